This design comes from an exercise in tuning for a short achievable clock period and few clock cycles on the open sky130 flow, not from production work. In this exercise RTL edits were held to simulation tests only and were not proved equivalent to the original. Order is by start time. A run may have started before the one above it ended, and the first run may already hold edits. Some runs may be left out. An edit can pass the tests and still lose a function that they never use. Power and IR drop assume default switching activity.

`flow/design.v`:
```
module wolf_expander (
    input  wire        clk,
    input  wire        rst,           
    input  wire        reg_we,
    input  wire [7:0]  reg_addr,      
    input  wire [31:0] reg_wdata,
    output reg  [31:0] reg_rdata,
    output wire        busy,
    output reg         mem_req,
    output reg         mem_we,
    output reg  [15:0] mem_addr,
    output reg  [7:0]  mem_wdata,
    input  wire        mem_ready,
    input  wire [7:0]  mem_rdata
);
    localparam [31:0] ID_VALUE = 32'h4C570007;
    localparam [7:0] ERR_NONE         = 8'h00;
    localparam [7:0] ERR_BAD_CMD      = 8'h01;
    localparam [7:0] ERR_ADDR_RANGE   = 8'h03;
    localparam [7:0] ERR_OVERLAP      = 8'h04;
    localparam [7:0] ERR_TRUNC        = 8'h05;
    localparam [7:0] ERR_LEN_MISMATCH = 8'h06;
    localparam [7:0] ERR_COUNT_OVERRUN= 8'h07;
    localparam [7:0] ERR_SRC_RANGE    = 8'h08;
    localparam [7:0] ERR_OUT_OVERFLOW = 8'h09;
    localparam [3:0] ST_IDLE  = 4'd0,
                     ST_CHECK = 4'd1,
                     ST_FETCH = 4'd2,    
                     ST_FWAIT = 4'd3,    
                     ST_LOOP  = 4'd4,    
                     ST_EMIT  = 4'd5,    
                     ST_CRD   = 4'd6,    
                     ST_CWAIT = 4'd7;    
    localparam [3:0] FB_SZ0 = 4'd0,
                     FB_SZ1 = 4'd1,
                     FB_W0  = 4'd2,
                     FB_W1  = 4'd3,
                     FB_OP1 = 4'd4,      
                     FB_OP2 = 4'd5,      
                     FB_C0  = 4'd6,      
                     FB_C1  = 4'd7,
                     FB_V0  = 4'd8,      
                     FB_V1  = 4'd9;
    localparam [1:0] EM_PAIR = 2'd0,     
                     EM_COPY = 2'd1;     
    reg [31:0] r_cmd;
    reg [31:0] r_src_base, r_src_len, r_dst_base, r_dst_cap;
    reg [15:0] r_tag;
    reg        st_busy, st_done, st_err, st_ign;
    reg [7:0]  r_errcode;
    reg [16:0] e_ip;           
    reg [16:0] e_op;           
    reg [15:0] r_size;         
    reg [3:0]  state;
    reg [3:0]  fb;             
    reg        is_rlew;        
    reg [7:0]  size_lo;
    reg [14:0] e_rem;          
    reg [7:0]  w_lo, w_hi;     
    reg [7:0]  op1;            
    reg [15:0] run_cnt;        
    reg [7:0]  e_lo, e_hi;     
    reg [1:0]  em_kind;
    reg [16:0] em_left;        
    reg [16:0] cp_src;         
    reg [7:0]  cp_data;
    assign busy = st_busy;
    always @(*) begin
        case (reg_addr[7:2])
            6'h00: reg_rdata = ID_VALUE;
            6'h01: reg_rdata = r_cmd;
            6'h02: reg_rdata = {26'd0, st_ign, 1'b0, 1'b0, st_err, st_done, st_busy};
            6'h03: reg_rdata = {24'd0, r_errcode};
            6'h04: reg_rdata = r_src_base;
            6'h05: reg_rdata = r_src_len;
            6'h06: reg_rdata = r_dst_base;
            6'h07: reg_rdata = r_dst_cap;
            6'h08: reg_rdata = {16'd0, r_tag};
            6'h0C: reg_rdata = {15'd0, e_ip};
            6'h0D: reg_rdata = {15'd0, e_op};
            6'h0E: reg_rdata = {16'd0, r_size};
            default: reg_rdata = 32'd0;
        endcase
    end
    wire        cmd_valid  = (r_cmd == 32'h1) || (r_cmd == 32'h2);
    wire [32:0] src_end    = {1'b0, r_src_base} + {1'b0, r_src_len};
    wire [32:0] dst_end    = {1'b0, r_dst_base} + {1'b0, r_dst_cap};
    wire        src_oor    = src_end > 33'h10000;
    wire        dst_oor    = dst_end > 33'h10000;
    wire        overlap    = (r_src_len != 32'd0) && (r_dst_cap != 32'd0) &&
                             ({1'b0, r_src_base} < dst_end) &&
                             ({1'b0, r_dst_base} < src_end);
    wire        src_empty  = {15'd0, e_ip} >= r_src_len;
    wire        dst_full   = {15'd0, e_op} >= r_dst_cap;
    wire [7:0]  copy_n     = w_lo;
    wire [16:0] near_dist2 = {8'd0, mem_rdata, 1'b0};           
    wire [16:0] far_idx2   = {mem_rdata, op1, 1'b0};            
    always @(*) begin
        mem_req   = 1'b0;
        mem_we    = 1'b0;
        mem_addr  = 16'd0;
        mem_wdata = 8'd0;
        case (state)
            ST_FETCH: if (!src_empty) begin
                mem_req  = 1'b1;
                mem_addr = r_src_base[15:0] + e_ip[15:0];
            end
            ST_EMIT: if (!dst_full) begin
                mem_req   = 1'b1;
                mem_we    = 1'b1;
                mem_addr  = r_dst_base[15:0] + e_op[15:0];
                mem_wdata = (em_kind == EM_COPY) ? cp_data :
                            (em_left[0] ? e_hi : e_lo);
            end
            ST_CRD: begin
                mem_req  = 1'b1;
                mem_addr = r_dst_base[15:0] + cp_src[15:0];
            end
            default: ;
        endcase
    end
    task automatic fail(input [7:0] code);
        begin
            r_errcode <= code;
            st_err    <= 1'b1;
            st_done   <= 1'b1;
            st_busy   <= 1'b0;
            state     <= ST_IDLE;
        end
    endtask
    task automatic succeed;
        begin
            st_done <= 1'b1;
            st_busy <= 1'b0;
            state   <= ST_IDLE;
        end
    endtask
    task automatic fetch(input [3:0] which);
        begin
            fb    <= which;
            state <= ST_FETCH;
        end
    endtask
    always @(posedge clk) begin
        if (rst) begin
            r_cmd      <= 32'd0;
            r_src_base <= 32'd0;
            r_src_len  <= 32'd0;
            r_dst_base <= 32'd0;
            r_dst_cap  <= 32'd0;
            r_tag      <= 16'd0;
            st_busy    <= 1'b0;
            st_done    <= 1'b0;
            st_err     <= 1'b0;
            st_ign     <= 1'b0;
            r_errcode  <= 8'd0;
            e_ip       <= 17'd0;
            e_op       <= 17'd0;
            r_size     <= 16'd0;
            state      <= ST_IDLE;
            fb         <= FB_SZ0;
            is_rlew    <= 1'b0;
            size_lo    <= 8'd0;
            e_rem      <= 15'd0;
            w_lo       <= 8'd0;
            w_hi       <= 8'd0;
            op1        <= 8'd0;
            run_cnt    <= 16'd0;
            e_lo       <= 8'd0;
            e_hi       <= 8'd0;
            em_kind    <= EM_PAIR;
            em_left    <= 17'd0;
            cp_src     <= 17'd0;
            cp_data    <= 8'd0;
        end else begin
            if (reg_we) begin
                if (st_busy) begin
                    st_ign <= 1'b1;
                end else begin
                    case (reg_addr[7:2])
                        6'h01: begin
                            r_cmd     <= reg_wdata;
                            st_busy   <= 1'b1;
                            st_done   <= 1'b0;
                            st_err    <= 1'b0;
                            st_ign    <= 1'b0;
                            r_errcode <= ERR_NONE;
                            e_ip      <= 17'd0;
                            e_op      <= 17'd0;
                            r_size    <= 16'd0;
                            state     <= ST_CHECK;
                        end
                        6'h04: r_src_base <= reg_wdata;
                        6'h05: r_src_len  <= reg_wdata;
                        6'h06: r_dst_base <= reg_wdata;
                        6'h07: r_dst_cap  <= reg_wdata;
                        6'h08: r_tag      <= reg_wdata[15:0];
                        default: ;
                    endcase
                end
            end
            case (state)
                ST_IDLE: ;
                ST_CHECK: begin
                    is_rlew <= (r_cmd == 32'h2);
                    if (!cmd_valid)      fail(ERR_BAD_CMD);
                    else if (src_oor)    fail(ERR_ADDR_RANGE);
                    else if (dst_oor)    fail(ERR_ADDR_RANGE);
                    else if (overlap)    fail(ERR_OVERLAP);
                    else                 fetch(FB_SZ0);
                end
                ST_FETCH: begin
                    if (src_empty) begin
                        fail(ERR_TRUNC);
                    end else if (mem_ready) begin
                        e_ip  <= e_ip + 17'd1;
                        state <= ST_FWAIT;
                    end
                end
                ST_FWAIT: begin
                    case (fb)
                        FB_SZ0: begin
                            size_lo <= mem_rdata;
                            fetch(FB_SZ1);
                        end
                        FB_SZ1: begin
                            r_size <= {mem_rdata, size_lo};
                            e_rem  <= {mem_rdata, size_lo[7:1]};
                            state  <= ST_LOOP;
                        end
                        FB_W0: begin
                            w_lo <= mem_rdata;
                            fetch(FB_W1);
                        end
                        FB_W1: begin
                            w_hi <= mem_rdata;
                            if (is_rlew) begin
                                if ({mem_rdata, w_lo} == r_tag) begin
                                    fetch(FB_C0);
                                end else begin
                                    e_lo    <= w_lo;
                                    e_hi    <= mem_rdata;
                                    em_kind <= EM_PAIR;
                                    em_left <= 17'd2;
                                    state   <= ST_EMIT;
                                end
                            end else begin
                                if (mem_rdata == 8'hA7 || mem_rdata == 8'hA8) begin
                                    fetch(FB_OP1);
                                end else begin
                                    e_lo    <= w_lo;
                                    e_hi    <= mem_rdata;
                                    em_kind <= EM_PAIR;
                                    em_left <= 17'd2;
                                    e_rem   <= e_rem - 15'd1;
                                    state   <= ST_EMIT;
                                end
                            end
                        end
                        FB_OP1: begin
                            op1 <= mem_rdata;
                            if (copy_n == 8'd0) begin
                                e_lo    <= mem_rdata;
                                e_hi    <= w_hi;
                                em_kind <= EM_PAIR;
                                em_left <= 17'd2;
                                e_rem   <= e_rem - 15'd1;
                                state   <= ST_EMIT;
                            end else if (w_hi == 8'hA8) begin
                                fetch(FB_OP2);
                            end else begin
                                if ({7'd0, copy_n} > e_rem) begin
                                    fail(ERR_COUNT_OVERRUN);
                                end else if (mem_rdata == 8'd0 || near_dist2 > e_op) begin
                                    fail(ERR_SRC_RANGE);
                                end else begin
                                    cp_src  <= e_op - near_dist2;
                                    em_kind <= EM_COPY;
                                    em_left <= {8'd0, copy_n, 1'b0};
                                    e_rem   <= e_rem - {7'd0, copy_n};
                                    state   <= ST_CRD;
                                end
                            end
                        end
                        FB_OP2: begin
                            if ({7'd0, copy_n} > e_rem) begin
                                fail(ERR_COUNT_OVERRUN);
                            end else if (far_idx2 >= e_op) begin
                                fail(ERR_SRC_RANGE);
                            end else begin
                                cp_src  <= far_idx2;
                                em_kind <= EM_COPY;
                                em_left <= {8'd0, copy_n, 1'b0};
                                e_rem   <= e_rem - {7'd0, copy_n};
                                state   <= ST_CRD;
                            end
                        end
                        FB_C0: begin
                            run_cnt[7:0] <= mem_rdata;
                            fetch(FB_C1);
                        end
                        FB_C1: begin
                            run_cnt[15:8] <= mem_rdata;
                            fetch(FB_V0);
                        end
                        FB_V0: begin
                            e_lo <= mem_rdata;
                            fetch(FB_V1);
                        end
                        FB_V1: begin
                            e_hi    <= mem_rdata;
                            em_kind <= EM_PAIR;
                            em_left <= {run_cnt, 1'b0};
                            state   <= (run_cnt == 16'd0) ? ST_LOOP : ST_EMIT;
                        end
                        default: state <= ST_LOOP;
                    endcase
                end
                ST_LOOP: begin
                    if (is_rlew) begin
                        if (e_op < {1'b0, r_size})        fetch(FB_W0);
                        else if (e_op != {1'b0, r_size})  fail(ERR_LEN_MISMATCH);
                        else                              succeed();
                    end else begin
                        if (e_rem != 15'd0)               fetch(FB_W0);
                        else if (e_op != {1'b0, r_size})  fail(ERR_LEN_MISMATCH);
                        else                              succeed();
                    end
                end
                ST_EMIT: begin
                    if (dst_full) begin
                        fail(ERR_OUT_OVERFLOW);
                    end else if (mem_ready) begin
                        e_op    <= e_op + 17'd1;
                        em_left <= em_left - 17'd1;
                        if (em_left == 17'd1)
                            state <= ST_LOOP;
                        else if (em_kind == EM_COPY)
                            state <= ST_CRD;
                    end
                end
                ST_CRD: begin
                    if (mem_ready) begin
                        cp_src <= cp_src + 17'd1;
                        state  <= ST_CWAIT;
                    end
                end
                ST_CWAIT: begin
                    cp_data <= mem_rdata;
                    state   <= ST_EMIT;
                end
                default: state <= ST_IDLE;
            endcase
        end
    end
endmodule
```
`flow/run.sh`:
```
#!/bin/bash
# synth_recipe.tcl (not shown) runs the flow's synth.tcl, then flattens the netlist and writes it again
# the make line also repeats each setting of config.mk as NAME=value (left out here)
make -C /OpenROAD-flow-scripts/flow DESIGN_CONFIG=/design/flow/config.mk WORK_HOME=/design/flow/orfs CLKGATE_MAP_FILE= SYNTH_SCRIPT=/design/flow/synth_recipe.tcl finish
```
`flow/config.mk`:
```
export PLATFORM = sky130hd
export DESIGN_NAME = wolf_expander
export DESIGN_NICKNAME = wolf_expander
export VERILOG_FILES = /design/flow/design.v
export SDC_FILE = /design/flow/constraint.sdc
export NUM_CORES = 4
export LEC_CHECK = 0
export CAP_MARGIN = 20
export CORE_MARGIN = 2
export CORE_UTILIZATION = 40
export PLACE_DENSITY = 0.6
export SLEW_MARGIN = 20
```
`flow/constraint.sdc`:
```
create_clock -name core_clock -period 8.0 [get_ports {clk}]
set_input_delay 1.6000 -clock core_clock [delete_from_list [all_inputs] [get_ports {clk}]]
set_output_delay 1.6000 -clock core_clock [all_outputs]
set_load 0.01 [all_outputs]
```
==> impl_metrics.ini, run 1 <==
[power_and_ir_drop]
power.share.combinational = 0.055
share_clk_of_total_power = 0.502
irDropWorstVdd_v = 0.000126
seqPwrFrac = 0.444
pwr_density_cell_nw_per_um2 = 134
total_switching_power_mw = 1.08
power_switching_share = 0.259
power_leakage_nw = 11.8
cellInternalPower_mw = 3.08

[logic_synthesis]
yosys.area.top_type_share = 0.269
synth.distinct_cells = 87
dominantRegCellSynth = dfxtp_1
synth.area.top_cells = dfxtp_1 (27%), ha_1 (12%), nand2_1 (8.4%)
post_synth_inst_count = 3714
syn_avg_cell_area_sq_um = 7.38
netlist_area_sq_um = 27400
post-synth-top-area-cell = dfxtp_1
synth_most_common_cell = nand2_1
post_synth_most_frequent_cells = nand2_1 (617), a21oi_1 (427), dfxtp_1 (368)
asyncSetResetFlopFracSynth = 0
synth-seq-area-share = 0.269
synthesis.yosys.warnings = 1
synth.ff_latch_count = 368
post_synth_edffs = 0

[global_routing]
overflow_left_after_global_routing = 0
wire_length_of_the_first_global_routing_pass_mm = 167
global_route.usage.total = 0.307
vias_in_the_first_global_route = 26000
grt_max_degree = 133
grt_antenna_before_repair = 1

[timing]
worstMarginPinSlew_ps = 1060
rsz0062_at_grt = false
max_freq_mhz = 145
timing.slew.headroom = 0.289
timing.setup.tns_ps = 0
timing.final.hold_violations = 0
finalWorstSetupSlack_ps = 1090
layout_min_cycle_time_ps = 6910
period_utilization = 0.864
finalSetupViolCount = 0
fin_worst_skew_ps = 28.5
timing_max_transition_violations_final = 0

[hold_path]
path_category_of_the_worst_min_delay_check = reg -> reg

[clock_network]
cts_made_buffers = 45
max-clock-path-buffers = 3
cts-root-buf = clkbuf_16
insertion_delay_ps = 610
cts_resized = 0
postCtsSetupBuffers = 0
ctsHtreeMaxLevel = 2
cts_sinks = 368
clkSlewWorstSetupHoldPaths_ps = 60
cts-hold-fix-buffers = 0
cts_tree = done

[outcome]
run_status = timing/DRC/antenna clean

[setup_path]
crit_required_ps = 8450
critical_path.max_fanout = 7
path_cells = ha_1 > fa_1 > a21o_1 > o2bb2ai_2 > or4_4 > a211oi_2 > a21oi_1 > nor2_1 > o21ai_1 > xnor2_1 > ha_1 > nand4_1 > nor2_1 > o211ai_1 > a2111oi_0 > nor3_1 > o22ai_1 > a211oi_1 > o221ai_1 > nand4_1 > nand2_1 > a41oi_1
timing.critical_path.from = r_dst_cap[0]$_SDFFE_PP0P_
setup.worst_path.end_class = flip-flop
worst_r2r_startpoint = r_dst_cap[0]$_SDFFE_PP0P_
crit_cells = 22
reg2reg_setup_slack_ps = 1090
start_kind = flip-flop
critical_path.n_buffers_inverters = 0
cp_top_family = compound AO/OA/AOI/OAI gates
cp.arrival_ps = 7360
worst-r2r-cell-count = 22
critical_path_slowest_stage_cell = a2111oi_0
slowest_delay_ps = 760
setup.worst_path.end = fb[1]$_SDFFE_PP0P_
crit_type = reg -> reg
r2r-end = fb[1]$_SDFFE_PP0P_

[routing]
drt-pass1-iter-count = 6
detail_route.wl_per_cell_um = 23.9
route.antenna.remaining_nets = 0
vias = 28700
route.final.wire_length_mm = 112
drc = 0
drt_first_iter_violations = 3194
avgViaCountPerCell = 6.16

[floorplanning]
rows = 96
floorplan.die_area_sq_um = 70700
core_area_sq_um = 68200
initial_core_utilization = 0.402
boundaryPins = 111
fp.dieW_um = 266
die_height_um = 266

[finish]
insertedDiodeCount = 0
final_net_count = 4062
share_of_post_route_cells_with_drive_strength_above_1 = 0.0548
area_delta_synth_final_pct = 13.1

[placed_design]
post-dp-hpwl_mm = 81.3
pre_cts_ws_ps = 1250
routabilityCongestion = 1.01
placement.io_buffers = 108

[run]
drv_cap = 0
[worst min path at each step]
stage	slack, ps	end	from	cells after the start
after floorplan	420	r_errcode[5]$_SDFF_PP0_	r_errcode[5]$_SDFF_PP0_	2
after global placement	440	cp_data[4]$_SDFFE_PP0N_	cp_data[4]$_SDFFE_PP0N_	2
after detailed placement	450	cp_data[6]$_SDFFE_PP0N_	cp_data[6]$_SDFFE_PP0N_	2
after CTS	460	cp_data[6]$_SDFFE_PP0N_	cp_data[6]$_SDFFE_PP0N_	2
after global routing	480	cp_data[2]$_SDFFE_PP0N_	cp_data[2]$_SDFFE_PP0N_	2
final	450	cp_data[5]$_SDFFE_PP0N_	cp_data[5]$_SDFFE_PP0N_	2
[per-stage QoR]
| step | cells | hold slack [ps] | util | cell area, sq um | total power, mW |
|---|---|---|---|---|---|
| after floorplan | 3714 | 418 | - | 27400 | 1.99 |
| after global placement | 4580 | 444 | 0.432 | 29500 | 2.11 |
| after detailed placement | 4580 | 448 | 0.432 | 29500 | 2.11 |
| after CTS | 4662 | 456 | 0.454 | 31000 | 4.18 |
| after global routing | 4662 | 479 | 0.455 | 31000 | 4.27 |
| final | 4662 | 454 | 0.455 | 31000 | 4.16 |
[final cells by class]
class	instances	area, sq um
Clock buffer	61	1290
Clock inverter	21	203
Fill cell	6988	37200
Inverter	148	556
Multi-Input combinational cell	3000	18900
Sequential cell	368	7370
Tap cell	882	1100
Timing Repair Buffer	182	1640
[kinds of logic after synthesis]
family,after synthesis,synth area share
compound gates,1137,0.263
fa+ha+maj,265,0.123
xor+xnor,137,0.0438
mux,51,0.0192
flops,368,0.269
buf+inv,346,0.0475
other cells,1,0.000137
simple gates,1409,0.235
[layout by cell type, fill, tap and decap left out, types with 11 or more instances in the layout]
| master | netlist | layout |
|---|---|---|
| xor2_1 | 49 | 49 |
| or2_2 | 12 | 12 |
| a211oi_1 | 53 | 53 |
| ha_1 | 258 | 258 |
| o21a_1 | 20 | 20 |
| clkdlybuf4s50_1 | 0 | 107 |
| a221oi_1 | 33 | 33 |
| and2_1 | 23 | 23 |
| o211ai_1 | 16 | 16 |
| nand3_1 | 86 | 86 |
| o22ai_1 | 20 | 20 |
| nand2b_1 | 39 | 39 |
| xnor2_1 | 88 | 88 |
| a31oi_1 | 31 | 30 |
| a21oi_1 | 427 | 427 |
| a22o_1 | 30 | 30 |
| nand2_1 | 617 | 613 |
| dfxtp_1 | 368 | 368 |
| a211o_1 | 11 | 11 |
| nor2_1 | 304 | 300 |
| or3_1 | 20 | 20 |
| a311oi_1 | 15 | 15 |
| nor2b_1 | 39 | 38 |
| a222oi_1 | 16 | 16 |
| a22oi_1 | 95 | 95 |
| inv_1 | 147 | 147 |
| and3_1 | 56 | 55 |
| a21boi_0 | 11 | 11 |
| nor4_1 | 48 | 44 |
| buf_4 | 0 | 74 |
| o21ai_0 | 196 | 196 |
| a21o_1 | 61 | 61 |
| clkinv_2 | 0 | 11 |
| clkbuf_16 | 0 | 45 |
| nor3_1 | 58 | 54 |
| nand4_1 | 56 | 56 |
| mux2i_1 | 47 | 47 |
[layer usage]
metal / routed length, um / up-vias / global-route usage
met5: 0 / - / 0
met4: 4530 / 0 / 0.116
met3: 9730 / 221 / 0.0462
met2: 46900 / 1265 / 0.460
met1: 50400 / 13700 / 0.442
li1: - / 13500 / -
[power by group through the flow]
stage | logic [mW] | clock network, mW | registers, mW
final | 0.228 | 2.09 | 1.84
after global routing | 0.240 | 2.19 | 1.84
after CTS | 0.222 | 2.11 | 1.84
after detailed placement | 0.221 | 0 | 1.88
after global placement | 0.221 | 0 | 1.88
after floorplan | 0.113 | 0 | 1.88
[flip-flops by register name, indices dropped and copies added (netlist names), 15 cells and up]
signal,cells
run_cnt,16
r_size,16
r_tag,16
e_rem,15
e_op,17
cp_src,16
r_src_base,32
r_dst_cap,32
r_dst_base,32
em_left,17
r_cmd,32
r_src_len,32
e_ip,17
[worst min-delay path: cells and delay by family (launching register included)]
family	cells	cell delay, ps
DFF	1	310
AOI/OAI and AO/OA	1	50
and+or+nand+nor	1	50
Testbench counts, summed over its fixed seeds: cycles 1,173,878.
==> run 2: changes to the inputs <==
==> flow/design.v (replaced) <==
module wolf_expander (
    input  wire        clk,
    input  wire        rst,           
    input  wire        reg_we,
    input  wire [7:0]  reg_addr,      
    input  wire [31:0] reg_wdata,
    output reg  [31:0] reg_rdata,
    output wire        busy,
    output wire        mem_req,
    output wire        mem_we,
    output wire [15:0] mem_addr,
    output wire [7:0]  mem_wdata,
    input  wire        mem_ready,
    input  wire [7:0]  mem_rdata
);
    localparam [31:0] ID_VALUE = 32'h4C570007;
    localparam [7:0] ERR_NONE         = 8'h00;
    localparam [7:0] ERR_BAD_CMD      = 8'h01;
    localparam [7:0] ERR_ADDR_RANGE   = 8'h03;
    localparam [7:0] ERR_OVERLAP      = 8'h04;
    localparam [7:0] ERR_TRUNC        = 8'h05;
    localparam [7:0] ERR_LEN_MISMATCH = 8'h06;
    localparam [7:0] ERR_COUNT_OVERRUN= 8'h07;
    localparam [7:0] ERR_SRC_RANGE    = 8'h08;
    localparam [7:0] ERR_OUT_OVERFLOW = 8'h09;
    localparam integer WK = 7;
    localparam integer WB = 1 << (WK + 1);    
    localparam integer FN = 12;               
    localparam [2:0] T_PFX   = 3'd0,
                     T_LIT   = 3'd1,          
                     T_ESC   = 3'd2,
                     T_NEAR  = 3'd3,
                     T_FAR   = 3'd4,
                     T_RUN   = 3'd5,
                     T_TRUNC = 3'd6;
    localparam [1:0] K_PAIR  = 2'd0,          
                     K_WCOPY = 2'd1,          
                     K_MCOPY = 2'd2;          
    reg [31:0] r_cmd;
    reg [31:0] r_src_base, r_src_len, r_dst_base, r_dst_cap;
    reg [15:0] r_tag;
    reg        st_busy, st_done, st_err, st_ign;
    reg [7:0]  r_errcode;
    reg [16:0] r_inpos;
    reg [16:0] r_outlen;
    reg [15:0] r_size;
    reg        chk;                
    reg        run;                
    reg        is_rlew;
    assign busy = st_busy;
    always @(*) begin
        case (reg_addr[7:2])
            6'h00: reg_rdata = ID_VALUE;
            6'h01: reg_rdata = r_cmd;
            6'h02: reg_rdata = {26'd0, st_ign, 1'b0, 1'b0, st_err, st_done, st_busy};
            6'h03: reg_rdata = {24'd0, r_errcode};
            6'h04: reg_rdata = r_src_base;
            6'h05: reg_rdata = r_src_len;
            6'h06: reg_rdata = r_dst_base;
            6'h07: reg_rdata = r_dst_cap;
            6'h08: reg_rdata = {16'd0, r_tag};
            6'h0C: reg_rdata = {15'd0, r_inpos};
            6'h0D: reg_rdata = {15'd0, r_outlen};
            6'h0E: reg_rdata = {16'd0, r_size};
            default: reg_rdata = 32'd0;
        endcase
    end
    wire        cmd_valid  = (r_cmd == 32'h1) || (r_cmd == 32'h2);
    wire [32:0] src_end    = {1'b0, r_src_base} + {1'b0, r_src_len};
    wire [32:0] dst_end    = {1'b0, r_dst_base} + {1'b0, r_dst_cap};
    wire        src_oor    = src_end > 33'h10000;
    wire        dst_oor    = dst_end > 33'h10000;
    wire        overlap    = (r_src_len != 32'd0) && (r_dst_cap != 32'd0) &&
                             ({1'b0, r_src_base} < dst_end) &&
                             ({1'b0, r_dst_base} < src_end);
    reg [15:0] pf_addr;
    reg [16:0] pf_rem;
    reg        pf_nz;
    reg        rv_src;             
    reg        rv_cp;              
    reg [8*FN-1:0] fq;             
    reg [3:0]  fcnt;
    reg        pfx_seen;
    reg        tok_valid;
    reg [2:0]  tok_kind;
    reg [2:0]  tok_len;
    reg [7:0]  tb0, tb1, tb2, tb3, tb4, tb5;
    reg        pfx_done;
    reg [14:0] rem;
    reg [17:0] op_proj;            
    reg [15:0] dpa;                
    reg [16:0] dip;                
    reg        dec_fin;
    reg [7:0]  dec_code;
    reg        nc_valid;
    reg [1:0]  nc_kind;
    reg [7:0]  nc_lo, nc_hi;
    reg [16:0] nc_left;
    reg [WK:0] nc_sel;
    reg [15:0] nc_raddr;
    reg [16:0] nc_ip;
    reg        cur_more;
    reg [1:0]  cur_kind;
    reg [7:0]  cur_lo, cur_hi;
    reg        cur_ph;
    reg [16:0] cur_left;
    reg [WK:0] cur_sel;
    reg [15:0] cp_addr;
    reg [1:0]  mph;
    reg [16:0] cur_ip;
    reg [7:0]  cbuf;
    reg        p_valid, p_we;
    reg [15:0] p_addr;
    reg [7:0]  p_wdata;
    reg [15:0] wr_addr;
    reg [16:0] cap_rem;
    reg        cap_nz;
    reg [16:0] op_done;
    reg [8*WB-1:0] win;            
    wire [4:0] f_occ   = {1'b0, fcnt} + {4'd0, rv_src};
    wire       pf_want = run & pf_nz & (f_occ < FN);
    assign mem_req   = p_valid | pf_want;
    assign mem_we    = p_valid & p_we;
    assign mem_addr  = p_valid ? p_addr : pf_addr;
    assign mem_wdata = p_wdata;
    wire       pf_acc  = ~p_valid & pf_want & mem_ready;
    wire       adv     = ~p_valid | mem_ready;
    wire [17:0] s18       = {2'b0, r_size};
    wire        loop_more = is_rlew ? (op_proj < s18) : (rem != 15'd0);
    wire        tok_take  = tok_valid & run & ~dec_fin & (~pfx_done | (loop_more & ~nc_valid));
    wire        cnt_over  = {7'd0, tb0} > rem;
    wire [17:0] d2x       = {9'd0, tb2, 1'b0};
    wire        near_bad  = (tb2 == 8'd0) || (d2x > op_proj);
    wire [17:0] i2x       = {1'b0, tb3, tb2, 1'b0};
    wire        far_bad   = i2x >= op_proj;
    wire        near_win  = (tb2 >> WK) == 8'd0;
    wire [15:0] run_c     = {tb3, tb2};
    wire [17:0] lo2       = {9'd0, tb0, 1'b0};
    wire [17:0] c2        = {1'b0, run_c, 1'b0};
    wire [7:0] f0 = fq[7:0];
    wire [7:0] f1 = fq[15:8];
    reg  [2:0] need;
    reg  [2:0] pkind;
    always @(*) begin
        if (!pfx_seen) begin
            need = 3'd2; pkind = T_PFX;
        end else if (is_rlew) begin
            if ({f1, f0} == r_tag) begin need = 3'd6; pkind = T_RUN; end
            else                   begin need = 3'd2; pkind = T_LIT; end
        end else if (f1 == 8'hA7 || f1 == 8'hA8) begin
            if (f0 == 8'd0)        begin need = 3'd3; pkind = T_ESC;  end
            else if (f1[0])        begin need = 3'd3; pkind = T_NEAR; end
            else                   begin need = 3'd4; pkind = T_FAR;  end
        end else begin
            need = 3'd2; pkind = T_LIT;
        end
    end
    wire       d1_ok   = fcnt >= {1'b0, need};
    wire       all_in  = ~pf_nz & ~rv_src;
    wire       d1_free = ~tok_valid | tok_take;
    wire       d1_go   = run & ~dec_fin & d1_free & (d1_ok | all_in);
    wire [2:0] pop     = (d1_go & d1_ok) ? need : 3'd0;
    wire [8*FN-1:0] fq_sh = fq >> {pop, 3'b000};
    reg        nx_valid, nx_we, take_nc;
    reg [7:0]  nx_wd;
    always @(*) begin
        nx_valid = 1'b0;
        nx_we    = 1'b0;
        nx_wd    = rv_cp ? mem_rdata : cbuf;
        take_nc  = 1'b0;
        if (cur_more) begin
            nx_valid = 1'b1;
            case (cur_kind)
                K_PAIR:  begin nx_we = 1'b1; nx_wd = cur_ph ? cur_hi : cur_lo; end
                K_WCOPY: begin nx_we = 1'b1; nx_wd = win[cur_sel*8 +: 8]; end
                default: begin nx_we = mph[1]; end
            endcase
        end else if (nc_valid) begin
            nx_valid = 1'b1;
            take_nc  = 1'b1;
            case (nc_kind)
                K_PAIR:  begin nx_we = 1'b1; nx_wd = nc_lo; end
                K_WCOPY: begin nx_we = 1'b1; nx_wd = win[nc_sel*8 +: 8]; end
                default: begin nx_we = 1'b0; end
            endcase
        end
    end
    wire nx_write = nx_valid & nx_we;
    wire emit_ovf = run & adv & nx_write & ~cap_nz;
    wire em_load  = run & adv & ~emit_ovf;
    wire fin_dec  = run & dec_fin & ~cur_more & ~nc_valid & adv;
    wire [16:0] op_done_nx = op_done + {16'd0, p_valid & p_we & mem_ready};
    integer i;
    always @(posedge clk) begin
        if (rst) begin
            r_cmd      <= 32'd0;
            r_src_base <= 32'd0;
            r_src_len  <= 32'd0;
            r_dst_base <= 32'd0;
            r_dst_cap  <= 32'd0;
            r_tag      <= 16'd0;
            st_busy    <= 1'b0;
            st_done    <= 1'b0;
            st_err     <= 1'b0;
            st_ign     <= 1'b0;
            r_errcode  <= 8'd0;
            r_inpos    <= 17'd0;
            r_outlen   <= 17'd0;
            r_size     <= 16'd0;
            chk        <= 1'b0;
            run        <= 1'b0;
            is_rlew    <= 1'b0;
            pf_addr    <= 16'd0;
            pf_rem     <= 17'd0;
            pf_nz      <= 1'b0;
            rv_src     <= 1'b0;
            rv_cp      <= 1'b0;
            fcnt       <= 4'd0;
            pfx_seen   <= 1'b0;
            tok_valid  <= 1'b0;
            tok_kind   <= 3'd0;
            tok_len    <= 3'd0;
            pfx_done   <= 1'b0;
            rem        <= 15'd0;
            op_proj    <= 18'd0;
            dpa        <= 16'd0;
            dip        <= 17'd0;
            dec_fin    <= 1'b0;
            dec_code   <= 8'd0;
            nc_valid   <= 1'b0;
            cur_more   <= 1'b0;
            p_valid    <= 1'b0;
            p_we       <= 1'b0;
            wr_addr    <= 16'd0;
            cap_rem    <= 17'd0;
            cap_nz     <= 1'b0;
            op_done    <= 17'd0;
        end else begin
            if (reg_we) begin
                if (st_busy) begin
                    st_ign <= 1'b1;
                end else begin
                    case (reg_addr[7:2])
                        6'h01: begin
                            r_cmd     <= reg_wdata;
                            st_busy   <= 1'b1;
                            st_done   <= 1'b0;
                            st_err    <= 1'b0;
                            st_ign    <= 1'b0;
                            r_errcode <= ERR_NONE;
                            r_inpos   <= 17'd0;
                            r_outlen  <= 17'd0;
                            r_size    <= 16'd0;
                            chk       <= 1'b1;
                            pf_addr   <= r_src_base[15:0];
                            pf_rem    <= r_src_len[16:0];
                            pf_nz     <= r_src_len[16:0] != 17'd0;
                            fcnt      <= 4'd0;
                            pfx_seen  <= 1'b0;
                            tok_valid <= 1'b0;
                            pfx_done  <= 1'b0;
                            rem       <= 15'd0;
                            op_proj   <= 18'd0;
                            dpa       <= r_dst_base[15:0];
                            dip       <= 17'd0;
                            dec_fin   <= 1'b0;
                            nc_valid  <= 1'b0;
                            cur_more  <= 1'b0;
                            p_valid   <= 1'b0;
                            wr_addr   <= r_dst_base[15:0];
                            cap_rem   <= r_dst_cap[16:0];
                            cap_nz    <= r_dst_cap[16:0] != 17'd0;
                            op_done   <= 17'd0;
                        end
                        6'h04: r_src_base <= reg_wdata;
                        6'h05: r_src_len  <= reg_wdata;
                        6'h06: r_dst_base <= reg_wdata;
                        6'h07: r_dst_cap  <= reg_wdata;
                        6'h08: r_tag      <= reg_wdata[15:0];
                        default: ;
                    endcase
                end
            end
            if (chk) begin
                chk     <= 1'b0;
                is_rlew <= (r_cmd == 32'h2);
                if (!cmd_valid || src_oor || dst_oor || overlap) begin
                    r_errcode <= !cmd_valid ? ERR_BAD_CMD :
                                 (src_oor || dst_oor) ? ERR_ADDR_RANGE : ERR_OVERLAP;
                    st_err    <= 1'b1;
                    st_done   <= 1'b1;
                    st_busy   <= 1'b0;
                end else begin
                    run <= 1'b1;
                end
            end
            rv_src <= run & pf_acc;
            rv_cp  <= run & p_valid & ~p_we & mem_ready;
            if (pf_acc) begin
                pf_addr <= pf_addr + 16'd1;
                pf_rem  <= pf_rem - 17'd1;
                pf_nz   <= pf_rem != 17'd1;
            end
            if (run) begin
                for (i = 0; i < FN; i = i + 1) begin
                    if (i + pop < fcnt)
                        fq[i*8 +: 8] <= fq_sh[i*8 +: 8];
                    else
                        fq[i*8 +: 8] <= mem_rdata;
                end
                fcnt <= fcnt - {1'b0, pop} + {3'd0, rv_src};
            end
            if (d1_go) begin
                pfx_seen  <= 1'b1;
                tok_valid <= 1'b1;
                tok_kind  <= d1_ok ? pkind : T_TRUNC;
                tok_len   <= d1_ok ? need : fcnt[2:0];
                {tb5, tb4, tb3, tb2, tb1, tb0} <= fq[47:0];
            end else if (tok_take) begin
                tok_valid <= 1'b0;
            end
            if (tok_take) begin
                if (!pfx_done) begin
                    if (tok_kind == T_TRUNC) begin
                        dec_fin  <= 1'b1;
                        dec_code <= ERR_TRUNC;
                        dip      <= {14'd0, tok_len};
                    end else begin
                        pfx_done <= 1'b1;
                        r_size   <= {tb1, tb0};
                        rem      <= {tb1, tb0[7:1]};
                        dip      <= 17'd2;
                    end
                end else begin
                    dip   <= dip + {14'd0, tok_len};
                    nc_ip <= dip + {14'd0, tok_len};
                    case (tok_kind)
                        T_LIT, T_ESC: begin
                            nc_valid <= 1'b1;
                            nc_kind  <= K_PAIR;
                            nc_lo    <= (tok_kind == T_ESC) ? tb2 : tb0;
                            nc_hi    <= tb1;
                            nc_left  <= 17'd1;
                            rem      <= rem - 15'd1;
                            op_proj  <= op_proj + 18'd2;
                            dpa      <= dpa + 16'd2;
                        end
                        T_NEAR: begin
                            if (cnt_over) begin
                                dec_fin  <= 1'b1;
                                dec_code <= ERR_COUNT_OVERRUN;
                            end else if (near_bad) begin
                                dec_fin  <= 1'b1;
                                dec_code <= ERR_SRC_RANGE;
                            end else begin
                                nc_valid <= 1'b1;
                                nc_kind  <= near_win ? K_WCOPY : K_MCOPY;
                                nc_sel   <= {tb2[WK-1:0], 1'b0} - {{WK{1'b0}}, 1'b1};
                                nc_raddr <= dpa - {7'd0, tb2, 1'b0};
                                nc_left  <= near_win ? (lo2[16:0] - 17'd1) : lo2[16:0];
                                rem      <= rem - {7'd0, tb0};
                                op_proj  <= op_proj + lo2;
                                dpa      <= dpa + lo2[15:0];
                            end
                        end
                        T_FAR: begin
                            if (cnt_over) begin
                                dec_fin  <= 1'b1;
                                dec_code <= ERR_COUNT_OVERRUN;
                            end else if (far_bad) begin
                                dec_fin  <= 1'b1;
                                dec_code <= ERR_SRC_RANGE;
                            end else begin
                                nc_valid <= 1'b1;
                                nc_kind  <= K_MCOPY;
                                nc_raddr <= r_dst_base[15:0] + {tb3[6:0], tb2, 1'b0};
                                nc_left  <= lo2[16:0];
                                rem      <= rem - {7'd0, tb0};
                                op_proj  <= op_proj + lo2;
                                dpa      <= dpa + lo2[15:0];
                            end
                        end
                        T_RUN: begin
                            if (run_c != 16'd0) begin
                                nc_valid <= 1'b1;
                                nc_kind  <= K_PAIR;
                                nc_lo    <= tb4;
                                nc_hi    <= tb5;
                                nc_left  <= c2[16:0] - 17'd1;
                                op_proj  <= op_proj + c2;
                                dpa      <= dpa + c2[15:0];
                            end
                        end
                        default: begin       
                            dec_fin  <= 1'b1;
                            dec_code <= ERR_TRUNC;
                        end
                    endcase
                end
            end else if (run && !dec_fin && pfx_done && !loop_more) begin
                dec_fin  <= 1'b1;
                dec_code <= (op_proj != s18) ? ERR_LEN_MISMATCH : ERR_NONE;
            end
            if (rv_cp) cbuf <= mem_rdata;
            if (run) op_done <= op_done_nx;
            if (em_load) begin
                p_valid <= nx_valid;
                p_we    <= nx_we;
                p_wdata <= nx_wd;
                p_addr  <= nx_we ? wr_addr : (take_nc ? nc_raddr : cp_addr);
                if (nx_write) begin
                    wr_addr <= wr_addr + 16'd1;
                    cap_rem <= cap_rem - 17'd1;
                    cap_nz  <= cap_rem != 17'd1;
                    win     <= {win[8*WB-9:0], nx_wd};
                end
                if (take_nc) begin
                    nc_valid <= 1'b0;
                    cur_more <= 1'b1;
                    cur_kind <= nc_kind;
                    cur_lo   <= nc_lo;
                    cur_hi   <= nc_hi;
                    cur_ph   <= 1'b1;
                    cur_sel  <= nc_sel;
                    cur_ip   <= nc_ip;
                    cur_left <= nc_left;
                    cp_addr  <= nc_raddr + 16'd1;
                    mph      <= 2'd1;
                end else if (cur_more) begin
                    case (cur_kind)
                        K_PAIR: begin
                            cur_ph   <= ~cur_ph;
                            cur_left <= cur_left - 17'd1;
                            cur_more <= cur_left != 17'd1;
                        end
                        K_WCOPY: begin
                            cur_left <= cur_left - 17'd1;
                            cur_more <= cur_left != 17'd1;
                        end
                        default: begin
                            mph <= mph + 2'd1;
                            if (!mph[1]) cp_addr <= cp_addr + 16'd1;
                            if (mph[1])  cur_left <= cur_left - 17'd1;
                            if (mph == 2'd3) cur_more <= cur_left != 17'd1;
                        end
                    endcase
                end
            end
            if (emit_ovf) begin
                run       <= 1'b0;
                p_valid   <= 1'b0;
                st_busy   <= 1'b0;
                st_done   <= 1'b1;
                st_err    <= 1'b1;
                r_errcode <= ERR_OUT_OVERFLOW;
                r_inpos   <= take_nc ? nc_ip : cur_ip;
                r_outlen  <= op_done_nx;
            end else if (fin_dec) begin
                run       <= 1'b0;
                st_busy   <= 1'b0;
                st_done   <= 1'b1;
                st_err    <= dec_code != ERR_NONE;
                r_errcode <= dec_code;
                r_inpos   <= dip;
                r_outlen  <= op_done_nx;
            end
        end
    end
endmodule
==> run 2 against run 1 <==
Effect of this change:
- area after synthesis grew to 4.6 times the previous value
- maximum frequency increased by 0.58%
- non-clock buffer count grew 143
- sequential share of layout area is 33 points higher
- sequential cell count rose by 2425
- utilization is 0.062 points lower
- global-route usage is 10 points lower
- critical endpoint is now fq[41]$_DFFE_PP_
==> impl_metrics.ini, run 2 <==
[setup_path]
setup.worst_path.end_class = flip-flop
critical_path.max_fanout = 56
slowest_delay_ps = 810
reg2reg_setup_slack_ps = 1130
start_kind = flip-flop
cp.arrival_ps = 7500
timing.critical_path.from = fq[1]$_DFFE_PP_
critical_path.n_buffers_inverters = 6
worst-r2r-cell-count = 21
worst_r2r_startpoint = fq[1]$_DFFE_PP_
critical_path_slowest_stage_cell = a21oi_1
r2r-end = fq[41]$_DFFE_PP_
crit_required_ps = 8630
path_cells = nor4_1 > a21oi_4 > buf_4 > nand3_1 > clkinv_1 > buf_4 > a31oi_1 > ha_1 > inv_1 > o21a_1 > a211oi_1 > a21o_1 > buf_4 > nand2_1 > inv_1 > ha_1 > ha_1 > a21o_1 > a21o_1 > a21oi_1 > mux2_2
crit_cells = 21
cp_top_family = compound AO/OA/AOI/OAI gates
crit_type = reg -> reg
setup.worst_path.end = fq[41]$_DFFE_PP_

[logic_synthesis]
synthesis.yosys.warnings = 1
asyncSetResetFlopFracSynth = 0
synth.area.top_cells = edfxtp_1 (57%), mux4_2 (12%), dfxtp_1 (6.7%)
dominantRegCellSynth = edfxtp_1
synth_most_common_cell = edfxtp_1
post_synth_edffs = 2377
synth.ff_latch_count = 2793
yosys.area.top_type_share = 0.570
syn_avg_cell_area_sq_um = 14.5
synth-seq-area-share = 0.637
post-synth-top-area-cell = edfxtp_1
synth.distinct_cells = 92
post_synth_most_frequent_cells = edfxtp_1 (2377), nand2_1 (883), mux4_2 (685)
netlist_area_sq_um = 125000
post_synth_inst_count = 8630

[hold_path]
path_category_of_the_worst_min_delay_check = reg -> reg

[clock_network]
ctsHtreeMaxLevel = 5
cts_tree = done
cts-root-buf = clkbuf_16
insertion_delay_ps = 900
cts-hold-fix-buffers = 0
clkSlewWorstSetupHoldPaths_ps = 60
postCtsSetupBuffers = 0
cts_made_buffers = 303
max-clock-path-buffers = 4
cts_sinks = 2793
cts_resized = 0

[routing]
route.antenna.remaining_nets = 0
drt_first_iter_violations = 9072
route.final.wire_length_mm = 331
detail_route.wl_per_cell_um = 25.2
avgViaCountPerCell = 5.95
drt-pass1-iter-count = 9
vias = 78200
drc = 0

[finish]
largestRegisters = win: 2048 flops, fq: 96 flops
commonest_non_fill_non_tap_cell_in_the_layout = edfxtp_1
layout.filler_cells = 27200
largest_register_ffs = 2048
share_of_post_route_cells_with_drive_strength_above_1 = 0.160
final_net_count = 9125
postLayoutCellArea_sq_um = 142000
final_core_utilization = 0.454
registers.top_by_ff_count = win
final_cell_mix = edfxtp_1 (2377), nand2_1 (880), mux4_2 (685), a21oi_1 (613), nor2_1 (498)
area_delta_synth_final_pct = 13.1

[timing]
timing.setup.tns_ps = 0
timing_max_transition_violations_final = 0
fin_worst_skew_ps = 82.3
timing.slew.headroom = 0.249
max_freq_mhz = 146
hold_ws_ps = 363
period_utilization = 0.858
rsz0062_at_grt = false
worstMarginPinSlew_ps = 1120
layout_min_cycle_time_ps = 6870
timing.final.hold_violations = 0
finalSetupViolCount = 0

[floorplanning]
die_height_um = 563
fp.dieW_um = 563
core_area_sq_um = 312000
initial_core_utilization = 0.402
rows = 205
floorplan.die_area_sq_um = 317000
boundaryPins = 111

[global_routing]
vias_in_the_first_global_route = 76500
overflow_left_after_global_routing = 0
wire_length_of_the_first_global_routing_pass_mm = 496
global_route.usage.total = 0.204
grt_antenna_before_repair = 16
grt_max_degree = 129

[placed_design]
routabilityCongestion = 0.939
detailed_place.area_sq_um = 132000
post-dp-hpwl_mm = 212
placement.io_buffers = 108

[outcome]
run_status = timing/DRC/antenna clean

[run]
drv_cap = 0
==> run 2: cell count changes in the layout (fill, tap and decap cells not counted), sizes merged, moves of 119 or more <==
cell / previous run / this run
a21oi: 428 / 621
buf: 75 / 218
clkbuf: 61 / 383
edfxtp: 0 / 2377
mux4: 1 / 685
nand2: 617 / 883
nand3: 86 / 218
nor2: 304 / 505
o21ai: 202 / 321
==> run 2: worst register-to-register path, cell delays in order (launching register included) <==
cell      delay (ps)
edfxtp_1         430
nor4_1           590
a21oi_4          100
buf_4            340
nand3_1          250
clkinv_1         180
buf_4            290
a31oi_1          370
ha_1             200
inv_1             50
o21a_1           250
a211oi_1         440
a21o_1           140
buf_4            290
nand2_1          250
inv_1            280
ha_1             300
ha_1             280
a21o_1           170
a21o_1           190
a21oi_1          810
mux2_2           420
==> run 2: stage by stage <==
| step | cells | setup WS, ps |
|---|---|---|
| 3_5_place_dp | 12600 | 1240 |
| 6_report | 13100 | 1130 |
| 2_1_floorplan | 8630 | -24670 |
| 3_3_place_gp | 12600 | 1220 |
| 5_1_grt | 13100 | 674 |
| 4_1_cts | 13100 | 1180 |
==> run 2: worst min path at each step <==
stage / start / to / depth (start not counted)
floorplan: nc_hi[0]$_DFFE_PP_ / cur_hi[0]$_DFFE_PP_ / 0
global placement: win[1538]$_DFFE_PP_ / win[1546]$_DFFE_PP_ / 0
detailed placement: win[994]$_DFFE_PP_ / win[1002]$_DFFE_PP_ / 0
CTS: win[132]$_DFFE_PP_ / win[140]$_DFFE_PP_ / 0
global route: win[1074]$_DFFE_PP_ / win[1082]$_DFFE_PP_ / 0
finish: win[132]$_DFFE_PP_ / win[140]$_DFFE_PP_ / 0
==> run 2: per-layer routing <==
| layer | global-route usage | share of wire |
|---|---|---|
| met5 | 0 | 0.000070 |
| met4 | 0.0775 | 0.041 |
| met3 | 0.0337 | 0.075 |
| met2 | 0.313 | 0.45 |
| met1 | 0.290 | 0.43 |
==> run 2: cells by family (layout without fill, tap and decap cells) <==
group | count (synthesis) | in the layout | synth area share
DFF | 2793 | 2793 | 0.637
adders and majority gates | 309 | 309 | 0.0315
buffers and inverters | 666 | 1036 | 0.0206
and+or+nand+nor | 2132 | 2132 | 0.0766
AOI/OAI and AO/OA | 1702 | 1702 | 0.0857
muxes | 803 | 803 | 0.133
other | 0 | 4 | 0
xor gates and xnor gates | 225 | 225 | 0.0157
==> run 2: area by class of cell <==
cell class / instances / area (sq um) / area share
diodes: 4 / 10.0 / 0.0000707
clock buffers: 383 / 8050 / 0.0569
clock inverters: 158 / 1710 / 0.0121
inverters: 170 / 638 / 0.00451
multi-input cells: 5171 / 43100 / 0.304
flip-flops and latches: 2793 / 79700 / 0.563
well taps: 4140 / 5180 / 0.0366
repair buffers: 325 / 3170 / 0.0224
Testbench counts for the RTL of run 2, summed over its fixed seeds: cycles 740,269.
Power of run 2 is not shown: the default activity estimate is doubtful for this run.
==> run 3: changes to the inputs <==
--- a/flow/design.v
+++ b/flow/design.v
@@ -81,4 +81,10 @@
     reg [8*FN-1:0] fq;             
     reg [3:0]  fcnt;
+    reg [FN-1:0] fth;              
+    reg [FN-1:0] fl_z;             
+    reg [FN-1:0] fl_e;             
+    reg [FN-1:0] fl_7;             
+    reg [FN-1:0] fl_tl;            
+    reg [FN-1:0] fl_th;            
     reg        pfx_seen;
     reg        tok_valid;
@@ -118,6 +124,5 @@
     reg [16:0] op_done;
     reg [8*WB-1:0] win;            
-    wire [4:0] f_occ   = {1'b0, fcnt} + {4'd0, rv_src};
-    wire       pf_want = run & pf_nz & (f_occ < FN);
+    wire       pf_want = run & pf_nz & ~fth[FN-1] & ~(fth[FN-2] & rv_src);
     assign mem_req   = p_valid | pf_want;
     assign mem_we    = p_valid & p_we;
@@ -128,5 +133,5 @@
     wire [17:0] s18       = {2'b0, r_size};
     wire        loop_more = is_rlew ? (op_proj < s18) : (rem != 15'd0);
-    wire        tok_take  = tok_valid & run & ~dec_fin & (~pfx_done | (loop_more & ~nc_valid));
+    wire        tok_take  = tok_valid & run & ~dec_fin & (~pfx_done | ~nc_valid);
     wire        cnt_over  = {7'd0, tb0} > rem;
     wire [17:0] d2x       = {9'd0, tb2, 1'b0};
@@ -138,23 +143,21 @@
     wire [17:0] lo2       = {9'd0, tb0, 1'b0};
     wire [17:0] c2        = {1'b0, run_c, 1'b0};
-    wire [7:0] f0 = fq[7:0];
-    wire [7:0] f1 = fq[15:8];
     reg  [2:0] need;
     reg  [2:0] pkind;
+    reg        d1_ok;
     always @(*) begin
         if (!pfx_seen) begin
-            need = 3'd2; pkind = T_PFX;
+            need = 3'd2; pkind = T_PFX;  d1_ok = fth[1];
         end else if (is_rlew) begin
-            if ({f1, f0} == r_tag) begin need = 3'd6; pkind = T_RUN; end
-            else                   begin need = 3'd2; pkind = T_LIT; end
-        end else if (f1 == 8'hA7 || f1 == 8'hA8) begin
-            if (f0 == 8'd0)        begin need = 3'd3; pkind = T_ESC;  end
-            else if (f1[0])        begin need = 3'd3; pkind = T_NEAR; end
-            else                   begin need = 3'd4; pkind = T_FAR;  end
+            if (fl_tl[0] & fl_th[1]) begin need = 3'd6; pkind = T_RUN; d1_ok = fth[5]; end
+            else                     begin need = 3'd2; pkind = T_LIT; d1_ok = fth[1]; end
+        end else if (fl_e[1]) begin
+            if (fl_z[0])             begin need = 3'd3; pkind = T_ESC;  d1_ok = fth[2]; end
+            else if (fl_7[1])        begin need = 3'd3; pkind = T_NEAR; d1_ok = fth[2]; end
+            else                     begin need = 3'd4; pkind = T_FAR;  d1_ok = fth[3]; end
         end else begin
-            need = 3'd2; pkind = T_LIT;
+            need = 3'd2; pkind = T_LIT; d1_ok = fth[1];
         end
     end
-    wire       d1_ok   = fcnt >= {1'b0, need};
     wire       all_in  = ~pf_nz & ~rv_src;
     wire       d1_free = ~tok_valid | tok_take;
@@ -162,4 +165,15 @@
     wire [2:0] pop     = (d1_go & d1_ok) ? need : 3'd0;
     wire [8*FN-1:0] fq_sh = fq >> {pop, 3'b000};
+    wire [FN-1:0]   fth_p = fth >> pop;
+    wire [FN-1:0]   fz_p  = fl_z >> pop;
+    wire [FN-1:0]   fe_p  = fl_e >> pop;
+    wire [FN-1:0]   f7_p  = fl_7 >> pop;
+    wire [FN-1:0]   ftl_p = fl_tl >> pop;
+    wire [FN-1:0]   fth2_p = fl_th >> pop;
+    wire in_z  = mem_rdata == 8'h00;
+    wire in_e  = (mem_rdata == 8'hA7) | (mem_rdata == 8'hA8);
+    wire in_7  = mem_rdata == 8'hA7;
+    wire in_tl = mem_rdata == r_tag[7:0];
+    wire in_th = mem_rdata == r_tag[15:8];
     reg        nx_valid, nx_we, take_nc;
     reg [7:0]  nx_wd;
@@ -217,4 +231,5 @@
             rv_cp      <= 1'b0;
             fcnt       <= 4'd0;
+            fth        <= {FN{1'b0}};
             pfx_seen   <= 1'b0;
             tok_valid  <= 1'b0;
@@ -257,4 +272,5 @@
                             pf_nz     <= r_src_len[16:0] != 17'd0;
                             fcnt      <= 4'd0;
+                            fth       <= {FN{1'b0}};
                             pfx_seen  <= 1'b0;
                             tok_valid <= 1'b0;
@@ -304,9 +320,21 @@
             if (run) begin
                 for (i = 0; i < FN; i = i + 1) begin
-                    if (i + pop < fcnt)
+                    if (fth_p[i]) begin
                         fq[i*8 +: 8] <= fq_sh[i*8 +: 8];
-                    else
+                        fl_z[i]  <= fz_p[i];
+                        fl_e[i]  <= fe_p[i];
+                        fl_7[i]  <= f7_p[i];
+                        fl_tl[i] <= ftl_p[i];
+                        fl_th[i] <= fth2_p[i];
+                    end else begin
                         fq[i*8 +: 8] <= mem_rdata;
+                        fl_z[i]  <= in_z;
+                        fl_e[i]  <= in_e;
+                        fl_7[i]  <= in_7;
+                        fl_tl[i] <= in_tl;
+                        fl_th[i] <= in_th;
+                    end
                 end
+                fth  <= rv_src ? {fth_p[FN-2:0], 1'b1} : fth_p;
                 fcnt <= fcnt - {1'b0, pop} + {3'd0, rv_src};
             end
@@ -320,5 +348,8 @@
                 tok_valid <= 1'b0;
             end
-            if (tok_take) begin
+            if (run && !dec_fin && pfx_done && !loop_more) begin
+                dec_fin  <= 1'b1;
+                dec_code <= (op_proj != s18) ? ERR_LEN_MISMATCH : ERR_NONE;
+            end else if (tok_take) begin
                 if (!pfx_done) begin
                     if (tok_kind == T_TRUNC) begin
@@ -398,7 +429,4 @@
                     endcase
                 end
-            end else if (run && !dec_fin && pfx_done && !loop_more) begin
-                dec_fin  <= 1'b1;
-                dec_code <= (op_proj != s18) ? ERR_LEN_MISMATCH : ERR_NONE;
             end
             if (rv_cp) cbuf <= mem_rdata;
--- a/flow/config.mk
+++ b/flow/config.mk
@@ -6,7 +6,10 @@
 export NUM_CORES = 4
 export LEC_CHECK = 0
+export ABC_CLOCK_PERIOD_IN_PS = 4000
 export CAP_MARGIN = 20
 export CORE_MARGIN = 2
 export CORE_UTILIZATION = 40
 export PLACE_DENSITY = 0.6
+export SETUP_SLACK_MARGIN = 3.5
 export SLEW_MARGIN = 20
+export TNS_END_PERCENT = 100
==> run 3 against run 2 <==
Effect of this change:
- final area increased by 3.7%
- worst setup slack improved by 1900 ps
- synthesized cell count increased by 3.5%
- cell count increased by 3.3%
- highest routed layer unchanged
- critical path type unchanged
- largest cell class unchanged
==> impl_metrics.ini, run 3 <==
[outcome]
run_status = timing/DRC/antenna clean

[floorplanning]
floorplan.die_area_sq_um = 325000
rows = 207
boundaryPins = 111
initial_core_utilization = 0.403
die_height_um = 570
fp.dieW_um = 570
core_area_sq_um = 319000

[setup_path]
worst-r2r-cell-count = 21
critical_path_slowest_stage_cell = dfxtp_1
setup.worst_path.end_class = flip-flop
worst_r2r_startpoint = r_src_len[6]$_SDFFE_PP0P_
critical_path.max_fanout = 7
critical_path.n_buffers_inverters = 1
crit_cells = 21
cell_type_with_the_highest_occurrence_count_on_the_critical_path = o211ai_1
slowest_delay_ps = 560
cp_top_family = compound AO/OA/AOI/OAI gates
reg2reg_setup_slack_ps = 3030
start_kind = flip-flop
r2r-end = r_errcode[0]$_SDFF_PP0_
crit_type = reg -> reg
cp.arrival_ps = 5760
path_cells = ha_2 > and4_1 > o211ai_1 > a21oi_2 > o211ai_1 > a21boi_2 > o31a_1 > or2_4 > ha_4 > a21o_1 > a21oi_2 > o211ai_1 > a31oi_1 > a21oi_1 > a21bo_2 > a211oi_2 > a211oi_2 > buf_6 > nand2_4 > a311o_1 > o221a_1
crit_required_ps = 8790

[clock_network]
clkSlewWorstSetupHoldPaths_ps = 60
cts_made_buffers = 311
cts_sinks = 2856
insertion_delay_ps = 910
ctsHtreeMaxLevel = 5
cts-root-buf = clkbuf_16
max-clock-path-buffers = 4
cts_tree = done

[logic_synthesis]
syn_avg_cell_area_sq_um = 14.4
dominantRegCellSynth = edfxtp_1
synth.distinct_cells = 90
post-synth-top-area-cell = edfxtp_1
synth.ff_latch_count = 2856
synth_most_common_cell = edfxtp_1
synth.area.top_cells = edfxtp_1 (57%), mux4_2 (12%), dfxtp_1 (6.7%)
netlist_area_sq_um = 128000
asyncSetResetFlopFracSynth = 0
synthesis.yosys.warnings = 1
post_synth_most_frequent_cells = edfxtp_1 (2429), nand2_1 (996), mux4_2 (680)
post_synth_inst_count = 8935
yosys.area.top_type_share = 0.569
synth-seq-area-share = 0.635
post_synth_edffs = 2429

[routing]
drt_first_iter_violations = 9888
avgViaCountPerCell = 6.03
route.final.wire_length_mm = 351
route.antenna.remaining_nets = 0
vias = 81800
drc = 0
detail_route.wl_per_cell_um = 25.9
drt-pass1-iter-count = 9

[finish]
final_net_count = 9475
multi_input_comb_area_sq_um = 45200
largest_register_ffs = 2048
regArea_sq_um = 81600
layout.filler_cells = 27700
largestRegisters = win: 2048 flops, fq: 96 flops
final_cell_mix = edfxtp_1 (2429), nand2_1 (985), mux4_2 (680), a21oi_1 (649), nor2_1 (427)
registers.top_by_ff_count = win
commonest_non_fill_non_tap_cell_in_the_layout = edfxtp_1
share_of_post_route_cells_with_drive_strength_above_1 = 0.190
area_delta_synth_final_pct = 14.4

[global_routing]
global_route.usage.total = 0.210
overflow_left_after_global_routing = 0
grt_max_degree = 178
grt_antenna_before_repair = 14
vias_in_the_first_global_route = 78600
wire_length_of_the_first_global_routing_pass_mm = 519

[placed_design]
post-dp-hpwl_mm = 220
placement.io_buffers = 108
routabilityCongestion = 0.959

[timing]
period_utilization = 0.622
timing.slew.headroom = 0.283
finalSetupViolCount = 0
worstMarginPinSlew_ps = 1080
fin_worst_skew_ps = 55.8
hold_ws_ps = 390
timing.final.hold_violations = 0
layout_min_cycle_time_ps = 4970
timing.setup.tns_ps = 0
rsz0062_at_grt = true
timing_max_transition_violations_final = 0
max_freq_mhz = 201

[hold_path]
min_delay_worst_endpoint = win[1881]$_DFFE_PP_
worstHoldStart = win[1873]$_DFFE_PP_
min_delay_path_depth = 0
path_category_of_the_worst_min_delay_check = reg -> reg

[run]
drv_cap = 0
## run 3: per-stage QoR
step           cells  setup slack, ps  utilization  instance area (sq um)
2_1_floorplan   8935           -24810            -                 128000
3_3_place_gp   12900             1520        0.422                 135000
3_5_place_dp   12900             1460        0.423                 135000
4_1_cts        13500             3080        0.458                 146000
5_1_grt        13600             2870        0.461                 147000
6_report       13600             3030        0.461                 147000
## run 3: cells by family after synthesis
family                   count (synthesis)  synth area share
multiplexers                           893             0.137
flip-flops                            2856             0.635
buffers and inverters                  714            0.0211
adder cells (fa/ha/maj)                269            0.0269
AO/OA/AOI/OAI                         1796            0.0882
XOR/XNOR                               216            0.0148
AND/OR/NAND/NOR                       2191            0.0771
## run 3: cell type report
type / instances / area share
timing repair buffer: 441 / 0.0302
multi-input combinational: 5371 / 0.308
antenna: 5 / 0.0000853
clock inverter: 146 / 0.00915
clock buffer: 400 / 0.0566
inverter: 173 / 0.00446
tap: 4180 / 0.0356
sequential: 2856 / 0.556
## run 3: how the worst max path moves through the flow
stage,startpoint,endpoint,slack [ps]
6_report,r_src_len[6]$_SDFFE_PP0P_,r_errcode[0]$_SDFF_PP0_,3030
5_1_grt,r_dst_base[7]$_SDFFE_PP0P_,r_errcode[0]$_SDFF_PP0_,2870
4_1_cts,r_src_len[0]$_SDFFE_PP0P_,r_errcode[0]$_SDFF_PP0_,3080
3_5_place_dp,reg_addr[5],reg_rdata[4],1460
3_3_place_gp,reg_addr[5],reg_rdata[3],1520
2_1_floorplan,rst,win[0]$_DFFE_PP_,-24810
## run 3: layer usage
metal / track usage / vias to the layer above / routed length, um
met5: 0 / - / 32
met4: 0.0775 / 6 / 13200
met3: 0.0371 / 691 / 29100
met2: 0.309 / 3743 / 154000
met1: 0.310 / 41800 / 155000
li1: - / 35500 / -
## run 3: repair_timing
item | in CTS | in global routing
pin swaps | 96 | 70
hold buffers | 0 | 0
setup endpoints to repair | 222 | 161
setup buffers | 90 | 29
cloned | 8 | 7
resized for setup | 422 | 94
Testbench counts for the RTL of run 3, summed over its fixed seeds: cycles 740,269.
Power of run 3 is not shown: the default activity estimate is doubtful for this run.
==> run 4: changes to the inputs <==
--- a/flow/design.v
+++ b/flow/design.v
@@ -66,12 +66,7 @@
         endcase
     end
-    wire        cmd_valid  = (r_cmd == 32'h1) || (r_cmd == 32'h2);
-    wire [32:0] src_end    = {1'b0, r_src_base} + {1'b0, r_src_len};
-    wire [32:0] dst_end    = {1'b0, r_dst_base} + {1'b0, r_dst_cap};
-    wire        src_oor    = src_end > 33'h10000;
-    wire        dst_oor    = dst_end > 33'h10000;
-    wire        overlap    = (r_src_len != 32'd0) && (r_dst_cap != 32'd0) &&
-                             ({1'b0, r_src_base} < dst_end) &&
-                             ({1'b0, r_dst_base} < src_end);
+    reg  [32:0] src_end, dst_end;
+    reg         v_bad_cmd, v_oor, v_overlap;
+    reg         chk2;
     reg [15:0] pf_addr;
     reg [16:0] pf_rem;
@@ -223,4 +218,5 @@
             r_size     <= 16'd0;
             chk        <= 1'b0;
+            chk2       <= 1'b0;
             run        <= 1'b0;
             is_rlew    <= 1'b0;
@@ -268,4 +264,6 @@
                             r_size    <= 16'd0;
                             chk       <= 1'b1;
+                            src_end   <= {1'b0, r_src_base} + {1'b0, r_src_len};
+                            dst_end   <= {1'b0, r_dst_base} + {1'b0, r_dst_cap};
                             pf_addr   <= r_src_base[15:0];
                             pf_rem    <= r_src_len[16:0];
@@ -299,9 +297,18 @@
             end
             if (chk) begin
-                chk     <= 1'b0;
-                is_rlew <= (r_cmd == 32'h2);
-                if (!cmd_valid || src_oor || dst_oor || overlap) begin
-                    r_errcode <= !cmd_valid ? ERR_BAD_CMD :
-                                 (src_oor || dst_oor) ? ERR_ADDR_RANGE : ERR_OVERLAP;
+                chk       <= 1'b0;
+                chk2      <= 1'b1;
+                is_rlew   <= (r_cmd == 32'h2);
+                v_bad_cmd <= !((r_cmd == 32'h1) || (r_cmd == 32'h2));
+                v_oor     <= (src_end > 33'h10000) || (dst_end > 33'h10000);
+                v_overlap <= (r_src_len != 32'd0) && (r_dst_cap != 32'd0) &&
+                             ({1'b0, r_src_base} < dst_end) &&
+                             ({1'b0, r_dst_base} < src_end);
+            end
+            if (chk2) begin
+                chk2 <= 1'b0;
+                if (v_bad_cmd || v_oor || v_overlap) begin
+                    r_errcode <= v_bad_cmd ? ERR_BAD_CMD :
+                                 v_oor ? ERR_ADDR_RANGE : ERR_OVERLAP;
                     st_err    <= 1'b1;
                     st_done   <= 1'b1;
==> run 4 against run 3 <==
Effect of this change:
- routed wire length shrank 1.7%
- sequential share of layout area increased by 0.88 points
- worst hold slack worse by 61 ps
- clock skew rose by 43 ps
- first-iteration DRC count shrank 7.8%
- critical path depth decreased by 13
- final area grew 0.84%
- non-clock buffer count shrank 21
- utilization shrank 0.32 points
- die area is 1.2% higher
- register-to-register slack improved by 520 ps
==> impl_metrics.ini, run 4 <==
[logic_synthesis]
post_synth_most_frequent_cells = edfxtp_1 (2498), nand2_1 (979), mux4_2 (683)
asyncSetResetFlopFracSynth = 0
synth.distinct_cells = 95
post_synth_inst_count = 8866
xor_and_xnor_fraction_of_the_mapped_netlist_area = 0.0154
syn_avg_cell_area_sq_um = 14.6
synth_adder_area_share = 0.0266
dominantRegCellSynth = edfxtp_1
synthesized_area_fraction_occupied_by_ao_oa_aoi_and_oai_cells = 0.0815
synth.ff_latch_count = 2926
synth_most_common_cell = edfxtp_1
yosys.area.top_type_share = 0.578
netlist_area_sq_um = 130000
synth.area.top_cells = edfxtp_1 (58%), mux4_2 (12%), dfxtp_1 (6.6%)
synth_simple_gate_area_share = 0.0733
main_combinational_cell_family_by_area_after_synthesis = multiplexers
post_synth_edffs = 2498
synthesis.yosys.warnings = 1
synth-seq-area-share = 0.644
post-synth-top-area-cell = edfxtp_1
synth.area.mux_share = 0.137

[finish]
largest_register_ffs = 2048
area_delta_synth_final_pct = 14.0
commonest_non_fill_non_tap_cell_in_the_layout = edfxtp_1
registers.top_by_ff_count = win
share_of_post_route_cells_with_drive_strength_above_1 = 0.178
final_cell_mix = edfxtp_1 (2498), nand2_1 (974), mux4_2 (683), a21oi_1 (556), nor2_1 (436)
largestRegisters = win: 2048 flops, fq: 96 flops
final_net_count = 9411

[floorplanning]
die_height_um = 574
core_area_sq_um = 323000
rows = 209
fp.dieW_um = 574
initial_core_utilization = 0.401
floorplan.die_area_sq_um = 329000
boundaryPins = 111

[timing]
fin_worst_skew_ps = 98.5
period_utilization = 0.612
timing.final.hold_violations = 0
finalSetupViolCount = 0
worstMarginPinSlew_ps = 1210
timing.setup.tns_ps = 0
rsz0062_at_grt = true
timing_max_transition_violations_final = 0
layout_min_cycle_time_ps = 4900
timing.slew.headroom = 0.192
max_freq_mhz = 204

[clock_network]
max-clock-path-buffers = 4
insertion_delay_ps = 940
ctsHtreeMaxLevel = 5
cts_sinks = 2926
cts_tree = done
cts-root-buf = clkbuf_16
cts_made_buffers = 318
clkSlewWorstSetupHoldPaths_ps = 60

[outcome]
run_status = timing/DRC/antenna clean

[global_routing]
grt_antenna_before_repair = 6
grt_max_degree = 187
wire_length_of_the_first_global_routing_pass_mm = 515
vias_in_the_first_global_route = 79000
global_route.usage.total = 0.203
overflow_left_after_global_routing = 0

[setup_path]
critical_path.max_fanout = 7
critical_path_slowest_stage_cell = or4_4
slowest_delay_ps = 610
path_cells = buf_8 > or4_4 > nor3_2 > buf_6 > buf_4 > a21oi_2 > o211ai_1 > buf_2
crit_required_ps = 6400
reg2reg_setup_slack_ps = 3550
cp_top_family = simple AND/OR/NAND/NOR gates
setup.worst_path.end_class = primary output
cp.arrival_ps = 3300
critical_path.n_buffers_inverters = 4
start_kind = primary input
crit_type = in -> out

[placed_design]
placement.io_buffers = 108
post-dp-hpwl_mm = 215
routabilityCongestion = 0.937

[routing]
route.final.wire_length_mm = 346
detail_route.wl_per_cell_um = 25.3
drt-pass1-iter-count = 8
drt_first_iter_violations = 9116
route.antenna.remaining_nets = 0
vias = 80700
drc = 0
avgViaCountPerCell = 5.90

[run]
drv_cap = 0

[hold_path]
path_category_of_the_worst_min_delay_check = reg -> reg
-- run 4: changes by cell type after synthesis, moves of 18 or more --
| cell | previous run | this run |
|---|---|---|
| o21ai_0 | 339 | 300 |
| nor4_1 | 46 | 74 |
| buf_2 | 14 | 88 |
| nor2b_1 | 63 | 45 |
| edfxtp_1 | 2429 | 2498 |
| mux2_2 | 55 | 80 |
| a211oi_1 | 114 | 76 |
| buf_1 | 104 | 51 |
| xnor2_1 | 124 | 142 |
| and3_1 | 104 | 71 |
| clkbuf_1 | 419 | 371 |
| a22oi_1 | 48 | 82 |
| inv_1 | 171 | 224 |
| a21oi_1 | 665 | 562 |
-- run 4: final cells by class --
type	instances	area, sq um
fillers	28000	175000
flip-flops and latches	2926	83600
multi-input cells	5198	43800
clock buffers	418	8610
well taps	4325	5410
repair buffers	420	4150
clock inverters	161	1580
inverters	226	853
diodes	2	5.00
-- run 4: final timing paths --
path,start,end,cells past startpoint
worst max-delay path,reg_addr[6],reg_rdata[30],8
worst min-delay path,win[1413]$_DFFE_PP_,win[1421]$_DFFE_PP_,0
worst max register to register,nc_sel[2]$_DFFE_PP_,p_wdata[7]$_DFFE_PP_,7
worst min register to register,win[1413]$_DFFE_PP_,win[1421]$_DFFE_PP_,0
-- run 4: per-layer routing --
layer  global-route usage  vias up  wire (um)
met5                    0        -          0
met3               0.0319      714      25300
met4               0.0784        0      13500
li1                     -    35200          -
met1                0.294    41300     151000
met2                0.309     3455     155000
-- run 4: cell families after synthesis --
kind of cell	after synthesis
DFF	2926
and+or+nand+nor	2135
buffers and inverters	742
muxes	914
adders and majority gates	270
xor gates and xnor gates	228
AOI/OAI and AO/OA	1651
-- run 4: worst reg2reg max path, delay by kind of cell, from the launching register on --
| family | cells | cell delay [ps] |
|---|---|---|
| DFF | 1 | 770 |
| buffers and inverters | 1 | 570 |
| and+or+nand+nor | 1 | 410 |
| muxes | 4 | 1930 |
| AOI/OAI and AO/OA | 1 | 430 |
-- run 4: timing repair --
action | CTS | global route
setup buffers | 35 | 21
endpoints found under the setup margin | 1293 | 84
hold buffers | 0 | 0
gates cloned | 6 | 6
pin swaps | 49 | 23
gates resized for setup | 249 | 47
-- run 4: per-stage QoR --
stage	hold WS, ps	cells	utilization	area, sq um	worst slack [ps]
3_3_place_gp	401	13000	0.422	137000	1630
6_report	329	13700	0.458	148000	3100
2_1_floorplan	400	8866	-	130000	-24810
5_1_grt	312	13700	0.458	148000	3100
3_5_place_dp	405	13000	0.422	137000	1580
4_1_cts	306	13600	0.456	148000	3140
Testbench counts for the RTL of run 4, summed over its fixed seeds: cycles 740,365.
Power of run 4 is not shown: the default activity estimate is doubtful for this run.
==> run 5: changes to the inputs <==
--- a/flow/design.v
+++ b/flow/design.v
@@ -24,5 +24,5 @@
     localparam [7:0] ERR_SRC_RANGE    = 8'h08;
     localparam [7:0] ERR_OUT_OVERFLOW = 8'h09;
-    localparam integer WK = 7;
+    localparam integer WK = 8;
     localparam integer WB = 1 << (WK + 1);    
     localparam integer FN = 12;               
--- a/flow/config.mk
+++ b/flow/config.mk
@@ -9,7 +9,7 @@
 export CAP_MARGIN = 20
 export CORE_MARGIN = 2
-export CORE_UTILIZATION = 40
-export PLACE_DENSITY = 0.6
-export SETUP_SLACK_MARGIN = 3.5
+export CORE_UTILIZATION = 60
+export PLACE_DENSITY = 0.72
+export SETUP_SLACK_MARGIN = 3.7
 export SLEW_MARGIN = 20
 export TNS_END_PERCENT = 100
==> run 5 against run 4 <==
Effect of this change:
- area after synthesis grew 60%
- first-iteration DRC count grew 85%
- non-clock buffer count grew 78
- largest cell class unchanged
- highest routed layer is now met5
==> impl_metrics.ini, run 5 <==
[setup_path]
crit_required_ps = 6400
r2r-end = win[1]$_DFFE_PP_
critical_path_slowest_stage_cell = or4_4
path_cells = buf_8 > or4_4 > nor2_4 > buf_6 > buf_6 > buf_6 > a222oi_1 > nand3_1 > buf_2
slowest_delay_ps = 590
worst_r2r_startpoint = nc_sel[2]$_DFFE_PP_
start_kind = primary input
critical_path.max_fanout = 3
crit_type = in -> out
setup.worst_path.end_class = primary output
worst-r2r-cell-count = 11
cell_type_with_the_highest_occurrence_count_on_the_critical_path = buf_6
reg2reg_setup_slack_ps = 3760
cp_top_family = simple AND/OR/NAND/NOR gates
cp.arrival_ps = 3220
critical_path.n_buffers_inverters = 5

[floorplanning]
floorplan.die_area_sq_um = 352000
die_height_um = 593
fp.dieW_um = 593
core_area_sq_um = 346000
initial_core_utilization = 0.602
rows = 216
boundaryPins = 111

[logic_synthesis]
synth.ff_latch_count = 4976
synthesis.yosys.warnings = 1
synth-seq-area-share = 0.697
synth.area.top_cells = edfxtp_1 (66%), mux4_2 (12%), dfxtp_1 (4.1%)
post_synth_inst_count = 12400
post-synth-top-area-cell = edfxtp_1
synth_most_common_cell = edfxtp_1
yosys.area.top_type_share = 0.656
post_synth_most_frequent_cells = edfxtp_1 (4548), mux4_2 (1131), nand2_1 (1098)
post_synth_edffs = 4548
netlist_area_sq_um = 208000
syn_avg_cell_area_sq_um = 16.8
dominantRegCellSynth = edfxtp_1
asyncSetResetFlopFracSynth = 0
synth.distinct_cells = 94

[timing]
max_freq_mhz = 208
rsz0062_at_grt = true
finalSetupViolCount = 0
timing_max_transition_violations_final = 0
timing.final.hold_violations = 0
layout_min_cycle_time_ps = 4820
period_utilization = 0.602
timing.setup.tns_ps = 0
hold_ws_ps = 383
timing.slew.headroom = 0.224
worstMarginPinSlew_ps = 1160
fin_worst_skew_ps = 68.5

[global_routing]
vias_in_the_first_global_route = 116000
grt_antenna_before_repair = 13
wire_length_of_the_first_global_routing_pass_mm = 764
global_route.usage.total = 0.291
overflow_left_after_global_routing = 0
grt_max_degree = 204

[clock_network]
cts_sinks = 4976
cts_made_buffers = 484
clkSlewWorstSetupHoldPaths_ps = 60
ctsHtreeMaxLevel = 5
insertion_delay_ps = 1020
max-clock-path-buffers = 4
cts-root-buf = clkbuf_16
cts-hold-fix-buffers = 0
cts_tree = done

[routing]
drt_first_iter_violations = 16900
route.antenna.remaining_nets = 0
drc = 0
detail_route.wl_per_cell_um = 29.5
vias = 120000
drt-pass1-iter-count = 9
avgViaCountPerCell = 6.79
route.final.wire_length_mm = 521

[hold_path]
min_delay_path_depth = 0
path_category_of_the_worst_min_delay_check = reg -> reg
min_delay_worst_endpoint = win[3705]$_DFFE_PP_
worstHoldStart = win[3697]$_DFFE_PP_

[run]
drv_cap = 0

[finish]
registers.top_by_ff_count = win
layout.filler_cells = 22500
area_delta_synth_final_pct = 11.8
largest_register_ffs = 4096
postLayoutCellArea_sq_um = 233000
largestRegisters = win: 4096 flops, fq: 96 flops
final_net_count = 13000
final_cell_mix = edfxtp_1 (4548), mux4_2 (1131), nand2_1 (1090), a21oi_1 (645), clkbuf_16 (496)
share_of_post_route_cells_with_drive_strength_above_1 = 0.191
final_core_utilization = 0.673
commonest_non_fill_non_tap_cell_in_the_layout = edfxtp_1

[placed_design]
post-dp-hpwl_mm = 303
routabilityCongestion = 0.937
detailed_place.area_sq_um = 215000
placement.io_buffers = 108

[outcome]
run_status = timing/DRC/antenna clean
[run 5: cells by family after synthesis]
group / synth area share
AO/OA/AOI/OAI: 0.0594
XOR/XNOR: 0.00976
adder cells (fa/ha/maj): 0.0166
buffers and inverters: 0.0195
flip-flops: 0.697
multiplexers: 0.146
AND/OR/NAND/NOR: 0.0515
[run 5: worst max-delay path by stage]
stage                     slack, ps  cells past startpoint        start                to
after floorplan              -55040                      5          rst  win[0]$_DFFE_PP_
after global placement         1770                     10  reg_addr[7]      reg_rdata[1]
after detailed placement       1770                     10  reg_addr[7]      reg_rdata[1]
after CTS                      3210                      9  reg_addr[6]      reg_rdata[0]
after global routing           3170                      9  reg_addr[7]      reg_rdata[0]
final                          3180                      9  reg_addr[7]      reg_rdata[0]
[run 5: cell type report]
class                      instances  area [sq um]  area share
clock inverter                   317          3130      0.0134
clock buffer                     593         12800      0.0549
antenna                            9          22.5   0.0000968
inverter                         229           878     0.00377
multi-input combinational       6461         59700       0.256
sequential                      4976        145000       0.624
tap                             4578          5730      0.0246
timing repair buffer             498          5390      0.0232
[run 5: stage by stage]
stage | setup slack, ps | instances
global placement | 1770 | 16600
CTS | 3210 | 17600
floorplan | -55040 | 12400
detailed placement | 1770 | 16600
global route | 3170 | 17700
finish | 3180 | 17700
[run 5: metal layers]
metal / vias up / GRT usage / routed length [um]
met3: 1076 / 0.0513 / 51500
met4: 4 / 0.102 / 18200
met5: - / 0 / 22
met1: 61800 / 0.434 / 211000
met2: 6995 / 0.439 / 240000
li1: 50100 / - / -
[run 5: worst reg2reg max path: cells and delay by family (launching register included)]
kind / cells / cell delay (ps)
buf+inv: 2 / 850
simple gates: 2 / 810
flops: 1 / 370
compound gates: 5 / 1060
mux: 2 / 840
[run 5: timing repair]
| action | CTS | global route |
|---|---|---|
| setup buffers | 57 | 26 |
| setup endpoints to repair | 279 | 1531 |
| gates cloned | 13 | 6 |
| pin swaps | 46 | 18 |
| resized for setup | 312 | 54 |
Testbench counts for the RTL of run 5, summed over its fixed seeds: cycles 725,051.
Power of run 5 is not shown: the default activity estimate is doubtful for this run.
==> run 6: changes to the inputs <==
--- a/flow/design.v
+++ b/flow/design.v
@@ -98,5 +98,5 @@
     reg [7:0]  nc_lo, nc_hi;
     reg [16:0] nc_left;
-    reg [WK:0] nc_sel;
+    reg [WK-1:0] nc_dm1;           
     reg [15:0] nc_raddr;
     reg [16:0] nc_ip;
@@ -106,5 +106,5 @@
     reg        cur_ph;
     reg [16:0] cur_left;
-    reg [WK:0] cur_sel;
+    reg [WK-1:0] cur_dm1;
     reg [15:0] cp_addr;
     reg [1:0]  mph;
@@ -138,4 +138,22 @@
     wire [17:0] lo2       = {9'd0, tb0, 1'b0};
     wire [17:0] c2        = {1'b0, run_c, 1'b0};
+    wire        t_lit     = (tok_kind == T_LIT);
+    wire        t_esc     = (tok_kind == T_ESC);
+    wire        t_near    = (tok_kind == T_NEAR);
+    wire        t_far     = (tok_kind == T_FAR);
+    wire        t_run     = (tok_kind == T_RUN);
+    wire        t_trunc   = (tok_kind == T_TRUNC);
+    wire        t_copy    = t_near | t_far;
+    wire [17:0] t_add     = t_copy ? lo2 : t_run ? c2 : 18'd2;
+    wire [14:0] t_sub     = t_copy ? {7'd0, tb0} : 15'd1;
+    wire [1:0]  t_nk      = t_copy ? ((t_near & near_win) ? K_WCOPY : K_MCOPY) : K_PAIR;
+    wire [16:0] t_nleft   = t_run ? {run_c, 1'b1} - 17'd2 :
+                            t_copy ? ((t_near & near_win) ? {tb0, 1'b1} - 17'd2 : lo2[16:0]) :
+                            17'd1;
+    wire        t_cnt_bad = t_copy & cnt_over;
+    wire        t_rng_bad = (t_near & near_bad) | (t_far & far_bad);
+    wire        t_err     = t_trunc | t_cnt_bad | t_rng_bad;
+    wire [7:0]  t_code    = t_trunc ? ERR_TRUNC : t_cnt_bad ? ERR_COUNT_OVERRUN : ERR_SRC_RANGE;
+    wire        t_ok      = ~t_err & (t_lit | t_esc | t_copy | (t_run & (run_c != 16'd0)));
     reg  [2:0] need;
     reg  [2:0] pkind;
@@ -182,5 +200,5 @@
             case (cur_kind)
                 K_PAIR:  begin nx_we = 1'b1; nx_wd = cur_ph ? cur_hi : cur_lo; end
-                K_WCOPY: begin nx_we = 1'b1; nx_wd = win[cur_sel*8 +: 8]; end
+                K_WCOPY: begin nx_we = 1'b1; nx_wd = win[(cur_dm1*16 + 8) +: 8]; end
                 default: begin nx_we = mph[1]; end
             endcase
@@ -190,5 +208,5 @@
             case (nc_kind)
                 K_PAIR:  begin nx_we = 1'b1; nx_wd = nc_lo; end
-                K_WCOPY: begin nx_we = 1'b1; nx_wd = win[nc_sel*8 +: 8]; end
+                K_WCOPY: begin nx_we = 1'b1; nx_wd = win[(nc_dm1*16 + 8) +: 8]; end
                 default: begin nx_we = 1'b0; end
             endcase
@@ -264,6 +282,4 @@
                             r_size    <= 16'd0;
                             chk       <= 1'b1;
-                            src_end   <= {1'b0, r_src_base} + {1'b0, r_src_len};
-                            dst_end   <= {1'b0, r_dst_base} + {1'b0, r_dst_cap};
                             pf_addr   <= r_src_base[15:0];
                             pf_rem    <= r_src_len[16:0];
@@ -296,4 +312,6 @@
                 end
             end
+            src_end <= {1'b0, r_src_base} + {1'b0, r_src_len};
+            dst_end <= {1'b0, r_dst_base} + {1'b0, r_dst_cap};
             if (chk) begin
                 chk       <= 1'b0;
@@ -371,68 +389,21 @@
                     end
                 end else begin
-                    dip   <= dip + {14'd0, tok_len};
-                    nc_ip <= dip + {14'd0, tok_len};
-                    case (tok_kind)
-                        T_LIT, T_ESC: begin
-                            nc_valid <= 1'b1;
-                            nc_kind  <= K_PAIR;
-                            nc_lo    <= (tok_kind == T_ESC) ? tb2 : tb0;
-                            nc_hi    <= tb1;
-                            nc_left  <= 17'd1;
-                            rem      <= rem - 15'd1;
-                            op_proj  <= op_proj + 18'd2;
-                            dpa      <= dpa + 16'd2;
-                        end
-                        T_NEAR: begin
-                            if (cnt_over) begin
-                                dec_fin  <= 1'b1;
-                                dec_code <= ERR_COUNT_OVERRUN;
-                            end else if (near_bad) begin
-                                dec_fin  <= 1'b1;
-                                dec_code <= ERR_SRC_RANGE;
-                            end else begin
-                                nc_valid <= 1'b1;
-                                nc_kind  <= near_win ? K_WCOPY : K_MCOPY;
-                                nc_sel   <= {tb2[WK-1:0], 1'b0} - {{WK{1'b0}}, 1'b1};
-                                nc_raddr <= dpa - {7'd0, tb2, 1'b0};
-                                nc_left  <= near_win ? (lo2[16:0] - 17'd1) : lo2[16:0];
-                                rem      <= rem - {7'd0, tb0};
-                                op_proj  <= op_proj + lo2;
-                                dpa      <= dpa + lo2[15:0];
-                            end
-                        end
-                        T_FAR: begin
-                            if (cnt_over) begin
-                                dec_fin  <= 1'b1;
-                                dec_code <= ERR_COUNT_OVERRUN;
-                            end else if (far_bad) begin
-                                dec_fin  <= 1'b1;
-                                dec_code <= ERR_SRC_RANGE;
-                            end else begin
-                                nc_valid <= 1'b1;
-                                nc_kind  <= K_MCOPY;
-                                nc_raddr <= r_dst_base[15:0] + {tb3[6:0], tb2, 1'b0};
-                                nc_left  <= lo2[16:0];
-                                rem      <= rem - {7'd0, tb0};
-                                op_proj  <= op_proj + lo2;
-                                dpa      <= dpa + lo2[15:0];
-                            end
-                        end
-                        T_RUN: begin
-                            if (run_c != 16'd0) begin
-                                nc_valid <= 1'b1;
-                                nc_kind  <= K_PAIR;
-                                nc_lo    <= tb4;
-                                nc_hi    <= tb5;
-                                nc_left  <= c2[16:0] - 17'd1;
-                                op_proj  <= op_proj + c2;
-                                dpa      <= dpa + c2[15:0];
-                            end
-                        end
-                        default: begin       
-                            dec_fin  <= 1'b1;
-                            dec_code <= ERR_TRUNC;
-                        end
-                    endcase
+                    dip      <= dip + {14'd0, tok_len};
+                    nc_ip    <= dip + {14'd0, tok_len};
+                    op_proj  <= op_proj + t_add;
+                    dpa      <= dpa + t_add[15:0];
+                    rem      <= rem - t_sub;
+                    nc_kind  <= t_nk;
+                    nc_lo    <= t_run ? tb4 : t_esc ? tb2 : tb0;
+                    nc_hi    <= t_run ? tb5 : tb1;
+                    nc_left  <= t_nleft;
+                    nc_dm1   <= tb2[WK-1:0] - {{(WK-1){1'b0}}, 1'b1};
+                    nc_raddr <= t_far ? (r_dst_base[15:0] + {tb3[6:0], tb2, 1'b0})
+                                      : (dpa - {7'd0, tb2, 1'b0});
+                    nc_valid <= t_ok;
+                    if (t_err) begin
+                        dec_fin  <= 1'b1;
+                        dec_code <= t_code;
+                    end
                 end
             end
@@ -457,5 +428,5 @@
                     cur_hi   <= nc_hi;
                     cur_ph   <= 1'b1;
-                    cur_sel  <= nc_sel;
+                    cur_dm1  <= nc_dm1;
                     cur_ip   <= nc_ip;
                     cur_left <= nc_left;
--- a/flow/config.mk
+++ b/flow/config.mk
@@ -6,5 +6,4 @@
 export NUM_CORES = 4
 export LEC_CHECK = 0
-export ABC_CLOCK_PERIOD_IN_PS = 4000
 export CAP_MARGIN = 20
 export CORE_MARGIN = 2
==> run 6 against run 5 <==
Effect of this change:
- still clean
- maximum frequency down 0.61%
- worst setup slack worse by 30 ps
- cell count down 2.9%
- critical path depth up 1
- register-to-register slack worse by 140 ps
- area after synthesis down 0.88%
- utilization up 0.18 points
- non-clock buffer count up 3
- largest cell class unchanged
- count of clock-buffer cells in the layout down 13
- synthesized cell count down 4.2%
- final area down 0.66%
- sequential cell count unchanged
==> impl_metrics.ini, run 6 <==
[finish]
area_delta_synth_final_pct = 12.0
registers.top_by_ff_count = win
largest_register_ffs = 4096
share_of_post_route_cells_with_drive_strength_above_1 = 0.206
fin_cells = 17100
commonest_non_fill_non_tap_cell_in_the_layout = edfxtp_1
final_cell_mix = edfxtp_1 (4548), mux4_2 (1212), nand2_1 (1016), a21oi_1 (594), clkbuf_16 (493)
largestRegisters = win: 4096 flops, fq: 96 flops
final_net_count = 12500

[logic_synthesis]
asyncSetResetFlopFracSynth = 0
post_synth_most_frequent_cells = edfxtp_1 (4548), mux4_2 (1212), nand2_1 (1022)
synth.area.top_cells = edfxtp_1 (66%), mux4_2 (13%), dfxtp_1 (4.2%)
synth_most_common_cell = edfxtp_1
synth_adder_area_share = 0.0158
netlist_area_sq_um = 206000
post-synth-top-area-cell = edfxtp_1
synthesized_area_fraction_occupied_by_ao_oa_aoi_and_oai_cells = 0.0537
main_combinational_cell_family_by_area_after_synthesis = multiplexers
synthesis.yosys.warnings = 1
xor_and_xnor_fraction_of_the_mapped_netlist_area = 0.00836
synth-seq-area-share = 0.703
syn_avg_cell_area_sq_um = 17.4
post_synth_edffs = 4548
synth_simple_gate_area_share = 0.0491
synth.ff_latch_count = 4976
dominantRegCellSynth = edfxtp_1
synth.distinct_cells = 92
post_synth_inst_count = 11800
synth.area.mux_share = 0.150
yosys.area.top_type_share = 0.662

[routing]
drt-pass1-iter-count = 9
route.antenna.remaining_nets = 0
drt_first_iter_violations = 16600
vias = 117000
drc = 0
avgViaCountPerCell = 6.81
detail_route.wl_per_cell_um = 30.1
route.final.wire_length_mm = 516

[setup_path]
setup.worst_path.end_class = primary output
crit_type = in -> out
cell_type_with_the_highest_occurrence_count_on_the_critical_path = buf_8
path_cells = buf_8 > buf_12 > nand2_4 > or2_4 > nor3_4 > buf_8 > buf_6 > a222oi_1 > nand3_1 > buf_2
critical_path.n_buffers_inverters = 5
start_kind = primary input
crit_required_ps = 6400
critical_path_slowest_stage_cell = a222oi_1
slowest_delay_ps = 310
cp.arrival_ps = 3250
critical_path.max_fanout = 7
cp_top_family = buffers and inverters

[timing]
timing.slew.headroom = 0.230
hold_ws_ps = 388
timing.final.hold_violations = 0
finalWorstSetupSlack_ps = 3150
timing_max_transition_violations_final = 0
finalSetupViolCount = 0
layout_min_cycle_time_ps = 4850
fin_worst_skew_ps = 66.2
timing.setup.tns_ps = 0
max_freq_mhz = 206
period_utilization = 0.606
rsz0062_at_grt = true
worstMarginPinSlew_ps = 1150

[clock_network]
insertion_delay_ps = 1030
clkSlewWorstSetupHoldPaths_ps = 60
cts_tree = done
cts-hold-fix-buffers = 0
max-clock-path-buffers = 4
ctsHtreeMaxLevel = 5
cts_sinks = 4976
cts_made_buffers = 482
cts-root-buf = clkbuf_16

[outcome]
run_status = timing/DRC/antenna clean

[floorplanning]
boundaryPins = 111
floorplan.die_area_sq_um = 349000
rows = 215
fp.dieW_um = 591
die_height_um = 591
initial_core_utilization = 0.602
core_area_sq_um = 343000

[placed_design]
routabilityCongestion = 0.936
pre_cts_ws_ps = 1720
post-dp-hpwl_mm = 306
placement.io_buffers = 108
placedCellCount = 16100

[global_routing]
grt_max_degree = 179
global_route.usage.total = 0.290
vias_in_the_first_global_route = 114000
overflow_left_after_global_routing = 0
grt_antenna_before_repair = 22
wire_length_of_the_first_global_routing_pass_mm = 754

[hold_path]
path_category_of_the_worst_min_delay_check = reg -> reg

[run]
drv_cap = 0
-- run 6: changes by cell type in the layout (fill, tap and decap cells not counted), moves of 51 or more --
| cell | change |
|---|---|
| a21oi_1 | -51 |
| mux2i_1 | -147 |
| mux4_2 | +81 |
| nand2_1 | -74 |
| nor2_1 | -61 |
| o22ai_1 | -92 |
-- run 6: area by class of cell --
class	instances	area [sq um]
diodes	15	37.5
inverters	197	788
flip-flops and latches	4976	145000
repair buffers	501	5390
well taps	4557	5700
clock inverters	320	3540
clock buffers	580	12600
fillers	22000	111000
multi-input cells	6002	58000
-- run 6: worst paths after layout --
path                       startpoint                  end  slack, ps  depth (start not counted)
setup reg to reg  nc_dm1[1]$_DFFE_PP_     win[2]$_DFFE_PP_       3620                         11
setup / recovery          reg_addr[4]        reg_rdata[13]       3150                         10
hold reg to reg   win[1568]$_DFFE_PP_  win[1576]$_DFFE_PP_        390                          0
hold / removal    win[1568]$_DFFE_PP_  win[1576]$_DFFE_PP_        390                          0
-- run 6: what timing repair did --
action / in CTS / in global routing
gates cloned: 8 / 10
pin swaps: 43 / 32
setup buffers: 56 / 25
resized for setup: 257 / 85
endpoints found under the setup margin: 2554 / 540
endpoints found under the hold margin: 0 / 0
-- run 6: cell families after synthesis --
logic type               Yosys count
XOR/XNOR                         197
AND/OR/NAND/NOR                 2238
AO/OA/AOI/OAI                   1733
multiplexers                    1574
buffers and inverters            873
flip-flops                      4976
adder cells (fa/ha/maj)          256
-- run 6: routing by layer --
| layer | GRT usage | share of wire | wire [um] |
|---|---|---|---|
| met3 | 0.0548 | 0.098 | 50800 |
| met2 | 0.442 | 0.46 | 239000 |
| met4 | 0.105 | 0.040 | 20700 |
| met1 | 0.426 | 0.40 | 206000 |
| met5 | 0 | 0.00013 | 67 |
-- run 6: metrics by stage --
step	util	instance area [sq um]
after floorplan	-	206000
after global placement	0.622	213000
after detailed placement	0.622	213000
after CTS	0.673	230000
after global routing	0.675	231000
final	0.675	231000
Testbench counts for the RTL of run 6, summed over its fixed seeds: cycles 725,051.
Power of run 6 is not shown: the default activity estimate is doubtful for this run.
==> run 7: changes to the inputs <==
--- a/flow/design.v
+++ b/flow/design.v
@@ -5,5 +5,5 @@
     input  wire [7:0]  reg_addr,      
     input  wire [31:0] reg_wdata,
-    output reg  [31:0] reg_rdata,
+    output wire [31:0] reg_rdata,
     output wire        busy,
     output wire        mem_req,
@@ -49,21 +49,45 @@
     reg        is_rlew;
     assign busy = st_busy;
-    always @(*) begin
-        case (reg_addr[7:2])
-            6'h00: reg_rdata = ID_VALUE;
-            6'h01: reg_rdata = r_cmd;
-            6'h02: reg_rdata = {26'd0, st_ign, 1'b0, 1'b0, st_err, st_done, st_busy};
-            6'h03: reg_rdata = {24'd0, r_errcode};
-            6'h04: reg_rdata = r_src_base;
-            6'h05: reg_rdata = r_src_len;
-            6'h06: reg_rdata = r_dst_base;
-            6'h07: reg_rdata = r_dst_cap;
-            6'h08: reg_rdata = {16'd0, r_tag};
-            6'h0C: reg_rdata = {15'd0, r_inpos};
-            6'h0D: reg_rdata = {15'd0, r_outlen};
-            6'h0E: reg_rdata = {16'd0, r_size};
-            default: reg_rdata = 32'd0;
-        endcase
-    end
+    wire [3:0]  rd_d10, rd_d32;
+    wire        rd_hz;
+    wolf_rd_dec2 u_rd_d10 (.a(reg_addr[3:2]), .y(rd_d10));
+    wolf_rd_dec2 u_rd_d32 (.a(reg_addr[5:4]), .y(rd_d32));
+    wolf_rd_nor2 u_rd_hz  (.a(reg_addr[6]), .b(reg_addr[7]), .y(rd_hz));
+    wire [11:0] rd_sel;
+    wolf_rd_and3 u_rd_s0  (.a(rd_hz), .b(rd_d32[0]), .c(rd_d10[0]), .y(rd_sel[0]));
+    wolf_rd_and3 u_rd_s1  (.a(rd_hz), .b(rd_d32[0]), .c(rd_d10[1]), .y(rd_sel[1]));
+    wolf_rd_and3 u_rd_s2  (.a(rd_hz), .b(rd_d32[0]), .c(rd_d10[2]), .y(rd_sel[2]));
+    wolf_rd_and3 u_rd_s3  (.a(rd_hz), .b(rd_d32[0]), .c(rd_d10[3]), .y(rd_sel[3]));
+    wolf_rd_and3 u_rd_s4  (.a(rd_hz), .b(rd_d32[1]), .c(rd_d10[0]), .y(rd_sel[4]));
+    wolf_rd_and3 u_rd_s5  (.a(rd_hz), .b(rd_d32[1]), .c(rd_d10[1]), .y(rd_sel[5]));
+    wolf_rd_and3 u_rd_s6  (.a(rd_hz), .b(rd_d32[1]), .c(rd_d10[2]), .y(rd_sel[6]));
+    wolf_rd_and3 u_rd_s7  (.a(rd_hz), .b(rd_d32[1]), .c(rd_d10[3]), .y(rd_sel[7]));
+    wolf_rd_and3 u_rd_s8  (.a(rd_hz), .b(rd_d32[2]), .c(rd_d10[0]), .y(rd_sel[8]));
+    wolf_rd_and3 u_rd_s12 (.a(rd_hz), .b(rd_d32[3]), .c(rd_d10[0]), .y(rd_sel[9]));
+    wolf_rd_and3 u_rd_s13 (.a(rd_hz), .b(rd_d32[3]), .c(rd_d10[1]), .y(rd_sel[10]));
+    wolf_rd_and3 u_rd_s14 (.a(rd_hz), .b(rd_d32[3]), .c(rd_d10[2]), .y(rd_sel[11]));
+    wire [31:0] rd_v0  = ID_VALUE;
+    wire [31:0] rd_v1  = r_cmd;
+    wire [31:0] rd_v2  = {26'd0, st_ign, 1'b0, 1'b0, st_err, st_done, st_busy};
+    wire [31:0] rd_v3  = {24'd0, r_errcode};
+    wire [31:0] rd_v4  = r_src_base;
+    wire [31:0] rd_v5  = r_src_len;
+    wire [31:0] rd_v6  = r_dst_base;
+    wire [31:0] rd_v7  = r_dst_cap;
+    wire [31:0] rd_v8  = {16'd0, r_tag};
+    wire [31:0] rd_v12 = {15'd0, r_inpos};
+    wire [31:0] rd_v13 = {15'd0, r_outlen};
+    wire [31:0] rd_v14 = {16'd0, r_size};
+    genvar gb;
+    generate
+        for (gb = 0; gb < 32; gb = gb + 1) begin : g_rd
+            wolf_rd_ao12 u_ao (
+                .s(rd_sel),
+                .d({rd_v14[gb], rd_v13[gb], rd_v12[gb], rd_v8[gb],
+                    rd_v7[gb], rd_v6[gb], rd_v5[gb], rd_v4[gb],
+                    rd_v3[gb], rd_v2[gb], rd_v1[gb], rd_v0[gb]}),
+                .y(reg_rdata[gb]));
+        end
+    endgenerate
     reg  [32:0] src_end, dst_end;
     reg         v_bad_cmd, v_oor, v_overlap;
@@ -474,2 +498,30 @@
     end
 endmodule
+module wolf_rd_dec2 (
+    input  wire [1:0] a,
+    output wire [3:0] y
+);
+    assign y = {a[1] & a[0], a[1] & ~a[0], ~a[1] & a[0], ~a[1] & ~a[0]};
+endmodule
+module wolf_rd_nor2 (
+    input  wire a,
+    input  wire b,
+    output wire y
+);
+    assign y = ~(a | b);
+endmodule
+module wolf_rd_and3 (
+    input  wire a,
+    input  wire b,
+    input  wire c,
+    output wire y
+);
+    assign y = a & b & c;
+endmodule
+module wolf_rd_ao12 (
+    input  wire [11:0] s,
+    input  wire [11:0] d,
+    output wire        y
+);
+    assign y = |(s & d);
+endmodule
--- a/flow/config.mk
+++ b/flow/config.mk
@@ -8,7 +8,8 @@
 export CAP_MARGIN = 20
 export CORE_MARGIN = 2
-export CORE_UTILIZATION = 60
-export PLACE_DENSITY = 0.72
+export CORE_UTILIZATION = 45
+export PLACE_DENSITY = 0.65
 export SETUP_SLACK_MARGIN = 3.7
 export SLEW_MARGIN = 20
+export SYNTH_HIERARCHICAL = 1
 export TNS_END_PERCENT = 100
==> run 7 against run 6 <==
Effect of this change:
- maximum frequency grew 0.76%
- sequential cell count is the same
- die area grew 34%
- critical path type unchanged
==> impl_metrics.ini, run 7 <==
[clock_network]
cts_sinks = 4976
cts_tree = done
cts-hold-fix-buffers = 0
ctsHtreeMaxLevel = 6
clkSlewWorstSetupHoldPaths_ps = 60
cts_made_buffers = 519
cts-root-buf = clkbuf_16
insertion_delay_ps = 1030
max-clock-path-buffers = 4

[routing]
drt_first_iter_violations = 13600
vias = 116000
route.antenna.remaining_nets = 0
drc = 0
avgViaCountPerCell = 6.10
drt-pass1-iter-count = 10
detail_route.wl_per_cell_um = 26.5
route.final.wire_length_mm = 504

[logic_synthesis]
post_synth_inst_count = 12000
synthesis.yosys.warnings = 7
syn_avg_cell_area_sq_um = 17.3
synth.ff_latch_count = 4976
synth.area.top_cells = edfxtp_1 (66%), mux4_2 (13%), dfxtp_1 (4.1%)
post_synth_edffs = 4548
synth_most_common_cell = edfxtp_1
netlist_area_sq_um = 207000
dominantRegCellSynth = edfxtp_1
yosys.area.top_type_share = 0.658
post-synth-top-area-cell = edfxtp_1
post_synth_most_frequent_cells = edfxtp_1 (4548), mux4_2 (1188), nand2_1 (982)
synth-seq-area-share = 0.700
asyncSetResetFlopFracSynth = 0
synth.distinct_cells = 102

[floorplanning]
die_height_um = 683
core_area_sq_um = 460000
fp.dieW_um = 683
floorplan.die_area_sq_um = 467000
rows = 249
initial_core_utilization = 0.452
boundaryPins = 111

[timing]
timing.setup.tns_ps = 0
hold_ws_ps = 396
layout_min_cycle_time_ps = 4810
finalSetupViolCount = 0
rsz0062_at_grt = true
timing_max_transition_violations_final = 0
timing.slew.headroom = 0.219
fin_worst_skew_ps = 49.1
period_utilization = 0.601
timing.final.hold_violations = 0
worstMarginPinSlew_ps = 1170
max_freq_mhz = 208

[setup_path]
crit_type = in -> out
crit_required_ps = 6400
setup.worst_path.end_class = primary output
worst-r2r-cell-count = 11
cp.arrival_ps = 3210
critical_path.max_fanout = 8
start_kind = primary input
reg2reg_setup_slack_ps = 3790

[global_routing]
wire_length_of_the_first_global_routing_pass_mm = 747
global_route.usage.total = 0.210
grt_max_degree = 194
grt_antenna_before_repair = 9
overflow_left_after_global_routing = 0
vias_in_the_first_global_route = 114000

[finish]
largest_register_ffs = 4096
final_core_utilization = 0.512
postLayoutCellArea_sq_um = 235000
share_of_post_route_cells_with_drive_strength_above_1 = 0.201
registers.top_by_ff_count = win
largestRegisters = win: 4096 flops, fq: 96 flops
final_cell_mix = edfxtp_1 (4548), mux4_2 (1188), nand2_1 (973), a21oi_1 (574), clkbuf_16 (535)
area_delta_synth_final_pct = 13.3
final_net_count = 12800
commonest_non_fill_non_tap_cell_in_the_layout = edfxtp_1
layout.filler_cells = 36300

[run]
drv_cap = 0

[placed_design]
routabilityCongestion = 0.897
placement.io_buffers = 108
detailed_place.area_sq_um = 217000
post-dp-hpwl_mm = 297

[outcome]
run_status = timing/DRC/antenna clean

[hold_path]
min_delay_path_depth = 0
path_category_of_the_worst_min_delay_check = reg -> reg
-- run 7: layout make-up --
| cell class | instances | area [sq um] | area share |
|---|---|---|---|
| Antenna cell | 4 | 10.0 | 0.0000426 |
| Clock buffer | 663 | 14000 | 0.0594 |
| Clock inverter | 265 | 2500 | 0.0106 |
| Inverter | 195 | 771 | 0.00328 |
| Multi-Input combinational cell | 6297 | 60000 | 0.255 |
| Sequential cell | 4976 | 145000 | 0.617 |
| Tap cell | 6149 | 7690 | 0.0327 |
| Timing Repair Buffer | 456 | 5030 | 0.0214 |
-- run 7: worst max-delay path, stage by stage --
cell,delay [ps]
buf_8,110
and2b_2,220
buf_6,140
and3_4,180
buf_12,150
a22o_4,220
a221oi_4,280
nand3_2,150
buf_6,150
-- run 7: kinds of logic (layout without fill, tap and decap cells) --
kind of cell             Yosys count  count (layout)  synth area share
other                              2             150         0.0000362
adder cells (fa/ha/maj)          256             256            0.0158
XOR/XNOR                         202             202           0.00853
flip-flops                      4976            4976             0.700
multiplexers                    1596            1597             0.149
buffers and inverters            855            1579            0.0182
AO/OA/AOI/OAI                   1811            1811            0.0598
AND/OR/NAND/NOR                 2276            2285            0.0491
-- run 7: Yosys stat by module (local to each module, per instance) --
module	cells	area, sq um	copies in the design
wolf_rd_and3	1	6.26	12
wolf_rd_nor2	1	3.75	1
wolf_rd_ao12	7	76.3	32
wolf_rd_dec2	4	26.3	2
wolf_expander	11700	205000	1
-- run 7: per-layer routing --
| metal | GRT usage | routed length, um | part of all wire |
|---|---|---|---|
| met5 | 0 | 34 | 0.000067 |
| met4 | 0.0705 | 17900 | 0.036 |
| met3 | 0.0349 | 38700 | 0.077 |
| met2 | 0.321 | 231000 | 0.46 |
| met1 | 0.308 | 217000 | 0.43 |
-- run 7: worst paths after layout --
| check | start | end |
|---|---|---|
| max reg2reg | nc_dm1[2]$_DFFE_PP_ | win[2]$_DFFE_PP_ |
| min reg2reg | win[448]$_DFFE_PP_ | win[456]$_DFFE_PP_ |
| max | reg_addr[4] | reg_rdata[15] |
| min | win[448]$_DFFE_PP_ | win[456]$_DFFE_PP_ |
-- run 7: repair_timing --
action	CTS	global route
setup buffers	44	21
cloned	15	3
setup endpoints to repair	300	746
pin swaps	71	36
resized for setup	308	52
-- run 7: per-stage QoR --
step,instances,setup slack (ps)
after floorplan,12100,-54970
after global placement,18000,1730
after detailed placement,18000,1710
after CTS,19000,3230
after global routing,19000,3160
final,19000,3190
Testbench counts for the RTL of run 7, summed over its fixed seeds: cycles 725,051.
Power of run 7 is not shown: the default activity estimate is doubtful for this run.
==> run 8: changes to the inputs <==
--- a/flow/design.v
+++ b/flow/design.v
@@ -48,23 +48,31 @@
     reg        run;                
     reg        is_rlew;
+    reg [15:0] e_tag;
+    reg [15:0] e_dstb;
+    reg [15:0] e_size;
     assign busy = st_busy;
-    wire [3:0]  rd_d10, rd_d32;
-    wire        rd_hz;
-    wolf_rd_dec2 u_rd_d10 (.a(reg_addr[3:2]), .y(rd_d10));
-    wolf_rd_dec2 u_rd_d32 (.a(reg_addr[5:4]), .y(rd_d32));
-    wolf_rd_nor2 u_rd_hz  (.a(reg_addr[6]), .b(reg_addr[7]), .y(rd_hz));
-    wire [11:0] rd_sel;
-    wolf_rd_and3 u_rd_s0  (.a(rd_hz), .b(rd_d32[0]), .c(rd_d10[0]), .y(rd_sel[0]));
-    wolf_rd_and3 u_rd_s1  (.a(rd_hz), .b(rd_d32[0]), .c(rd_d10[1]), .y(rd_sel[1]));
-    wolf_rd_and3 u_rd_s2  (.a(rd_hz), .b(rd_d32[0]), .c(rd_d10[2]), .y(rd_sel[2]));
-    wolf_rd_and3 u_rd_s3  (.a(rd_hz), .b(rd_d32[0]), .c(rd_d10[3]), .y(rd_sel[3]));
-    wolf_rd_and3 u_rd_s4  (.a(rd_hz), .b(rd_d32[1]), .c(rd_d10[0]), .y(rd_sel[4]));
-    wolf_rd_and3 u_rd_s5  (.a(rd_hz), .b(rd_d32[1]), .c(rd_d10[1]), .y(rd_sel[5]));
-    wolf_rd_and3 u_rd_s6  (.a(rd_hz), .b(rd_d32[1]), .c(rd_d10[2]), .y(rd_sel[6]));
-    wolf_rd_and3 u_rd_s7  (.a(rd_hz), .b(rd_d32[1]), .c(rd_d10[3]), .y(rd_sel[7]));
-    wolf_rd_and3 u_rd_s8  (.a(rd_hz), .b(rd_d32[2]), .c(rd_d10[0]), .y(rd_sel[8]));
-    wolf_rd_and3 u_rd_s12 (.a(rd_hz), .b(rd_d32[3]), .c(rd_d10[0]), .y(rd_sel[9]));
-    wolf_rd_and3 u_rd_s13 (.a(rd_hz), .b(rd_d32[3]), .c(rd_d10[1]), .y(rd_sel[10]));
-    wolf_rd_and3 u_rd_s14 (.a(rd_hz), .b(rd_d32[3]), .c(rd_d10[2]), .y(rd_sel[11]));
+    wire [47:0] rd_sel;             
+    genvar gl;
+    generate
+        for (gl = 0; gl < 4; gl = gl + 1) begin : g_lane
+            wire [3:0] rd_d10, rd_d32;
+            wire       rd_hz;
+            wolf_rd_dec2 u_d10 (.a(reg_addr[3:2]), .y(rd_d10));
+            wolf_rd_dec2 u_d32 (.a(reg_addr[5:4]), .y(rd_d32));
+            wolf_rd_nor2 u_hz  (.a(reg_addr[6]), .b(reg_addr[7]), .y(rd_hz));
+            wolf_rd_and3 u_s0  (.a(rd_hz), .b(rd_d32[0]), .c(rd_d10[0]), .y(rd_sel[12*gl+0]));
+            wolf_rd_and3 u_s1  (.a(rd_hz), .b(rd_d32[0]), .c(rd_d10[1]), .y(rd_sel[12*gl+1]));
+            wolf_rd_and3 u_s2  (.a(rd_hz), .b(rd_d32[0]), .c(rd_d10[2]), .y(rd_sel[12*gl+2]));
+            wolf_rd_and3 u_s3  (.a(rd_hz), .b(rd_d32[0]), .c(rd_d10[3]), .y(rd_sel[12*gl+3]));
+            wolf_rd_and3 u_s4  (.a(rd_hz), .b(rd_d32[1]), .c(rd_d10[0]), .y(rd_sel[12*gl+4]));
+            wolf_rd_and3 u_s5  (.a(rd_hz), .b(rd_d32[1]), .c(rd_d10[1]), .y(rd_sel[12*gl+5]));
+            wolf_rd_and3 u_s6  (.a(rd_hz), .b(rd_d32[1]), .c(rd_d10[2]), .y(rd_sel[12*gl+6]));
+            wolf_rd_and3 u_s7  (.a(rd_hz), .b(rd_d32[1]), .c(rd_d10[3]), .y(rd_sel[12*gl+7]));
+            wolf_rd_and3 u_s8  (.a(rd_hz), .b(rd_d32[2]), .c(rd_d10[0]), .y(rd_sel[12*gl+8]));
+            wolf_rd_and3 u_s12 (.a(rd_hz), .b(rd_d32[3]), .c(rd_d10[0]), .y(rd_sel[12*gl+9]));
+            wolf_rd_and3 u_s13 (.a(rd_hz), .b(rd_d32[3]), .c(rd_d10[1]), .y(rd_sel[12*gl+10]));
+            wolf_rd_and3 u_s14 (.a(rd_hz), .b(rd_d32[3]), .c(rd_d10[2]), .y(rd_sel[12*gl+11]));
+        end
+    endgenerate
     wire [31:0] rd_v0  = ID_VALUE;
     wire [31:0] rd_v1  = r_cmd;
@@ -83,5 +91,5 @@
         for (gb = 0; gb < 32; gb = gb + 1) begin : g_rd
             wolf_rd_ao12 u_ao (
-                .s(rd_sel),
+                .s(rd_sel[12*(gb/8) +: 12]),
                 .d({rd_v14[gb], rd_v13[gb], rd_v12[gb], rd_v8[gb],
                     rd_v7[gb], rd_v6[gb], rd_v5[gb], rd_v4[gb],
@@ -150,5 +158,5 @@
     wire       pf_acc  = ~p_valid & pf_want & mem_ready;
     wire       adv     = ~p_valid | mem_ready;
-    wire [17:0] s18       = {2'b0, r_size};
+    wire [17:0] s18       = {2'b0, e_size};
     wire        loop_more = is_rlew ? (op_proj < s18) : (rem != 15'd0);
     wire        tok_take  = tok_valid & run & ~dec_fin & (~pfx_done | ~nc_valid);
@@ -211,6 +219,6 @@
     wire in_e  = (mem_rdata == 8'hA7) | (mem_rdata == 8'hA8);
     wire in_7  = mem_rdata == 8'hA7;
-    wire in_tl = mem_rdata == r_tag[7:0];
-    wire in_th = mem_rdata == r_tag[15:8];
+    wire in_tl = mem_rdata == e_tag[7:0];
+    wire in_th = mem_rdata == e_tag[15:8];
     reg        nx_valid, nx_we, take_nc;
     reg [7:0]  nx_wd;
@@ -302,28 +310,5 @@
                             st_ign    <= 1'b0;
                             r_errcode <= ERR_NONE;
-                            r_inpos   <= 17'd0;
-                            r_outlen  <= 17'd0;
-                            r_size    <= 16'd0;
                             chk       <= 1'b1;
-                            pf_addr   <= r_src_base[15:0];
-                            pf_rem    <= r_src_len[16:0];
-                            pf_nz     <= r_src_len[16:0] != 17'd0;
-                            fcnt      <= 4'd0;
-                            fth       <= {FN{1'b0}};
-                            pfx_seen  <= 1'b0;
-                            tok_valid <= 1'b0;
-                            pfx_done  <= 1'b0;
-                            rem       <= 15'd0;
-                            op_proj   <= 18'd0;
-                            dpa       <= r_dst_base[15:0];
-                            dip       <= 17'd0;
-                            dec_fin   <= 1'b0;
-                            nc_valid  <= 1'b0;
-                            cur_more  <= 1'b0;
-                            p_valid   <= 1'b0;
-                            wr_addr   <= r_dst_base[15:0];
-                            cap_rem   <= r_dst_cap[16:0];
-                            cap_nz    <= r_dst_cap[16:0] != 17'd0;
-                            op_done   <= 17'd0;
                         end
                         6'h04: r_src_base <= reg_wdata;
@@ -340,4 +325,30 @@
             if (chk) begin
                 chk       <= 1'b0;
+                r_inpos   <= 17'd0;
+                r_outlen  <= 17'd0;
+                r_size    <= 16'd0;
+                e_size    <= 16'd0;
+                e_tag     <= r_tag;
+                e_dstb    <= r_dst_base[15:0];
+                pf_addr   <= r_src_base[15:0];
+                pf_rem    <= r_src_len[16:0];
+                pf_nz     <= r_src_len[16:0] != 17'd0;
+                fcnt      <= 4'd0;
+                fth       <= {FN{1'b0}};
+                pfx_seen  <= 1'b0;
+                tok_valid <= 1'b0;
+                pfx_done  <= 1'b0;
+                rem       <= 15'd0;
+                op_proj   <= 18'd0;
+                dpa       <= r_dst_base[15:0];
+                dip       <= 17'd0;
+                dec_fin   <= 1'b0;
+                nc_valid  <= 1'b0;
+                cur_more  <= 1'b0;
+                p_valid   <= 1'b0;
+                wr_addr   <= r_dst_base[15:0];
+                cap_rem   <= r_dst_cap[16:0];
+                cap_nz    <= r_dst_cap[16:0] != 17'd0;
+                op_done   <= 17'd0;
                 chk2      <= 1'b1;
                 is_rlew   <= (r_cmd == 32'h2);
@@ -397,4 +408,17 @@
                 tok_valid <= 1'b0;
             end
+            if (tok_take && pfx_done) begin
+                nc_ip    <= dip + {14'd0, tok_len};
+                op_proj  <= op_proj + t_add;
+                dpa      <= dpa + t_add[15:0];
+                rem      <= rem - t_sub;
+                nc_kind  <= t_nk;
+                nc_lo    <= t_run ? tb4 : t_esc ? tb2 : tb0;
+                nc_hi    <= t_run ? tb5 : tb1;
+                nc_left  <= t_nleft;
+                nc_dm1   <= tb2[WK-1:0] - {{(WK-1){1'b0}}, 1'b1};
+                nc_raddr <= t_far ? (e_dstb + {tb3[6:0], tb2, 1'b0})
+                                  : (dpa - {7'd0, tb2, 1'b0});
+            end
             if (run && !dec_fin && pfx_done && !loop_more) begin
                 dec_fin  <= 1'b1;
@@ -408,5 +432,5 @@
                     end else begin
                         pfx_done <= 1'b1;
-                        r_size   <= {tb1, tb0};
+                        e_size   <= {tb1, tb0};
                         rem      <= {tb1, tb0[7:1]};
                         dip      <= 17'd2;
@@ -414,15 +438,4 @@
                 end else begin
                     dip      <= dip + {14'd0, tok_len};
-                    nc_ip    <= dip + {14'd0, tok_len};
-                    op_proj  <= op_proj + t_add;
-                    dpa      <= dpa + t_add[15:0];
-                    rem      <= rem - t_sub;
-                    nc_kind  <= t_nk;
-                    nc_lo    <= t_run ? tb4 : t_esc ? tb2 : tb0;
-                    nc_hi    <= t_run ? tb5 : tb1;
-                    nc_left  <= t_nleft;
-                    nc_dm1   <= tb2[WK-1:0] - {{(WK-1){1'b0}}, 1'b1};
-                    nc_raddr <= t_far ? (r_dst_base[15:0] + {tb3[6:0], tb2, 1'b0})
-                                      : (dpa - {7'd0, tb2, 1'b0});
                     nc_valid <= t_ok;
                     if (t_err) begin
@@ -486,4 +499,5 @@
                 r_inpos   <= take_nc ? nc_ip : cur_ip;
                 r_outlen  <= op_done_nx;
+                r_size    <= e_size;
             end else if (fin_dec) begin
                 run       <= 1'b0;
@@ -494,4 +508,5 @@
                 r_inpos   <= dip;
                 r_outlen  <= op_done_nx;
+                r_size    <= e_size;
             end
         end
@@ -524,4 +539,37 @@
     output wire        y
 );
-    assign y = |(s & d);
+    wire [3:0] n;
+    wire [3:0] t;
+    genvar g;
+    generate
+        for (g = 0; g < 4; g = g + 1) begin : g_t
+            wolf_rd_and2   u_t (.a(s[3*g+2]), .b(d[3*g+2]), .y(t[g]));
+            wolf_rd_aoi221 u_a (.a1(s[3*g]), .a2(d[3*g]), .b1(s[3*g+1]), .b2(d[3*g+1]),
+                                .c(t[g]), .y(n[g]));
+        end
+    endgenerate
+    wolf_rd_nand4  u_o  (.a(n), .y(y));
+endmodule
+module wolf_rd_and2 (
+    input  wire a,
+    input  wire b,
+    output wire y
+);
+    assign y = a & b;
+endmodule
+module wolf_rd_aoi221 (
+    input  wire a1,
+    input  wire a2,
+    input  wire b1,
+    input  wire b2,
+    input  wire c,
+    output wire y
+);
+    assign y = ~((a1 & a2) | (b1 & b2) | c);
+endmodule
+module wolf_rd_nand4 (
+    input  wire [3:0] a,
+    output wire       y
+);
+    assign y = ~&a;
 endmodule
--- a/flow/config.mk
+++ b/flow/config.mk
@@ -10,5 +10,5 @@
 export CORE_UTILIZATION = 45
 export PLACE_DENSITY = 0.65
-export SETUP_SLACK_MARGIN = 3.7
+export SETUP_SLACK_MARGIN = 3.9
 export SLEW_MARGIN = 20
 export SYNTH_HIERARCHICAL = 1
==> run 8 against run 7 <==
Effect of this change:
- worst hold slack worse by 33 ps
- area after synthesis is 1.0% higher
- sequential share of layout area is 0.27 points lower
- synthesized cell count is 1.6% lower
- critical path depth is 3 lower
- count of clock-buffer cells in the layout is 16 lower
- die area is 1.0% higher
- clock skew is 30 ps higher
==> impl_metrics.ini, run 8 <==
[outcome]
run_status = timing/DRC/antenna clean

[logic_synthesis]
synth_most_common_cell = edfxtp_1
synth.distinct_cells = 94
synth.area.top_cells = edfxtp_1 (66%), mux4_2 (14%), dfxtp_1 (4.1%)
synth.ff_latch_count = 5023
asyncSetResetFlopFracSynth = 0
post_synth_edffs = 4596
syn_avg_cell_area_sq_um = 17.8
yosys.area.top_type_share = 0.658
synthesis.yosys.warnings = 7
dominantRegCellSynth = edfxtp_1
synth-seq-area-share = 0.699
post_synth_most_frequent_cells = edfxtp_1 (4596), mux4_2 (1279), nand2_1 (852)
post-synth-top-area-cell = edfxtp_1
netlist_area_sq_um = 210000
post_synth_inst_count = 11800

[timing]
timing.final.hold_violations = 0
timing.setup.tns_ps = 0
period_utilization = 0.603
rsz0062_at_grt = true
timing_max_transition_violations_final = 0
finalSetupViolCount = 0
timing.slew.headroom = 0.220
layout_min_cycle_time_ps = 4830
max_freq_mhz = 207
fin_worst_skew_ps = 79.5
worstMarginPinSlew_ps = 1170

[setup_path]
critical_path.max_fanout = 8
worst-r2r-cell-count = 9
start_kind = primary input
crit_type = in -> out
cp.arrival_ps = 3230
setup.worst_path.end_class = primary output
crit_required_ps = 6400

[finish]
largestRegisters = win: 4096 flops, fq: 96 flops
final_net_count = 12600
final_cell_mix = edfxtp_1 (4596), mux4_2 (1279), nand2_1 (845), clkbuf_16 (547), a21oi_1 (512)
area_delta_synth_final_pct = 13.8
commonest_non_fill_non_tap_cell_in_the_layout = edfxtp_1
share_of_post_route_cells_with_drive_strength_above_1 = 0.220
registers.top_by_ff_count = win
postLayoutCellArea_sq_um = 238000
largest_register_ffs = 4096

[clock_network]
cts-hold-fix-buffers = 0
cts_made_buffers = 523
cts_tree = done
ctsHtreeMaxLevel = 6
clkSlewWorstSetupHoldPaths_ps = 60
cts_sinks = 5023
insertion_delay_ps = 1090
max-clock-path-buffers = 4
cts-root-buf = clkbuf_16

[floorplanning]
fp.dieW_um = 686
core_area_sq_um = 464000
die_height_um = 686
floorplan.die_area_sq_um = 471000
boundaryPins = 111
rows = 250
initial_core_utilization = 0.452

[hold_path]
min_delay_path_depth = 0
path_category_of_the_worst_min_delay_check = reg -> reg

[placed_design]
routabilityCongestion = 0.910
placement.io_buffers = 108
detailed_place.area_sq_um = 219000
post-dp-hpwl_mm = 295

[routing]
avgViaCountPerCell = 6.08
vias = 115000
drt-pass1-iter-count = 6
drt_first_iter_violations = 13500
drc = 0
detail_route.wl_per_cell_um = 26.7
route.antenna.remaining_nets = 0
route.final.wire_length_mm = 504

[global_routing]
vias_in_the_first_global_route = 113000
overflow_left_after_global_routing = 0
grt_antenna_before_repair = 7
wire_length_of_the_first_global_routing_pass_mm = 743
global_route.usage.total = 0.207
grt_max_degree = 172

[run]
drv_cap = 0
==> run 8: cell types whose count changed after synthesis, moves of 43 or more <==
cell,change
a21oi_1,-64
nand4_1,+43
and2_1,+120
a22o_1,-107
nor2_1,-86
nand3_1,-56
nand2_1,-130
mux4_2,+91
edfxtp_1,+48
a31oi_1,-46
==> run 8: cells by family after synthesis <==
logic type | share of synthesized area
flops | 0.699
simple gates | 0.0501
mux | 0.158
compound gates | 0.0511
buf+inv | 0.0174
fa+ha+maj | 0.0155
xor+xnor | 0.00823
other cells | 0.0000358
==> run 8: metrics by stage <==
stage	std cells	worst slack, ps	util	hold WS, ps
after floorplan	11900	-54930	-	400
after global placement	17800	1740	0.472	400
after detailed placement	17800	1730	0.472	405
after CTS	18800	3240	0.512	362
after global routing	18900	3130	0.514	377
final	18900	3170	0.514	363
==> run 8: what timing repair did <==
action	in CTS	in global routing
endpoints found under the setup margin	3803	2608
cloned	16	13
pin swaps	65	50
endpoints found under the hold margin	0	0
gates resized for setup	384	107
setup buffers	47	19
==> run 8: worst max-delay path, cell delays in order <==
cell	delay, ps
bufbuf_16	260
and2_4	140
and3_4	230
a221oi_2	310
nand4_1	390
buf_2	290
==> run 8: area by class of cell <==
cell class / instances / area [sq um]
Fill cell: 36500 / 225000
Sequential cell: 5023 / 147000
Multi-Input combinational cell: 6062 / 61000
Clock buffer: 647 / 13900
Tap cell: 6174 / 7720
Timing Repair Buffer: 444 / 5390
Clock inverter: 290 / 2990
Inverter: 224 / 888
Antenna cell: 8 / 20.0
==> run 8: per-module statistics from Yosys, one instance, submodules excluded, excerpt <==
module | times used | flip-flops and latches
wolf_rd_and2 | 128 | 0
wolf_rd_aoi221 | 128 | 0
wolf_rd_nor2 | 4 | 0
wolf_rd_and3 | 48 | 0
wolf_rd_nand4 | 32 | 0
wolf_expander | 1 | 5023
==> run 8: path summary, 6_finish.rpt <==
check | startpoint | endpoint | slack (ps)
worst max-delay path | reg_addr[3] | reg_rdata[0] | 3170
worst min-delay path | win[1153]$_DFFE_PP_ | win[1161]$_DFFE_PP_ | 360
worst max register to register | nc_dm1[1]$_DFFE_PP_ | p_wdata[7]$_DFFE_PP_ | 3920
worst min register to register | win[1153]$_DFFE_PP_ | win[1161]$_DFFE_PP_ | 360
==> run 8: metal layers <==
layer / part of all wire / track usage / vias to the layer above / wire length (um)
met3: 0.078 / 0.0328 / 888 / 39300
met4: 0.031 / 0.0630 / 0 / 15700
li1: - / - / 48700 / -
met5: 0 / 0 / - / 0
met2: 0.46 / 0.321 / 5266 / 233000
met1: 0.43 / 0.302 / 59900 / 215000
Testbench counts for the RTL of run 8, summed over its fixed seeds: cycles 725,051.
Power of run 8 is not shown: the default activity estimate is doubtful for this run.
==> run 9: changes to the inputs <==
--- a/flow/design.v
+++ b/flow/design.v
@@ -24,5 +24,5 @@
     localparam [7:0] ERR_SRC_RANGE    = 8'h08;
     localparam [7:0] ERR_OUT_OVERFLOW = 8'h09;
-    localparam integer WK = 8;
+    localparam integer WK = 7;
     localparam integer WB = 1 << (WK + 1);    
     localparam integer FN = 12;               
==> run 9 against run 8 <==
Effect of this change:
- area after synthesis fell by 37%
- cell count fell by 30%
- via count fell by 31%
- worst setup slack got worse by 110 ps
- global-route usage rose by 1.1 points
- largest cell class unchanged
==> impl_metrics.ini, run 9 <==
[setup_path]
critical_path.n_buffers_inverters = 3
critical_path_slowest_stage_cell = nand4_1
cp.arrival_ps = 3340
worst-r2r-cell-count = 7
r2r-end = p_wdata[1]$_DFFE_PP_
critical_path.max_fanout = 8
crit_type = in -> out
slowest_delay_ps = 360
reg2reg_setup_slack_ps = 3960
start_kind = primary input
cp_top_family = simple AND/OR/NAND/NOR gates
setup.worst_path.end_class = primary output
worst_r2r_startpoint = nc_dm1[4]$_DFFE_PP_
path_cells = buf_12 > buf_12 > and2b_2 > and3_4 > and2_4 > a221oi_2 > nand4_1 > buf_2
crit_required_ps = 6400
cell_type_with_the_highest_occurrence_count_on_the_critical_path = buf_12

[clock_network]
cts_made_buffers = 317
clkSlewWorstSetupHoldPaths_ps = 60
cts-hold-fix-buffers = 0
cts_sinks = 2973
cts_tree = done
max-clock-path-buffers = 4
insertion_delay_ps = 900
ctsHtreeMaxLevel = 5
cts-root-buf = clkbuf_16

[finish]
commonest_non_fill_non_tap_cell_in_the_layout = edfxtp_1
largest_register_ffs = 2048
area_delta_synth_final_pct = 13.8
largestRegisters = win: 2048 flops, fq: 96 flops
share_of_post_route_cells_with_drive_strength_above_1 = 0.188
final_cell_mix = edfxtp_1 (2546), nand2_1 (977), mux4_2 (672), a21oi_1 (555), dfxtp_1 (421)
registers.top_by_ff_count = win
layout.filler_cells = 23800
final_net_count = 9463

[logic_synthesis]
dominantRegCellSynth = edfxtp_1
post-synth-top-area-cell = edfxtp_1
post_synth_inst_count = 8821
synth.area.mux_share = 0.135
synth_adder_area_share = 0.0248
synth-seq-area-share = 0.646
synthesized_area_fraction_occupied_by_ao_oa_aoi_and_oai_cells = 0.0788
synth.ff_latch_count = 2973
syn_avg_cell_area_sq_um = 14.9
synthesis.yosys.warnings = 7
netlist_area_sq_um = 131000
yosys.area.top_type_share = 0.581
synth.distinct_cells = 96
post_synth_most_frequent_cells = edfxtp_1 (2546), nand2_1 (984), mux4_2 (672)
main_combinational_cell_family_by_area_after_synthesis = multiplexers
synth_simple_gate_area_share = 0.0807
post_synth_edffs = 2546
asyncSetResetFlopFracSynth = 0
synth_most_common_cell = edfxtp_1
synth.area.top_cells = edfxtp_1 (58%), mux4_2 (12%), dfxtp_1 (6.5%)
xor_and_xnor_fraction_of_the_mapped_netlist_area = 0.0136

[outcome]
run_status = timing/DRC/antenna clean

[run]
drv_cap = 0

[timing]
fin_worst_skew_ps = 76.9
max_freq_mhz = 203
worstMarginPinSlew_ps = 1210
hold_ws_ps = 363
timing.final.hold_violations = 0
timing_max_transition_violations_final = 0
timing.slew.headroom = 0.191
timing.setup.tns_ps = 0
rsz0062_at_grt = true
finalSetupViolCount = 0
period_utilization = 0.617
layout_min_cycle_time_ps = 4940

[routing]
drt-pass1-iter-count = 9
drc = 0
route.final.wire_length_mm = 329
avgViaCountPerCell = 5.98
route.antenna.remaining_nets = 0
detail_route.wl_per_cell_um = 24.7
drt_first_iter_violations = 8752
vias = 79600

[floorplanning]
rows = 198
initial_core_utilization = 0.452
core_area_sq_um = 291000
boundaryPins = 111
die_height_um = 545
fp.dieW_um = 545
floorplan.die_area_sq_um = 297000

[placed_design]
routabilityCongestion = 0.918
placement.io_buffers = 108
post-dp-hpwl_mm = 200

[global_routing]
grt_antenna_before_repair = 6
vias_in_the_first_global_route = 77600
global_route.usage.total = 0.217
wire_length_of_the_first_global_routing_pass_mm = 491
overflow_left_after_global_routing = 0
grt_max_degree = 183

[hold_path]
min_delay_path_depth = 0
worstHoldStart = win[1286]$_DFFE_PP_
min_delay_worst_endpoint = win[1294]$_DFFE_PP_
path_category_of_the_worst_min_delay_check = reg -> reg

[power_and_ir_drop]
fin_total_pwr_mw = 31.3
irDropWorstVdd_v = 0.000171
power_leakage_nw = 44.3
pwr_density_cell_nw_per_um2 = 209
-- run 9: per-layer routing --
layer / global-route usage / vias up / routed length, um
met3: 0.0332 / 624 / 24800
met4: 0.0769 / 4 / 11600
li1: - / 35000 / -
met1: 0.314 / 40600 / 142000
met5: 0 / - / 21
met2: 0.335 / 3318 / 151000
-- run 9: worst max path at each step --
stage,from,endpoint,slack [ps],cells after the start
3_5_place_dp,reg_addr[3],reg_rdata[15],1760,7
6_report,reg_addr[2],reg_rdata[14],3060,8
3_3_place_gp,reg_addr[3],reg_rdata[9],1790,6
2_1_floorplan,mem_ready,win[0]$_DFFE_PP_,-24990,7
5_1_grt,reg_addr[3],reg_rdata[11],3070,7
4_1_cts,reg_addr[4],reg_rdata[15],3160,8
-- run 9: cell families after synthesis --
logic type / count (synthesis)
compound gates: 1504
buf+inv: 680
xor+xnor: 204
simple gates: 2276
other cells: 2
flops: 2973
fa+ha+maj: 255
mux: 927
-- run 9: report_power, final --
part | internal, mW | total, mW | switching (mW)
Combinational | 0.110 | 0.341 | 0.231
Sequential | 16.6 | 16.6 | 0.0252
Clock | 8.27 | 14.3 | 6.06
Total | 25.0 | 31.3 | 6.32
-- run 9: modules after synthesis, one instance, submodules excluded, excerpt --
module / area [sq um] / flip-flops and latches / cells / copies in the design
wolf_expander: 128000 / 2973 / 8449 / 1
wolf_rd_and3: 6.26 / 0 / 1 / 48
wolf_rd_nand4: 6.26 / 0 / 1 / 32
wolf_rd_dec2: 26.3 / 0 / 4 / 8
wolf_rd_nor2: 3.75 / 0 / 1 / 4
wolf_rd_and2: 6.26 / 0 / 1 / 128
wolf_rd_aoi221: 15.0 / 0 / 1 / 128
-- run 9: final cells by class --
class | instances | area, sq um | area share
clock buffer | 395 | 8510 | 0.0568
antenna | 3 | 7.51 | 0.0000502
multi-input combinational | 5314 | 45300 | 0.303
tap | 3900 | 4880 | 0.0326
clock inverter | 162 | 1510 | 0.0101
sequential | 2973 | 85000 | 0.568
inverter | 202 | 792 | 0.00529
timing repair buffer | 348 | 3570 | 0.0239
-- run 9: through the flow --
stage / util / instances / setup slack (ps) / instance area (sq um)
5_1_grt: 0.514 / 13300 / 3070 / 150000
3_3_place_gp: 0.474 / 12700 / 1790 / 138000
3_5_place_dp: 0.474 / 12700 / 1760 / 138000
2_1_floorplan: - / 8965 / -24990 / 132000
4_1_cts: 0.512 / 13300 / 3160 / 149000
6_report: 0.514 / 13300 / 3060 / 150000
-- run 9: what timing repair did --
action | 4_1_cts | 5_1_grt
resized for setup | 354 | 69
setup buffers | 43 | 23
pin swaps | 54 | 49
cloned | 8 | 2
endpoints found under the setup margin | 1991 | 201
Testbench counts for the RTL of run 9, summed over its fixed seeds: cycles 740,365.
==> run 10: changes to the inputs <==
--- a/flow/design.v
+++ b/flow/design.v
@@ -24,5 +24,5 @@
     localparam [7:0] ERR_SRC_RANGE    = 8'h08;
     localparam [7:0] ERR_OUT_OVERFLOW = 8'h09;
-    localparam integer WK = 7;
+    localparam integer WK = 8;
     localparam integer WB = 1 << (WK + 1);    
     localparam integer FN = 12;               
--- a/flow/config.mk
+++ b/flow/config.mk
@@ -8,7 +8,7 @@
 export CAP_MARGIN = 20
 export CORE_MARGIN = 2
-export CORE_UTILIZATION = 45
-export PLACE_DENSITY = 0.65
-export SETUP_SLACK_MARGIN = 3.9
+export CORE_UTILIZATION = 40
+export PLACE_DENSITY = 0.6
+export SETUP_SLACK_MARGIN = 3.7
 export SLEW_MARGIN = 20
 export SYNTH_HIERARCHICAL = 1
==> run 10 against run 9 <==
Effect of this change:
- count of clock-buffer cells in the layout rose by 285
- sequential cell count rose by 2050
- utilization decreased by 5.5 points
- sequential share of layout area rose by 4.3 points
- critical endpoint is now reg_rdata[5]
- cell count rose by 48%
- die area grew 79%
- non-clock buffer count up 132
==> impl_metrics.ini, run 10 <==
[global_routing]
grt_max_degree = 169
vias_in_the_first_global_route = 109000
grt_antenna_before_repair = 19
global_route.usage.total = 0.182
overflow_left_after_global_routing = 0
wire_length_of_the_first_global_routing_pass_mm = 733

[setup_path]
timing.critical_path.from = reg_addr[3]
cp.arrival_ps = 3340
worst_r2r_startpoint = nc_valid$_SDFF_PP0_
crit_required_ps = 6400
reg2reg_setup_slack_ps = 3800
start_kind = primary input
r2r-end = p_wdata[4]$_DFFE_PP_
critical_path.max_fanout = 8
crit_type = in -> out
worst-r2r-cell-count = 10
setup.worst_path.end_class = primary output

[logic_synthesis]
post_synth_most_frequent_cells = edfxtp_1 (4596), mux4_2 (1279), nand2_1 (852)
synth.area.top_cells = edfxtp_1 (66%), mux4_2 (14%), dfxtp_1 (4.1%)
synth.ff_latch_count = 5023
post_synth_edffs = 4596
synth-seq-area-share = 0.699
asyncSetResetFlopFracSynth = 0
synth.distinct_cells = 94
dominantRegCellSynth = edfxtp_1
synthesis.yosys.warnings = 7
yosys.area.top_type_share = 0.658
synth_most_common_cell = edfxtp_1
netlist_area_sq_um = 210000
syn_avg_cell_area_sq_um = 17.8
post-synth-top-area-cell = edfxtp_1
post_synth_inst_count = 11800

[routing]
drt_first_iter_violations = 12400
route.final.wire_length_mm = 498
top_layer_used = met5
detailroute.wirelength.met3_mm = 34.3
drt-pass1-iter-count = 6
avgViaCountPerCell = 5.69
route.antenna.remaining_nets = 0
detail_route.wl_per_cell_um = 25.2
met2_wirelength_mm = 226
drc = 0
vias = 112000
m1WireLength_mm = 226

[finish]
share_of_post_route_cells_with_drive_strength_above_1 = 0.223
fin_cells = 19700
final_net_count = 12600
postLayoutCellArea_sq_um = 240000
layout.filler_cells = 44100
largestRegisters = win: 4096 flops, fq: 96 flops
area_delta_synth_final_pct = 14.4
largest_register_ffs = 4096
commonest_non_fill_non_tap_cell_in_the_layout = edfxtp_1
registers.top_by_ff_count = win
final_cell_mix = edfxtp_1 (4596), mux4_2 (1279), nand2_1 (846), clkbuf_16 (557), a21oi_1 (512)

[floorplanning]
boundaryPins = 111
core_area_sq_um = 522000
fp.dieW_um = 728
floorplan.die_area_sq_um = 530000
die_height_um = 728
rows = 265
initial_core_utilization = 0.402

[outcome]
run_status = timing/DRC/antenna clean

[timing]
finalSetupViolCount = 0
max_freq_mhz = 202
layout_min_cycle_time_ps = 4940
hold_ws_ps = 379
timing.final.hold_violations = 0
fin_worst_skew_ps = 54.7
timing.slew.headroom = 0.252
rsz0062_at_grt = true
worstMarginPinSlew_ps = 1120
period_utilization = 0.618
timing_max_transition_violations_final = 0
timing.setup.tns_ps = 0

[clock_network]
cts-hold-fix-buffers = 0
cts_tree = done
max-clock-path-buffers = 4
cts_sinks = 5023
insertion_delay_ps = 1070
clkSlewWorstSetupHoldPaths_ps = 60
cts_made_buffers = 542
cts-root-buf = clkbuf_16
ctsHtreeMaxLevel = 6

[placed_design]
post-dp-hpwl_mm = 296
detailed_place.area_sq_um = 221000
placement.io_buffers = 108
placedCellCount = 18700
routabilityCongestion = 0.881

[hold_path]
path_category_of_the_worst_min_delay_check = reg -> reg
min_delay_path_depth = 0
worstHoldStart = win[3138]$_DFFE_PP_
min_delay_worst_endpoint = win[3146]$_DFFE_PP_

[run]
drv_cap = 0
==> run 10: cell count changes in the layout (fill, tap and decap cells not counted), sizes merged, moves of 114 or more <==
cell / previous run / this run
mux2i: 194 / 359
clkbuf: 396 / 686
buf: 274 / 396
nand2: 987 / 852
mux4: 672 / 1279
clkinv: 117 / 231
edfxtp: 2546 / 4596
==> run 10: worst max path at each step <==
stage | endpoint | slack, ps | cells past startpoint
2_1_floorplan | win[0]$_DFFE_PP_ | -54930 | 6
3_3_place_gp | reg_rdata[4] | 1910 | 6
3_5_place_dp | reg_rdata[4] | 1920 | 6
4_1_cts | reg_rdata[1] | 3130 | 8
5_1_grt | reg_rdata[0] | 3020 | 8
6_report | reg_rdata[5] | 3060 | 8
==> run 10: cell families (layout without fill, tap and decap cells) <==
logic type      count (synthesis)  after routing  share of synthesized area
simple gates                 2214           2215                     0.0501
compound gates               1540           1540                     0.0511
buf+inv                       849           1682                     0.0174
fa+ha+maj                     255            255                     0.0155
other cells                     2            152                  0.0000358
mux                          1708           1708                      0.158
flops                        5023           5023                      0.699
xor+xnor                      197            197                    0.00823
==> run 10: timing repair <==
item	in CTS	in global routing
resized for setup	379	71
pin swaps	66	54
setup buffers	34	22
endpoints found under the setup margin	324	137
gates cloned	13	3
==> run 10: metrics by stage <==
stage | setup slack, ps | util
floorplan | -54930 | -
global placement | 1910 | 0.423
detailed placement | 1920 | 0.423
CTS | 3130 | 0.459
global route | 3020 | 0.460
finish | 3060 | 0.460
==> run 10: cell type report <==
| type | count | area, sq um | share of cell area |
|---|---|---|---|
| repair buffers | 480 | 5390 | 0.0225 |
| diodes | 6 | 15.0 | 0.0000626 |
| inverters | 224 | 883 | 0.00368 |
| clock inverters | 298 | 2780 | 0.0116 |
| clock buffers | 680 | 14500 | 0.0604 |
| multi-input cells | 6061 | 61000 | 0.254 |
| well taps | 6942 | 8690 | 0.0362 |
| flip-flops and latches | 5023 | 147000 | 0.611 |
==> run 10: worst max-delay path, stage by stage <==
cell and delay [ps]:
buf_12 100, buf_8 120, and2b_2 250, and3_4 220
and2_1 160, a221oi_2 200, nand4_1 390, buf_2 290
==> run 10: Yosys stat by module (local to each module, per instance), excerpt <==
module          area (sq um)  flip-flops and latches  cells inside
wolf_expander         206000                    5023         11400
wolf_rd_nor2            3.75                       0             1
wolf_rd_dec2            26.3                       0             4
wolf_rd_nand4           6.26                       0             1
wolf_rd_and2            6.26                       0             1
wolf_rd_and3            6.26                       0             1
wolf_rd_aoi221          15.0                       0             1
==> run 10: metal layers <==
layer | GRT usage | vias to the layer above
li1 | - | 48800
met1 | 0.275 | 58600
met2 | 0.277 | 4021
met3 | 0.0289 | 698
met4 | 0.0435 | 12
met5 | 0 | -
Testbench counts for the RTL of run 10, summed over its fixed seeds: cycles 725,051.
Power of run 10 is not shown: the default activity estimate is doubtful for this run.
==> run 11: changes to the inputs <==
--- a/flow/design.v
+++ b/flow/design.v
@@ -539,37 +539,36 @@
     output wire        y
 );
-    wire [3:0] n;
-    wire [3:0] t;
+    wire [5:0] n;
+    wire [1:0] h;
     genvar g;
     generate
-        for (g = 0; g < 4; g = g + 1) begin : g_t
-            wolf_rd_and2   u_t (.a(s[3*g+2]), .b(d[3*g+2]), .y(t[g]));
-            wolf_rd_aoi221 u_a (.a1(s[3*g]), .a2(d[3*g]), .b1(s[3*g+1]), .b2(d[3*g+1]),
-                                .c(t[g]), .y(n[g]));
+        for (g = 0; g < 6; g = g + 1) begin : g_t
+            wolf_rd_aoi22 u_a (.a1(s[2*g]), .a2(d[2*g]), .b1(s[2*g+1]), .b2(d[2*g+1]), .y(n[g]));
         end
     endgenerate
-    wolf_rd_nand4  u_o  (.a(n), .y(y));
+    wolf_rd_nand3 u_h0 (.a(n[2:0]), .y(h[0]));
+    wolf_rd_nand3 u_h1 (.a(n[5:3]), .y(h[1]));
+    wolf_rd_or2   u_o  (.a(h[0]), .b(h[1]), .y(y));
 endmodule
-module wolf_rd_and2 (
-    input  wire a,
-    input  wire b,
-    output wire y
-);
-    assign y = a & b;
-endmodule
-module wolf_rd_aoi221 (
+module wolf_rd_aoi22 (
     input  wire a1,
     input  wire a2,
     input  wire b1,
     input  wire b2,
-    input  wire c,
     output wire y
 );
-    assign y = ~((a1 & a2) | (b1 & b2) | c);
+    assign y = ~((a1 & a2) | (b1 & b2));
 endmodule
-module wolf_rd_nand4 (
-    input  wire [3:0] a,
+module wolf_rd_nand3 (
+    input  wire [2:0] a,
     output wire       y
 );
     assign y = ~&a;
 endmodule
+module wolf_rd_or2 (
+    input  wire a,
+    input  wire b,
+    output wire y
+);
+    assign y = a | b;
+endmodule
--- a/flow/config.mk
+++ b/flow/config.mk
@@ -8,7 +8,7 @@
 export CAP_MARGIN = 20
 export CORE_MARGIN = 2
-export CORE_UTILIZATION = 40
-export PLACE_DENSITY = 0.6
-export SETUP_SLACK_MARGIN = 3.7
+export CORE_UTILIZATION = 45
+export PLACE_DENSITY = 0.65
+export SETUP_SLACK_MARGIN = 3.9
 export SLEW_MARGIN = 20
 export SYNTH_HIERARCHICAL = 1
==> run 11 against run 10 <==
Effect of this change:
- worst hold slack better by 3.1 ps
- non-clock buffer count is 35 lower
- sequential share of layout area is 0.34 points higher
- area after synthesis stayed put
- critical path depth is 1 lower
- cell count is 4.2% lower
- global-route usage is 2.6 points higher
- die area is 11% lower
- first-iteration DRC count is 12% higher
- synthesized cell count stayed put
- critical endpoint is now reg_rdata[8]
- largest cell class unchanged
==> impl_metrics.ini, run 11 <==
[clock_network]
cts_sinks = 5023
cts_made_buffers = 524
clkSlewWorstSetupHoldPaths_ps = 60
max-clock-path-buffers = 4
cts_tree = done
insertion_delay_ps = 1060
cts-root-buf = clkbuf_16
ctsHtreeMaxLevel = 6
cts-hold-fix-buffers = 0

[setup_path]
critical_path.max_fanout = 11
crit_type = in -> out
setup.worst_path.end_class = primary output
path_cells = bufbuf_16 > nor2b_2 > and3_4 > a22oi_2 > nand3_2 > or2_4 > buf_6
critical_path_slowest_stage_cell = or2_4
start_kind = primary input
cp.arrival_ps = 2940
crit_required_ps = 6400
slowest_delay_ps = 300

[finish]
area_delta_synth_final_pct = 13.8
largestRegisters = win: 4096 flops, fq: 96 flops
final_net_count = 12600
commonest_non_fill_non_tap_cell_in_the_layout = edfxtp_1
largest_register_ffs = 4096
registers.top_by_ff_count = win
postLayoutCellArea_sq_um = 239000
final_cell_mix = edfxtp_1 (4596), mux4_2 (1279), nand2_1 (843), clkbuf_16 (561), a21oi_1 (510)
share_of_post_route_cells_with_drive_strength_above_1 = 0.226

[logic_synthesis]
netlist_area_sq_um = 210000
synthesized_area_fraction_occupied_by_ao_oa_aoi_and_oai_cells = 0.0534
synth-seq-area-share = 0.699
post-synth-top-area-cell = edfxtp_1
syn_avg_cell_area_sq_um = 17.8
synth_most_common_cell = edfxtp_1
synthesis.yosys.warnings = 7
dominantRegCellSynth = edfxtp_1
synth.area.top_cells = edfxtp_1 (66%), mux4_2 (14%), dfxtp_1 (4.1%)
synth_simple_gate_area_share = 0.0478
post_synth_most_frequent_cells = edfxtp_1 (4596), mux4_2 (1279), nand2_1 (852)
xor_and_xnor_fraction_of_the_mapped_netlist_area = 0.00823
post_synth_inst_count = 11800
yosys.area.top_type_share = 0.658
synth_adder_area_share = 0.0155
asyncSetResetFlopFracSynth = 0
synth.distinct_cells = 95
post_synth_edffs = 4596
synth.area.mux_share = 0.158
main_combinational_cell_family_by_area_after_synthesis = multiplexers
synth.ff_latch_count = 5023

[routing]
drt_first_iter_violations = 13900
drc = 0
detail_route.wl_per_cell_um = 26.9
avgViaCountPerCell = 6.11
drt-pass1-iter-count = 7
route.final.wire_length_mm = 507
vias = 115000
route.antenna.remaining_nets = 0

[timing]
fin_worst_skew_ps = 65.1
timing_max_transition_violations_final = 0
timing.setup.tns_ps = 0
max_freq_mhz = 220
rsz0062_at_grt = true
layout_min_cycle_time_ps = 4540
worstMarginPinSlew_ps = 1090
finalSetupViolCount = 0
timing.slew.headroom = 0.274
period_utilization = 0.567
timing.final.hold_violations = 0
hold_ws_ps = 382

[placed_design]
routabilityCongestion = 0.897
post-dp-hpwl_mm = 292
placement.io_buffers = 108
detailed_place.area_sq_um = 219000

[floorplanning]
die_height_um = 686
core_area_sq_um = 464000
boundaryPins = 111
fp.dieW_um = 686
initial_core_utilization = 0.452
floorplan.die_area_sq_um = 471000
rows = 250

[global_routing]
globalRouteMet3Util = 0.0353
global_route.usage.met1 = 0.306
grt_max_degree = 163
vias_in_the_first_global_route = 113000
wire_length_of_the_first_global_routing_pass_mm = 745
global_route.usage.total = 0.207
grt_antenna_before_repair = 11
global_route.peak_usage_layer = met2
gr-usage-met2 = 0.319
overflow_left_after_global_routing = 0

[outcome]
run_status = timing/DRC/antenna clean

[run]
drv_cap = 0

[hold_path]
path_category_of_the_worst_min_delay_check = reg -> reg
-- run 11: cell types whose count changed after synthesis --
cell,change
a221oi_2,-128
or2_1,+32
and2_1,-128
nand3_1,+64
a22oi_2,+192
nand4_1,-32
-- run 11: path summary, 6_finish.rpt --
path	from	endpoint	slack [ps]	cells after the start
min	win[1809]$_DFFE_PP_	win[1817]$_DFFE_PP_	380	0
max	reg_addr[2]	reg_rdata[8]	3460	7
max reg2reg	cur_dm1[0]$_DFFE_PP_	p_wdata[2]$_DFFE_PP_	3800	13
min reg2reg	win[1809]$_DFFE_PP_	win[1817]$_DFFE_PP_	380	0
-- run 11: cell type report --
type | count | area, sq um
inverter | 224 | 913
tap | 6174 | 7720
fill | 36500 | 225000
clock inverter | 280 | 2430
multi-input combinational | 6063 | 60900
timing repair buffer | 445 | 5800
clock buffer | 663 | 14200
sequential | 5023 | 147000
antenna | 6 | 15.0
-- run 11: repair_timing --
item | in CTS | in global routing
gates cloned | 28 | 16
setup endpoints to repair | 714 | 444
setup buffers | 36 | 21
resized for setup | 455 | 77
pin swaps | 172 | 65
-- run 11: stage by stage --
| stage | util | std cells | worst slack (ps) |
|---|---|---|---|
| after detailed placement | 0.472 | 17800 | 1810 |
| final | 0.514 | 18900 | 3460 |
| after global placement | 0.472 | 17800 | 1880 |
| after floorplan | - | 11900 | -54930 |
| after global routing | 0.514 | 18900 | 3450 |
| after CTS | 0.512 | 18800 | 3490 |
-- run 11: worst max-delay path: cells and delay by family --
family	cells	cell delay, ps
compound gates	1	220
buf+inv	2	400
simple gates	4	720
-- run 11: logic make-up after synthesis --
family,after synthesis
fa+ha+maj,255
xor+xnor,197
buf+inv,849
compound gates,1604
simple gates,2150
mux,1708
other cells,2
flops,5023
-- run 11: per-module statistics from Yosys (local to each module, per instance), a selection --
module         cells  area [sq um]  flops+latches
wolf_rd_dec2       4          26.3              0
wolf_rd_aoi22      1          12.5              0
wolf_rd_or2        1          6.26              0
wolf_rd_and3       1          6.26              0
wolf_rd_nor2       1          3.75              0
wolf_expander  11400        206000           5023
wolf_rd_nand3      1          5.00              0
-- run 11: layer usage --
| metal | wire (um) | vias up |
|---|---|---|
| li1 | - | 48600 |
| met5 | 26 | - |
| met3 | 41800 | 845 |
| met1 | 216000 | 60500 |
| met2 | 235000 | 5357 |
| met4 | 14200 | 4 |
Testbench counts for the RTL of run 11, summed over its fixed seeds: cycles 725,051.
Power of run 11 is not shown: the default activity estimate is doubtful for this run.
==> run 12: changes to the inputs <==
--- a/flow/config.mk
+++ b/flow/config.mk
@@ -10,5 +10,5 @@
 export CORE_UTILIZATION = 45
 export PLACE_DENSITY = 0.65
-export SETUP_SLACK_MARGIN = 3.9
+export SETUP_SLACK_MARGIN = 4.2
 export SLEW_MARGIN = 20
 export SYNTH_HIERARCHICAL = 1
==> run 12 against run 11 <==
Effect of this change:
- register-to-register slack gained 110 ps
- critical path depth is the same
- worst setup slack lost 0.52 ps
- sequential share of layout area shrank 0.70 points
- synthesized cell count is the same
- count of clock-buffer cells in the layout is the same
- largest cell class unchanged
- area after synthesis is the same
==> impl_metrics.ini, run 12 <==
[setup_path]
critical_path_slowest_stage_cell = or2_4
cp.arrival_ps = 2940
r2r-end = p_wdata[2]$_DFFE_PP_
slowest_delay_ps = 300
crit_type = in -> out
worst_r2r_startpoint = cur_dm1[0]$_DFFE_PP_
worst-r2r-cell-count = 13
setup.worst_path.end_class = primary output
path_cells = bufbuf_16 > nor2b_2 > and3_4 > a22oi_2 > nand3_2 > or2_4 > buf_6
start_kind = primary input
critical_path.max_fanout = 11
crit_required_ps = 6400
reg2reg_setup_slack_ps = 3910
cp_top_family = simple AND/OR/NAND/NOR gates
critical_path.n_buffers_inverters = 2

[outcome]
run_status = timing/DRC/antenna clean

[finish]
registers.top_by_ff_count = win
area_delta_synth_final_pct = 15.1
largestRegisters = win: 4096 flops, fq: 96 flops
final_core_utilization = 0.520
share_of_post_route_cells_with_drive_strength_above_1 = 0.238
commonest_non_fill_non_tap_cell_in_the_layout = edfxtp_1
final_cell_mix = edfxtp_1 (4596), mux4_2 (1279), nand2_1 (840), clkbuf_16 (566), a21oi_1 (504)
largest_register_ffs = 4096
final_net_count = 12700

[clock_network]
clkSlewWorstSetupHoldPaths_ps = 60
ctsHtreeMaxLevel = 6
cts_tree = done
max-clock-path-buffers = 4
insertion_delay_ps = 1060
cts_made_buffers = 524
cts-hold-fix-buffers = 0
cts_sinks = 5023
cts-root-buf = clkbuf_16

[logic_synthesis]
synthesis.yosys.warnings = 7
synth_most_common_cell = edfxtp_1
post-synth-top-area-cell = edfxtp_1
post_synth_edffs = 4596
synth.area.top_cells = edfxtp_1 (66%), mux4_2 (14%), dfxtp_1 (4.1%)
asyncSetResetFlopFracSynth = 0
dominantRegCellSynth = edfxtp_1
yosys.area.top_type_share = 0.658
post_synth_most_frequent_cells = edfxtp_1 (4596), mux4_2 (1279), nand2_1 (852)
synth-seq-area-share = 0.699
synth.distinct_cells = 95
syn_avg_cell_area_sq_um = 17.8
netlist_area_sq_um = 210000
synth.ff_latch_count = 5023
post_synth_inst_count = 11800

[global_routing]
grt_antenna_before_repair = 15
vias_in_the_first_global_route = 114000
overflow_left_after_global_routing = 0
gr-usage-met2 = 0.329
globalRouteMet3Util = 0.0357
wire_length_of_the_first_global_routing_pass_mm = 760
global_route.peak_usage_layer = met2
global_route.usage.met1 = 0.314
grt_max_degree = 163
global_route.usage.total = 0.213

[timing]
layout_min_cycle_time_ps = 4540
timing_max_transition_violations_final = 0
timing.slew.headroom = 0.266
hold_ws_ps = 387
period_utilization = 0.567
finalSetupViolCount = 0
fin_worst_skew_ps = 60.8
rsz0062_at_grt = true
max_freq_mhz = 220
timing.final.hold_violations = 0
finalWorstSetupSlack_ps = 3460
worstMarginPinSlew_ps = 1090
timing.setup.tns_ps = 0

[floorplanning]
rows = 250
floorplan.die_area_sq_um = 471000
boundaryPins = 111
initial_core_utilization = 0.452
die_height_um = 686
fp.dieW_um = 686
core_area_sq_um = 464000

[routing]
avgViaCountPerCell = 6.13
vias = 117000
route.final.wire_length_mm = 521
drt-pass1-iter-count = 7
drc = 0
detail_route.wl_per_cell_um = 27.4
drt_first_iter_violations = 14500
route.antenna.remaining_nets = 0

[run]
drv_cap = 0

[placed_design]
post-dp-hpwl_mm = 292
pre_cts_ws_ps = 1810
routabilityCongestion = 0.897
placement.io_buffers = 108

[hold_path]
min_delay_worst_endpoint = win[1209]$_DFFE_PP_
min_delay_path_depth = 0
worstHoldStart = win[1201]$_DFFE_PP_
path_category_of_the_worst_min_delay_check = reg -> reg
[run 12: logic make-up after synthesis]
family	after synthesis	synth area share
compound gates	1604	0.0534
xor+xnor	197	0.00823
fa+ha+maj	255	0.0155
buf+inv	849	0.0174
flops	5023	0.699
mux	1708	0.158
other cells	2	0.0000358
simple gates	2150	0.0478
[run 12: how the worst max path moves through the flow]
stage                           start                to  slack, ps  depth (start not counted)
after floorplan             mem_ready  win[0]$_DFFE_PP_     -54930                          6
after global placement    reg_addr[2]     reg_rdata[14]       1880                          7
after detailed placement  reg_addr[2]     reg_rdata[14]       1810                          7
after CTS                 reg_addr[5]      reg_rdata[8]       3490                          7
after global routing      reg_addr[5]     reg_rdata[10]       3450                          7
final                     reg_addr[2]      reg_rdata[8]       3460                          7
[run 12: per-layer routing]
metal / part of all wire / routed length, um / vias to the layer above
met5: 0.000021 / 11 / -
met1: 0.42 / 221000 / 61100
met3: 0.083 / 43200 / 900
li1: - / - / 48900
met4: 0.030 / 15500 / 2
met2: 0.46 / 241000 / 5681
[run 12: final cells by class]
cell class | count | area [sq um]
repair inverters | 2 | 17.5
inverters | 224 | 916
repair buffers | 561 | 8160
flip-flops and latches | 5023 | 147000
fillers | 36200 | 223000
diodes | 13 | 32.5
clock inverters | 280 | 2430
well taps | 6174 | 7720
clock buffers | 663 | 14200
multi-input cells | 6065 | 61200
[run 12: per-module statistics from Yosys (local to each module, per instance), excerpt]
module	area, sq um	flip-flops and latches	cells inside	times used
wolf_rd_nor2	3.75	0	1	4
wolf_expander	206000	5023	11400	1
wolf_rd_dec2	26.3	0	4	8
wolf_rd_nand3	5.00	0	1	64
wolf_rd_and3	6.26	0	1	48
wolf_rd_or2	6.26	0	1	32
wolf_rd_aoi22	12.5	0	1	192
[run 12: stage by stage]
stage	std cells	area, sq um
floorplan	11900	210000
global placement	17800	219000
detailed placement	17800	219000
CTS	18900	240000
global route	19000	241000
finish	19000	241000
[run 12: what timing repair did]
item                                    4_1_cts  5_1_grt
endpoints found under the setup margin     3646     1554
gates cloned                                 64       23
hold endpoints to repair                      0        0
setup buffers                                80       54
pin swaps                                   182       94
resized for setup                           657      130
Power of run 12 is not shown: the default activity estimate is doubtful for this run.

## what the ideal ports hide
How much do the figures lean on ideal ports? The routed layouts below were timed once more, with nothing changed but the port constraints.
Step 1 assumes that a clkbuf_16 drives the clock port and a buf_2 every other input.
Step 2 adds t to the input delays and takes it off the output delays; t is the mean of the earliest and latest rising clock arrival at the registers after step 1. Input paths then give back, and output paths get back, about the clock's delay inside the block.
Slacks: ideal ports / drivers / drivers and shift; pairs: ideal ports / drivers.
run	t (ns)	slack for setup (ns)	worst setup path after step 2	latest minus earliest clock arrival (ns)	worst register clock-pin slew, ns
run 1	0.668	1.092 / 1.092 / 1.092	register to register	0.028 / 0.028	0.07 / 0.07
run 2	0.963	1.132 / 1.132 / 1.132	register to register	0.103 / 0.102	0.07 / 0.07
run 3	0.990	3.027 / 2.987 / 2.789	input to register	0.071 / 0.071	0.07 / 0.07
run 4	0.992	3.102 / 2.983 / 2.844	input to register	0.101 / 0.101	0.07 / 0.07
run 5	1.093	3.183 / 3.143 / 2.711	input to register	0.073 / 0.073	0.07 / 0.07
run 6	1.109	3.153 / 3.114 / 2.799	input to register	0.072 / 0.072	0.07 / 0.07
run 7	1.114	3.190 / 3.138 / 2.922	input to register	0.051 / 0.051	0.07 / 0.07
run 8	1.150	3.174 / 2.979 / 2.933	input to register	0.099 / 0.099	0.07 / 0.07
run 9	0.964	3.063 / 3.015 / 3.010	input to register	0.084 / 0.084	0.07 / 0.07
run 10	1.155	3.058 / 2.995 / 2.792	input to register	0.080 / 0.080	0.07 / 0.07
run 11	1.148	3.463 / 3.202 / 2.837	input to register	0.076 / 0.076	0.07 / 0.07
run 12	1.154	3.462 / 3.203 / 3.025	input to register	0.079 / 0.079	0.07 / 0.07
After both steps every run listed still meets setup and hold. The setup slack of run 11, which loses most, moves by -0.261 ns with the drivers and by -0.626 ns with both steps.
